Context: an optimization exercise on an open-source flow, tuned for small area. The choices shown serve that exercise and are no tape-out recipe. At most, simulation tests tie the RTL to the original design; equivalence was not proved. The runs stand in the order in which they began. Some may have run side by side, so a run need not build on the results above it, and the first need not be the original design. Not every run is shown, and edits may drop behaviour that the tests do not exercise. For runs 3 to 6 and 9 to 14, only the layout was checked, not whether the RTL still works. No activity file was given, so power comes from the tool's default toggle rates.

## flow/config.mk

```make
export PLATFORM = sky130hd
export DESIGN_NAME = crc15_frame_engine
export DESIGN_NICKNAME = crc15_frame_engine
export VERILOG_FILES = /design/flow/design.v
export SDC_FILE = /design/flow/constraint.sdc
export NUM_CORES = 4
export LEC_CHECK = 0
export CAP_MARGIN = 20
export CORE_MARGIN = 2
export CORE_UTILIZATION = 40
export SLEW_MARGIN = 20
```

## flow/constraint.sdc

```tcl
create_clock -name core_clock -period 10.0 [get_ports {clk}]
set_input_delay 2.0000 -clock core_clock [delete_from_list [all_inputs] [get_ports {clk}]]
set_output_delay 2.0000 -clock core_clock [all_outputs]
set_load 0.01 [all_outputs]
```

## flow/design.v

```verilog
module crc15_frame_engine (
    input  wire        clk,
    input  wire        rst,           
    input  wire [81:0] cw,            
    output wire        o_busy,
    output wire [14:0] o_crc,
    output wire        o_f_valid,
    output wire [10:0] o_f_id,
    output wire [3:0]  o_f_dlc,
    output wire [63:0] o_f_data,
    output wire [14:0] o_f_crc,
    output wire        o_err_len,
    output wire        o_err_sticky,
    output wire [15:0] o_rpm,
    output wire [7:0]  o_speed,
    output wire [6:0]  o_throttle,
    output wire        o_brake,
    output wire [7:0]  o_coolant,
    output wire [7:0]  o_steer,
    output wire [1:0]  o_phase
);
    localparam integer IDLE_DWELL     = 5;
    localparam integer ACCEL_TARGET   = 100;
    localparam integer ACCEL_THR_STEP = 10;
    localparam integer CRUISE_DWELL   = 10;
    localparam integer CRUISE_THR     = 30;
    localparam integer BRAKE_RPM_STEP = 300;
    localparam integer BRAKE_SPD_STEP = 10;
    localparam integer COOLANT_CEIL   = 90;
    localparam integer IDLE_RPM       = 850;
    localparam integer RPM_BASE       = 850;
    localparam integer RPM_GAIN       = 50;
    localparam integer RPM_MAX        = 6500;
    localparam integer ACCEL_THR_CAP  = 80;
    localparam integer ACCEL_SPD_STEP = 5;
    localparam integer CRUISE_RPM     = 2350;
    localparam integer COOLANT_INIT   = 20;
    localparam integer COOLANT_STEP   = 1;
    localparam integer SPEED_MAX      = 200;
    localparam integer COAST_RPM_STEP = 100;
    localparam integer COAST_SPD_STEP = 2;
    localparam integer STEER_INIT     = 0;
    localparam integer K              = 5;    
    localparam [10:0] ID_RPM     = 11'h0C0;
    localparam [10:0] ID_SPEED   = 11'h0D0;
    localparam [10:0] ID_THRBRK  = 11'h0E0;
    localparam [10:0] ID_COOLANT = 11'h0F0;
    localparam [10:0] ID_STEER   = 11'h100;
    localparam [14:0] POLY = 15'h4599;
    localparam [2:0] OP_NOP   = 3'd0;
    localparam [2:0] OP_CLR   = 3'd1;
    localparam [2:0] OP_BIT   = 3'd2;
    localparam [2:0] OP_BUILD = 3'd3;
    localparam [2:0] OP_TICK  = 3'd4;
    localparam [1:0] PH_IDLE   = 2'd0;
    localparam [1:0] PH_ACCEL  = 2'd1;
    localparam [1:0] PH_CRUISE = 2'd2;
    localparam [1:0] PH_BRAKE  = 2'd3;
    reg [14:0] crc;
    reg [15:0] rpm;
    reg [7:0]  speed;
    reg [6:0]  throttle;
    reg        brake;
    reg [7:0]  coolant;      
    reg [7:0]  steer;        
    reg [10:0] f_id;
    reg [3:0]  f_dlc;
    reg [63:0] f_data;
    reg [14:0] f_crc;
    reg        f_valid;
    reg [1:0]  phase;
    reg [15:0] ticks;
    reg [2:0]  idx;
    reg        busy;
    reg [6:0]  cnt;
    reg [78:0] hold;
    reg        err_len;
    reg        err_sticky;
    function [14:0] crc_step;
        input [14:0] c;
        input        b;
        reg          fb;
        begin
            fb = b ^ c[14];
            crc_step = {c[13:0], 1'b0} ^ (fb ? POLY : 15'h0000);
        end
    endfunction
    function [15:0] dec_floor16;
        input [15:0] v;
        input [15:0] s;
        input [15:0] f;
        begin
            if ({1'b0, v} >= {1'b0, f} + {1'b0, s})
                dec_floor16 = v - s;
            else
                dec_floor16 = f;
        end
    endfunction
    wire [2:0]  op      = cw[81:79];
    wire [10:0] b_id    = cw[78:68];
    wire [3:0]  b_dlc   = cw[67:64];
    wire [63:0] b_data  = cw[63:0];
    wire        t_man   = cw[9];
    wire        t_accel = cw[8];
    wire        t_brk   = cw[7];
    wire [6:0]  t_thr   = cw[6:0];
    reg [63:0] b_mask;
    integer i;
    always @(*) begin
        for (i = 0; i < 8; i = i + 1)
            b_mask[63 - 8*i -: 8] = (i < b_dlc) ? 8'hFF : 8'h00;
    end
    wire [63:0] b_masked = b_data & b_mask;
    reg [15:0] n_rpm;
    reg [7:0]  n_speed;
    reg [6:0]  n_throttle;
    reg        n_brake;
    reg [7:0]  n_coolant;
    reg [1:0]  n_phase;
    reg [15:0] n_ticks;
    reg [15:0] t1;
    reg        ph_exit;
    reg [6:0]  thr_tmp;
    reg [6:0]  thr_cap;
    reg [22:0] rpm_lin;
    reg [8:0]  spd_sum;
    reg [9:0]  spd_inc;
    always @(*) begin
        n_rpm      = rpm;
        n_speed    = speed;
        n_throttle = throttle;
        n_brake    = brake;
        n_phase    = phase;
        n_ticks    = ticks;
        t1         = (ticks == 16'hFFFF) ? 16'hFFFF : ticks + 16'd1;
        ph_exit    = 1'b0;
        thr_tmp    = 7'd0;
        thr_cap    = 7'd0;
        rpm_lin    = 23'd0;
        spd_sum    = 9'd0;
        spd_inc    = 10'd0;
        if (!t_man) begin
            case (phase)
                PH_IDLE: begin
                    n_rpm      = IDLE_RPM;
                    n_throttle = 7'd0;
                    n_brake    = 1'b1;
                    ph_exit    = (t1 > IDLE_DWELL);
                end
                PH_ACCEL: begin
                    thr_tmp    = throttle + ACCEL_THR_STEP;
                    thr_cap    = (thr_tmp > ACCEL_THR_CAP) ? ACCEL_THR_CAP : thr_tmp;
                    n_throttle = thr_cap;
                    rpm_lin    = RPM_BASE + thr_cap * RPM_GAIN;
                    if (rpm_lin < IDLE_RPM)
                        n_rpm = IDLE_RPM;
                    else if (rpm_lin > RPM_MAX)
                        n_rpm = RPM_MAX;
                    else
                        n_rpm = rpm_lin[15:0];
                    if (speed < ACCEL_TARGET) begin
                        spd_sum = speed + ACCEL_SPD_STEP;
                        n_speed = (spd_sum > ACCEL_TARGET) ? ACCEL_TARGET : spd_sum[7:0];
                    end
                    n_brake    = 1'b0;
                    ph_exit    = (n_speed >= ACCEL_TARGET);
                end
                PH_CRUISE: begin
                    n_throttle = CRUISE_THR;
                    n_rpm      = CRUISE_RPM;
                    n_brake    = 1'b0;
                    ph_exit    = (t1 > CRUISE_DWELL);
                end
                default: begin  
                    n_throttle = 7'd0;
                    n_brake    = 1'b1;
                    n_rpm      = dec_floor16(rpm, BRAKE_RPM_STEP, IDLE_RPM);
                    n_speed    = dec_floor16({8'd0, speed}, BRAKE_SPD_STEP, 16'd0) & 16'h00FF;
                    ph_exit    = (n_speed == 8'd0);
                end
            endcase
            if (ph_exit) begin
                n_phase = phase + 2'd1;
                n_ticks = 16'd0;
            end else begin
                n_ticks = t1;
            end
        end else begin
            n_phase = PH_BRAKE;
            n_ticks = 16'd0;
            if (t_brk) begin
                n_throttle = 7'd0;
                n_brake    = 1'b1;
                n_rpm      = dec_floor16(rpm, BRAKE_RPM_STEP, IDLE_RPM);
                n_speed    = dec_floor16({8'd0, speed}, BRAKE_SPD_STEP, 16'd0) & 16'h00FF;
            end else if (t_accel) begin
                thr_tmp    = (t_thr > 7'd100) ? 7'd100 : t_thr;
                n_throttle = thr_tmp;
                rpm_lin    = RPM_BASE + thr_tmp * RPM_GAIN;
                if (rpm_lin < IDLE_RPM)
                    n_rpm = IDLE_RPM;
                else if (rpm_lin > RPM_MAX)
                    n_rpm = RPM_MAX;
                else
                    n_rpm = rpm_lin[15:0];
                spd_inc    = (ACCEL_SPD_STEP * thr_tmp) / 100;
                spd_sum    = speed + spd_inc;
                n_speed    = (spd_sum > SPEED_MAX) ? SPEED_MAX : spd_sum[7:0];
                n_brake    = 1'b0;
            end else begin
                n_throttle = 7'd0;
                n_brake    = 1'b0;
                n_rpm      = dec_floor16(rpm, COAST_RPM_STEP, IDLE_RPM);
                n_speed    = dec_floor16({8'd0, speed}, COAST_SPD_STEP, 16'd0) & 16'h00FF;
            end
        end
    end
    wire signed [9:0] cool_s   = {{2{coolant[7]}}, coolant};
    wire signed [9:0] cool_inc = cool_s + COOLANT_STEP;
    wire [7:0] n_coolant_w = (cool_s < COOLANT_CEIL)
                           ? ((cool_inc > COOLANT_CEIL) ? COOLANT_CEIL : cool_inc[7:0])
                           : coolant;
    reg [10:0] s_id;
    reg [3:0]  s_dlc;
    reg [63:0] s_data;
    always @(*) begin
        case (idx)
            3'd0: begin s_id = ID_RPM;     s_dlc = 4'd2; s_data = {n_rpm, 48'h0}; end
            3'd1: begin s_id = ID_SPEED;   s_dlc = 4'd1; s_data = {n_speed, 56'h0}; end
            3'd2: begin s_id = ID_THRBRK;  s_dlc = 4'd2; s_data = {1'b0, n_throttle, 7'b0, n_brake, 48'h0}; end
            3'd3: begin s_id = ID_COOLANT; s_dlc = 4'd1; s_data = {n_coolant_w, 56'h0}; end
            default: begin s_id = ID_STEER; s_dlc = 4'd1; s_data = {steer, 56'h0}; end
        endcase
    end
    wire [2:0] n_idx = (idx == K - 1) ? 3'd0 : idx + 3'd1;
    wire [6:0] run_len = 7'd15 + {hold[67:64], 3'b000};
    wire [6:0] bit_pos = 7'd78 - run_len + cnt;
    wire       s_bit   = hold[bit_pos];
    always @(posedge clk) begin
        if (rst) begin
            crc        <= 15'h0000;
            rpm        <= IDLE_RPM;
            speed      <= 8'd0;
            throttle   <= 7'd0;
            brake      <= 1'b1;
            coolant    <= COOLANT_INIT;
            steer      <= STEER_INIT;
            f_id       <= 11'd0;
            f_dlc      <= 4'd0;
            f_data     <= 64'd0;
            f_crc      <= 15'd0;
            f_valid    <= 1'b0;
            phase      <= PH_IDLE;
            ticks      <= 16'd0;
            idx        <= 3'd0;
            busy       <= 1'b0;
            cnt        <= 7'd0;
            hold       <= 79'd0;
            err_len    <= 1'b0;
            err_sticky <= 1'b0;
        end else if (busy) begin
            f_valid <= 1'b0;
            err_len <= 1'b0;
            if (cnt != 7'd0) begin
                crc <= crc_step(crc, s_bit);
                cnt <= cnt - 7'd1;
            end else begin
                f_id    <= hold[78:68];
                f_dlc   <= hold[67:64];
                f_data  <= hold[63:0];
                f_crc   <= crc;
                f_valid <= 1'b1;
                busy    <= 1'b0;
            end
        end else begin
            f_valid <= 1'b0;
            err_len <= 1'b0;
            case (op)
                OP_CLR: crc <= 15'h0000;
                OP_BIT: crc <= crc_step(crc, cw[0]);
                OP_BUILD: begin
                    if (b_dlc > 4'd8) begin
                        err_len    <= 1'b1;
                        err_sticky <= 1'b1;
                    end else begin
                        hold <= {b_id, b_dlc, b_masked};
                        cnt  <= 7'd15 + {b_dlc, 3'b000};
                        crc  <= 15'h0000;
                        busy <= 1'b1;
                    end
                end
                OP_TICK: begin
                    rpm      <= n_rpm;
                    speed    <= n_speed;
                    throttle <= n_throttle;
                    brake    <= n_brake;
                    coolant  <= n_coolant_w;
                    phase    <= n_phase;
                    ticks    <= n_ticks;
                    idx      <= n_idx;
                    hold     <= {s_id, s_dlc, s_data};
                    cnt      <= 7'd15 + {s_dlc, 3'b000};
                    crc      <= 15'h0000;
                    busy     <= 1'b1;
                end
                default: ;  
            endcase
        end
    end
    assign o_busy       = busy;
    assign o_crc        = crc;
    assign o_f_valid    = f_valid;
    assign o_f_id       = f_id;
    assign o_f_dlc      = f_dlc;
    assign o_f_data     = f_data;
    assign o_f_crc      = f_crc;
    assign o_err_len    = err_len;
    assign o_err_sticky = err_sticky;
    assign o_rpm        = rpm;
    assign o_speed      = speed;
    assign o_throttle   = throttle;
    assign o_brake      = brake;
    assign o_coolant    = coolant;
    assign o_steer      = steer;
    assign o_phase      = phase;
endmodule
```

## flow/run.sh

```bash
#!/bin/bash
# synth_recipe.tcl (not shown) runs the flow's synth.tcl, then flattens the netlist and writes it again
# the make line also repeats each setting of config.mk as NAME=value (left out here)
make -C /OpenROAD-flow-scripts/flow DESIGN_CONFIG=/design/flow/config.mk WORK_HOME=/design/flow/orfs CLKGATE_MAP_FILE= SYNTH_SCRIPT=/design/flow/synth_recipe.tcl finish
```

==> run summary, run 1 <==
outcome timing/DRC/antenna clean; Setup crit end kind register; Worst Setup Path Type in2reg; Bufs on Longest Clock Path 3; CTS sink cnt 260; Overflow after GRT 0; Max Transition Viols Final 0; Max Clock Freq 109 MHz; drt first pass iters 5; clock latency on the worst-skew pair 0.61 ns; Critical Path Max Stage Delay 0.59 ns; cells after synthesis 2403; die outline width 216 um; WL/cell 21.5 um; Hold Buf Count CTS 0; Hold Fails Final Rpt 0; Vias 19000; leak pwr 7.74 nW; final instance area 21800 um2; PD cells 160 nW/um2; synthesized flop and latch total 260; Peak VDD IR 0.127 mV; clock root cell clkbuf_16; IO Pins 247; placed cell area 20700 um2; die footprint 46600 um2; largest family of logic cells by synthesized area compound AO/OA/AOI/OAI gates; CTS buffer count 31; sequential share of the synthesized area 29.0%; async set or reset register ratio after synthesis 0%; Least-Margin Pin Slew 1.05 ns; routability cong. 0.945; Initial Util 40.6%; r2r setup slk 2.55 ns; multiplexer area fraction after synthesis 3.54%; Hold Crit Class reg2reg; Synth area leader dfxtp_1; xor-xnor portion of the synthesized cell area 3.37%; largest net degree at the start of global routing 96; Adder-Cell Fraction of Synth Area 7.73%; Tmin final 9.17 ns; std cell rows 77; Setup TNS 0 ns; All-Layer GR Usage 28.0%; top post-synthesis cells by area dfxtp_1 (29%), a21oi_1 (9.0%), nand2_1 (8.5%); Synth top area share 29.0%; number of synthesized flops with an enable pin 0; final wirelength 67900 um; first-pass GRT wire length 104000 um; Die Y-Extent 216 um; RSZ-0062 raised after global routing no; maximum fanout along the worst path 6; core box area 44200 um2; Yosys cell types 100; post-synthesis simple-gate area fraction 23.9%; Critical Path Start Type primary input; ys flop type dfxtp_1; Layout area overhead 21.6%; Crit path required time 10.50 ns; vias in the first global route 17600; most frequent cell after synthesis nand2_1; max-cap viol count 0; Avg Cell Area, Syn 7.47 um2; port buffer count 238; Compound-Gate Fraction of Synth Area 26.7%; initial antenna violation count 0; data arrival time of the critical path 9.67 ns; Synth top cells by count nand2_1 (404), a21oi_1 (322), dfxtp_1 (260), nor2_1 (160), clkbuf_1 (137); clock tree from TritonCTS done; CTS H-Tree Depth 1; initial DRC count 1853; Fin Hold WS 0.448 ns; clk slew on worst S/H paths 0.06 ns; # DRC 0; CP max stage cell clkdlybuf4s50_1; vias per inst 6.00; Final period util 91.7%; Post-DP HPWL 50100 um; max_slew headroom 29.1%; final setup skew 0.0362 ns; Routed Antenna Nets 0; Filler cells 4400; final net count 2735; Post-Syn Area 17900 um2; Final setup viols 0; share of layout cells above drive strength 1 6.46%; Synth Warn # 1
## critical path, delay by kind of cell
| family | cells | cell delay, ns |
|---|---|---|
| buffers and inverters | 5 | 1.14 |
| AND/OR/NAND/NOR | 7 | 1.20 |
| AO/OA/AOI/OAI | 16 | 3.69 |
| adder cells (fa/ha/maj) | 6 | 1.62 |
## per-stage QoR
| step | power [mW] | cells | util, % | worst slack, ns |
|---|---|---|---|---|
| after global placement | 2.25 | 3105 | 46.8 | 0.409 |
| after CTS | 3.49 | 3161 | 49.3 | 0.631 |
| after global routing | 3.66 | 3161 | 49.3 | 0.169 |
| after floorplan | 1.93 | 2410 | - | 1.60 |
| after detailed placement | 2.26 | 3105 | 46.8 | 0.0416 |
| final | 3.50 | 3162 | 49.3 | 0.833 |
## cell usage in the layout, fill, tap and decap left out, types with 25 or more instances in the layout
cell,count
a211oi_1,53
o21ai_0,91
clkbuf_16,31
dfxtp_1,260
xnor2_1,43
nand3_1,114
buf_4,35
a21oi_1,321
ha_1,98
inv_1,81
nor2_1,158
nor2b_1,25
nor3_1,72
nand2_1,402
clkdlybuf4s50_1,237
## where the power goes
part	internal [mW]	switching [mW]	leakage, nW	total (mW)
Combinational	0.439	0.705	5.10	1.14
Sequential	1.07	0.0516	2.11	1.12
Clock	0.728	0.503	0.534	1.23
## cell families after synthesis
group | count (synthesis)
DFF | 260
buffers and inverters | 258
and+or+nand+nor | 935
muxes | 33
adders and majority gates | 107
AOI/OAI and AO/OA | 743
other | 1
xor gates and xnor gates | 66
## routing by layer
layer	routed length [um]	vias to the layer above	global-route usage (%)
met3	4840	104	3.34
met1	29800	9085	38.6
met4	1890	0	7.52
met2	31400	766	46.3
li1	-	9013	-
met5	0	-	0
## path summary, 6_finish.rpt
path         cells past startpoint          to        start
max                             34    hold[60]        cw[4]
min reg2reg                      2  err_sticky   err_sticky
min                              2  err_sticky   err_sticky
max reg2reg                     21    hold[56]  throttle[1]
## cell type report
| type | instances | area, um2 | share of cell area [%] |
|---|---|---|---|
| well taps | 592 | 741 | 3.39 |
| multi-input cells | 1892 | 11800 | 54.0 |
| clock inverters | 17 | 229 | 1.05 |
| flip-flops and latches | 260 | 5200 | 23.9 |
| repair buffers | 273 | 2650 | 12.1 |
| diodes | 1 | 2.50 | 0.0115 |
| inverters | 88 | 330 | 1.51 |
| clock buffers | 39 | 876 | 4.01 |
## timing repair
action | 4_1_cts | 5_1_grt
gates resized for setup | 0 | 2
setup buffers | 0 | 0
endpoints found under the setup margin | 0 | 4
endpoints found under the hold margin | 0 | 0
## flip-flops by register name, indices dropped and copies added (netlist names)
| register | cells |
|---|---|
| crc | 15 |
| rpm | 16 |
| brake | 1 |
| throttle | 7 |
| f_id | 11 |
| idx | 3 |
| cnt | 7 |
| f_dlc | 4 |
| busy | 1 |
| ticks | 16 |
| err_sticky | 1 |
| err_len | 1 |
| speed | 8 |
| f_data | 64 |
| f_valid | 1 |
| coolant | 8 |
| hold | 79 |
| f_crc | 15 |
| phase | 2 |
==> run 2, diff against run 1 <==
==> flow/design.v (replaced) <==
module crc15_frame_engine (
    input  wire        clk,
    input  wire        rst,           
    input  wire [81:0] cw,            
    output wire        o_busy,
    output wire [14:0] o_crc,
    output wire        o_f_valid,
    output wire [10:0] o_f_id,
    output wire [3:0]  o_f_dlc,
    output wire [63:0] o_f_data,
    output wire [14:0] o_f_crc,
    output wire        o_err_len,
    output wire        o_err_sticky,
    output wire [15:0] o_rpm,
    output wire [7:0]  o_speed,
    output wire [6:0]  o_throttle,
    output wire        o_brake,
    output wire [7:0]  o_coolant,
    output wire [7:0]  o_steer,
    output wire [1:0]  o_phase
);
    localparam [14:0] POLY = 15'h4599;
    reg [14:0] crc;
    reg [6:0]  k;            
    reg [7:0]  speed;
    reg [6:0]  throttle;
    reg        brake;
    reg [6:0]  coolant;      
    reg [10:0] f_id;
    reg [3:0]  f_dlc;
    reg [63:0] f_data;
    reg [14:0] f_crc;
    reg        f_valid;
    reg [1:0]  phase;
    reg [3:0]  ticks;
    reg [2:0]  idx;
    reg        busy;
    reg [6:0]  cnt;          
    reg        tk;           
    reg [14:0] hdr;          
    reg [63:0] hd;           
    reg        err_len;
    reg        err_sticky;
    wire [2:0]  op      = cw[81:79];
    wire [3:0]  b_dlc   = cw[67:64];
    wire        t_man   = cw[9];
    wire        t_accel = cw[8];
    wire        t_brk   = cw[7];
    wire [6:0]  t_thr   = cw[6:0];
    wire op_clr   = (op == 3'd1);
    wire op_bit   = (op == 3'd2);
    wire op_build = (op == 3'd3);
    wire op_tick  = (op == 3'd4);
    wire dlc_bad  = (b_dlc > 4'd8);
    wire start    = (op_build & ~dlc_bad) | op_tick;
    wire [15:0] hdr_x    = {1'b0, hdr};
    wire        hdr_bit  = hdr_x[~cnt[3:0]];
    reg         data_bit;
    always @(*) begin
        case (cnt[6:3])
            4'd2:    data_bit = hd[62];
            4'd3:    data_bit = hd[54];
            4'd4:    data_bit = hd[46];
            4'd5:    data_bit = hd[38];
            4'd6:    data_bit = hd[30];
            4'd7:    data_bit = hd[22];
            4'd8:    data_bit = hd[14];
            default: data_bit = hd[6];
        endcase
    end
    wire s_bit = (cnt[6:4] == 3'd0) ? hdr_bit : data_bit;
    wire [3:0] end_byte = hdr[3:0] + 4'd2;
    wire last  = (cnt[2:0] == 3'd0) && (cnt[6:3] == end_byte);
    wire latch = busy & last;
    wire        crc_din = busy ? s_bit : cw[0];
    wire [14:0] crc_nx  = {crc[13:0], 1'b0} ^ ((crc_din ^ crc[14]) ? POLY : 15'h0000);
    wire [6:0] t_sat = (t_thr > 7'd100) ? 7'd100 : t_thr;
    wire [2:0] q = (t_sat >= 7'd100) ? 3'd5 :
                   (t_sat >= 7'd80)  ? 3'd4 :
                   (t_sat >= 7'd60)  ? 3'd3 :
                   (t_sat >= 7'd40)  ? 3'd2 :
                   (t_sat >= 7'd20)  ? 3'd1 : 3'd0;
    wire [6:0] thr_cap = (throttle >= 7'd71) ? 7'd80 : throttle + 7'd10;
    wire ph_idle   = (phase == 2'd0);
    wire ph_accel  = (phase == 2'd1);
    wire ph_cruise = (phase == 2'd2);
    wire ph_brake  = (phase == 2'd3);
    wire dec_mode = t_man ? (t_brk | ~t_accel) : ph_brake;
    wire dec_big  = ~t_man | t_brk;
    reg  [8:0] sp_delta;
    always @(*) begin
        if (dec_mode)      sp_delta = dec_big ? -9'sd10 : -9'sd2;
        else if (t_man)    sp_delta = {6'd0, q};
        else if (ph_accel) sp_delta = 9'd5;
        else               sp_delta = 9'd0;
    end
    wire [8:0] sp_sum = {1'b0, speed} + sp_delta;
    wire [7:0] n_speed = sp_sum[8] ? 8'd0 :
                         (sp_sum[7:0] > 8'd200) ? 8'd200 : sp_sum[7:0];
    wire [7:0] k_dif = {1'b0, k} - (dec_big ? 8'd6 : 8'd2);
    wire [6:0] k_dec = k_dif[7] ? 7'd0 : k_dif[6:0];
    wire [6:0] thr_set = t_man ? t_sat :
                         ph_accel ? thr_cap :
                         ph_cruise ? 7'd30 : 7'd0;
    wire [6:0] n_throttle = dec_mode ? 7'd0 : thr_set;
    wire [6:0] n_k        = dec_mode ? k_dec : thr_set;
    wire       n_brake    = dec_mode ? dec_big : (~t_man & ph_idle);
    wire ph_exit = ph_idle   ? (ticks == 4'd5) :
                   ph_accel  ? (speed >= 8'd95) :
                   ph_cruise ? (ticks == 4'd10) :
                               (speed <= 8'd10);
    wire [1:0] n_phase = t_man ? 2'd3 : ph_exit ? phase + 2'd1 : phase;
    wire [3:0] n_ticks = (t_man | ph_exit) ? 4'd0 : ticks + 4'd1;
    wire [6:0] n_coolant = (coolant == 7'd90) ? coolant : coolant + 7'd1;
    wire [2:0] n_idx = (idx == 3'd4) ? 3'd0 : idx + 3'd1;
    wire [11:0] rpm_h = 12'd425 + {1'b0, k, 4'b0} + {2'b0, k, 3'b0} + {5'b0, k};
    wire [15:0] rpm   = {3'b0, rpm_h, 1'b0};
    reg [14:0] tick_hdr;
    always @(*) begin
        case (idx)
            3'd0:    tick_hdr = {11'h0C0, 4'd2};
            3'd1:    tick_hdr = {11'h0D0, 4'd1};
            3'd2:    tick_hdr = {11'h0E0, 4'd2};
            3'd3:    tick_hdr = {11'h0F0, 4'd1};
            default: tick_hdr = {11'h100, 4'd1};
        endcase
    end
    reg [15:0] enc;
    always @(*) begin
        if (hdr[12])
            enc = 16'h0000;
        else case (hdr[9:8])
            2'd0:    enc = rpm;
            2'd1:    enc = {speed, 8'h00};
            2'd2:    enc = {1'b0, throttle, 7'b0, brake};
            default: enc = {1'b0, coolant, 8'h00};
        endcase
    end
    reg [63:0] hd_rot, hd_out, b_masked;
    integer j;
    always @(*) begin
        for (j = 0; j < 8; j = j + 1) begin
            hd_rot[63-8*j -: 8]   = {hd[62-8*j -: 7], hd[63-8*j]};
            hd_out[63-8*j -: 8]   = {hd[62-8*j -: 7], hd[63-8*j]};
            b_masked[63-8*j -: 8] = (j < b_dlc && !op[2]) ? cw[63-8*j -: 8] : 8'h00;
        end
    end
    wire ld_tick = tk & (cnt == 7'd1);
    wire [15:0] enc_rot = {enc[14:8], enc[15], enc[6:0], enc[7]};
    always @(posedge clk) begin
        if (busy) begin
            cnt <= cnt + 7'd1;
            hd  <= ld_tick ? {enc_rot, hd_rot[47:0]} : hd_rot;
        end else begin
            cnt <= 7'd1;
            tk  <= op_tick;
            hdr <= op_tick ? tick_hdr : cw[78:64];
            hd  <= b_masked;
        end
    end
    always @(posedge clk) begin
        if (rst) begin
            crc        <= 15'h0000;
            k          <= 7'd0;
            speed      <= 8'd0;
            throttle   <= 7'd0;
            brake      <= 1'b1;
            coolant    <= 7'd20;
            f_id       <= 11'd0;
            f_dlc      <= 4'd0;
            f_data     <= 64'd0;
            f_crc      <= 15'd0;
            f_valid    <= 1'b0;
            phase      <= 2'd0;
            ticks      <= 4'd0;
            idx        <= 3'd0;
            busy       <= 1'b0;
            err_len    <= 1'b0;
            err_sticky <= 1'b0;
        end else if (busy) begin
            f_valid <= 1'b0;
            err_len <= 1'b0;
            if (!last) begin
                crc <= crc_nx;
            end else begin
                f_id    <= hdr[14:4];
                f_dlc   <= hdr[3:0];
                f_data  <= hd_out;
                f_crc   <= crc;
                f_valid <= 1'b1;
                busy    <= 1'b0;
            end
        end else begin
            f_valid <= 1'b0;
            err_len <= op_build & dlc_bad;
            if (op_build & dlc_bad)
                err_sticky <= 1'b1;
            if (op_bit)
                crc <= crc_nx;
            else if (op_clr | start)
                crc <= 15'h0000;
            busy <= start;
            if (op_tick) begin
                k        <= n_k;
                speed    <= n_speed;
                throttle <= n_throttle;
                brake    <= n_brake;
                coolant  <= n_coolant;
                phase    <= n_phase;
                ticks    <= n_ticks;
                idx      <= n_idx;
            end
        end
    end
    assign o_busy       = busy;
    assign o_crc        = crc;
    assign o_f_valid    = f_valid;
    assign o_f_id       = f_id;
    assign o_f_dlc      = f_dlc;
    assign o_f_data     = f_data;
    assign o_f_crc      = f_crc;
    assign o_err_len    = err_len;
    assign o_err_sticky = err_sticky;
    assign o_rpm        = rpm;
    assign o_speed      = speed;
    assign o_throttle   = throttle;
    assign o_brake      = brake;
    assign o_coolant    = {1'b0, coolant};
    assign o_steer      = 8'h00;
    assign o_phase      = phase;
endmodule
==> run 2 against run 1 <==
  * Utilization up 3.6 points
  * Largest cell class unchanged
  * Die area down 38%
  * Worst setup slack better by 3.3 ns
  * Largest power group is now registers
  * Clock-buffer cell count down 2
  * Non-clock buffer count down 33
  * Critical path depth down 23
  * Fmax up 57%
  * Area after synthesis down 39%
  * Wire length down 51%
==> run summary, run 2 <==
outcome timing/DRC/antenna clean; max_slew headroom 33.7% (+4.6 points); Hold Path Stages 2 (unchanged); Crit path required time 8.00 ns (-2.50 ns); cells after synthesis 1264 (-47%); PD cells 157 nW/um2 (-2.0%); Ant. Diodes 0 (-1); Hold Fails Final Rpt 0 (unchanged); clock latency on the worst-skew pair 0.54 ns (-0.07 ns); data arrival time of the critical path 3.85 ns (-5.82 ns); vias in the first global route 8994 (-49%); sequential share of the synthesized area 45.0% (+16 points); clock root cell clkbuf_16; Final setup viols 0 (unchanged); first-pass GRT wire length 51200 um (-51%); initial DRC count 655 (-65%); Avg Cell Area, Syn 8.69 um2 (+16%); Compound-Gate Fraction of Synth Area 20.5% (-6.1 points); Peak VDD IR 0.110 mV (-13%); vias per inst 5.35 (-11%); routability cong. 0.879 (-7.0%); All-Layer GR Usage 22.5% (-5.6 points); Overflow after GRT 0 (unchanged); initial antenna violation count 0 (unchanged); Sequential Area 4950 um2 (-5.0%); most frequent cell after synthesis nand2_1; core box area 27000 um2 (-39%); Setup crit end kind primary output; Die Y-Extent 170 um (-21%); number of synthesized flops with an enable pin 16 (+16); drt first pass iters 5 (unchanged); Vias 9723 (-49%); async set or reset register ratio after synthesis 0% (unchanged); die outline width 170 um (-21%); Least-Margin Pin Slew 0.994 ns (-0.0607 ns); Worst Hold End f_data[35]; Final period util 58.5% (-33 points); die footprint 28800 um2 (-38%); IO Pins 247 (unchanged); Max Clock Freq 171 MHz (+57%); Synth top area share 40.6% (+12 points); multiplexer area fraction after synthesis 2.15% (-1.4 points); Layout area overhead 29.8%; area occupied by multi-input gates 5500 um2 (-53%); Max Transition Viols Final 0 (unchanged); std cell rows 60 (-22%); top post-synthesis cells by area dfxtp_1 (41%), nand2_1 (9.5%), a21oi_1 (6.8%); RSZ-0062 raised after global routing no; synthesized flop and latch total 239 (-8.1%); Bufs on Longest Clock Path 3 (unchanged); largest net degree at the start of global routing 85 (-11%); max-cap viol count 0 (unchanged); Initial Util 40.8% (+0.19 points); Hold Crit Class reg2reg; worst hold start f_data[35]; final setup skew 0.0169 ns (-0.0193 ns); Critical Path Start Type register; Worst Setup Path Type reg2out; # DRC 0 (unchanged); final wirelength 33600 um (-51%); Routed Antenna Nets 0 (unchanged); post-CTS sizing 0 (unchanged); Yosys cell types 83 (-17%); port buffer count 233 (-2.1%); clock tree from TritonCTS done; most frequent cells in the layout nand2_1 (278), clkdlybuf4s50_1 (232), dfxtp_1 (222); CTS buffer count 26 (-16%); final net count 1595 (-42%); commonest non-fill, non-tap cell in the layout nand2_1; Adder-Cell Fraction of Synth Area 6.49% (-1.2 points); Setup TNS 0 ns (unchanged); WL/cell 18.5 um (-14%); post-synthesis simple-gate area fraction 17.1% (-6.8 points); CTS H-Tree Depth 1 (unchanged); xor-xnor portion of the synthesized cell area 3.26% (-0.11 points); Hold Buf Count CTS 0 (unchanged); Filler cells 2526 (-43%); Post-CTS Setup Repair Bufs 0 (unchanged); Post-Syn Area 11000 um2 (-39%); share of layout cells above drive strength 1 5.22% (-1.2 points); Post-DP HPWL 23700 um (-53%); clk slew on worst S/H paths 0.06 ns (about the same); ys flop type dfxtp_1; leak pwr 5.34 nW (-31%); Synth Warn # 1 (unchanged); r2r setup slk 6.38 ns (+3.83 ns); largest family of logic cells by synthesized area compound AO/OA/AOI/OAI gates; R2R depth 12 (-43%); Tot Pwr 2.24 mW (-36%); CTS sink cnt 239 (-8.1%); Reg-to-Reg End speed[2]; Tmin final 5.85 ns (-3.32 ns); Synth area leader dfxtp_1; Reg-to-Reg Start phase[0]; maximum fanout along the worst path 7 (+1); Synth top cells by count nand2_1 (278), dfxtp_1 (223), a21oi_1 (149), nor2_1 (56), o21ai_0 (53)
run 2: changes by cell type after synthesis, moves of 45 or more:
cell / change
clkbuf_1: -89
nor3_1: -58
inv_1: -45
nand2_1: -126
ha_1: -49
a21oi_1: -173
nand3_1: -91
nor2_1: -104
run 2: kinds of logic after synthesis:
logic type,count (synthesis)
buf+inv,126
simple gates,435
compound gates,352
fa+ha+maj,54
flops,239
mux,17
other cells,1
xor+xnor,40
run 2: layout make-up:
type,count,area share [%]
well taps,341,2.99
repair buffers,240,16.7
clock inverters,10,0.649
inverters,39,1.03
multi-input cells,911,38.6
flip-flops and latches,239,34.7
clock buffers,37,5.34
run 2: layer usage:
layer	track usage, %	share of wire (%)	up-vias	wire length [um]
met5	0	0	-	0
met4	4.94	1.8	0	603
met3	4.24	6.4	38	2150
met2	36.0	45	304	15200
met1	31.5	47	4611	15600
li1	-	-	4770	-
run 2: how the worst max path moves through the flow:
| stage | start | endpoint |
|---|---|---|
| floorplan | cw[6] | speed[1] |
| global placement | cw[9] | speed[0] |
| detailed placement | cw[9] | speed[2] |
| CTS | k[1] | o_rpm[11] |
| global route | k[1] | o_rpm[11] |
| finish | k[1] | o_rpm[11] |
run 2: power by group:
group          internal [mW]  switching, mW  leakage (nW)
clock network          0.557          0.396         0.429
logic                  0.114          0.135          2.93
registers               1.00         0.0389          1.98
run 2: through the flow:
step | hold WS [ns] | utilization (%) | cell area [um2] | setup WS [ns] | std cells
floorplan | 0.425 | - | 11000 | 5.34 | 1276
global placement | 0.434 | 49.7 | 13400 | 4.31 | 1770
detailed placement | 0.440 | 49.7 | 13400 | 4.17 | 1770
CTS | 0.453 | 52.9 | 14300 | 4.11 | 1817
global route | 0.467 | 52.9 | 14300 | 3.94 | 1817
finish | 0.451 | 52.9 | 14300 | 4.15 | 1817
run 2: worst max-delay path, stage by stage, from the launching register on:
cell	delay (ns)
dfxtp_1	0.49
inv_1	0.08
ha_1	0.30
inv_1	0.07
fa_1	0.42
ha_1	0.34
a31oi_1	0.28
o21bai_1	0.10
a21oi_1	0.22
o21ai_0	0.18
xor2_1	0.26
clkdlybuf4s50_1	0.59
==> run 3, diff against run 2 <==
--- a/flow/design.v
+++ b/flow/design.v
@@ -158,6 +158,20 @@
             hd  <= b_masked;
         end
     end
+    wire f_ld   = latch & ~rst;
+    wire f_keep = ~latch & ~rst;
+    wire [93:0] f_cur = {f_id, f_dlc, f_data, f_crc};
+    wire [93:0] f_new = {hdr, hd_out, crc};
+    wire [93:0] f_nxt;
+    genvar g;
+    generate
+        for (g = 0; g < 94; g = g + 1) begin : g_f
+            ao22 u_f (.a(f_new[g]), .b(f_ld), .c(f_cur[g]), .d(f_keep), .y(f_nxt[g]));
+        end
+    endgenerate
+    always @(posedge clk) begin
+        {f_id, f_dlc, f_data, f_crc} <= f_nxt;
+    end
     always @(posedge clk) begin
         if (rst) begin
             crc        <= 15'h0000;
@@ -166,10 +180,6 @@
             throttle   <= 7'd0;
             brake      <= 1'b1;
             coolant    <= 7'd20;
-            f_id       <= 11'd0;
-            f_dlc      <= 4'd0;
-            f_data     <= 64'd0;
-            f_crc      <= 15'd0;
             f_valid    <= 1'b0;
             phase      <= 2'd0;
             ticks      <= 4'd0;
@@ -183,10 +193,6 @@
             if (!last) begin
                 crc <= crc_nx;
             end else begin
-                f_id    <= hdr[14:4];
-                f_dlc   <= hdr[3:0];
-                f_data  <= hd_out;
-                f_crc   <= crc;
                 f_valid <= 1'b1;
                 busy    <= 1'b0;
             end
@@ -229,3 +235,6 @@
     assign o_steer      = 8'h00;
     assign o_phase      = phase;
 endmodule
+module ao22 (input wire a, input wire b, input wire c, input wire d, output wire y);
+    assign y = (a & b) | (c & d);
+endmodule
--- a/flow/config.mk
+++ b/flow/config.mk
@@ -9,3 +9,4 @@
 export CORE_MARGIN = 2
 export CORE_UTILIZATION = 40
 export SLEW_MARGIN = 20
+export SYNTH_HIERARCHICAL = 1
==> run 3 against run 2 <==
  * Sequential share of layout area is 1.1 points higher
  * First-iteration DRC count is 27% lower
  * Via count is 9.2% lower
  * Design area is 3.1% lower
  * Area after synthesis is 4.6% lower
  * Sequential power hardly changed
  * Power is 1.2% lower
  * Combinational power is 6% lower
  * Critical path depth is 1 higher
  * Non-clock buffer count stayed put
  * Synthesized cell count is 17% lower
  * Critical endpoint is now o_rpm[12]
==> run summary, run 3 <==
vias per inst 5.45 (+1.9%); R2R depth 7 (-5); Fin Hold WS 0.456 ns (+0.00483 ns); RSZ-0062 raised after global routing no; Sequential Area 4950 um2 (unchanged); WL met2 13900 um (-8.6%); IO Pins 247 (unchanged); Peak VDD IR 0.168 mV (+53%); Setup crit end kind primary output; Critical Path Start Type register; number of synthesized flops with an enable pin 16 (unchanged); Hold Buf Count CTS 0 (unchanged); WL/cell 19.1 um (+3.2%); Final setup viols 0 (unchanged); Vias 8826 (-9.2%); cells after synthesis 1052 (-17%); Overflow after GRT 0 (unchanged); worst hold start err_sticky; Core Util, Final 53.3% (+0.40 points); maximum fanout along the worst path 6 (-1); Critical Path Max Stage Delay 0.58 ns (about the same); Reg-to-Reg Start busy; max_slew headroom 35.9% (+2.2 points); Synth top area share 42.6% (+1.9 points); Reg-to-Reg End f_data[61]; Bufs on Longest Clock Path 3 (unchanged); Max Transition Viols Final 0 (unchanged); Hold Crit Class reg2reg; port buffer count 233 (unchanged); Crit path required time 8.00 ns (about the same); CTS buffer count 26 (unchanged); Routed Antenna Nets 0 (unchanged); Initial Util 40.5% (-0.30 points); std cell rows 59 (-1.7%); wl on met1 14600 um (-6.5%); clock tree from TritonCTS done; Layout area overhead 31.8%; Least-Margin Pin Slew 0.961 ns (-0.0332 ns); Worst Setup Path Type reg2out; clock root cell clkbuf_16; Hold Fails Final Rpt 0 (unchanged); most frequent cells in the layout clkdlybuf4s50_1 (232), dfxtp_1 (222), a22o_1 (137); die footprint 27500 um2 (-4.5%); clk slew on worst S/H paths 0.06 ns (about the same); CTS sink cnt 239 (unchanged); async set or reset register ratio after synthesis 0% (unchanged); data arrival time of the critical path 4.00 ns (+0.15 ns); outcome timing/DRC/antenna clean; synthesized flop and latch total 239 (unchanged); # DRC 0 (unchanged); Post-DP HPWL 21400 um (-9.6%); core box area 25900 um2 (-3.9%); CP max stage cell clkdlybuf4s50_1; All-Layer GR Usage 21.8% (-0.65 points); top post-synthesis cells by area dfxtp_1 (43%), a22o_1 (11%), ha_1 (5.8%); post-CTS sizing 0 (unchanged); initial antenna violation count 1 (+1); commonest non-fill, non-tap cell in the layout clkdlybuf4s50_1; final net count 1403 (-12%); area occupied by multi-input gates 5080 um2 (-7.7%); CTS H-Tree Depth 1 (unchanged); vias in the first global route 8592 (-4.5%); Die Y-Extent 166 um (-2.3%); final setup skew 0.00848 ns (-0.00838 ns); max-cap viol count 0 (unchanged); initial DRC count 481 (-27%); Max Used Layer met5; Synth Warn # 7 (+6); Hold Path Stages 1 (-1); Synth area leader dfxtp_1; die outline width 166 um (-2.3%); ys flop type dfxtp_1; Tmin final 6.00 ns (+0.152 ns); share of layout cells above drive strength 1 5.92% (+0.71 points); Synth top cells by count dfxtp_1 (223), a22o_1 (137), nand2_1 (82), nor2_1 (67), a21oi_1 (51); final wirelength 30900 um (-8.1%); r2r setup slk 5.71 ns (-0.67 ns); PD cells 160 nW/um2 (+1.9%); critical path, cell by cell inv_1 -> ha_1 -> inv_1 -> fa_1 -> ha_1 -> and4b_1 -> o21ai_0 -> a21boi_0 -> o21ai_0 -> a21oi_1 -> xor2_1 -> clkdlybuf4s50_1; most frequent cell after synthesis dfxtp_1; Setup TNS 0 ns (unchanged); met3 WL 1700 um (-21%); drt first pass iters 5 (unchanged); sequential share of the synthesized area 47.2% (+2.2 points); Post-Syn Area 10500 um2 (-4.6%); Final period util 60.0% (+1.5 points); first-pass GRT wire length 49200 um (-4.0%); Avg Cell Area, Syn 9.96 um2 (+15%); routability cong. 0.890 (+1.2%); leak pwr 5.37 nW (+0.51%); Filler cells 2392 (-5.3%); largest net degree at the start of global routing 96 (+13%); Post-CTS Setup Repair Bufs 0 (unchanged); clock latency on the worst-skew pair 0.52 ns (-0.02 ns); Yosys cell types 73 (-12%); Max Clock Freq 167 MHz (-2.5%); Worst Hold End err_sticky; Tot Pwr 2.21 mW (-1.2%); Ant. Diodes 0 (unchanged)
-- run 3: cell count changes in the layout (fill, tap and decap cells not counted), moves of 6 or more --
cell,delta
nand2_1,-196
a21oi_1,-98
a22o_1,+93
nor2_1,+11
a32o_1,-9
a21o_1,-8
xnor2_1,-7
o21ai_0,-6
-- run 3: logic make-up after synthesis --
logic type / count (synthesis) / synth area share [%]
buf+inv: 107 / 5.04
compound gates: 336 / 23.9
other cells: 1 / 0.0358
flops: 239 / 47.2
fa+ha+maj: 54 / 6.80
xor+xnor: 38 / 3.25
simple gates: 262 / 11.8
mux: 15 / 2.02
-- run 3: final cells by class --
class                      count  share of cell area, %
clock buffer                  41                   5.63
clock inverter                 5                  0.390
inverter                      40                   1.09
multi-input combinational    718                   36.8
sequential                   239                   35.8
tap                          335                   3.03
timing repair buffer         240                   17.3
-- run 3: layer usage --
| metal | up-vias | track usage (%) |
|---|---|---|
| met1 | 4221 | 31.3 |
| li1 | 4272 | - |
| met5 | - | 0 |
| met2 | 284 | 34.5 |
| met3 | 47 | 3.57 |
| met4 | 2 | 4.84 |
-- run 3: how the worst max path moves through the flow --
stage                           end  start  depth (start not counted)  slack [ns]
after floorplan                busy    rst                          3        3.75
after global placement     speed[3]  cw[9]                         12        4.34
after detailed placement   speed[3]  cw[9]                         12        4.26
after CTS                 o_rpm[12]   k[1]                         12        3.99
after global routing      o_rpm[12]   k[1]                         12        3.69
final                     o_rpm[12]   k[1]                         12        4.00
-- run 3: modules after synthesis, one instance, submodules excluded --
module / cells / cell area (um2)
crc15_frame_engine: 958 / 9660
ao22: 1 / 8.76
-- run 3: critical path: cells and delay by family (launching register included) --
| kind | cells | cell delay, ns |
|---|---|---|
| fa+ha+maj | 3 | 1.08 |
| flops | 1 | 0.49 |
| simple gates | 1 | 0.18 |
| compound gates | 4 | 0.75 |
| buf+inv | 3 | 0.77 |
| xor+xnor | 1 | 0.22 |
-- run 3: through the flow --
| step | worst slack [ns] | cell area [um2] | cells |
|---|---|---|---|
| after floorplan | 3.75 | 10500 | 1064 |
| after global placement | 4.34 | 13000 | 1571 |
| after detailed placement | 4.26 | 13000 | 1571 |
| after CTS | 3.99 | 13800 | 1617 |
| after global routing | 3.69 | 13800 | 1618 |
| final | 4.00 | 13800 | 1618 |
-- run 3: power breakdown --
part | switching [mW] | internal [mW] | leakage, nW
Clock | 0.383 | 0.557 | 0.409
Sequential | 0.0396 | 0.999 | 1.98
Combinational | 0.124 | 0.110 | 2.98
==> run 4, diff against run 3 <==
==> flow/flow/run.sh (new file) <==
#!/bin/bash
# Standard ORFS layout; the only change is the cell used to buffer the ports.
export BUFFER_PORTS_ARGS="-buffer_cell sky130_fd_sc_hd__buf_1"
bash standard.sh > standard.log 2>&1
==> flow/standard.sh (new file) <==
#!/bin/bash
# synth_recipe.tcl (not shown) runs the flow's synth.tcl, then flattens the netlist and writes it again
# the make line also repeats each setting of config.mk as NAME=value (left out here)
make -C /OpenROAD-flow-scripts/flow DESIGN_CONFIG=/design/flow/config.mk WORK_HOME=/design/flow/orfs CLKGATE_MAP_FILE= SYNTH_SCRIPT=/design/flow/synth_recipe.tcl "${@:-finish}"
--- a/flow/config.mk
+++ b/flow/config.mk
@@ -8,5 +8,6 @@
 export CAP_MARGIN = 20
 export CORE_MARGIN = 2
 export CORE_UTILIZATION = 40
+export CTS_BUF_LIST = sky130_fd_sc_hd__clkbuf_4
 export SLEW_MARGIN = 20
 export SYNTH_HIERARCHICAL = 1
removed: flow/run.sh
==> run 4 against run 3 <==
  * Clock power is 7.7% lower
  * Wire length is 2.7% lower
  * Sequential cell count stayed put
  * Critical endpoint is now o_rpm[10]
  * Power is 4.8% lower
  * Fmax is 5.8% higher
  * Sequential share of layout area is 4.3 points higher
  * First-iteration DRC count is 7.3% higher
  * Global-route usage is 0.35 points lower
  * Non-clock buffer count stayed put
  * Clock-buffer cell count is 60 higher
  * Utilization is 5.7 points lower
  * Highest routed layer is now met4
  * Via count is 2.6% higher
  * Still clean
==> run summary, run 4 <==
async set or reset register ratio after synthesis 0% (unchanged); Setup TNS 0 ns (unchanged); # DRC 0 (unchanged); largest net degree at the start of global routing 96 (unchanged); Critical Path Start Type register; Routed Antenna Nets 0 (unchanged); IO Pins 247 (unchanged); Post-Syn Area 10500 um2 (unchanged); Tmin final 5.67 ns (-0.329 ns); first-pass GRT wire length 48100 um (-2.3%); ys flop type dfxtp_1; clock root cell clkbuf_4; core box area 25900 um2 (unchanged); PD cells 171 nW/um2 (+6.5%); cells after synthesis 1052 (unchanged); Crit path required time 8.00 ns (about the same); CTS sink cnt 239 (unchanged); share of layout cells above drive strength 1 10.7% (+4.8 points); Yosys cell types 73 (unchanged); Max Clock Freq 176 MHz (+5.8%); post-CTS sizing 0 (unchanged); final wirelength 30000 um (-2.7%); Final period util 56.7% (-3.3 points); Vias 9057 (+2.6%); Setup crit end kind primary output; Hold Crit Class reg2reg; Peak VDD IR 0.0927 mV (-45%); clock latency on the worst-skew pair 0.65 ns (+0.13 ns); die footprint 27500 um2 (unchanged); Bufs on Longest Clock Path 3 (unchanged); Synth Warn # 7 (unchanged); top post-synthesis cells by area dfxtp_1 (43%), a22o_1 (11%), ha_1 (5.8%); initial DRC count 516 (+7.3%); Synth top cells by count dfxtp_1 (223), a22o_1 (137), nand2_1 (82), nor2_1 (67), a21oi_1 (51); port buffer count 233 (unchanged); Hold Fails Final Rpt 0 (unchanged); routability cong. 0.892 (+0.27%); final net count 1445 (+3.0%); commonest non-fill, non-tap cell in the layout buf_1; leak pwr 4.87 nW (-9.2%); clock tree from TritonCTS done; r2r setup slk 6.09 ns (+0.38 ns); max_slew headroom 26.4% (-9.6 points); Synth area leader dfxtp_1; Overflow after GRT 0 (unchanged); Post-CTS Setup Repair Bufs 0 (unchanged); Fin Hold WS 0.458 ns (+0.00215 ns); Die Y-Extent 166 um (unchanged); Layout area overhead 17.7%; Worst Setup Path Type reg2out; sequential share of the synthesized area 47.2% (unchanged); Final setup viols 0 (unchanged); Tot Pwr 2.11 mW (-4.8%); CTS H-Tree Depth 3 (+2); Hold Buf Count CTS 0 (unchanged); most frequent cell after synthesis dfxtp_1; die outline width 166 um (unchanged); Least-Margin Pin Slew 1.10 ns (+0.144 ns); Max Transition Viols Final 0 (unchanged); Initial Util 40.5% (unchanged); RSZ-0062 raised after global routing no; Post-DP HPWL 20800 um (-3.0%); Synth top area share 42.6% (unchanged); vias in the first global route 8851 (+3.0%); number of synthesized flops with an enable pin 16 (unchanged); std cell rows 59 (unchanged); Avg Cell Area, Syn 9.96 um2 (unchanged); outcome timing/DRC/antenna clean; clk slew on worst S/H paths 0.06 ns (about the same); WL/cell 17.8 um (-6.6%); vias per inst 5.37 (-1.5%); maximum fanout along the worst path 6 (unchanged); initial antenna violation count 1 (unchanged); CTS buffer count 68 (+160%); synthesized flop and latch total 239 (unchanged); data arrival time of the critical path 3.67 ns (-0.33 ns); final setup skew 0.0445 ns (+0.0360 ns); most frequent cells in the layout buf_1 (232), dfxtp_1 (222), a22o_1 (137); max-cap viol count 0 (unchanged); drt first pass iters 5 (unchanged); All-Layer GR Usage 21.5% (-0.35 points)
## run 4: cell counts after synthesis
Identical to the previous run, type by type.
## run 4: kinds of logic after synthesis
logic type | synth area share (%)
compound gates | 23.9
xor+xnor | 3.25
fa+ha+maj | 6.80
buf+inv | 5.04
flops | 47.2
mux | 2.02
other cells | 0.0358
simple gates | 11.8
## run 4: through the flow
step / util (%) / worst slack, ns / area, um2 / std cells
after floorplan: - / 3.75 / 10500 / 1064
after global placement: 44.5 / 4.66 / 11500 / 1572
after detailed placement: 44.5 / 4.59 / 11500 / 1572
after CTS: 47.6 / 4.25 / 12300 / 1685
after global routing: 47.6 / 4.00 / 12300 / 1686
final: 47.6 / 4.33 / 12300 / 1686
## run 4: layout make-up
cell class	instances	area [um2]
antenna	1	2.50
clock buffer	101	758
clock inverter	12	61.3
fill	2562	13600
inverter	40	150
multi-input combinational	718	5080
sequential	239	4950
tap	335	419
timing repair buffer	240	928
## run 4: path summary, 6_finish.rpt
check,startpoint,end,cells after the start
hold reg to reg,err_sticky,err_sticky,1
setup / recovery,k[1],o_rpm[10],12
hold / removal,err_sticky,err_sticky,1
setup reg to reg,busy,f_data[60],7
## run 4: report_power, final
group | leakage, nW | switching, mW | internal, mW
Sequential | 1.98 | 0.0403 | 0.999
Combinational | 2.41 | 0.123 | 0.0761
Clock | 0.484 | 0.408 | 0.459
Total | 4.87 | 0.571 | 1.53
## run 4: critical path, cell delays in order, from the launching register on
cell and delay (ns):
dfxtp_1 0.48, inv_1 0.11, ha_1 0.30, inv_1 0.07, fa_1 0.42, ha_1 0.35, and4b_1 0.19, o21ai_0 0.19
a21boi_0 0.13, or2_2 0.30, a21oi_1 0.18, xnor2_1 0.13, buf_1 0.18
## run 4: per-module statistics from Yosys (local to each module, per instance)
module / times used / cells inside
ao22: 94 / 1
crc15_frame_engine: 1 / 958
## run 4: per-layer routing
metal | global-route usage [%] | part of all wire, % | up-vias
met5 | 0 | 0 | -
met4 | 7.26 | 2.4 | 0
met3 | 5.53 | 6.5 | 59
met2 | 32.9 | 44 | 312
met1 | 29.5 | 47 | 4284
li1 | - | - | 4402
==> run 5, diff against run 4 <==
--- a/flow/design.v
+++ b/flow/design.v
@@ -30,7 +30,6 @@
     reg [3:0]  f_dlc;
     reg [63:0] f_data;
     reg [14:0] f_crc;
-    reg        f_valid;
     reg [1:0]  phase;
     reg [3:0]  ticks;
     reg [2:0]  idx;
@@ -72,8 +71,6 @@
     wire [3:0] end_byte = hdr[3:0] + 4'd2;
     wire last  = (cnt[2:0] == 3'd0) && (cnt[6:3] == end_byte);
     wire latch = busy & last;
-    wire        crc_din = busy ? s_bit : cw[0];
-    wire [14:0] crc_nx  = {crc[13:0], 1'b0} ^ ((crc_din ^ crc[14]) ? POLY : 15'h0000);
     wire [6:0] t_sat = (t_thr > 7'd100) ? 7'd100 : t_thr;
     wire [2:0] q = (t_sat >= 7'd100) ? 3'd5 :
                    (t_sat >= 7'd80)  ? 3'd4 :
@@ -136,51 +133,80 @@
             default: enc = {1'b0, coolant, 8'h00};
         endcase
     end
-    reg [63:0] hd_rot, hd_out, b_masked;
+    reg [63:0] hd_rot, m_ld;
     integer j;
     always @(*) begin
         for (j = 0; j < 8; j = j + 1) begin
-            hd_rot[63-8*j -: 8]   = {hd[62-8*j -: 7], hd[63-8*j]};
-            hd_out[63-8*j -: 8]   = {hd[62-8*j -: 7], hd[63-8*j]};
-            b_masked[63-8*j -: 8] = (j < b_dlc && !op[2]) ? cw[63-8*j -: 8] : 8'h00;
+            hd_rot[63-8*j -: 8] = {hd[62-8*j -: 7], hd[63-8*j]};
+            m_ld[63-8*j -: 8]   = {8{~busy & (j < b_dlc) & ~op[2]}};
         end
     end
     wire ld_tick = tk & (cnt == 7'd1);
     wire [15:0] enc_rot = {enc[14:8], enc[15], enc[6:0], enc[7]};
+    wire rot_hi = busy & ~ld_tick;
+    wire ld_hi  = busy & ld_tick;
+    wire [63:0] hd_nxt;
+    genvar g;
+    generate
+        for (g = 0; g < 48; g = g + 1) begin : g_hd
+            ao22 u_hd (.a(hd_rot[g]), .b(busy), .c(cw[g]), .d(m_ld[g]), .y(hd_nxt[g]));
+        end
+        for (g = 48; g < 64; g = g + 1) begin : g_hdt
+            ao222 u_hd (.a(hd_rot[g]), .b(rot_hi), .c(cw[g]), .d(m_ld[g]),
+                        .e(enc_rot[g-48]), .f(ld_hi), .y(hd_nxt[g]));
+        end
+    endgenerate
+    wire h_cw  = ~busy & ~op_tick;
+    wire h_tk  = ~busy & op_tick;
+    wire [14:0] hdr_nxt;
+    generate
+        for (g = 0; g < 15; g = g + 1) begin : g_hdr
+            ao222 u_hdr (.a(hdr[g]), .b(busy), .c(cw[64+g]), .d(h_cw),
+                         .e(tick_hdr[g]), .f(h_tk), .y(hdr_nxt[g]));
+        end
+    endgenerate
     always @(posedge clk) begin
-        if (busy) begin
-            cnt <= cnt + 7'd1;
-            hd  <= ld_tick ? {enc_rot, hd_rot[47:0]} : hd_rot;
-        end else begin
-            cnt <= 7'd1;
-            tk  <= op_tick;
-            hdr <= op_tick ? tick_hdr : cw[78:64];
-            hd  <= b_masked;
-        end
-    end
+        hd  <= hd_nxt;
+        hdr <= hdr_nxt;
+        tk  <= busy ? tk : op_tick;
+        cnt <= (busy & ~rst) ? cnt + 7'd1 : 7'd1;
+    end
+    wire        crc_din = busy ? s_bit : cw[0];
+    wire        fb      = crc_din ^ crc[14];
+    wire [14:0] crc_stp = {crc[13:0], 1'b0} ^ (POLY & {15{fb}});
+    wire c_step = ~rst & (busy ? ~last : op_bit);
+    wire c_keep = ~rst & (busy ? last : ~(op_bit | op_clr | start));
+    wire [14:0] crc_nxt;
+    generate
+        for (g = 0; g < 15; g = g + 1) begin : g_crc
+            ao22 u_crc (.a(crc_stp[g]), .b(c_step), .c(crc[g]), .d(c_keep), .y(crc_nxt[g]));
+        end
+    endgenerate
+    always @(posedge clk)
+        crc <= crc_nxt;
     wire f_ld   = latch & ~rst;
     wire f_keep = ~latch & ~rst;
+    reg  [63:0] hd_out;
+    always @(*)
+        for (j = 0; j < 8; j = j + 1)
+            hd_out[63-8*j -: 8] = {hd[62-8*j -: 7], hd[63-8*j]};
     wire [93:0] f_cur = {f_id, f_dlc, f_data, f_crc};
     wire [93:0] f_new = {hdr, hd_out, crc};
     wire [93:0] f_nxt;
-    genvar g;
     generate
         for (g = 0; g < 94; g = g + 1) begin : g_f
             ao22 u_f (.a(f_new[g]), .b(f_ld), .c(f_cur[g]), .d(f_keep), .y(f_nxt[g]));
         end
     endgenerate
-    always @(posedge clk) begin
+    always @(posedge clk)
         {f_id, f_dlc, f_data, f_crc} <= f_nxt;
-    end
     always @(posedge clk) begin
         if (rst) begin
-            crc        <= 15'h0000;
             k          <= 7'd0;
             speed      <= 8'd0;
             throttle   <= 7'd0;
             brake      <= 1'b1;
             coolant    <= 7'd20;
-            f_valid    <= 1'b0;
             phase      <= 2'd0;
             ticks      <= 4'd0;
             idx        <= 3'd0;
@@ -188,23 +214,13 @@
             err_len    <= 1'b0;
             err_sticky <= 1'b0;
         end else if (busy) begin
-            f_valid <= 1'b0;
             err_len <= 1'b0;
-            if (!last) begin
-                crc <= crc_nx;
-            end else begin
-                f_valid <= 1'b1;
-                busy    <= 1'b0;
-            end
+            if (last)
+                busy <= 1'b0;
         end else begin
-            f_valid <= 1'b0;
             err_len <= op_build & dlc_bad;
             if (op_build & dlc_bad)
                 err_sticky <= 1'b1;
-            if (op_bit)
-                crc <= crc_nx;
-            else if (op_clr | start)
-                crc <= 15'h0000;
             busy <= start;
             if (op_tick) begin
                 k        <= n_k;
@@ -220,7 +236,7 @@
     end
     assign o_busy       = busy;
     assign o_crc        = crc;
-    assign o_f_valid    = f_valid;
+    assign o_f_valid    = ~busy & (cnt[6:4] != 3'd0);
     assign o_f_id       = f_id;
     assign o_f_dlc      = f_dlc;
     assign o_f_data     = f_data;
@@ -238,3 +254,7 @@
 module ao22 (input wire a, input wire b, input wire c, input wire d, output wire y);
     assign y = (a & b) | (c & d);
 endmodule
+module ao222 (input wire a, input wire b, input wire c, input wire d,
+              input wire e, input wire f, output wire y);
+    assign y = (a & b) | (c & d) | (e & f);
+endmodule
==> flow/flow/run.sh (replaced) <==
#!/bin/bash
# Standard ORFS layout with smaller port buffers.
export BUFFER_PORTS_ARGS="-buffer_cell sky130_fd_sc_hd__buf_1"
bash standard.sh > standard.log 2>&1
--- a/flow/config.mk
+++ b/flow/config.mk
@@ -8,6 +8,8 @@
 export CAP_MARGIN = 20
 export CORE_MARGIN = 2
 export CORE_UTILIZATION = 40
-export CTS_BUF_LIST = sky130_fd_sc_hd__clkbuf_4
+export CTS_BUF_LIST = sky130_fd_sc_hd__clkbuf_8
+export CTS_CLUSTER_DIAMETER = 60
+export CTS_CLUSTER_SIZE = 16
 export SLEW_MARGIN = 20
 export SYNTH_HIERARCHICAL = 1
==> run 5 against run 4 <==
  * First-iteration DRC count increased by 56%
  * Clock-buffer cell count fell by 75
  * Clock skew down 0.026 ns
  * Area after synthesis fell by 1.4%
  * Still clean
  * Wire length fell by 1.9%
  * Utilization shrank 0.16 points
  * Design area shrank 2.9%
  * Clock power fell by 25%
  * Cell count down 6.3%
  * Sequential cell count shrank 1
==> run summary, run 5 <==
outcome timing/DRC/antenna clean; grt peak-use layer met2; vias per inst 5.52 (+2.8%); Least-Margin Pin Slew 0.901 ns (-0.204 ns); synthesized flop and latch total 238 (-0.42%); top post-synthesis cells by area dfxtp_1 (46%), a22o_1 (14%), ha_1 (5.9%); Setup TNS 0 ns (unchanged); Avg Cell Area, Syn 10.4 um2 (+4.1%); Post-DP HPWL 21200 um (+2.0%); Max Clock Freq 176 MHz (-0.13%); Bufs on Longest Clock Path 3 (unchanged); Synth Warn # 7 (unchanged); Hold Fails Final Rpt 0 (unchanged); maximum fanout along the worst path 5 (-1); clock tree from TritonCTS done; Max Transition Viols Final 0 (unchanged); Tmin final 5.68 ns (+0.00761 ns); Critical Path Max Stage Delay 0.47 ns (about the same); worst hold start err_sticky; die footprint 27100 um2 (-1.4%); CTS sink cnt 238 (-0.42%); routability cong. 0.869 (-2.6%); Tot Pwr 1.89 mW (-10%); clk slew on worst S/H paths 0.09 ns (+0.03 ns); # DRC 0 (unchanged); final wirelength 29500 um (-1.9%); All-Layer GR Usage 20.6% (-0.89 points); number of synthesized flops with an enable pin 1 (-15); Core Util, Final 47.5% (-0.16 points); data arrival time of the critical path 3.68 ns (about the same); Post-CTS Setup Repair Bufs 0 (unchanged); Worst Hold End err_sticky; WL/cell 18.7 um (+4.7%); r2r setup slk 6.32 ns (+0.23 ns); placed cell count 1540 (-2.0%); ys flop type dfxtp_1; GRT met2 Usage 32.7% (-0.23 points); port buffer count 233 (unchanged); initial DRC count 804 (+56%); met1 GRT Util 29.0% (-0.49 points); clock latency on the worst-skew pair 0.56 ns (-0.09 ns); cells after synthesis 997 (-5.2%); post-CTS sizing 0 (unchanged); Critical path buffers and inverters 3 (unchanged); Layout area overhead 16.0%; M3 GR Usage 2.96% (-2.6 points); Worst Setup Path Type reg2out; core box area 25300 um2 (-2.5%); CP max stage cell dfxtp_1; Peak VDD IR 0.0906 mV (-2.3%); PD cells 158 nW/um2 (-7.5%); first-pass GRT wire length 44300 um (-7.8%); initial antenna violation count 1 (unchanged); final net count 1373 (-5.0%); die outline width 165 um (-0.68%); Synth top area share 45.9% (+3.3 points); Crit path required time 8.00 ns (about the same); clock root cell clkbuf_8; Setup crit end kind primary output; Post-Syn Area 10300 um2 (-1.4%); Reg-to-Reg Start k[1]; most frequent cell after synthesis dfxtp_1; Non-Filler Instances 1579 (-6.3%); max-cap viol count 0 (unchanged); vias in the first global route 8047 (-9.1%); sequential share of the synthesized area 46.2% (-0.98 points); Synth top cells by count dfxtp_1 (237), a22o_1 (160), inv_1 (72), ha_1 (49), a21oi_1 (48); async set or reset register ratio after synthesis 0% (unchanged); IO Pins 247 (unchanged); max_slew headroom 40.0% (+14 points); CTS H-Tree Depth 1 (-2); critical path, cell by cell inv_1 -> ha_1 -> inv_1 -> fa_1 -> ha_1 -> and4b_1 -> o21ai_0 -> a21boi_0 -> o2111a_1 -> nor3_1 -> xnor2_1 -> buf_1; Hold Crit Class reg2reg; Critical Path Start Type register; Hold Buf Count CTS 0 (unchanged); Reg-to-Reg End hd[57]; share of layout cells above drive strength 1 5.13% (-5.6 points); Final period util 56.8% (+0.076 points); Final setup viols 0 (unchanged); std cell rows 58 (-1.7%); critical path's top delay family adder cells; largest net degree at the start of global routing 77 (-20%); Vias 8719 (-3.7%); CTS buffer count 23 (-66%); Synth area leader dfxtp_1; Initial Util 40.9% (+0.48 points); Filler cells 2475 (-3.4%); drt first pass iters 6 (+1); most frequent cells in the layout dfxtp_1 (236), buf_1 (233), a22o_1 (160); Yosys cell types 68 (-6.8%); RSZ-0062 raised after global routing no; leak pwr 4.87 nW (-0.14%); Overflow after GRT 0 (unchanged); R2R depth 13 (+6); final setup skew 0.0184 ns (-0.0261 ns); commonest non-fill, non-tap cell in the layout dfxtp_1; Die Y-Extent 165 um (-0.68%); Routed Antenna Nets 0 (unchanged); Hold Path Stages 1 (unchanged); Fin Hold WS 0.469 ns (+0.0109 ns)
-- run 5: where the power goes --
group / total [mW] / internal (mW) / leakage, nW / switching (mW)
combinational: 0.219 / 0.0885 / 2.68 / 0.130
sequential: 1.02 / 0.983 / 1.94 / 0.0400
clock: 0.650 / 0.280 / 0.243 / 0.370
total: 1.89 / 1.35 / 4.87 / 0.540
-- run 5: logic make-up after synthesis --
kind of cell	count (synthesis)	share of synthesized area, %
compound gates	344	26.4
flops	238	46.2
simple gates	182	8.96
buf+inv	126	5.86
fa+ha+maj	54	6.90
xor+xnor	36	3.05
mux	16	2.63
other cells	1	0.0363
-- run 5: modules after synthesis, one instance, submodules excluded --
module | area [um2] | cells | times used | flops+latches
ao22 | 8.76 | 1 | 157 | 0
ao222 | 13.8 | 2 | 31 | 0
crc15_frame_engine | 8540 | 778 | 1 | 238
-- run 5: area by class of cell --
type	instances	area, um2	area share [%]
multi-input combinational	653	5040	42.1
sequential	238	4780	39.8
timing repair buffer	244	985	8.21
tap	330	413	3.44
clock buffer	26	358	2.98
inverter	75	282	2.35
clock inverter	12	129	1.07
antenna	1	2.50	0.0209
-- run 5: through the flow --
stage,worst slack [ns],area (um2)
floorplan,4.28,10400
global placement,4.84,11500
detailed placement,4.75,11500
CTS,4.27,12000
global route,4.07,12000
finish,4.32,12000
-- run 5: worst register-to-register path: stages, from the launching register on --
cell and delay [ns]:
dfxtp_1 0.47, inv_1 0.13, ha_1 0.31, inv_1 0.07, fa_1 0.42, ha_1 0.33, and4b_1 0.19, o21ai_0 0.09
a21boi_0 0.37, nor2_1 0.15, mux4_2 0.48, nor2b_1 0.16, a222oi_1 0.33, inv_1 0.07
-- run 5: worst max path at each step --
stage,depth (start not counted),to,from,slack (ns)
final,12,o_rpm[12],k[1],4.32
after global routing,12,o_rpm[12],k[1],4.07
after CTS,12,o_rpm[12],k[1],4.27
after detailed placement,14,speed[4],cw[9],4.75
after global placement,14,speed[4],cw[9],4.84
after floorplan,4,f_crc[0],rst,4.28
-- run 5: per-layer routing --
metal	up-vias	share of wire, %
li1	4238	-
met4	0	2.2
met3	44	6.0
met1	4174	47
met5	-	0
met2	263	45
==> run 6, diff against run 5 <==
--- a/flow/config.mk
+++ b/flow/config.mk
@@ -8,8 +8,8 @@
 export CAP_MARGIN = 20
 export CORE_MARGIN = 2
 export CORE_UTILIZATION = 40
-export CTS_BUF_LIST = sky130_fd_sc_hd__clkbuf_8
-export CTS_CLUSTER_DIAMETER = 60
-export CTS_CLUSTER_SIZE = 16
+export CTS_BUF_LIST = sky130_fd_sc_hd__clkbuf_16
+export CTS_CLUSTER_DIAMETER = 150
+export CTS_CLUSTER_SIZE = 30
 export SLEW_MARGIN = 20
 export SYNTH_HIERARCHICAL = 1
==> run 6 against run 5 <==
  * Synthesized cell count unchanged
  * Combinational power about the same
  * Non-clock buffer count up 1
  * Die area unchanged
  * Clock skew down 0.0035 ns
  * Utilization down 0.79 points
  * Wire length down 0.29%
  * Area after synthesis unchanged
  * Sequential share of layout area up 0.67 points
  * Largest cell class unchanged
  * Power down 7.7%
  * Clock-buffer cell count down 15
  * Worst setup slack better by 0.040 ns
==> run summary, run 6 <==
Fin Hold WS 0.477 ns (+0.00790 ns); Non-Filler Instances 1555 (-1.5%); Synth Warn # 7 (unchanged); std cell rows 58 (unchanged); r2r setup slk 6.31 ns (about the same); Post-Syn Area 10300 um2 (unchanged); CP max stage cell dfxtp_1; outcome timing/DRC/antenna clean; Post-DP HPWL 21200 um (unchanged); max_slew headroom 41.0% (+1.0 points); Worst Hold End err_sticky; Max Transition Viols Final 0 (unchanged); final instance area 11800 um2 (-1.7%); CTS sink cnt 238 (unchanged); Die Y-Extent 165 um (unchanged); core box area 25300 um2 (unchanged); area occupied by multi-input gates 5040 um2 (about the same); ys flop type dfxtp_1; Final period util 56.4% (-0.40 points); synthesized flop and latch total 238 (unchanged); PD cells 148 nW/um2 (-6.1%); Filler cells 2488 (+0.53%); Final WS setup 4.36 ns (+0.0399 ns); final setup skew 0.0149 ns (-0.00348 ns); RSZ-0062 raised after global routing no; IO Pins 247 (unchanged); Synth top area share 45.9% (unchanged); Max Clock Freq 177 MHz (+0.71%); CTS H-Tree Depth 1 (unchanged); cells after synthesis 997 (unchanged); leak pwr 4.77 nW (-2.0%); clock root cell clkbuf_16; worst hold start err_sticky; die outline width 165 um (unchanged); initial DRC count 743 (-7.6%); R2R depth 13 (unchanged); die footprint 27100 um2 (unchanged); Critical Path Max Stage Delay 0.48 ns (about the same); clock latency on the worst-skew pair 0.48 ns (-0.08 ns); Worst Setup Path Type reg2out; top post-synthesis cells by area dfxtp_1 (46%), a22o_1 (14%), ha_1 (5.9%); commonest non-fill, non-tap cell in the layout dfxtp_1; Core Util, Final 46.7% (-0.79 points); sequential share of the synthesized area 46.2% (unchanged); Avg Cell Area, Syn 10.4 um2 (unchanged); WL/cell 18.9 um (+1.2%); Initial Util 40.9% (unchanged); Sequential Area 4780 um2 (unchanged); Tot Pwr 1.75 mW (-7.7%); Reg-to-Reg End hd[57]; Yosys cell types 68 (unchanged); Overflow after GRT 0 (unchanged); Hold Buf Count CTS 0 (unchanged); Crit path required time 8.00 ns (about the same); Synth top cells by count dfxtp_1 (237), a22o_1 (160), inv_1 (72), ha_1 (49), a21oi_1 (48); Setup TNS 0 ns (unchanged); Hold Crit Class reg2reg; critical path, cell by cell inv_1 -> ha_1 -> inv_1 -> fa_1 -> ha_1 -> and4b_1 -> o21ai_0 -> a21boi_0 -> o2111a_1 -> nor3_1 -> xnor2_1 -> buf_1; pre-CTS setup slack 4.75 ns (unchanged); Critical Path Start Type register; most frequent cells in the layout dfxtp_1 (236), buf_1 (233), a22o_1 (160); post-CTS sizing 0 (unchanged); placed cell count 1540 (unchanged); port buffer count 233 (unchanged); Final setup viols 0 (unchanged); final net count 1362 (-0.80%); Vias 8658 (-0.70%); data arrival time of the critical path 3.64 ns (-0.04 ns); # DRC 0 (unchanged); Routed Antenna Nets 0 (unchanged); Peak VDD IR 0.145 mV (+60%); first-pass GRT wire length 43800 um (-1.2%); Post-CTS Setup Repair Bufs 0 (unchanged); share of layout cells above drive strength 1 3.02% (-2.1 points); Hold Fails Final Rpt 0 (unchanged); routability cong. 0.869 (unchanged); Reg-to-Reg Start k[1]; clk slew on worst S/H paths 0.12 ns (+0.03 ns); Hold Path Stages 1 (unchanged); CTS buffer count 11 (-52%); initial antenna violation count 1 (unchanged); final wirelength 29400 um (-0.29%); Least-Margin Pin Slew 0.886 ns (-0.0152 ns); max-cap viol count 0 (unchanged); placed cell area 11500 um2 (unchanged); clock tree from TritonCTS done; vias per inst 5.57 (+0.83%); async set or reset register ratio after synthesis 0% (unchanged); Layout area overhead 14.1%; Bufs on Longest Clock Path 3 (unchanged); All-Layer GR Usage 20.3% (-0.21 points); Setup crit end kind primary output; Tmin final 5.64 ns (-0.0399 ns); maximum fanout along the worst path 5 (unchanged); number of synthesized flops with an enable pin 1 (unchanged); most frequent cell after synthesis dfxtp_1; drt first pass iters 6 (unchanged); vias in the first global route 7893 (-1.9%); Synth area leader dfxtp_1; largest net degree at the start of global routing 77 (unchanged)
## run 6: where the power goes
group          switching [mW]  internal [mW]  leakage, nW
registers              0.0399          0.984         1.94
clock network           0.301          0.202        0.142
logic                   0.130         0.0888         2.69
## run 6: how the worst max path moves through the flow
stage	start	endpoint	slack (ns)
after floorplan	rst	f_crc[0]	4.28
after global placement	cw[9]	speed[4]	4.84
after detailed placement	cw[9]	speed[4]	4.75
after CTS	k[1]	o_rpm[12]	4.32
after global routing	k[1]	o_rpm[12]	4.11
final	k[1]	o_rpm[12]	4.36
## run 6: area by class of cell
type                            instances  share of cell area [%]
Antenna cell                            1                  0.0212
Clock buffer                           11                    2.33
Clock inverter                          2                  0.0637
Inverter                               75                    2.39
Multi-Input combinational cell        653                    42.8
Sequential cell                       238                    40.5
Tap cell                              330                    3.50
Timing Repair Buffer                  245                    8.42
## run 6: critical path: cells and delay by family (launching register included)
| kind | cells | cell delay (ns) |
|---|---|---|
| AO/OA/AOI/OAI | 3 | 0.68 |
| AND/OR/NAND/NOR | 2 | 0.43 |
| flip-flops | 1 | 0.48 |
| XOR/XNOR | 1 | 0.14 |
| buffers and inverters | 3 | 0.35 |
| adder cells (fa/ha/maj) | 3 | 1.07 |
## run 6: logic make-up after synthesis
| group | share of synthesized area, % |
|---|---|
| multiplexers | 2.63 |
| flip-flops | 46.2 |
| buffers and inverters | 5.86 |
| AO/OA/AOI/OAI | 26.4 |
| other | 0.0363 |
| XOR/XNOR | 3.05 |
| adder cells (fa/ha/maj) | 6.90 |
| AND/OR/NAND/NOR | 8.96 |
## run 6: per-module statistics from Yosys (local to each module, per instance)
module	flip-flops and latches	cells inside	cell area, um2
ao22	0	1	8.76
ao222	0	2	13.8
crc15_frame_engine	238	778	8540
## run 6: layer usage
layer	share of wire (%)	GRT usage [%]	up-vias
met5	0	0	-
met4	2.5	5.61	0
met3	5.5	2.64	41
met2	45	32.5	266
met1	47	29.0	4153
li1	-	-	4198
==> run 7, diff against run 6 <==
--- a/flow/design.v
+++ b/flow/design.v
@@ -72,11 +72,11 @@
     wire last  = (cnt[2:0] == 3'd0) && (cnt[6:3] == end_byte);
     wire latch = busy & last;
     wire [6:0] t_sat = (t_thr > 7'd100) ? 7'd100 : t_thr;
-    wire [2:0] q = (t_sat >= 7'd100) ? 3'd5 :
-                   (t_sat >= 7'd80)  ? 3'd4 :
-                   (t_sat >= 7'd60)  ? 3'd3 :
-                   (t_sat >= 7'd40)  ? 3'd2 :
-                   (t_sat >= 7'd20)  ? 3'd1 : 3'd0;
+    wire [2:0] q = (t_thr >= 7'd100) ? 3'd5 :
+                   (t_thr >= 7'd80)  ? 3'd4 :
+                   (t_thr >= 7'd60)  ? 3'd3 :
+                   (t_thr >= 7'd40)  ? 3'd2 :
+                   (t_thr >= 7'd20)  ? 3'd1 : 3'd0;
     wire [6:0] thr_cap = (throttle >= 7'd71) ? 7'd80 : throttle + 7'd10;
     wire ph_idle   = (phase == 2'd0);
     wire ph_accel  = (phase == 2'd1);
@@ -102,9 +102,9 @@
     wire [6:0] n_throttle = dec_mode ? 7'd0 : thr_set;
     wire [6:0] n_k        = dec_mode ? k_dec : thr_set;
     wire       n_brake    = dec_mode ? dec_big : (~t_man & ph_idle);
-    wire ph_exit = ph_idle   ? (ticks == 4'd5) :
+    wire ph_exit = ph_idle   ? (ticks[2] & ticks[0]) :
                    ph_accel  ? (speed >= 8'd95) :
-                   ph_cruise ? (ticks == 4'd10) :
+                   ph_cruise ? (ticks[3] & ticks[1]) :
                                (speed <= 8'd10);
     wire [1:0] n_phase = t_man ? 2'd3 : ph_exit ? phase + 2'd1 : phase;
     wire [3:0] n_ticks = (t_man | ph_exit) ? 4'd0 : ticks + 4'd1;
@@ -158,11 +158,16 @@
     endgenerate
     wire h_cw  = ~busy & ~op_tick;
     wire h_tk  = ~busy & op_tick;
+    localparam [14:0] TICK_ONES = 15'b001_1111_0000_0011;
     wire [14:0] hdr_nxt;
     generate
         for (g = 0; g < 15; g = g + 1) begin : g_hdr
-            ao222 u_hdr (.a(hdr[g]), .b(busy), .c(cw[64+g]), .d(h_cw),
-                         .e(tick_hdr[g]), .f(h_tk), .y(hdr_nxt[g]));
+            if (TICK_ONES[g]) begin : g_t
+                ao222 u_hdr (.a(hdr[g]), .b(busy), .c(cw[64+g]), .d(h_cw),
+                             .e(tick_hdr[g]), .f(h_tk), .y(hdr_nxt[g]));
+            end else begin : g_c
+                ao22 u_hdr (.a(hdr[g]), .b(busy), .c(cw[64+g]), .d(h_cw), .y(hdr_nxt[g]));
+            end
         end
     endgenerate
     always @(posedge clk) begin
--- a/flow/config.mk
+++ b/flow/config.mk
@@ -9,7 +9,7 @@
 export CORE_MARGIN = 2
 export CORE_UTILIZATION = 40
 export CTS_BUF_LIST = sky130_fd_sc_hd__clkbuf_16
-export CTS_CLUSTER_DIAMETER = 150
-export CTS_CLUSTER_SIZE = 30
+export CTS_CLUSTER_DIAMETER = 120
+export CTS_CLUSTER_SIZE = 25
 export SLEW_MARGIN = 20
 export SYNTH_HIERARCHICAL = 1
==> run 7 against run 6 <==
  * Still clean
  * Register-to-register slack got worse by 0.15 ns
  * Critical path depth unchanged
  * Non-clock buffer count is 3 lower
  * Fmax up 3.8%
  * Area after synthesis fell by 1.4%
  * Power is 2.0% higher
  * Synthesized cell count is 0.50% lower
  * Via count shrank 0.62%
  * Die area down 1.4%
  * Clock power increased by 8.3%
  * Critical endpoint is now o_rpm[11]
==> run summary, run 7 <==
outcome timing/DRC/antenna clean; Routed Antenna Nets 0 (unchanged); ys flop type dfxtp_1; All-Layer GR Usage 20.8% (+0.43 points); Post-DP HPWL 20800 um (-1.7%); Critical path buffers and inverters 3 (unchanged); Max Transition Viols Final 0 (unchanged); Synth top area share 46.6% (+0.66 points); met3 WL 1490 um (-7.6%); drt first pass iters 6 (unchanged); first-pass GRT wire length 44600 um (+1.9%); sequential share of the synthesized area 46.9% (+0.66 points); WL/cell 19.1 um (+0.91%); clock root cell clkbuf_16; Synth Warn # 7 (unchanged); die outline width 164 um (-0.69%); Fin Hold WS 0.479 ns (+0.00198 ns); clk slew on worst S/H paths 0.10 ns (-0.02 ns); clock latency on the worst-skew pair 0.47 ns (about the same); synthesized flop and latch total 238 (unchanged); vias per inst 5.59 (+0.34%); Hold Crit Class reg2reg; initial antenna violation count 0 (-1); Peak VDD IR 0.120 mV (-17%); RSZ-0062 raised after global routing no; Overflow after GRT 0 (unchanged); Synth top cells by count dfxtp_1 (237), a22o_1 (165), inv_1 (63), nor2_1 (49), ha_1 (47); Setup TNS 0 ns (unchanged); Worst Setup Path Type reg2out; CP max stage cell dfxtp_1; PD cells 153 nW/um2 (+3.1%); data arrival time of the critical path 3.44 ns (-0.20 ns); Post-Syn Area 10200 um2 (-1.4%); placed cell count 1525 (-0.97%); Post-CTS Setup Repair Bufs 0 (unchanged); Vias 8604 (-0.62%); commonest non-fill, non-tap cell in the layout dfxtp_1; CTS buffer count 13 (+2); leak pwr 4.75 nW (-0.45%); IO Pins 247 (unchanged); Layout area overhead 14.4%; Non-Filler Instances 1540 (-0.96%); Max Used Layer met4; WL met2 13200 um (about the same); cells after synthesis 992 (-0.50%); CTS sink cnt 238 (unchanged); share of layout cells above drive strength 1 4.13% (+1.1 points); clock tree from TritonCTS done; Ant. Diodes 0 (-1); post-CTS sizing 0 (unchanged); routability cong. 0.848 (-2.3%); CTS H-Tree Depth 1 (unchanged); core box area 25100 um2 (-0.57%); Critical Path Max Stage Delay 0.47 ns (about the same); # DRC 0 (unchanged); Die Y-Extent 164 um (-0.69%); Hold Buf Count CTS 0 (unchanged); critical path, cell by cell inv_1 -> ha_1 -> inv_1 -> fa_1 -> ha_1 -> a31oi_1 -> nor2b_1 -> o21a_1 -> o31a_1 -> nor2_1 -> xnor2_1 -> buf_1; wl on met1 13900 um (+0.51%); final net count 1346 (-1.2%); critical path's top delay family adder cells; die footprint 26800 um2 (-1.4%); Final WS setup 4.56 ns (+0.205 ns); Core Util, Final 46.4% (-0.25 points); most frequent cells in the layout dfxtp_1 (236), buf_1 (233), a22o_1 (165); Tmin final 5.44 ns (-0.205 ns); Critical Path Start Type register; Max Clock Freq 184 MHz (+3.8%); final wirelength 29400 um (about the same); port buffer count 233 (unchanged); Crit path required time 8.00 ns (about the same); std cell rows 58 (unchanged); Avg Cell Area, Syn 10.3 um2 (-0.92%); max_slew headroom 39.4% (-1.6 points); Least-Margin Pin Slew 0.909 ns (+0.0233 ns); final setup skew 0.0164 ns (+0.00149 ns); top post-synthesis cells by area dfxtp_1 (47%), a22o_1 (14%), ha_1 (5.8%); r2r setup slk 6.16 ns (-0.15 ns); most frequent cell after synthesis dfxtp_1; pre-CTS setup slack 4.61 ns (-0.140 ns); Hold Fails Final Rpt 0 (unchanged); vias in the first global route 8083 (+2.4%); initial DRC count 990 (+33%); largest net degree at the start of global routing 76 (-1.3%); Yosys cell types 66 (-2.9%); async set or reset register ratio after synthesis 0% (unchanged); Final period util 54.4% (-2.0 points); max-cap viol count 0 (unchanged); maximum fanout along the worst path 5 (unchanged); number of synthesized flops with an enable pin 1 (unchanged); Initial Util 40.6% (-0.35 points); Final setup viols 0 (unchanged); Setup crit end kind primary output; Synth area leader dfxtp_1; Bufs on Longest Clock Path 3 (unchanged)
==> run 7: logic make-up after synthesis <==
logic type | synth area share (%)
and+or+nand+nor | 9.65
muxes | 2.35
adders and majority gates | 6.75
xor gates and xnor gates | 3.25
AOI/OAI and AO/OA | 25.8
other | 0.0368
DFF | 46.9
buffers and inverters | 5.28
==> run 7: Yosys stat by module, one instance, submodules excluded <==
module              times used  area, um2  cells inside
crc15_frame_engine           1       8430           781
ao222                       23       13.8             2
ao22                       165       8.76             1
==> run 7: final timing paths <==
| kind | startpoint | endpoint | cells past startpoint |
|---|---|---|---|
| max | k[1] | o_rpm[11] | 12 |
| min | f_id[0] | f_id[0] | 1 |
| max reg2reg | busy | f_data[27] | 7 |
| min reg2reg | f_id[0] | f_id[0] | 1 |
==> run 7: where the power goes <==
part / total (mW) / internal, mW / switching (mW) / leakage (nW)
sequential: 1.02 / 0.983 / 0.0341 / 1.94
combinational: 0.218 / 0.0861 / 0.131 / 2.64
clock: 0.545 / 0.239 / 0.307 / 0.172
==> run 7: cell type report <==
type                    count  area, um2
well taps                 330        413
clock buffers              13        325
repair buffers            242        942
clock inverters             2       20.0
flip-flops and latches    238       4780
fillers                  2503      13500
multi-input cells         651       4940
inverters                  64        240
==> run 7: routing by layer <==
metal | global-route usage (%) | up-vias
met3 | 2.34 | 42
met5 | 0 | -
li1 | - | 4130
met4 | 6.46 | 0
met2 | 32.7 | 293
met1 | 29.8 | 4139
==> run 7: stage by stage <==
step / area, um2 / total power [mW]
finish: 11700 / 1.78
global route: 11700 / 1.86
CTS: 11700 / 1.80
detailed placement: 11300 / 1.25
global placement: 11300 / 1.25
floorplan: 10200 / 1.18
==> run 8, diff against run 7 <==
--- a/flow/config.mk
+++ b/flow/config.mk
@@ -9,7 +9,7 @@
 export CORE_MARGIN = 2
 export CORE_UTILIZATION = 40
 export CTS_BUF_LIST = sky130_fd_sc_hd__clkbuf_16
-export CTS_CLUSTER_DIAMETER = 120
-export CTS_CLUSTER_SIZE = 25
+export CTS_CLUSTER_DIAMETER = 100
+export CTS_CLUSTER_SIZE = 20
 export SLEW_MARGIN = 20
 export SYNTH_HIERARCHICAL = 1
==> run 8 against run 7 <==
  * Critical path depth unchanged
  * Sequential cell count unchanged
  * Sequential power about the same
  * Global-route usage about the same
  * Power increased by 2.6%
  * Utilization increased by 0.20 points
  * Via count increased by 0.58%
  * Clock skew increased by 0.0093 ns
  * Largest power group unchanged
==> run summary, run 8 <==
Ant. Diodes 0 (unchanged); Die Y-Extent 164 um (unchanged); maximum fanout along the worst path 5 (unchanged); Critical Path Start Type register; share of layout cells above drive strength 1 4.28% (+0.15 points); initial antenna violation count 0 (unchanged); Post-Syn Area 10200 um2 (unchanged); Final WS setup 4.57 ns (+0.00634 ns); cells after synthesis 992 (unchanged); die footprint 26800 um2 (unchanged); routability cong. 0.848 (unchanged); Hold Fails Final Rpt 0 (unchanged); number of synthesized flops with an enable pin 1 (unchanged); Yosys cell types 66 (unchanged); Tot Pwr 1.83 mW (+2.6%); vias per inst 5.60 (+0.32%); Max Transition Viols Final 0 (unchanged); Hold Crit Class reg2reg; pre-CTS setup slack 4.61 ns (unchanged); critical path's top delay family adder cells; data arrival time of the critical path 3.43 ns (about the same); PD cells 156 nW/um2 (+2.2%); Routed Antenna Nets 0 (unchanged); first-pass GRT wire length 44600 um (about the same); critical path, cell by cell inv_1 -> ha_1 -> inv_1 -> fa_1 -> ha_1 -> a31oi_1 -> nor2b_1 -> o21a_1 -> o31a_1 -> nor2_1 -> xnor2_1 -> buf_1; final wirelength 29400 um (+0.27%); WL/cell 19.1 um (about the same); Critical Path Max Stage Delay 0.45 ns (-0.02 ns); final setup skew 0.0257 ns (+0.00933 ns); vias in the first global route 8076 (-0.087%); drt first pass iters 6 (unchanged); max-cap viol count 0 (unchanged); Setup TNS 0 ns (unchanged); die outline width 164 um (unchanged); Layout area overhead 14.9%; RSZ-0062 raised after global routing no; most frequent cells in the layout dfxtp_1 (236), buf_1 (233), a22o_1 (165); post-CTS sizing 0 (unchanged); most frequent cell after synthesis dfxtp_1; synthesized flop and latch total 238 (unchanged); clock latency on the worst-skew pair 0.49 ns (+0.02 ns); clock tree from TritonCTS done; Max Clock Freq 184 MHz (+0.12%); Least-Margin Pin Slew 0.902 ns (-0.00688 ns); ys flop type dfxtp_1; std cell rows 58 (unchanged); async set or reset register ratio after synthesis 0% (unchanged); Tmin final 5.43 ns (-0.00634 ns); Avg Cell Area, Syn 10.3 um2 (unchanged); largest net degree at the start of global routing 76 (unchanged); Vias 8654 (+0.58%); Worst Setup Path Type reg2out; r2r setup slk 6.18 ns (+0.02 ns); leak pwr 4.78 nW (+0.69%); Synth area leader dfxtp_1; outcome timing/DRC/antenna clean; Initial Util 40.6% (unchanged); sequential share of the synthesized area 46.9% (unchanged); commonest non-fill, non-tap cell in the layout dfxtp_1; Final setup viols 0 (unchanged); Fin Hold WS 0.475 ns (-0.00388 ns); final net count 1348 (+0.15%); port buffer count 233 (unchanged); clock root cell clkbuf_16; Final period util 54.3% (-0.063 points); Overflow after GRT 0 (unchanged); Post-DP HPWL 20800 um (unchanged); Synth top cells by count dfxtp_1 (237), a22o_1 (165), inv_1 (63), nor2_1 (49), ha_1 (47); clk slew on worst S/H paths 0.09 ns (about the same); Post-CTS Setup Repair Bufs 0 (unchanged); max_slew headroom 39.9% (+0.46 points); CTS sink cnt 238 (unchanged); CTS buffer count 15 (+2); Setup crit end kind primary output; IO Pins 247 (unchanged); Critical path buffers and inverters 3 (unchanged); Core Util, Final 46.6% (+0.20 points); All-Layer GR Usage 20.7% (-0.039 points); CP max stage cell dfxtp_1; Crit path required time 8.00 ns (about the same); initial DRC count 890 (-10%); Hold Buf Count CTS 0 (unchanged); Synth top area share 46.6% (unchanged); Bufs on Longest Clock Path 3 (unchanged); CTS H-Tree Depth 1 (unchanged); core box area 25100 um2 (unchanged); Peak VDD IR 0.110 mV (-8.1%); top post-synthesis cells by area dfxtp_1 (47%), a22o_1 (14%), ha_1 (5.8%); # DRC 0 (unchanged); Synth Warn # 7 (unchanged)
[run 8: Yosys stat by module (local to each module, per instance)]
module / cells / area, um2 / flip-flops and latches / copies in the design
ao22: 1 / 8.76 / 0 / 165
crc15_frame_engine: 781 / 8430 / 238 / 1
ao222: 2 / 13.8 / 0 / 23
[run 8: layer usage]
metal  routed length [um]  vias up  global-route usage, %
li1                     -     4139                      -
met1                13700     4176                   29.9
met2                13200      300                   32.5
met3                 1780       39                   2.41
met4                  749        0                   6.26
met5                    0        -                      0
[run 8: cell type report]
type | count | area, um2
clock buffers | 15 | 375
clock inverters | 4 | 20.0
fillers | 2502 | 13400
inverters | 64 | 240
multi-input cells | 651 | 4940
flip-flops and latches | 238 | 4780
well taps | 330 | 413
repair buffers | 242 | 942
[run 8: worst paths after layout]
check             start  depth (start not counted)         end
max                k[1]                         12   o_rpm[11]
min          f_data[45]                          1  f_data[45]
max reg2reg        busy                          7  f_data[26]
min reg2reg  f_data[45]                          1  f_data[45]
[run 8: power breakdown]
part	total (mW)	switching, mW	internal, mW	leakage (nW)
combinational	0.217	0.131	0.0861	2.64
sequential	1.02	0.0342	0.983	1.94
clock	0.592	0.320	0.272	0.205
[run 8: per-stage QoR]
step | instance area [um2] | instances
4_1_cts | 11700 | 1544
6_report | 11700 | 1544
3_3_place_gp | 11300 | 1525
5_1_grt | 11700 | 1544
3_5_place_dp | 11300 | 1525
2_1_floorplan | 10200 | 1004
[run 8: kinds of logic (layout without fill, tap and decap cells)]
family | Yosys count | after routing | synth area share, %
AO/OA/AOI/OAI | 338 | 338 | 25.8
flip-flops | 238 | 238 | 46.9
AND/OR/NAND/NOR | 196 | 196 | 9.65
buffers and inverters | 115 | 325 | 5.28
adder cells (fa/ha/maj) | 52 | 52 | 6.75
XOR/XNOR | 37 | 37 | 3.25
multiplexers | 15 | 15 | 2.35
other | 1 | 13 | 0.0368
[run 8: worst register-to-register path, cell delays in order (launching register included)]
cell and delay (ns):
dfxtp_2 0.66, buf_4 0.56, inv_1 0.25, nor4b_1 0.37, nand4_1 0.32, nor2_4 0.53, buf_4 0.70, a22o_1 0.40
==> run 9, diff against run 8 <==
--- a/flow/design.v
+++ b/flow/design.v
@@ -23,7 +23,7 @@
     reg [14:0] crc;
     reg [6:0]  k;            
     reg [7:0]  speed;
-    reg [6:0]  throttle;
+    reg        coast;        
     reg        brake;
     reg [6:0]  coolant;      
     reg [10:0] f_id;
@@ -56,20 +56,19 @@
     wire        hdr_bit  = hdr_x[~cnt[3:0]];
     reg         data_bit;
     always @(*) begin
-        case (cnt[6:3])
-            4'd2:    data_bit = hd[62];
-            4'd3:    data_bit = hd[54];
-            4'd4:    data_bit = hd[46];
-            4'd5:    data_bit = hd[38];
-            4'd6:    data_bit = hd[30];
-            4'd7:    data_bit = hd[22];
-            4'd8:    data_bit = hd[14];
+        case (cnt[5:3])
+            3'd0:    data_bit = hd[62];
+            3'd1:    data_bit = hd[54];
+            3'd2:    data_bit = hd[46];
+            3'd3:    data_bit = hd[38];
+            3'd4:    data_bit = hd[30];
+            3'd5:    data_bit = hd[22];
+            3'd6:    data_bit = hd[14];
             default: data_bit = hd[6];
         endcase
     end
-    wire s_bit = (cnt[6:4] == 3'd0) ? hdr_bit : data_bit;
-    wire [3:0] end_byte = hdr[3:0] + 4'd2;
-    wire last  = (cnt[2:0] == 3'd0) && (cnt[6:3] == end_byte);
+    wire s_bit = cnt[6] ? hdr_bit : data_bit;
+    wire last  = (cnt[2:0] == 3'd0) && (cnt[6:3] == hdr[3:0]);
     wire latch = busy & last;
     wire [6:0] t_sat = (t_thr > 7'd100) ? 7'd100 : t_thr;
     wire [2:0] q = (t_thr >= 7'd100) ? 3'd5 :
@@ -77,7 +76,8 @@
                    (t_thr >= 7'd60)  ? 3'd3 :
                    (t_thr >= 7'd40)  ? 3'd2 :
                    (t_thr >= 7'd20)  ? 3'd1 : 3'd0;
-    wire [6:0] thr_cap = (throttle >= 7'd71) ? 7'd80 : throttle + 7'd10;
+    wire [6:0] throttle = (brake | coast) ? 7'd0 : k;
+    wire [6:0] thr_cap = (k >= 7'd71) ? 7'd80 : k + 7'd10;
     wire ph_idle   = (phase == 2'd0);
     wire ph_accel  = (phase == 2'd1);
     wire ph_cruise = (phase == 2'd2);
@@ -99,7 +99,7 @@
     wire [6:0] thr_set = t_man ? t_sat :
                          ph_accel ? thr_cap :
                          ph_cruise ? 7'd30 : 7'd0;
-    wire [6:0] n_throttle = dec_mode ? 7'd0 : thr_set;
+    wire       n_coast    = dec_mode & ~dec_big;
     wire [6:0] n_k        = dec_mode ? k_dec : thr_set;
     wire       n_brake    = dec_mode ? dec_big : (~t_man & ph_idle);
     wire ph_exit = ph_idle   ? (ticks[2] & ticks[0]) :
@@ -109,17 +109,18 @@
     wire [1:0] n_phase = t_man ? 2'd3 : ph_exit ? phase + 2'd1 : phase;
     wire [3:0] n_ticks = (t_man | ph_exit) ? 4'd0 : ticks + 4'd1;
     wire [6:0] n_coolant = (coolant == 7'd90) ? coolant : coolant + 7'd1;
-    wire [2:0] n_idx = (idx == 3'd4) ? 3'd0 : idx + 3'd1;
+    wire [2:0] n_idx = idx[2] ? 3'd0 : {idx[1] & idx[0], idx[1] ^ idx[0], ~idx[0]};
     wire [11:0] rpm_h = 12'd425 + {1'b0, k, 4'b0} + {2'b0, k, 3'b0} + {5'b0, k};
     wire [15:0] rpm   = {3'b0, rpm_h, 1'b0};
     reg [14:0] tick_hdr;
     always @(*) begin
-        case (idx)
-            3'd0:    tick_hdr = {11'h0C0, 4'd2};
-            3'd1:    tick_hdr = {11'h0D0, 4'd1};
-            3'd2:    tick_hdr = {11'h0E0, 4'd2};
-            3'd3:    tick_hdr = {11'h0F0, 4'd1};
-            default: tick_hdr = {11'h100, 4'd1};
+        if (idx[2])
+            tick_hdr = {11'h100, 4'd1};
+        else case (idx[1:0])
+            2'd0:    tick_hdr = {11'h0C0, 4'd2};
+            2'd1:    tick_hdr = {11'h0D0, 4'd1};
+            2'd2:    tick_hdr = {11'h0E0, 4'd2};
+            default: tick_hdr = {11'h0F0, 4'd1};
         endcase
     end
     reg [15:0] enc;
@@ -141,7 +142,7 @@
             m_ld[63-8*j -: 8]   = {8{~busy & (j < b_dlc) & ~op[2]}};
         end
     end
-    wire ld_tick = tk & (cnt == 7'd1);
+    wire ld_tick = tk & (cnt == 7'd113);
     wire [15:0] enc_rot = {enc[14:8], enc[15], enc[6:0], enc[7]};
     wire rot_hi = busy & ~ld_tick;
     wire ld_hi  = busy & ld_tick;
@@ -174,7 +175,7 @@
         hd  <= hd_nxt;
         hdr <= hdr_nxt;
         tk  <= busy ? tk : op_tick;
-        cnt <= (busy & ~rst) ? cnt + 7'd1 : 7'd1;
+        cnt <= (busy & ~rst) ? cnt + 7'd1 : 7'd113;
     end
     wire        crc_din = busy ? s_bit : cw[0];
     wire        fb      = crc_din ^ crc[14];
@@ -209,7 +210,7 @@
         if (rst) begin
             k          <= 7'd0;
             speed      <= 8'd0;
-            throttle   <= 7'd0;
+            coast      <= 1'b0;
             brake      <= 1'b1;
             coolant    <= 7'd20;
             phase      <= 2'd0;
@@ -230,7 +231,7 @@
             if (op_tick) begin
                 k        <= n_k;
                 speed    <= n_speed;
-                throttle <= n_throttle;
+                coast    <= n_coast;
                 brake    <= n_brake;
                 coolant  <= n_coolant;
                 phase    <= n_phase;
@@ -241,7 +242,7 @@
     end
     assign o_busy       = busy;
     assign o_crc        = crc;
-    assign o_f_valid    = ~busy & (cnt[6:4] != 3'd0);
+    assign o_f_valid    = ~busy & (cnt[6:4] != 3'b111);
     assign o_f_id       = f_id;
     assign o_f_dlc      = f_dlc;
     assign o_f_data     = f_data;
--- a/flow/config.mk
+++ b/flow/config.mk
@@ -9,7 +9,7 @@
 export CORE_MARGIN = 2
 export CORE_UTILIZATION = 40
 export CTS_BUF_LIST = sky130_fd_sc_hd__clkbuf_16
-export CTS_CLUSTER_DIAMETER = 100
-export CTS_CLUSTER_SIZE = 20
+export CTS_CLUSTER_DIAMETER = 80
+export CTS_CLUSTER_SIZE = 30
 export SLEW_MARGIN = 20
 export SYNTH_HIERARCHICAL = 1
==> run 9 against run 8 <==
  * Hold slack got worse by 0.013 ns
  * Worst setup slack got worse by 0.20 ns
  * Non-clock buffer count unchanged
  * Clock skew increased by 0.0040 ns
  * Critical path type unchanged
==> run summary, run 9 <==
Yosys cell types 77 (+17%); Hold Buf Count CTS 0 (unchanged); Max Clock Freq 177 MHz (-3.6%); Critical Path Start Type register; data arrival time of the critical path 3.63 ns (+0.20 ns); Critical path buffers and inverters 3 (unchanged); vias per inst 5.66 (+0.94%); drt first pass iters 6 (unchanged); die outline width 163 um (-0.13%); clock latency on the worst-skew pair 0.50 ns (about the same); # DRC 0 (unchanged); die footprint 26700 um2 (-0.25%); WL/cell 19.8 um (+3.8%); Setup TNS 0 ns (unchanged); most frequent cells in the layout buf_1 (233), dfxtp_1 (230), a22o_1 (165); r2r setup slk 6.31 ns (+0.13 ns); async set or reset register ratio after synthesis 0% (unchanged); PD cells 161 nW/um2 (+3.2%); max_slew headroom 34.0% (-5.8 points); Synth Warn # 7 (unchanged); clock root cell clkbuf_16; RSZ-0062 raised after global routing no; CP max stage cell dfxtp_1; IO Pins 247 (unchanged); std cell rows 58 (unchanged); CTS sink cnt 232 (-2.5%); leak pwr 4.77 nW (-0.31%); Hold Fails Final Rpt 0 (unchanged); Overflow after GRT 0 (unchanged); CP startpoint k[2]; post-CTS sizing 0 (unchanged); Post-CTS Setup Repair Bufs 0 (unchanged); Setup crit end kind primary output; largest net degree at the start of global routing 96 (+26%); WP depth 11 (-1); sequential share of the synthesized area 45.8% (-1.1 points); commonest non-fill, non-tap cell in the layout buf_1; cells after synthesis 979 (-1.3%); core box area 25000 um2 (-0.29%); Reg-to-Reg Start k[2]; CTS H-Tree Depth 1 (unchanged); critical path endpoint o_rpm[12]; Avg Cell Area, Syn 10.4 um2 (+1.1%); All-Layer GR Usage 21.6% (+0.84 points); routability cong. 0.933 (+9.9%); Synth top cells by count dfxtp_1 (231), a22o_1 (165), inv_1 (66), nor2_1 (51), ha_1 (49); port buffer count 233 (unchanged); number of synthesized flops with an enable pin 1 (unchanged); Initial Util 40.6% (about the same); synthesized flop and latch total 232 (-2.5%); first-pass GRT wire length 45800 um (+2.7%); share of layout cells above drive strength 1 5.15% (+0.87 points); Bufs on Longest Clock Path 3 (unchanged); R2R depth 13 (+6); Final period util 56.3% (+2.0 points); most frequent cell after synthesis dfxtp_1; clk slew on worst S/H paths 0.11 ns (+0.02 ns); final net count 1336 (-0.89%); ys flop type dfxtp_1; CTS buffer count 15 (unchanged); top post-synthesis cells by area dfxtp_1 (45%), a22o_1 (14%), ha_1 (6.0%); Tmin final 5.63 ns (+0.204 ns); Die Y-Extent 163 um (-0.13%); Worst Setup Path Type reg2out; Vias 8679 (+0.29%); Max Transition Viols Final 0 (unchanged); critical path's top delay family adder cells; Ant. Diodes 0 (unchanged); outcome timing/DRC/antenna clean; Layout area overhead 15.5%; final wirelength 30400 um (+3.1%); Hold Crit Class reg2reg; Final setup viols 0 (unchanged); Least-Margin Pin Slew 0.988 ns (+0.0863 ns); Post-Syn Area 10200 um2 (-0.26%); vias in the first global route 8008 (-0.84%); Reg-to-Reg End hd[58]; Synth top area share 45.5% (-1.1 points); Crit path required time 8.00 ns (about the same); max-cap viol count 0 (unchanged); Peak VDD IR 0.131 mV (+19%); maximum fanout along the worst path 7 (+2); Routed Antenna Nets 0 (unchanged); Critical Path Max Stage Delay 0.55 ns (+0.10 ns); Post-DP HPWL 21500 um (+3.2%); initial antenna violation count 0 (unchanged); Core Util, Final 46.9% (+0.27 points); clock tree from TritonCTS done; initial DRC count 853 (-4.2%); final setup skew 0.0297 ns (+0.00395 ns); critical path, cell by cell inv_1 -> ha_1 -> inv_1 -> fa_1 -> ha_1 -> and4b_1 -> o2111ai_1 -> nand3_1 -> o41ai_1 -> xnor2_1 -> buf_1; Fin Hold WS 0.463 ns (-0.0127 ns); Synth area leader dfxtp_1
-- run 9: cell count changes after synthesis, moves of 4 or more --
| cell | delta |
|---|---|
| a211oi_1 | +5 |
| a21oi_1 | -5 |
| a22oi_1 | +4 |
| dfxtp_1 | -6 |
| mux2_2 | -5 |
| mux2i_1 | +7 |
| nand2_1 | -5 |
| nand3_1 | -15 |
| nor3_1 | +10 |
| o21ai_0 | -11 |
-- run 9: final cells by class --
| type | instances | area [um2] |
|---|---|---|
| fillers | 2428 | 13300 |
| multi-input cells | 639 | 5000 |
| flip-flops and latches | 232 | 4660 |
| repair buffers | 242 | 946 |
| well taps | 330 | 413 |
| clock buffers | 15 | 375 |
| inverters | 68 | 255 |
| clock inverters | 8 | 100 |
-- run 9: report_power, final --
| group | total, mW | leakage [nW] | internal [mW] | switching [mW] |
|---|---|---|---|---|
| logic | 0.236 | 2.64 | 0.0932 | 0.143 |
| registers | 0.997 | 1.89 | 0.959 | 0.0378 |
| clock network | 0.657 | 0.240 | 0.297 | 0.360 |
| total | 1.89 | 4.77 | 1.35 | 0.541 |
-- run 9: cells by family after synthesis --
| family | synth area share (%) |
|---|---|
| AO/OA/AOI/OAI | 26.7 |
| XOR/XNOR | 3.29 |
| adder cells (fa/ha/maj) | 7.02 |
| buffers and inverters | 5.65 |
| flip-flops | 45.8 |
| multiplexers | 2.52 |
| other | 0.0369 |
| AND/OR/NAND/NOR | 8.96 |
-- run 9: worst reg2reg max path, delay by kind of cell (launching register included) --
kind,cells,cell delay [ns]
multiplexers,1,0.46
flip-flops,1,0.55
adder cells (fa/ha/maj),3,1.15
XOR/XNOR,1,0.13
AND/OR/NAND/NOR,1,0.17
buffers and inverters,3,0.29
AO/OA/AOI/OAI,4,0.88
-- run 9: worst min path at each step --
stage / from / end / depth (start not counted)
after detailed placement: err_sticky / err_sticky / 1
after global placement: err_sticky / err_sticky / 1
final: hd[57] / f_data[58] / 1
after floorplan: hd[55] / f_data[48] / 1
after global routing: hd[57] / f_data[58] / 1
after CTS: hd[57] / f_data[58] / 1
-- run 9: Yosys stat by module (local to each module, per instance) --
module | area [um2] | copies in the design | cells
ao22 | 8.76 | 165 | 1
ao222 | 13.8 | 23 | 2
crc15_frame_engine | 8400 | 1 | 768
-- run 9: metrics by stage --
stage | total power [mW] | instance area, um2 | worst slack, ns | cells
2_1_floorplan | 1.17 | 10200 | 4.10 | 991
3_3_place_gp | 1.25 | 11300 | 4.98 | 1511
3_5_place_dp | 1.25 | 11300 | 4.87 | 1511
4_1_cts | 1.91 | 11700 | 4.36 | 1534
5_1_grt | 1.97 | 11700 | 4.15 | 1534
6_report | 1.89 | 11700 | 4.37 | 1534
-- run 9: layer usage --
layer	GRT usage, %	part of all wire [%]	vias to the layer above	wire (um)
li1	-	-	4102	-
met1	29.6	45	4207	13600
met2	35.5	46	332	14100
met3	3.71	7.0	38	2120
met4	4.95	2.0	0	617
met5	0	0	-	0
==> run 10, diff against run 9 <==
--- a/flow/config.mk
+++ b/flow/config.mk
@@ -9,7 +9,7 @@
 export CORE_MARGIN = 2
 export CORE_UTILIZATION = 40
 export CTS_BUF_LIST = sky130_fd_sc_hd__clkbuf_16
-export CTS_CLUSTER_DIAMETER = 80
-export CTS_CLUSTER_SIZE = 30
+export CTS_CLUSTER_DIAMETER = 120
+export CTS_CLUSTER_SIZE = 25
 export SLEW_MARGIN = 20
 export SYNTH_HIERARCHICAL = 1
==> run 10 against run 9 <==
  * Fmax shrank 0.24%
  * Utilization down 0.47 points
  * Die area did not move
  * Hold slack improved by 0.010 ns
  * Synthesized cell count unchanged
  * Sequential power barely moved
  * Highest routed layer unchanged
==> run summary, run 10 <==
CTS sink cnt 232 (unchanged); std cell rows 58 (unchanged); Yosys cell types 77 (unchanged); Post-DP HPWL 21500 um (unchanged); Adder-Cell Fraction of Synth Area 7.02% (unchanged); cells after synthesis 979 (unchanged); Vias 8664 (-0.17%); RSZ-0062 raised after global routing no; Sw Share 27.6% (-1.0 points); Final WS setup 4.35 ns (-0.0136 ns); Clk pwr share 31.1% (-3.7 points); Layout area overhead 14.4%; All-Layer GR Usage 21.5% (-0.096 points); Worst Setup Path Type reg2out; critical path's top delay family adder cells; Reg power frac 55.7% (+3.0 points); PD cells 154 nW/um2 (-4.4%); Compound-Gate Fraction of Synth Area 26.7% (unchanged); Ant. Diodes 0 (unchanged); Synth area leader dfxtp_1; clock root cell clkbuf_16; Hold Fails Final Rpt 0 (unchanged); Tmin final 5.65 ns (+0.0136 ns); P_int 1.30 mW (-4.0%); placed cell count 1511 (unchanged); Post-Syn Area 10200 um2 (unchanged); post-CTS sizing 0 (unchanged); Crit path required time 8.00 ns (about the same); critical path, cell by cell inv_1 -> ha_1 -> inv_1 -> fa_1 -> ha_1 -> and4b_1 -> o2111ai_1 -> nand3_1 -> o41ai_1 -> xnor2_1 -> buf_1; Peak VDD IR 0.135 mV (+3.2%); Avg Cell Area, Syn 10.4 um2 (unchanged); largest family of logic cells by synthesized area compound AO/OA/AOI/OAI gates; commonest non-fill, non-tap cell in the layout buf_1; Overflow after GRT 0 (unchanged); Synth Warn # 7 (unchanged); Critical path buffers and inverters 3 (unchanged); die outline width 163 um (unchanged); clock latency on the worst-skew pair 0.49 ns (about the same); r2r setup slk 6.28 ns (-0.03 ns); post-synthesis simple-gate area fraction 8.96% (unchanged); leak pwr 4.71 nW (-1.3%); share of layout cells above drive strength 1 4.59% (-0.55 points); Initial Util 40.6% (unchanged); port buffer count 233 (unchanged); pre-CTS setup slack 4.87 ns (unchanged); most frequent cells in the layout buf_1 (233), dfxtp_1 (230), a22o_1 (165); routability cong. 0.933 (unchanged); critical path endpoint o_rpm[12]; drt first pass iters 7 (+1); Setup crit end kind primary output; Synth top area share 45.5% (unchanged); outcome timing/DRC/antenna clean; Non-Filler Instances 1527 (-0.46%); Core Util, Final 46.4% (-0.47 points); Hold Buf Count CTS 0 (unchanged); synthesized flop and latch total 232 (unchanged); max-cap viol count 0 (unchanged); Critical Path Start Type register; clk slew on worst S/H paths 0.11 ns (about the same); most frequent cell after synthesis dfxtp_1; data arrival time of the critical path 3.65 ns (+0.02 ns); max_slew headroom 33.6% (-0.42 points); R2R depth 13 (unchanged); sequential share of the synthesized area 45.8% (unchanged); IO Pins 247 (unchanged); Net Switching 0.493 mW (-8.8%); CTS buffer count 13 (-2); Bufs on Longest Clock Path 3 (unchanged); Final setup viols 0 (unchanged); Gate power share 13.2% (+0.7 points); clock tree from TritonCTS done; initial antenna violation count 0 (unchanged); Die Y-Extent 163 um (unchanged); Least-Margin Pin Slew 0.995 ns (+0.00628 ns); maximum fanout along the worst path 7 (unchanged); WP depth 11 (unchanged); multiplexer area fraction after synthesis 2.52% (unchanged); number of synthesized flops with an enable pin 1 (unchanged); largest net degree at the start of global routing 96 (unchanged); Max Clock Freq 177 MHz (-0.24%); top post-synthesis cells by area dfxtp_1 (45%), a22o_1 (14%), ha_1 (6.0%); CTS H-Tree Depth 1 (unchanged); initial DRC count 740 (-13%); Max Transition Viols Final 0 (unchanged); final setup skew 0.0272 ns (-0.00250 ns); CP max stage cell dfxtp_1; WL/cell 19.7 um (-0.29%); vias per inst 5.67 (+0.28%); Synth top cells by count dfxtp_1 (231), a22o_1 (165), inv_1 (66), nor2_1 (51), ha_1 (49); Post-CTS Setup Repair Bufs 0 (unchanged); Reg-to-Reg Start k[2]; xor-xnor portion of the synthesized cell area 3.29% (unchanged); vias in the first global route 7997 (-0.14%); final wirelength 30100 um (-0.74%); Critical Path Max Stage Delay 0.56 ns (about the same); Filler cells 2440 (+0.49%); async set or reset register ratio after synthesis 0% (unchanged); ys flop type dfxtp_1; core box area 25000 um2 (unchanged); Final period util 56.5% (+0.14 points); Routed Antenna Nets 0 (unchanged); Hold Crit Class reg2reg; Setup TNS 0 ns (unchanged); # DRC 0 (unchanged); final net count 1334 (-0.15%); CP startpoint k[2]; first-pass GRT wire length 45600 um (-0.30%); die footprint 26700 um2 (unchanged); Reg-to-Reg End hd[58]
[run 10: cell counts after synthesis]
Identical to the previous run, type by type.
[run 10: kinds of logic (layout without fill, tap and decap cells)]
kind of cell	after synthesis	in the layout
mux	17	17
other cells	1	13
simple gates	182	182
fa+ha+maj	54	54
xor+xnor	36	36
compound gates	337	337
buf+inv	120	326
flops	232	232
[run 10: metrics by stage]
stage | instance area, um2 | total power, mW | hold slack, ns
2_1_floorplan | 10200 | 1.17 | 0.455
3_3_place_gp | 11300 | 1.25 | 0.445
3_5_place_dp | 11300 | 1.25 | 0.449
4_1_cts | 11600 | 1.81 | 0.474
5_1_grt | 11600 | 1.87 | 0.493
6_report | 11600 | 1.79 | 0.473
[run 10: how the worst min path moves through the flow]
stage          slack (ns)  cells after the start        from         end
2_1_floorplan        0.46                      1      hd[55]  f_data[48]
3_3_place_gp         0.45                      1  err_sticky  err_sticky
3_5_place_dp         0.45                      1  err_sticky  err_sticky
4_1_cts              0.47                      1  err_sticky  err_sticky
5_1_grt              0.49                      1  f_data[53]  f_data[53]
6_report             0.47                      1  err_sticky  err_sticky
[run 10: modules after synthesis, one instance, submodules excluded]
module / times used / flip-flops and latches / cells / area [um2]
ao22: 165 / 0 / 1 / 8.76
ao222: 23 / 0 / 2 / 13.8
crc15_frame_engine: 1 / 232 / 768 / 8400
[run 10: power by group through the flow]
stage / clock network [mW] / registers, mW / logic, mW
finish: 0.556 / 0.997 / 0.235
CTS: 0.578 / 0.997 / 0.235
global placement: 0 / 1.02 / 0.232
global route: 0.607 / 1.00 / 0.259
detailed placement: 0 / 1.02 / 0.234
floorplan: 0 / 1.01 / 0.164
[run 10: layer usage]
layer | global-route usage [%] | share of wire (%) | vias up
li1 | - | - | 4087
met1 | 29.6 | 45 | 4233
met2 | 35.3 | 47 | 305
met3 | 3.81 | 6.5 | 39
met4 | 4.38 | 1.6 | 0
met5 | 0 | 0 | -
[run 10: final cells by class]
cell class	count	area (um2)	share of cell area (%)
Clock buffer	13	325	2.80
Clock inverter	3	32.5	0.280
Inverter	68	255	2.20
Multi-Input combinational cell	639	5000	43.0
Sequential cell	232	4660	40.0
Tap cell	330	413	3.55
Timing Repair Buffer	242	946	8.14
[run 10: worst register-to-register path, cell delays in order (launching register included)]
cell and delay [ns]:
dfxtp_1 0.56, inv_1 0.15, ha_1 0.33, inv_1 0.06, fa_1 0.46, ha_1 0.34
a31oi_1 0.26, o21bai_1 0.12, a21oi_1 0.18, xnor2_1 0.13, mux4_2 0.46, nor2b_1 0.17
a222oi_1 0.31, inv_1 0.07
==> run 11, diff against run 10 <==
--- a/flow/config.mk
+++ b/flow/config.mk
@@ -7,7 +7,7 @@
 export LEC_CHECK = 0
 export CAP_MARGIN = 20
 export CORE_MARGIN = 2
-export CORE_UTILIZATION = 40
+export CORE_UTILIZATION = 60
 export CTS_BUF_LIST = sky130_fd_sc_hd__clkbuf_16
 export CTS_CLUSTER_DIAMETER = 120
 export CTS_CLUSTER_SIZE = 25
==> run 11 against run 10 <==
  * Still clean on timing, DRC and antenna
  * Worst setup slack better by 0.044 ns
  * Wire length is 8.0% lower
  * Synthesized cell count did not move
  * Clock skew shrank 0.0050 ns
  * Utilization increased by 23 points
  * Cell count decreased by 7.3%
  * Power is 0.48% lower
  * Clock-buffer cell count is the same
  * Sequential cell count is the same
  * Design area decreased by 1.4%
  * First-iteration DRC count is 5.8% lower
  * Largest cell class unchanged
==> run summary, run 11 <==
outcome timing/DRC/antenna clean; All-Layer GR Usage 29.6% (+8.1 points); drt first pass iters 7 (unchanged); Ant. Diodes 0 (unchanged); post-CTS sizing 0 (unchanged); initial DRC count 697 (-5.8%); share of layout cells above drive strength 1 4.35% (-0.24 points); Critical Path Start Type register; R2R depth 13 (unchanged); Layout area overhead 12.8%; final setup skew 0.0222 ns (-0.00498 ns); Worst Hold End err_sticky; final wirelength 27700 um (-8.0%); vias per inst 6.17 (+8.8%); number of synthesized flops with an enable pin 1 (unchanged); RSZ-0062 raised after global routing no; Final setup viols 0 (unchanged); final instance area 11500 um2 (-1.4%); sequential share of the synthesized area 45.8% (unchanged); Initial Util 61.3% (+21 points); placed cell area 11100 um2 (-1.4%); Post-DP HPWL 19500 um (-9.1%); Peak VDD IR 0.137 mV (+1.7%); Crit path required time 8.00 ns (about the same); die footprint 18000 um2 (-33%); Final period util 56.0% (-0.44 points); max-cap viol count 0 (unchanged); first-pass GRT wire length 43200 um (-5.3%); final net count 1332 (-0.15%); critical path, cell by cell inv_1 -> ha_1 -> inv_1 -> fa_1 -> ha_1 -> and4b_1 -> o2111ai_1 -> nand3_1 -> o41ai_1 -> xnor2_1 -> buf_1; Bufs on Longest Clock Path 3 (unchanged); port buffer count 233 (unchanged); Post-Syn Area 10200 um2 (unchanged); Setup crit end kind primary output; Hold Buf Count CTS 0 (unchanged); CTS sink cnt 232 (unchanged); Worst Setup Path Type reg2out; Setup TNS 0 ns (unchanged); r2r setup slk 6.28 ns (about the same); Routed Antenna Nets 0 (unchanged); Synth top cells by count dfxtp_1 (231), a22o_1 (165), inv_1 (66), nor2_1 (51), ha_1 (49); Max Transition Viols Final 0 (unchanged); CP max stage cell dfxtp_1; worst hold start err_sticky; Hold Crit Class reg2reg; Reg-to-Reg End hd[58]; synthesized flop and latch total 232 (unchanged); clock tree from TritonCTS done; Tmin final 5.60 ns (-0.0439 ns); vias in the first global route 8251 (+3.2%); initial antenna violation count 0 (unchanged); top post-synthesis cells by area dfxtp_1 (45%), a22o_1 (14%), ha_1 (6.0%); largest net degree at the start of global routing 83 (-14%); CTS H-Tree Depth 1 (unchanged); IO Pins 247 (unchanged); PD cells 155 nW/um2 (+0.90%); clock latency on the worst-skew pair 0.49 ns (about the same); Synth Warn # 7 (unchanged); cells after synthesis 979 (unchanged); die outline width 134 um (-18%); commonest non-fill, non-tap cell in the layout buf_1; routability cong. 0.898 (-3.7%); CTS buffer count 13 (unchanged); ys flop type dfxtp_1; clock root cell clkbuf_16; Die Y-Extent 134 um (-18%); most frequent cells in the layout buf_1 (233), dfxtp_1 (230), a22o_1 (165); data arrival time of the critical path 3.60 ns (-0.05 ns); Yosys cell types 77 (unchanged); Post-CTS Setup Repair Bufs 0 (unchanged); std cell rows 47 (-19%); Tot Pwr 1.78 mW (-0.48%); Final WS setup 4.40 ns (+0.0439 ns); # DRC 0 (unchanged); pre-CTS setup slack 4.64 ns (-0.239 ns); Reg-to-Reg Start k[1]; most frequent cell after synthesis dfxtp_1; Hold Fails Final Rpt 0 (unchanged); Hold Path Stages 1 (unchanged); max_slew headroom 34.3% (+0.69 points); WL/cell 19.6 um (-0.76%); core box area 16600 um2 (-34%); Max Clock Freq 178 MHz (+0.78%); Vias 8732 (+0.78%); clk slew on worst S/H paths 0.10 ns (about the same); Critical path buffers and inverters 3 (unchanged); Critical Path Max Stage Delay 0.54 ns (-0.02 ns); Least-Margin Pin Slew 0.982 ns (-0.0129 ns); Synth area leader dfxtp_1; maximum fanout along the worst path 8 (+1); Synth top area share 45.5% (unchanged); async set or reset register ratio after synthesis 0% (unchanged); critical path's top delay family adder cells; leak pwr 4.70 nW (-0.24%); Overflow after GRT 0 (unchanged); Avg Cell Area, Syn 10.4 um2 (unchanged)
==> run 11: cell counts after synthesis <==
No cell type changed its count.
==> run 11: area by class of cell <==
| cell class | instances | area (um2) |
|---|---|---|
| clock buffers | 13 | 325 |
| clock inverters | 3 | 32.5 |
| fillers | 1390 | 5120 |
| inverters | 68 | 255 |
| multi-input cells | 639 | 4990 |
| flip-flops and latches | 232 | 4660 |
| well taps | 220 | 275 |
| repair buffers | 240 | 927 |
==> run 11: worst max-delay path by stage <==
stage | start | to | cells past startpoint
2_1_floorplan | rst | f_crc[0] | 5
3_3_place_gp | cw[9] | speed[0] | 14
3_5_place_dp | cw[9] | speed[0] | 14
4_1_cts | k[1] | o_rpm[12] | 11
5_1_grt | k[1] | o_rpm[12] | 11
6_report | k[1] | o_rpm[12] | 11
==> run 11: kinds of logic after synthesis <==
logic type                 Yosys count  share of synthesized area (%)
other                                1                         0.0369
AOI/OAI and AO/OA                  337                           26.7
muxes                               17                           2.52
DFF                                232                           45.8
and+or+nand+nor                    182                           8.96
buffers and inverters              120                           5.65
xor gates and xnor gates            36                           3.29
adders and majority gates           54                           7.02
==> run 11: stage by stage <==
step	std cells	util [%]	hold WS, ns
floorplan	991	-	0.455
finish	1415	69.1	0.460
global route	1415	69.1	0.479
global placement	1399	67.0	0.436
CTS	1415	69.1	0.463
detailed placement	1399	67.0	0.439
==> run 11: where the power goes <==
| group | switching (mW) | internal [mW] | total, mW |
|---|---|---|---|
| logic | 0.135 | 0.0920 | 0.227 |
| clock network | 0.310 | 0.243 | 0.553 |
| registers | 0.0409 | 0.959 | 1.00 |
==> run 11: routing by layer <==
layer	up-vias	global-route usage [%]	part of all wire [%]
met3	74	4.69	7.2
li1	4085	-	-
met4	0	10.9	3.7
met2	360	47.3	46
met5	-	0	0
met1	4213	40.8	43
==> run 11: modules after synthesis (local to each module, per instance) <==
module,cells,copies in the design,cell area (um2)
crc15_frame_engine,768,1,8400
ao222,2,23,13.8
ao22,1,165,8.76
==> run 11: worst register-to-register path: cells and delay by family (launching register included) <==
family	cells	cell delay (ns)
adder cells (fa/ha/maj)	3	1.11
flip-flops	1	0.54
AO/OA/AOI/OAI	4	0.93
buffers and inverters	3	0.29
multiplexers	1	0.48
AND/OR/NAND/NOR	1	0.15
XOR/XNOR	1	0.12
==> run 12, diff against run 11 <==
--- a/flow/config.mk
+++ b/flow/config.mk
@@ -9,7 +9,7 @@
 export CORE_MARGIN = 2
 export CORE_UTILIZATION = 60
 export CTS_BUF_LIST = sky130_fd_sc_hd__clkbuf_16
-export CTS_CLUSTER_DIAMETER = 120
-export CTS_CLUSTER_SIZE = 25
+export CTS_CLUSTER_DIAMETER = 100
+export CTS_CLUSTER_SIZE = 28
 export SLEW_MARGIN = 20
 export SYNTH_HIERARCHICAL = 1
==> run 12 against run 11 <==
  * Still clean on timing, DRC and antenna
  * Clock skew is 0.012 ns higher
  * Register-to-register slack worse by 0.03 ns
  * Fmax is 0.32% lower
  * Non-clock buffer count stayed put
  * First-iteration DRC count is 5.5% lower
  * Hold slack better by 0.0019 ns
  * Sequential share of layout area hardly changed
  * Die area stayed put
  * Worst setup slack worse by 0.018 ns
  * Sequential power hardly changed
  * Via count hardly changed
  * Combinational power hardly changed
  * Largest cell class unchanged
  * Largest power group unchanged
==> run summary, run 12 <==
vias per inst 6.17 (about the same); clock root cell clkbuf_16; Post-DP HPWL 19500 um (unchanged); commonest non-fill, non-tap cell in the layout buf_1; die outline width 134 um (unchanged); cells after synthesis 979 (unchanged); final net count 1331 (-0.075%); Max Transition Viols Final 0 (unchanged); Reg power frac 56.5% (+0.3 points); most frequent cell after synthesis dfxtp_1; RSZ-0062 raised after global routing no; outcome timing/DRC/antenna clean; Bufs on Longest Clock Path 3 (unchanged); post-CTS sizing 0 (unchanged); PD cells 155 nW/um2 (-0.44%); clk slew on worst S/H paths 0.12 ns (+0.02 ns); Setup crit end kind primary output; data arrival time of the critical path 3.62 ns (+0.02 ns); drt first pass iters 6 (-1); Vias 8730 (-0.023%); Hold Fails Final Rpt 0 (unchanged); clock latency on the worst-skew pair 0.49 ns (about the same); final setup skew 0.0344 ns (+0.0122 ns); Least-Margin Pin Slew 0.977 ns (-0.00492 ns); Gate power share 12.8% (about the same); WL/cell 19.4 um (-1.0%); Clk pwr share 30.8% (-0.3 points); Sw Share 27.0% (-0.24 points); Overflow after GRT 0 (unchanged); Core Util, Final 69.1% (about the same); most frequent cells in the layout buf_1 (233), dfxtp_1 (230), a22o_1 (165); Final period util 56.2% (+0.18 points); share of layout cells above drive strength 1 4.27% (-0.084 points); Post-CTS Setup Repair Bufs 0 (unchanged); port buffer count 233 (unchanged); core box area 16600 um2 (unchanged); Peak VDD IR 0.152 mV (+11%); largest net degree at the start of global routing 83 (unchanged); Critical Path Start Type register; IO Pins 247 (unchanged); max-cap viol count 0 (unchanged); P_int 1.29 mW (-0.16%); synthesized flop and latch total 232 (unchanged); Routed Antenna Nets 0 (unchanged); max_slew headroom 34.9% (+0.57 points); Tmin final 5.62 ns (+0.0180 ns); async set or reset register ratio after synthesis 0% (unchanged); Synth top cells by count dfxtp_1 (231), a22o_1 (165), inv_1 (66), nor2_1 (51), ha_1 (49); number of synthesized flops with an enable pin 1 (unchanged); Hold Crit Class reg2reg; initial DRC count 659 (-5.5%); Final setup viols 0 (unchanged); vias in the first global route 8168 (-1.0%); std cell rows 47 (unchanged); Hold Buf Count CTS 0 (unchanged); All-Layer GR Usage 29.3% (-0.37 points); Die Y-Extent 134 um (unchanged); Worst Setup Path Type reg2out; # DRC 0 (unchanged); Post-Syn Area 10200 um2 (unchanged); Ant. Diodes 0 (unchanged); Crit path required time 8.00 ns (about the same); pre-CTS setup slack 4.64 ns (unchanged); Synth top area share 45.5% (unchanged); sequential share of the synthesized area 45.8% (unchanged); first-pass GRT wire length 42800 um (-1.1%); Yosys cell types 77 (unchanged); Avg Cell Area, Syn 10.4 um2 (unchanged); top post-synthesis cells by area dfxtp_1 (45%), a22o_1 (14%), ha_1 (6.0%); Max Clock Freq 178 MHz (-0.32%); Synth area leader dfxtp_1; Synth Warn # 7 (unchanged); Net Switching 0.479 mW (-1.4%); Final WS setup 4.38 ns (-0.0180 ns); Layout area overhead 12.8% (about the same); CTS sink cnt 232 (unchanged); ys flop type dfxtp_1; CTS buffer count 12 (-1); CTS H-Tree Depth 1 (unchanged); clock tree from TritonCTS done; final wirelength 27400 um (-1.0%); initial antenna violation count 0 (unchanged); leak pwr 4.70 nW (about the same); die footprint 18000 um2 (unchanged); routability cong. 0.898 (unchanged); Setup TNS 0 ns (unchanged); Initial Util 61.3% (unchanged); maximum fanout along the worst path 8 (unchanged)
-- run 12: cell types whose count changed in the layout (fill, tap and decap cells not counted) --
cell   before  now
inv_1      67   68
inv_6       1    0
-- run 12: per-layer routing --
layer	GRT usage, %	up-vias	wire [um]
li1	-	4086	-
met1	40.7	4190	12000
met2	46.4	375	12400
met3	4.54	79	1890
met4	10.7	0	1140
met5	0	-	0
-- run 12: layout make-up --
cell class | instances | area, um2
Fill cell | 1378 | 5120
Multi-Input combinational cell | 639 | 4990
Sequential cell | 232 | 4660
Timing Repair Buffer | 240 | 927
Clock buffer | 13 | 325
Tap cell | 220 | 275
Inverter | 68 | 255
Clock inverter | 3 | 27.5
-- run 12: stage by stage --
step | cells | power (mW) | instance area (um2) | hold slack [ns]
floorplan | 991 | 1.17 | 10200 | 0.455
global placement | 1399 | 1.24 | 11100 | 0.436
detailed placement | 1399 | 1.24 | 11100 | 0.439
CTS | 1415 | 1.78 | 11500 | 0.464
global route | 1415 | 1.84 | 11500 | 0.475
finish | 1415 | 1.77 | 11500 | 0.462
-- run 12: modules after synthesis, one instance, submodules excluded --
module              cells inside  area [um2]
ao222                          2        13.8
crc15_frame_engine           768        8400
ao22                           1        8.76
-- run 12: critical path, cell delays in order (launching register included) --
cell and delay [ns]:
dfxtp_1 0.56, inv_1 0.14, ha_1 0.34, inv_1 0.09, fa_1 0.42, ha_1 0.35
and4b_1 0.22, o2111ai_1 0.18, nand3_1 0.12, o41ai_1 0.33, xnor2_1 0.20, buf_1 0.18
-- run 12: path summary, 6_finish.rpt --
path / slack (ns) / end / cells after the start / from
setup / recovery: 4.38 / o_rpm[12] / 11 / k[1]
hold / removal: 0.46 / err_sticky / 1 / err_sticky
setup reg to reg: 6.25 / hd[58] / 13 / k[1]
hold reg to reg: 0.46 / err_sticky / 1 / err_sticky
-- run 12: power by group through the flow --
stage               registers (mW)  clock network (mW)  logic, mW
floorplan                     1.01                   0      0.164
global placement              1.02                   0      0.220
detailed placement            1.02                   0      0.222
CTS                          0.999               0.553      0.223
global route                  1.00               0.587      0.250
finish                        1.00               0.545      0.226
-- run 12: kinds of logic after synthesis --
group	after synthesis	synth area share (%)
adder cells (fa/ha/maj)	54	7.02
AND/OR/NAND/NOR	182	8.96
flip-flops	232	45.8
XOR/XNOR	36	3.29
AO/OA/AOI/OAI	337	26.7
multiplexers	17	2.52
buffers and inverters	120	5.65
other	1	0.0369
==> run 13, diff against run 12 <==
--- a/flow/config.mk
+++ b/flow/config.mk
@@ -8,8 +8,8 @@
 export CAP_MARGIN = 20
 export CORE_MARGIN = 2
 export CORE_UTILIZATION = 60
-export CTS_BUF_LIST = sky130_fd_sc_hd__clkbuf_16
-export CTS_CLUSTER_DIAMETER = 100
-export CTS_CLUSTER_SIZE = 28
+export CTS_BUF_LIST = sky130_fd_sc_hd__clkbuf_8
+export CTS_CLUSTER_DIAMETER = 60
+export CTS_CLUSTER_SIZE = 14
 export SLEW_MARGIN = 20
 export SYNTH_HIERARCHICAL = 1
==> run 13 against run 12 <==
  * Still clean
  * Via count grew 0.48%
  * Sequential cell count stayed put
  * Non-clock buffer count did not move
  * Fmax is 1.0% lower
  * Critical path depth unchanged
  * Utilization grew 0.11 points
  * Clock-buffer cell count increased by 10
  * Largest power group unchanged
  * Highest routed layer unchanged
==> run summary, run 13 <==
Bufs on Longest Clock Path 3 (unchanged); Post-Syn Area 10200 um2 (unchanged); r2r setup slk 6.24 ns (about the same); clock tree from TritonCTS done; share of layout cells above drive strength 1 5.31% (+1.0 points); clock root cell clkbuf_8; Reg-to-Reg Start k[1]; Hold Buf Count CTS 0 (unchanged); Setup crit end kind primary output; met3 WL 1900 um (+0.79%); std cell rows 47 (unchanged); Tot Pwr 1.77 mW (about the same); Filler cells 1384 (+0.44%); async set or reset register ratio after synthesis 0% (unchanged); Final WS setup 4.32 ns (-0.0577 ns); Crit path required time 8.00 ns (about the same); wl on met1 12100 um (+0.86%); RSZ-0062 raised after global routing no; CTS buffer count 21 (+9); final net count 1340 (+0.68%); Final setup viols 0 (unchanged); data arrival time of the critical path 3.68 ns (+0.06 ns); Final period util 56.8% (+0.58 points); ys flop type dfxtp_1; first-pass GRT wire length 42900 um (+0.36%); core box area 16600 um2 (unchanged); Max Clock Freq 176 MHz (-1.0%); initial antenna violation count 0 (unchanged); die outline width 134 um (unchanged); pre-CTS setup slack 4.64 ns (unchanged); cells after synthesis 979 (unchanged); commonest non-fill, non-tap cell in the layout buf_1; Synth top cells by count dfxtp_1 (231), a22o_1 (165), inv_1 (66), nor2_1 (51), ha_1 (49); Synth area leader dfxtp_1; max-cap viol count 0 (unchanged); Hold Fails Final Rpt 0 (unchanged); vias per inst 6.15 (-0.29%); drt first pass iters 8 (+2); Max Transition Viols Final 0 (unchanged); worst hold start err_sticky; Post-DP HPWL 19500 um (unchanged); largest net degree at the start of global routing 83 (unchanged); Yosys cell types 77 (unchanged); clk slew on worst S/H paths 0.09 ns (-0.03 ns); port buffer count 233 (unchanged); sequential share of the synthesized area 45.8% (unchanged); die footprint 18000 um2 (unchanged); WL/cell 19.3 um (-0.51%); max_slew headroom 32.1% (-2.8 points); Layout area overhead 12.9%; Least-Margin Pin Slew 1.01 ns (+0.0376 ns); Vias 8772 (+0.48%); maximum fanout along the worst path 8 (unchanged); vias in the first global route 8255 (+1.1%); placed cell count 1399 (unchanged); Post-CTS Setup Repair Bufs 0 (unchanged); WL met2 12600 um (+1.6%); Reg-to-Reg End hd[58]; post-CTS sizing 0 (unchanged); Hold Path Stages 1 (unchanged); number of synthesized flops with an enable pin 1 (unchanged); top post-synthesis cells by area dfxtp_1 (45%), a22o_1 (14%), ha_1 (6.0%); Non-Filler Instances 1426 (+0.78%); routability cong. 0.898 (unchanged); Synth top area share 45.5% (unchanged); Worst Setup Path Type reg2out; most frequent cells in the layout buf_1 (233), dfxtp_1 (230), a22o_1 (165); final setup skew 0.0254 ns (-0.00901 ns); Worst Hold End err_sticky; IO Pins 247 (unchanged); Peak VDD IR 0.132 mV (-14%); CTS sink cnt 232 (unchanged); Routed Antenna Nets 0 (unchanged); synthesized flop and latch total 232 (unchanged); Die Y-Extent 134 um (unchanged); initial DRC count 657 (-0.30%); Setup TNS 0 ns (unchanged); R2R depth 13 (unchanged); Avg Cell Area, Syn 10.4 um2 (unchanged); PD cells 154 nW/um2 (-0.25%); CTS H-Tree Depth 1 (unchanged); Overflow after GRT 0 (unchanged); All-Layer GR Usage 29.4% (+0.16 points); Critical Path Start Type register; Tmin final 5.68 ns (+0.0577 ns); Synth Warn # 7 (unchanged); # DRC 0 (unchanged); Ant. Diodes 0 (unchanged); leak pwr 4.70 nW (about the same); Initial Util 61.3% (unchanged); final wirelength 27500 um (+0.26%); Max Used Layer met4; clock latency on the worst-skew pair 0.53 ns (+0.04 ns); outcome timing/DRC/antenna clean; most frequent cell after synthesis dfxtp_1; Hold Crit Class reg2reg
run 13: cell count changes in the layout (fill, tap and decap cells not counted), sizes merged:
cell	previous run	this run
bufinv	0	1
inv	71	69
clkinvlp	0	2
clkbuf	13	23
run 13: logic make-up after synthesis:
logic type	share of synthesized area (%)
buf+inv	5.65
xor+xnor	3.29
fa+ha+maj	7.02
flops	45.8
compound gates	26.7
simple gates	8.96
mux	2.52
other cells	0.0369
run 13: power breakdown:
part           internal (mW)  total (mW)  switching [mW]
clock                  0.236       0.544           0.308
combinational         0.0919       0.226           0.134
sequential             0.959        1.00          0.0408
run 13: worst max-delay path by stage:
stage | endpoint | startpoint | depth (start not counted)
detailed placement | speed[0] | cw[9] | 14
floorplan | f_crc[0] | rst | 5
global placement | speed[0] | cw[9] | 14
finish | o_rpm[12] | k[1] | 11
CTS | o_rpm[12] | k[1] | 11
global route | o_rpm[12] | k[1] | 11
run 13: Yosys stat by module, one instance, submodules excluded:
module              cells inside  times used  flops+latches
crc15_frame_engine           768           1            232
ao222                          2          23              0
ao22                           1         165              0
run 13: routing by layer:
| metal | GRT usage [%] | vias up |
|---|---|---|
| li1 | - | 4112 |
| met2 | 46.8 | 359 |
| met3 | 4.84 | 67 |
| met4 | 10.5 | 0 |
| met5 | 0 | - |
| met1 | 40.6 | 4234 |
run 13: critical path, cell delays in order (launching register included):
cell and delay, ns:
dfxtp_1 0.56, inv_1 0.14, ha_1 0.33, inv_1 0.09, fa_1 0.42, ha_1 0.35, and4b_1 0.22, o2111ai_1 0.18
nand3_1 0.12, o41ai_1 0.35, xnor2_1 0.21, buf_1 0.18
run 13: layout make-up:
cell class	count	area, um2	area share, %
timing repair buffer	240	927	8.08
clock buffer	23	317	2.76
sequential	232	4660	40.6
clock inverter	4	53.8	0.469
inverter	68	255	2.22
multi-input combinational	639	4990	43.5
tap	220	275	2.40
run 13: stage by stage:
| stage | utilization (%) | instance area (um2) | hold slack, ns |
|---|---|---|---|
| 2_1_floorplan | - | 10200 | 0.455 |
| 5_1_grt | 69.2 | 11500 | 0.477 |
| 3_3_place_gp | 67.0 | 11100 | 0.436 |
| 3_5_place_dp | 67.0 | 11100 | 0.439 |
| 4_1_cts | 69.2 | 11500 | 0.461 |
| 6_report | 69.2 | 11500 | 0.458 |
==> run 14, diff against run 13 <==
--- a/flow/config.mk
+++ b/flow/config.mk
@@ -9,7 +9,7 @@
 export CORE_MARGIN = 2
 export CORE_UTILIZATION = 60
 export CTS_BUF_LIST = sky130_fd_sc_hd__clkbuf_8
-export CTS_CLUSTER_DIAMETER = 60
-export CTS_CLUSTER_SIZE = 14
+export CTS_CLUSTER_DIAMETER = 45
+export CTS_CLUSTER_SIZE = 16
 export SLEW_MARGIN = 20
 export SYNTH_HIERARCHICAL = 1
==> run 14 against run 13 <==
  * Area after synthesis unchanged
  * Utilization increased by 1.6 points
  * Non-clock buffer count did not move
  * Via count increased by 0.30%
  * Power rose by 12%
  * Clock power grew 39%
  * Clock skew decreased by 0.0047 ns
  * Combinational power is essentially flat
  * Sequential cell count unchanged
  * Wire length grew 0.60%
  * Global-route usage rose by 0.17 points
  * Critical endpoint unchanged
  * Largest cell class unchanged
==> run summary, run 14 <==
Post-Syn Area 10200 um2 (unchanged); Setup TNS 0 ns (unchanged); # DRC 0 (unchanged); Post-DP HPWL 19500 um (unchanged); Synth area leader dfxtp_1; CTS sink cnt 232 (unchanged); Final period util 56.8% (about the same); R2R depth 13 (unchanged); initial antenna violation count 0 (unchanged); CP startpoint k[1]; max_slew headroom 33.1% (+0.94 points); top post-synthesis cells by area dfxtp_1 (45%), a22o_1 (14%), ha_1 (6.0%); Post-CTS Setup Repair Bufs 0 (unchanged); share of layout cells above drive strength 1 6.85% (+1.5 points); Reg-to-Reg End hd[58]; final wirelength 27700 um (+0.60%); Max Transition Viols Final 0 (unchanged); initial DRC count 668 (+1.7%); Bufs on Longest Clock Path 3 (unchanged); Synth top area share 45.5% (unchanged); Peak VDD IR 0.185 mV (+40%); Overflow after GRT 0 (unchanged); synthesized flop and latch total 232 (unchanged); Avg Cell Area, Syn 10.4 um2 (unchanged); most frequent cell after synthesis dfxtp_1; Hold Buf Count CTS 0 (unchanged); maximum fanout along the worst path 8 (unchanged); largest net degree at the start of global routing 83 (unchanged); die outline width 134 um (unchanged); die footprint 18000 um2 (unchanged); RSZ-0062 raised after global routing no; IO Pins 247 (unchanged); Final setup viols 0 (unchanged); sequential share of the synthesized area 45.8% (unchanged); async set or reset register ratio after synthesis 0% (unchanged); clock latency on the worst-skew pair 0.57 ns (+0.04 ns); CTS H-Tree Depth 1 (unchanged); Vias 8798 (+0.30%); Hold Crit Class reg2reg; clock root cell clkbuf_8; Worst Setup Path Type reg2out; clock tree from TritonCTS done; final net count 1345 (+0.37%); final setup skew 0.0208 ns (-0.00466 ns); cells after synthesis 979 (unchanged); port buffer count 233 (unchanged); Layout area overhead 15.6%; Crit path required time 8.00 ns (about the same); leak pwr 4.84 nW (+3.0%); PD cells 169 nW/um2 (+9.4%); drt first pass iters 5 (-3); clk slew on worst S/H paths 0.08 ns (about the same); Reg-to-Reg Start k[1]; vias in the first global route 8310 (+0.67%); CTS buffer count 26 (+24%); post-CTS sizing 0 (unchanged); Hold Fails Final Rpt 0 (unchanged); Max Clock Freq 176 MHz (about the same); All-Layer GR Usage 29.6% (+0.17 points); WL/cell 19.1 um (-0.86%); most frequent cells in the layout buf_1 (233), dfxtp_1 (230), a22o_1 (165); critical path endpoint o_rpm[12]; Tmin final 5.68 ns (-0.000400 ns); core box area 16600 um2 (unchanged); Die Y-Extent 134 um (unchanged); Core Util, Final 70.8% (+1.6 points); first-pass GRT wire length 43200 um (+0.56%); r2r setup slk 6.27 ns (+0.03 ns); data arrival time of the critical path 3.68 ns (about the same); Critical Path Start Type register; Routed Antenna Nets 0 (unchanged); routability cong. 0.898 (unchanged); Synth top cells by count dfxtp_1 (231), a22o_1 (165), inv_1 (66), nor2_1 (51), ha_1 (49); Yosys cell types 77 (unchanged); Least-Margin Pin Slew 1.00 ns (-0.0141 ns); number of synthesized flops with an enable pin 1 (unchanged); ys flop type dfxtp_1; Initial Util 61.3% (unchanged); outcome timing/DRC/antenna clean; std cell rows 47 (unchanged); commonest non-fill, non-tap cell in the layout buf_1; max-cap viol count 0 (unchanged); Setup crit end kind primary output; Ant. Diodes 0 (unchanged); Synth Warn # 7 (unchanged); vias per inst 6.08 (-1.2%)
-- run 14: kinds of logic after synthesis --
kind of cell    Yosys count  share of synthesized area [%]
other cells               1                         0.0369
simple gates            182                           8.96
compound gates          337                           26.7
mux                      17                           2.52
xor+xnor                 36                           3.29
buf+inv                 120                           5.65
flops                   232                           45.8
fa+ha+maj                54                           7.02
-- run 14: worst min-delay path by stage --
| stage | endpoint | from | cells past startpoint | slack [ns] |
|---|---|---|---|---|
| 4_1_cts | err_sticky | err_sticky | 1 | 0.46 |
| 2_1_floorplan | f_data[48] | hd[55] | 1 | 0.46 |
| 5_1_grt | err_sticky | err_sticky | 1 | 0.48 |
| 6_report | err_sticky | err_sticky | 1 | 0.46 |
| 3_5_place_dp | err_sticky | err_sticky | 1 | 0.44 |
| 3_3_place_gp | err_sticky | err_sticky | 1 | 0.44 |
-- run 14: metal layers --
layer	track usage [%]	wire length [um]	vias up	part of all wire, %
li1	-	-	4133	-
met1	40.6	12000	4200	43
met2	46.7	12600	383	46
met3	4.76	2010	82	7.3
met4	12.0	994	0	3.6
met5	0	0	-	0
-- run 14: per-module statistics from Yosys, one instance, submodules excluded --
module,flops+latches,cell area [um2]
crc15_frame_engine,232,8400
ao22,0,8.76
ao222,0,13.8
-- run 14: power by group --
part | internal (mW) | switching, mW
registers | 0.959 | 0.0408
logic | 0.0920 | 0.134
clock network | 0.377 | 0.377
total | 1.43 | 0.552
-- run 14: area by class of cell --
class,count,area (um2)
multi-input combinational,639,4990
timing repair buffer,240,927
tap,220,275
sequential,232,4660
clock buffer,27,372
clock inverter,21,267
fill,1334,4840
inverter,68,255
-- run 14: critical path: stages (launching register included) --
cell and delay, ns:
dfxtp_1 0.55, inv_1 0.15, ha_1 0.34, inv_1 0.09
fa_1 0.42, ha_1 0.35, and4b_1 0.22, o2111ai_1 0.18
nand3_1 0.11, o41ai_1 0.34, xnor2_1 0.21, buf_1 0.18
-- run 14: through the flow --
| stage | worst slack [ns] | cells | instance area (um2) | hold slack [ns] | total power, mW |
|---|---|---|---|---|---|
| 6_report | 4.32 | 1447 | 11700 | 0.460 | 1.98 |
| 5_1_grt | 4.09 | 1447 | 11700 | 0.475 | 2.06 |
| 4_1_cts | 4.32 | 1447 | 11700 | 0.460 | 1.99 |
| 3_5_place_dp | 4.64 | 1399 | 11100 | 0.439 | 1.24 |
| 3_3_place_gp | 4.74 | 1399 | 11100 | 0.436 | 1.24 |
| 2_1_floorplan | 4.10 | 991 | 10200 | 0.455 | 1.17 |

-- separate check: timing with driven ports --
How much do the figures lean on ideal ports? The routed layouts below were timed once more, with nothing changed but the port constraints. Step 1 (the two cells are an assumption about what drives the block):
set clk [get_ports {clk}]
set_driving_cell -lib_cell sky130_fd_sc_hd__clkbuf_16 $clk
set_driving_cell -lib_cell sky130_fd_sc_hd__buf_2 [delete_from_list [all_inputs] $clk]
Step 2 moves the port delays by t, midway between the first and last clock arrival at a register: inputs arrive t later, outputs are due t later. That takes back most of the time a late clock gives input paths. Three values: ideal, step 1, step 2; two values: the first two.
run | t, ns | slack for setup (ns) | worst setup path at the end
run 1 | 0.651 | 0.833 / 0.833 / 0.182 | input to register
run 2 | 0.579 | 4.149 / 4.100 / 4.109 | input to register
run 3 | 0.567 | 3.997 / 3.950 / 4.185 | input to register
run 4 | 0.676 | 4.327 / 4.283 / 4.561 | input to register
run 5 | 0.596 | 4.319 / 4.272 / 4.696 | input to register
run 6 | 0.529 | 4.359 / 4.308 / 4.722 | input to register
run 7 | 0.516 | 4.563 / 4.512 / 4.532 | input to register
run 8 | 0.530 | 4.570 / 4.521 / 4.506 | input to register
run 9 | 0.536 | 4.366 / 4.317 / 4.853 | register to output
run 10 | 0.528 | 4.352 / 4.305 / 4.833 | register to output
run 11 | 0.521 | 4.396 / 4.352 / 4.619 | input to register
run 12 | 0.518 | 4.378 / 4.334 / 4.579 | input to register
run 13 | 0.556 | 4.320 / 4.282 / 4.599 | input to register
run 14 | 0.593 | 4.320 / 4.281 / 4.580 | input to register
After both steps setup and hold are still met in every run listed. For run 1, which loses most, drivers alone change the setup slack by 0.000 ns; drivers and shift together by -0.651 ns.
